From an optimization exercise on the open Yosys and OpenROAD flow, aimed at small area, a short achievable clock period and few clock cycles; shortcuts taken in it are not production practice. Where RTL was checked, it was by simulation tests only, not by an equivalence proof against the original. Order is by start time. A run may have started before the one above it ended, and the first run may already hold edits. The series may have gaps, and a smaller design here may also do less where the tests do not look. Function not checked in run 2: the RTL went through the layout flow alone. Power is estimated from default activity; no workload was simulated.

==> flow/design.v <==
module zcan_core (
    input  wire        clk,
    input  wire        rst,         
    input  wire        cmd_valid,
    output wire        cmd_ready,
    input  wire [31:0] cmd_word,
    input  wire [3:0]  rd_idx,
    output reg  [31:0] rd_data,
    output wire        tx_valid,
    output wire [7:0]  tx_data,
    input  wire        tx_ready
);
    localparam [7:0] OP_NOP         = 8'h00,
                     OP_SETLO       = 8'h01,
                     OP_SETHI       = 8'h02,
                     OP_ERR_CLR     = 8'h03,
                     OP_CRC_CFG     = 8'h10,
                     OP_CRC_INIT    = 8'h11,
                     OP_CRC_BYTE    = 8'h12,
                     OP_ENC_LONG    = 8'h20,
                     OP_ENC_CV17    = 8'h21,
                     OP_ENC_CV18    = 8'h22,
                     OP_DEC_LONG    = 8'h23,
                     OP_ENC_CONSIST = 8'h24,
                     OP_ENC_CV19    = 8'h25,
                     OP_ENC_CV20    = 8'h26,
                     OP_DEC_CONSIST = 8'h27,
                     OP_CV_PACK     = 8'h28,
                     OP_CV_UNPACK   = 8'h29,
                     OP_RX_BYTE     = 8'h30,
                     OP_RX_RESET    = 8'h31,
                     OP_TX_SOF      = 8'h38,
                     OP_TX_BYTE     = 8'h39,
                     OP_TX_CRC      = 8'h3A,
                     OP_TX_EOF      = 8'h3B;
    localparam [3:0] C_ILLEGAL_OPC = 4'd1,
                     C_RESERVED_NZ = 4'd2,
                     C_BAD_REG     = 4'd3,
                     C_BAD_IMM     = 4'd4,
                     C_TX_SEQ      = 4'd5;
    localparam [1:0] S_IDLE = 2'd0,
                     S_EXEC = 2'd1,
                     S_CRC  = 2'd2,
                     S_TX   = 2'd3;
    localparam [7:0] SOH = 8'h01, DLE = 8'h10, EOT = 8'h17;
    reg [1:0]  state;
    reg [31:0] word_q;
    reg [31:0] opa, opb, crc_poly, crc_seed, crc_mask, crc;
    reg [31:0] res_lo, res_hi;
    reg        st_valid, st_cerr;
    reg [3:0]  st_cause;
    reg        tx_in_frame;
    reg [7:0]  crc_b;
    reg [2:0]  crc_cnt;
    reg [7:0]  tx_buf [0:3];
    reg [2:0]  tx_len;
    reg [2:0]  tx_pos;
    assign cmd_ready = (state == S_IDLE);
    assign tx_valid  = (state == S_TX);
    assign tx_data   = tx_buf[tx_pos[1:0]];
    wire [7:0]  opc   = word_q[31:24];
    wire [3:0]  reg_i = word_q[19:16];
    wire [15:0] imm16 = word_q[15:0];
    wire [7:0]  b8    = word_q[7:0];
    reg fmt_n, fmt_b, fmt_r, opc_ok;
    always @(*) begin
        fmt_n = 1'b0; fmt_b = 1'b0; fmt_r = 1'b0;
        case (opc)
            OP_NOP, OP_ERR_CLR, OP_CRC_INIT,
            OP_ENC_LONG, OP_ENC_CV17, OP_ENC_CV18, OP_DEC_LONG,
            OP_ENC_CONSIST, OP_ENC_CV19, OP_ENC_CV20, OP_DEC_CONSIST,
            OP_CV_PACK, OP_CV_UNPACK, OP_RX_RESET,
            OP_TX_SOF, OP_TX_EOF:                    fmt_n = 1'b1;
            OP_CRC_CFG, OP_CRC_BYTE, OP_RX_BYTE,
            OP_TX_BYTE, OP_TX_CRC:                   fmt_b = 1'b1;
            OP_SETLO, OP_SETHI:                      fmt_r = 1'b1;
            default: ;
        endcase
        opc_ok = fmt_n | fmt_b | fmt_r;
    end
    reg [3:0] err_cause;    
    always @(*) begin
        err_cause = 4'd0;
        if (!opc_ok)
            err_cause = C_ILLEGAL_OPC;
        else if (word_q[23:20] != 4'd0)
            err_cause = C_RESERVED_NZ;
        else if (fmt_n && word_q[19:0] != 20'd0)
            err_cause = C_RESERVED_NZ;
        else if (fmt_b && word_q[19:8] != 12'd0)
            err_cause = C_RESERVED_NZ;
        else if (fmt_r && reg_i > 4'd5)
            err_cause = C_BAD_REG;
        else if (opc == OP_CRC_CFG && b8 > 8'd1)
            err_cause = C_BAD_IMM;
        else if (opc == OP_TX_CRC && b8 != 8'd1 && b8 != 8'd2)
            err_cause = C_BAD_IMM;
        else if (opc == OP_TX_SOF && tx_in_frame)
            err_cause = C_TX_SEQ;
        else if ((opc == OP_TX_BYTE || opc == OP_TX_CRC || opc == OP_TX_EOF) && !tx_in_frame)
            err_cause = C_TX_SEQ;
    end
    localparam [31:0] ADDR_MAX = 32'd10239;
    wire        long_ok   = (opa >= 32'd1) && (opa <= ADDR_MAX);
    wire [15:0] long_addr = 16'hC000 | {2'b00, opa[13:0]};
    wire        dec_bytes_ok = (opa <= 32'hFF) && (opb <= 32'hFF);
    wire [15:0] dec_long_v   = {2'b00, opa[5:0], 8'h00} + {8'h00, opb[7:0]};
    wire        dec_long_ok  = dec_bytes_ok && (dec_long_v <= 16'd10239);
    wire        cons_ok   = (opa <= ADDR_MAX);
    wire [13:0] cons_addr = opa[13:0];
    wire [13:0] cons_mod  = cons_addr % 14'd100;
    wire [13:0] cons_div  = cons_addr / 14'd100;
    reg  [7:0]  cv19, cv20;
    always @(*) begin
        if (cons_addr == 14'd0) begin
            cv19 = 8'd0;
            cv20 = 8'd0;
        end else begin
            if (cons_addr > 14'd127) begin
                cv19 = cons_mod[7:0];
                cv20 = cons_div[7:0];
            end else begin
                cv19 = cons_addr[7:0];
                cv20 = 8'd0;
            end
            if (opb[0])
                cv19 = cv19 | 8'h80;
        end
    end
    wire [15:0] dec_cons_v  = {9'd0, opa[6:0]} + opb[7:0] * 16'd100;
    wire        dec_cons_ok = dec_bytes_ok &&
                              ((opb[7:0] == 8'd0) ? (opa[6:0] != 7'd0)
                                                  : (dec_cons_v <= 16'd10239));
    wire [63:0] cv_key = {16'h0000,
                          opa[19] ? opb[31:24] : 8'h00,
                          opa[18] ? opb[23:16] : 8'h00,
                          opa[17] ? opb[15:8]  : 8'h00,
                          opa[16] ? opb[7:0]   : 8'h00,
                          opa[15:0]};
    wire        unpack_ok = (opb[31:16] == 16'd0);
    reg         codec_op;
    reg         codec_some;
    reg  [63:0] codec_val;
    always @(*) begin
        codec_op   = 1'b1;
        codec_some = 1'b0;
        codec_val  = 64'd0;
        case (opc)
            OP_ENC_LONG:    begin codec_some = long_ok;     codec_val = {48'd0, long_addr}; end
            OP_ENC_CV17:    begin codec_some = long_ok;     codec_val = {56'd0, long_addr[15:8]}; end
            OP_ENC_CV18:    begin codec_some = long_ok;     codec_val = {56'd0, opa[7:0]}; end
            OP_DEC_LONG:    begin codec_some = dec_long_ok; codec_val = {48'd0, dec_long_v}; end
            OP_ENC_CONSIST: begin codec_some = cons_ok;     codec_val = {48'd0, cv19, cv20}; end
            OP_ENC_CV19:    begin codec_some = cons_ok;     codec_val = {56'd0, cv19}; end
            OP_ENC_CV20:    begin codec_some = cons_ok;     codec_val = {56'd0, cv20}; end
            OP_DEC_CONSIST: begin codec_some = dec_cons_ok; codec_val = {48'd0, dec_cons_v}; end
            OP_CV_PACK:     begin codec_some = 1'b1;        codec_val = cv_key; end
            OP_CV_UNPACK:   begin codec_some = unpack_ok;   codec_val = {opb[15:0], opa[31:16], 16'd0, opa[15:0]}; end
            default:        codec_op = 1'b0;
        endcase
    end
    function needs_esc(input [7:0] b);
        needs_esc = (b == SOH) || (b == DLE) || (b == EOT);
    endfunction
    reg [31:0] wr_val;
    always @(*) begin
        case (reg_i)
            4'd0: wr_val = opa;
            4'd1: wr_val = opb;
            4'd2: wr_val = crc_poly;
            4'd3: wr_val = crc_seed;
            4'd4: wr_val = crc_mask;
            default: wr_val = crc;
        endcase
        if (opc == OP_SETLO)
            wr_val[15:0] = imm16;
        else
            wr_val[31:16] = imm16;
    end
    wire crc_t = crc[0] ^ crc_b[0];
    always @(posedge clk) begin
        if (rst) begin
            state       <= S_IDLE;
            word_q      <= 32'd0;
            opa         <= 32'd0;
            opb         <= 32'd0;
            crc_poly    <= 32'h0000008C;
            crc_seed    <= 32'h000000FF;
            crc_mask    <= 32'h000000FF;
            crc         <= 32'h000000FF;
            res_lo      <= 32'd0;
            res_hi      <= 32'd0;
            st_valid    <= 1'b0;
            st_cerr     <= 1'b0;
            st_cause    <= 4'd0;
            tx_in_frame <= 1'b0;
            crc_b       <= 8'd0;
            crc_cnt     <= 3'd0;
            tx_buf[0]   <= 8'd0;
            tx_buf[1]   <= 8'd0;
            tx_buf[2]   <= 8'd0;
            tx_buf[3]   <= 8'd0;
            tx_len      <= 3'd0;
            tx_pos      <= 3'd0;
        end else begin
            case (state)
                S_IDLE: begin
                    if (cmd_valid) begin
                        word_q <= cmd_word;
                        state  <= S_EXEC;
                    end
                end
                S_EXEC: begin
                    state <= S_IDLE;
                    if (err_cause != 4'd0) begin
                        if (!st_cerr)
                            st_cause <= err_cause;
                        st_cerr <= 1'b1;
                    end else if (codec_op) begin
                        st_valid <= codec_some;
                        res_lo   <= codec_some ? codec_val[31:0]  : 32'd0;
                        res_hi   <= codec_some ? codec_val[63:32] : 32'd0;
                    end else begin
                        case (opc)
                            OP_SETLO, OP_SETHI: begin
                                case (reg_i)
                                    4'd0: opa      <= wr_val;
                                    4'd1: opb      <= wr_val;
                                    4'd2: crc_poly <= wr_val;
                                    4'd3: crc_seed <= wr_val;
                                    4'd4: crc_mask <= wr_val;
                                    default: crc   <= wr_val;
                                endcase
                            end
                            OP_ERR_CLR: begin
                                st_cerr  <= 1'b0;
                                st_cause <= 4'd0;
                            end
                            OP_CRC_CFG: begin
                                if (b8[0]) begin
                                    crc_poly <= 32'h00008810;
                                    crc_seed <= 32'h0000FFFF;
                                    crc_mask <= 32'h0000FFFF;
                                end else begin
                                    crc_poly <= 32'h0000008C;
                                    crc_seed <= 32'h000000FF;
                                    crc_mask <= 32'h000000FF;
                                end
                            end
                            OP_CRC_INIT: crc <= crc_seed;
                            OP_CRC_BYTE: begin
                                crc_b   <= b8 & crc_mask[7:0];
                                crc_cnt <= 3'd0;
                                state   <= S_CRC;
                            end
                            OP_TX_SOF: begin
                                tx_buf[0]   <= SOH;
                                tx_buf[1]   <= SOH;
                                tx_len      <= 3'd2;
                                tx_pos      <= 3'd0;
                                tx_in_frame <= 1'b1;
                                state       <= S_TX;
                            end
                            OP_TX_EOF: begin
                                tx_buf[0]   <= EOT;
                                tx_len      <= 3'd1;
                                tx_pos      <= 3'd0;
                                tx_in_frame <= 1'b0;
                                state       <= S_TX;
                            end
                            OP_TX_BYTE: begin
                                if (needs_esc(b8)) begin
                                    tx_buf[0] <= DLE;
                                    tx_buf[1] <= b8 ^ 8'h20;
                                    tx_len    <= 3'd2;
                                end else begin
                                    tx_buf[0] <= b8;
                                    tx_len    <= 3'd1;
                                end
                                tx_pos <= 3'd0;
                                state  <= S_TX;
                            end
                            OP_TX_CRC: begin
                                if (needs_esc(crc[7:0])) begin
                                    tx_buf[0] <= DLE;
                                    tx_buf[1] <= crc[7:0] ^ 8'h20;
                                    if (b8 == 8'd2) begin
                                        if (needs_esc(crc[15:8])) begin
                                            tx_buf[2] <= DLE;
                                            tx_buf[3] <= crc[15:8] ^ 8'h20;
                                            tx_len    <= 3'd4;
                                        end else begin
                                            tx_buf[2] <= crc[15:8];
                                            tx_len    <= 3'd3;
                                        end
                                    end else begin
                                        tx_len <= 3'd2;
                                    end
                                end else begin
                                    tx_buf[0] <= crc[7:0];
                                    if (b8 == 8'd2) begin
                                        if (needs_esc(crc[15:8])) begin
                                            tx_buf[1] <= DLE;
                                            tx_buf[2] <= crc[15:8] ^ 8'h20;
                                            tx_len    <= 3'd3;
                                        end else begin
                                            tx_buf[1] <= crc[15:8];
                                            tx_len    <= 3'd2;
                                        end
                                    end else begin
                                        tx_len <= 3'd1;
                                    end
                                end
                                tx_pos <= 3'd0;
                                state  <= S_TX;
                            end
                            default: ;    
                        endcase
                    end
                end
                S_CRC: begin
                    crc     <= (crc >> 1) ^ (crc_t ? crc_poly : 32'd0);
                    crc_b   <= crc_b >> 1;
                    crc_cnt <= crc_cnt + 3'd1;
                    if (crc_cnt == 3'd7)
                        state <= S_IDLE;
                end
                S_TX: begin
                    if (tx_ready) begin
                        tx_pos <= tx_pos + 3'd1;
                        if (tx_pos + 3'd1 == tx_len)
                            state <= S_IDLE;
                    end
                end
                default: state <= S_IDLE;
            endcase
        end
    end
    always @(*) begin
        case (rd_idx)
            4'd0:  rd_data = opa;
            4'd1:  rd_data = opb;
            4'd2:  rd_data = crc_poly;
            4'd3:  rd_data = crc_seed;
            4'd4:  rd_data = crc_mask;
            4'd5:  rd_data = crc;
            4'd6:  rd_data = res_lo;
            4'd7:  rd_data = res_hi;
            4'd8:  rd_data = {24'd0, st_cause, 2'b00, st_cerr, st_valid};
            4'd11: rd_data = {31'd0, tx_in_frame};
            default: rd_data = 32'd0;    
        endcase
    end
endmodule
==> flow/run.sh <==
#!/bin/bash
# synth_recipe.tcl (not shown) runs the flow's synth.tcl, then flattens the netlist and writes it again
# the make line also repeats each setting of config.mk as NAME=value (left out here)
make -C /OpenROAD-flow-scripts/flow DESIGN_CONFIG=/design/flow/config.mk WORK_HOME=/design/flow/orfs CLKGATE_MAP_FILE= SYNTH_SCRIPT=/design/flow/synth_recipe.tcl finish
==> flow/config.mk <==
export PLATFORM = sky130hd
export DESIGN_NAME = zcan_core
export DESIGN_NICKNAME = zcan_core
export VERILOG_FILES = /design/flow/design.v
export SDC_FILE = /design/flow/constraint.sdc
export NUM_CORES = 4
export LEC_CHECK = 0
export CAP_MARGIN = 20
export CORE_MARGIN = 2
export CORE_UTILIZATION = 40
export SLEW_MARGIN = 20
==> flow/constraint.sdc <==
create_clock -name core_clock -period 10.0 [get_ports {clk}]
set_input_delay 2.0000 -clock core_clock [delete_from_list [all_inputs] [get_ports {clk}]]
set_output_delay 2.0000 -clock core_clock [all_outputs]
set_load 0.01 [all_outputs]
==> flow_metrics.env, run 1 <==
export IMPL_port_buffer_count=81
export IMPL_hold_buffers=0
export IMPL_netlist_top_cell_by_area="dfxtp_1"
export IMPL_viasPerCell=6.56
export IMPL_power_density_nw_per_um2=141
export IMPL_grt_max_degree=188
export IMPL_cpMostUsedCell="clkdlybuf4s50_1"
export IMPL_layoutNonFillerInstCount=3413
export IMPL_global_route_wire_length_before_repair_mm=129
export IMPL_fin_crit_sh=0.676
export IMPL_clockRootBuffer="clkbuf_16"
export IMPL_cts_tree="built"
export IMPL_drt_drc_violations_left=0
export IMPL_crit_family="buffers and inverters"
export IMPL_tns_ps=0
export IMPL_fmax_mhz=148
export IMPL_detailroute_wirelength_met2_mm=37.7
export IMPL_layout_net_count=2801
export IMPL_cp_data_required_time_ps=8000
export IMPL_wl_met3_mm=9.67
export IMPL_drive_above_1_share=0.0688
export IMPL_number_of_antenna_violations_at_the_first_check_in_global_routing=2
export IMPL_synthToLayoutAreaGrowth_pct=12.6
export IMPL_clk_sinks=348
export IMPL_place_inst=3343
export IMPL_cts_made_buffers=40
export IMPL_cp_startpoint="rd_idx[3]"
export IMPL_final_max_slew_viol_count=0
export IMPL_die_width_um=232
export IMPL_worst_ir_drop_vdd_mv=0.103
export IMPL_slew_headroom=0.282
export IMPL_timing_reg2reg_setup_slack_ps=3660
export IMPL_cts_resized=0
export IMPL_dp_slack_ps=3360
export IMPL_synth_top_area_share=0.336
export IMPL_synthesis_instances=2767
export IMPL_drtIter0Drc=3574
export IMPL_start_util=0.404
export IMPL_finalCriticalPeriod_ps=6760
export IMPL_design_core_area_um2=51300
export IMPL_min_delay_start="word_q[20]"
export IMPL_critical_path_max_stage_delay_ps=770
export IMPL_grt_util_overall=0.311
export IMPL_timing_max_cap_violations=0
export IMPL_cpMaxStageDelayCell="clkdlybuf4s50_1"
export IMPL_worstPathBufferInverterCount=3
export IMPL_route_detailed_wl_per_inst_um=25.2
export IMPL_synth_edff_count=0
export IMPL_cp_end_kind="output port"
export IMPL_htree_num_levels=2
export IMPL_vias=22400
export IMPL_ys_dominant_reg_cell="dfxtp_1"
export IMPL_grt_ovfl_total=0
export IMPL_min_path_type="reg2reg"
export IMPL_number_of_different_library_cells_in_the_post_synthesis_netlist=97
export IMPL_clock_path_buffers=3
export IMPL_grt_pass1_vias=20900
export IMPL_synth_avg_cell_area_um2=7.48
export IMPL_finalHoldViolCount=0
export IMPL_clkLatencyLatePin_ps=560
export IMPL_floorplan_io_pins=82
export IMPL_design_die_area_um2=53600
export IMPL_worstPathArrival_ps=4760
export IMPL_critical_path_max_fanout=31
export IMPL_layout_cells_most_common_list="nand2_1, dfxtp_1, nor2_1, a21oi_1, a22oi_1"
export IMPL_top_signal_layer_used="met5"
export IMPL_setup_repair_after_global_routing_missed_its_margin="false"
export IMPL_path_clk_slew_ps=50
export IMPL_final_setup_viol_count=0
export IMPL_finalWirelength_mm=86.1
export IMPL_synth_seq_cells=348
export IMPL_wl_met1_mm=33.9
export IMPL_postLayoutSetupSlackWorst_ps=3240
export IMPL_layout_cell_area_non_filler_um2=23300
export IMPL_routabilityCongestion=0.963
export IMPL_die_h_um=232
export IMPL_finalHoldWorstSlack_ps=455
export IMPL_mappedNetlistNets=2863
export IMPL_rows=83
export IMPL_final_common_cell="nand2_1"
export IMPL_synth_sequential_area_ratio=0.336
export IMPL_ys_warnings_count=2
export IMPL_detailed_place_hpwl_mm=56.8
export IMPL_async_flop_share=0
export IMPL_detail_route_antenna_nets=0
export IMPL_cts_setup_buffers=0
export IMPL_synth_cell_area_um2=20700
export IMPL_worst_setup_path_start_kind="input pin"
export IMPL_run_status="complete, no violations"
export IMPL_tightestPinTransition_ps=1080
export IMPL_leakagePower_nw=8.17
export IMPL_synthTopCellsByArea="dfxtp_1, nand2_1, a21oi_1"
export IMPL_reg2reg_from="opb[1]"
export IMPL_placement_cell_area_um2=22000
export IMPL_worst_setup_path_category="in2out"
export IMPL_dr_pass1_iters=12
export IMPL_timing_clock_skew_ps=19.1
export IMPL_path_cells="clkdlybuf4s50_1 -> nand2b_1 -> nor2_2 -> buf_4 -> a22o_1 -> a221oi_1 -> nand3_1 -> clkdlybuf4s50_1"
## worst reg2reg max path, delay by kind of cell, from the launching register on
family,cells,cell delay (ps)
compound gates,8,1580
xor+xnor,1,210
fa+ha+maj,4,1280
flops,1,810
simple gates,9,2420
## per-layer routing
metal,up-vias,global-route usage
li1,9955,-
met1,10600,0.402
met2,1476,0.485
met3,325,0.0650
met4,2,0.164
met5,-,0
## area by class of cell
type,instances,area [um2]
inverters,55,206
diodes,2,5.00
repair buffers,137,1250
fillers,5053,28000
clock inverters,6,116
well taps,680,851
clock buffers,62,1220
flip-flops and latches,348,6970
multi-input cells,2123,12700
## sequential cells by signal, summed over array words and instances, names as in the netlist, 2 cells and up, named ones only
name,cells
res_hi,32
tx_len,3
st_cause,3
crc_seed,32
tx_buf,32
opb,32
crc_b,8
res_lo,32
crc_mask,32
crc_cnt,3
crc,32
opa,32
tx_pos,3
state,2
word_q,32
crc_poly,32
## power breakdown
group / switching (mW) / internal [mW]
Clock: 0.609 / 0.910
Sequential: 0.0430 / 1.41
Combinational: 0.229 / 0.101
Total: 0.881 / 2.42
## synth_stat cells, types with 5 or more instances
cell type / n
nor4_1: 19
nand4_1: 40
a31oi_1: 38
nor3_1: 39
xor2_1: 22
or4_1: 6
clkbuf_1: 217
dfxtp_1: 348
o31ai_1: 6
a22o_1: 9
nor3b_1: 7
nor2b_1: 11
buf_2: 9
nand3b_1: 6
a222oi_1: 80
o22ai_1: 8
inv_1: 55
o211ai_1: 6
o21a_1: 8
xnor2_1: 40
a21oi_1: 295
a22oi_1: 168
and3_1: 15
a2111oi_0: 5
nand4b_1: 5
or2_2: 9
o221ai_1: 5
nor2_1: 346
a211o_1: 29
mux2i_1: 25
a211oi_1: 71
ha_1: 52
and2_1: 44
or3_1: 14
a21o_1: 27
nand2_1: 448
buf_4: 7
nand2b_1: 10
nand3_1: 38
a221oi_1: 14
buf_1: 8
o21ai_0: 57
## kinds of logic after synthesis
group,share of synthesized area
buffers and inverters,0.0555
multiplexers,0.0139
adder cells (fa/ha/maj),0.0368
flip-flops,0.336
XOR/XNOR,0.0278
AO/OA/AOI/OAI,0.299
AND/OR/NAND/NOR,0.231
## stage by stage
stage	utilization	total power, mW
after floorplan	-	1.66
after global placement	0.428	1.79
after detailed placement	0.428	1.79
after CTS	0.454	3.29
after global routing	0.454	3.38
final	0.454	3.30
## path summary, 6_finish.rpt
| kind | endpoint | cells after the start |
|---|---|---|
| worst max register to register | res_lo[18] | 22 |
| worst max-delay path | rd_data[6] | 8 |
| worst min register to register | word_q[20] | 2 |
| worst min-delay path | word_q[20] | 2 |
Testbench counts, summed over its fixed seeds: cycles 33,889.
==> run 2: changes to the inputs <==
==> flow/design.v (replaced) <==
module zcan_core (
    input  wire        clk,
    input  wire        rst,         
    input  wire        cmd_valid,
    output wire        cmd_ready,
    input  wire [31:0] cmd_word,
    input  wire [3:0]  rd_idx,
    output reg  [31:0] rd_data,
    output wire        tx_valid,
    output reg  [7:0]  tx_data,
    input  wire        tx_ready
);
    localparam [7:0] OP_NOP         = 8'h00,
                     OP_SETLO       = 8'h01,
                     OP_SETHI       = 8'h02,
                     OP_ERR_CLR     = 8'h03,
                     OP_CRC_CFG     = 8'h10,
                     OP_CRC_INIT    = 8'h11,
                     OP_CRC_BYTE    = 8'h12,
                     OP_ENC_LONG    = 8'h20,
                     OP_ENC_CV17    = 8'h21,
                     OP_ENC_CV18    = 8'h22,
                     OP_DEC_LONG    = 8'h23,
                     OP_ENC_CONSIST = 8'h24,
                     OP_ENC_CV19    = 8'h25,
                     OP_ENC_CV20    = 8'h26,
                     OP_DEC_CONSIST = 8'h27,
                     OP_CV_PACK     = 8'h28,
                     OP_CV_UNPACK   = 8'h29,
                     OP_RX_BYTE     = 8'h30,
                     OP_RX_RESET    = 8'h31,
                     OP_TX_SOF      = 8'h38,
                     OP_TX_BYTE     = 8'h39,
                     OP_TX_CRC      = 8'h3A,
                     OP_TX_EOF      = 8'h3B;
    localparam [3:0] C_ILLEGAL_OPC = 4'd1,
                     C_RESERVED_NZ = 4'd2,
                     C_BAD_REG     = 4'd3,
                     C_BAD_IMM     = 4'd4,
                     C_TX_SEQ      = 4'd5;
    localparam [1:0] E_DATA = 2'd0, E_SOF = 2'd1, E_EOF = 2'd2;
    localparam       QD = 4;         
    localparam       QW = 2;         
    reg [31:0] opa, opb, crc_poly, crc_seed, crc_mask, crc;
    reg [31:0] res_lo, res_hi;
    reg        st_valid, st_cerr;
    reg [3:0]  st_cause;
    reg        tx_in_frame;
    reg [1:0]    q_kind [0:QD-1];
    reg [7:0]    q_data [0:QD-1];
    reg [QW-1:0] q_rd, q_wr;
    reg [QW:0]   q_cnt;
    reg          q_phase;        
    reg          rdy;
    assign cmd_ready = rdy;
    wire [7:0]  opc   = cmd_word[31:24];
    wire [3:0]  reg_i = cmd_word[19:16];
    wire [15:0] imm16 = cmd_word[15:0];
    wire [7:0]  b8    = cmd_word[7:0];
    reg fmt_n, fmt_b, fmt_r;
    always @(*) begin
        fmt_n = 1'b0; fmt_b = 1'b0; fmt_r = 1'b0;
        case (opc)
            OP_NOP, OP_ERR_CLR, OP_CRC_INIT,
            OP_ENC_LONG, OP_ENC_CV17, OP_ENC_CV18, OP_DEC_LONG,
            OP_ENC_CONSIST, OP_ENC_CV19, OP_ENC_CV20, OP_DEC_CONSIST,
            OP_CV_PACK, OP_CV_UNPACK, OP_RX_RESET,
            OP_TX_SOF, OP_TX_EOF:                    fmt_n = 1'b1;
            OP_CRC_CFG, OP_CRC_BYTE, OP_RX_BYTE,
            OP_TX_BYTE, OP_TX_CRC:                   fmt_b = 1'b1;
            OP_SETLO, OP_SETHI:                      fmt_r = 1'b1;
            default: ;
        endcase
    end
    reg [3:0] err_cause;    
    always @(*) begin
        err_cause = 4'd0;
        if (!(fmt_n | fmt_b | fmt_r))
            err_cause = C_ILLEGAL_OPC;
        else if (cmd_word[23:20] != 4'd0)
            err_cause = C_RESERVED_NZ;
        else if (fmt_n && cmd_word[19:0] != 20'd0)
            err_cause = C_RESERVED_NZ;
        else if (fmt_b && cmd_word[19:8] != 12'd0)
            err_cause = C_RESERVED_NZ;
        else if (fmt_r && reg_i > 4'd5)
            err_cause = C_BAD_REG;
        else if (opc == OP_CRC_CFG && b8 > 8'd1)
            err_cause = C_BAD_IMM;
        else if (opc == OP_TX_CRC && b8 != 8'd1 && b8 != 8'd2)
            err_cause = C_BAD_IMM;
        else if (opc == OP_TX_SOF && tx_in_frame)
            err_cause = C_TX_SEQ;
        else if ((opc == OP_TX_BYTE || opc == OP_TX_CRC || opc == OP_TX_EOF) && !tx_in_frame)
            err_cause = C_TX_SEQ;
    end
    wire xfer = cmd_valid & rdy;
    wire go   = xfer & (err_cause == 4'd0);
    wire bad  = xfer & (err_cause != 4'd0);
    wire do_setlo = go && opc == OP_SETLO;
    wire do_sethi = go && opc == OP_SETHI;
    wire do_cfg   = go && opc == OP_CRC_CFG;
    wire do_init  = go && opc == OP_CRC_INIT;
    wire do_byte  = go && opc == OP_CRC_BYTE;
    wire do_codec = go && opc[7:4] == 4'h2;
    wire do_sof   = go && opc == OP_TX_SOF;
    wire do_txb   = go && opc == OP_TX_BYTE;
    wire do_txc   = go && opc == OP_TX_CRC;
    wire do_eof   = go && opc == OP_TX_EOF;
    wire do_eclr  = go && opc == OP_ERR_CLR;
    reg [7:0]  crc_a;
    reg [7:0]  crc_t;
    reg [31:0] crc_next;
    wire [7:0] crc_d = crc[7:0] ^ (b8 & crc_mask[7:0]);
    integer j, k;
    always @(*) begin
        crc_a = 8'd1;
        for (j = 1; j < 8; j = j + 1)
            for (k = 1; k <= j; k = k + 1)
                crc_a[j] = crc_a[j] ^ (crc_poly[k-1] & crc_a[j-k]);
        for (j = 0; j < 8; j = j + 1) begin
            crc_t[j] = 1'b0;
            for (k = 0; k <= j; k = k + 1)
                crc_t[j] = crc_t[j] ^ (crc_a[j-k] & crc_d[k]);
        end
        crc_next = crc >> 8;
        for (j = 0; j < 8; j = j + 1)
            crc_next = crc_next ^ ({32{crc_t[j]}} & (crc_poly >> (7 - j)));
    end
    wire        opa_hi0   = (opa[31:14] == 18'd0);
    wire        addr_le   = opa_hi0 && (opa[13:0] <= 14'd10239);
    wire        long_ok   = addr_le && (opa[13:0] != 14'd0);
    wire [15:0] long_addr = {2'b11, opa[13:0]};
    wire        opa_byte = (opa[31:8] == 24'd0);
    wire        opb_byte = (opb[31:8] == 24'd0);
    wire        dec_bytes_ok = opa_byte && opb_byte;
    wire        dec_long_ok  = dec_bytes_ok && (opa[5:0] <= 6'h27);
    wire [13:0] ca   = opa[13:0];
    wire [11:0] ca4  = ca[13:2];
    wire [26:0] cprd = ca4 * 15'd1311;
    wire [6:0]  cdiv = cprd[21:15];                  
    wire [6:0]  cmod = ca[6:0] - {cdiv[4:0], 2'b00} - {cdiv[1:0], 5'd0} - {cdiv[0], 6'd0};
    reg  [7:0]  cv19, cv20;
    always @(*) begin
        if (ca[13:7] != 7'd0) begin
            cv19 = {1'b0, cmod};
            cv20 = {1'b0, cdiv};
        end else begin
            cv19 = {1'b0, ca[6:0]};
            cv20 = 8'd0;
        end
        if (opb[0] && ca != 14'd0)
            cv19[7] = 1'b1;
    end
    wire [13:0] dcv = {7'd0, opa[6:0]} + {opb[7:0], 6'd0} + {1'b0, opb[7:0], 5'd0} + {4'd0, opb[7:0], 2'd0};
    wire        dec_cons_ok = dec_bytes_ok &&
                              ((opb[7:0] == 8'd0) ? (opa[6:0] != 7'd0)
                                                  : (opb[7:0] < 8'd102 ||
                                                     (opb[7:0] == 8'd102 && opa[6:0] <= 7'd39)));
    wire        unpack_ok = (opb[31:16] == 16'd0);
    reg         codec_some;
    reg  [63:0] codec_val;
    always @(*) begin
        codec_some = 1'b0;
        codec_val  = 64'd0;
        case (opc[3:0])
            4'h0: begin codec_some = long_ok;     codec_val = {48'd0, long_addr}; end
            4'h1: begin codec_some = long_ok;     codec_val = {56'd0, long_addr[15:8]}; end
            4'h2: begin codec_some = long_ok;     codec_val = {56'd0, opa[7:0]}; end
            4'h3: begin codec_some = dec_long_ok; codec_val = {48'd0, 2'b00, opa[5:0], opb[7:0]}; end
            4'h4: begin codec_some = addr_le;     codec_val = {48'd0, cv19, cv20}; end
            4'h5: begin codec_some = addr_le;     codec_val = {56'd0, cv19}; end
            4'h6: begin codec_some = addr_le;     codec_val = {56'd0, cv20}; end
            4'h7: begin codec_some = dec_cons_ok; codec_val = {50'd0, dcv}; end
            4'h8: begin codec_some = 1'b1;
                        codec_val = {16'h0000,
                                     opa[19] ? opb[31:24] : 8'h00,
                                     opa[18] ? opb[23:16] : 8'h00,
                                     opa[17] ? opb[15:8]  : 8'h00,
                                     opa[16] ? opb[7:0]   : 8'h00,
                                     opa[15:0]}; end
            4'h9: begin codec_some = unpack_ok;   codec_val = {opb[15:0], opa[31:16], 16'd0, opa[15:0]}; end
            default: ;
        endcase
    end
    wire       push1 = do_sof | do_txb | do_txc | do_eof;
    wire       push2 = do_txc & b8[1];
    wire [1:0] e0_kind = do_sof ? E_SOF : (do_eof ? E_EOF : E_DATA);
    wire [7:0] e0_data = do_txb ? b8 : crc[7:0];
    wire [7:0] e1_data = crc[15:8];
    wire [1:0] h_kind = q_kind[q_rd];
    wire [7:0] h_data = q_data[q_rd];
    wire       h_esc  = (h_data == 8'h01) || (h_data == 8'h10) || (h_data == 8'h17);
    reg        h_last;
    always @(*) begin
        case (h_kind)
            E_SOF: begin tx_data = 8'h01; h_last = q_phase; end
            E_EOF: begin tx_data = 8'h17; h_last = 1'b1; end
            default: begin
                tx_data = (h_esc && !q_phase) ? 8'h10 : (h_data ^ {2'b00, h_esc, 5'd0});
                h_last  = !h_esc || q_phase;
            end
        endcase
    end
    assign tx_valid = (q_cnt != 0);
    wire   tx_go  = tx_valid & tx_ready;
    wire   pop    = tx_go & h_last;
    wire [QW:0] q_cnt_next = q_cnt + {{QW{1'b0}}, push1} + {{QW{1'b0}}, push2} - {{QW{1'b0}}, pop};
    wire [QW-1:0] q_wr1 = q_wr + 1'b1;
    integer s;
    always @(posedge clk) begin
        for (s = 0; s < QD; s = s + 1) begin
            if (push1 && q_wr == s) begin
                q_kind[s] <= e0_kind;
                q_data[s] <= e0_data;
            end
            if (push2 && q_wr1 == s) begin
                q_kind[s] <= E_DATA;
                q_data[s] <= e1_data;
            end
        end
    end
    always @(posedge clk) begin
        if (rst) begin
            q_rd    <= {QW{1'b0}};
            q_wr    <= {QW{1'b0}};
            q_cnt   <= {(QW+1){1'b0}};
            q_phase <= 1'b0;
            rdy     <= 1'b1;
        end else begin
            q_wr  <= q_wr + {{(QW-1){1'b0}}, push1} + {{(QW-1){1'b0}}, push2};
            q_cnt <= q_cnt_next;
            rdy   <= (q_cnt_next <= QD - 2);
            if (tx_go) begin
                q_phase <= !h_last;
                if (h_last)
                    q_rd <= q_rd + 1'b1;
            end
        end
    end
    always @(posedge clk) begin
        if (rst) begin
            opa         <= 32'd0;
            opb         <= 32'd0;
            crc_poly    <= 32'h0000008C;
            crc_seed    <= 32'h000000FF;
            crc_mask    <= 32'h000000FF;
            crc         <= 32'h000000FF;
            res_lo      <= 32'd0;
            res_hi      <= 32'd0;
            st_valid    <= 1'b0;
            st_cerr     <= 1'b0;
            st_cause    <= 4'd0;
            tx_in_frame <= 1'b0;
        end else begin
            if (do_setlo && reg_i == 4'd0) opa[15:0]  <= imm16;
            if (do_sethi && reg_i == 4'd0) opa[31:16] <= imm16;
            if (do_setlo && reg_i == 4'd1) opb[15:0]  <= imm16;
            if (do_sethi && reg_i == 4'd1) opb[31:16] <= imm16;
            if (do_cfg)
                crc_poly <= b8[0] ? 32'h00008810 : 32'h0000008C;
            else begin
                if (do_setlo && reg_i == 4'd2) crc_poly[15:0]  <= imm16;
                if (do_sethi && reg_i == 4'd2) crc_poly[31:16] <= imm16;
            end
            if (do_cfg) begin
                crc_seed <= b8[0] ? 32'h0000FFFF : 32'h000000FF;
                crc_mask <= b8[0] ? 32'h0000FFFF : 32'h000000FF;
            end else begin
                if (do_setlo && reg_i == 4'd3) crc_seed[15:0]  <= imm16;
                if (do_sethi && reg_i == 4'd3) crc_seed[31:16] <= imm16;
                if (do_setlo && reg_i == 4'd4) crc_mask[15:0]  <= imm16;
                if (do_sethi && reg_i == 4'd4) crc_mask[31:16] <= imm16;
            end
            if (do_init)
                crc <= crc_seed;
            else if (do_byte)
                crc <= crc_next;
            else begin
                if (do_setlo && reg_i == 4'd5) crc[15:0]  <= imm16;
                if (do_sethi && reg_i == 4'd5) crc[31:16] <= imm16;
            end
            if (do_codec) begin
                st_valid <= codec_some;
                res_lo   <= codec_some ? codec_val[31:0]  : 32'd0;
                res_hi   <= codec_some ? codec_val[63:32] : 32'd0;
            end
            if (bad) begin
                if (!st_cerr)
                    st_cause <= err_cause;
                st_cerr <= 1'b1;
            end else if (do_eclr) begin
                st_cerr  <= 1'b0;
                st_cause <= 4'd0;
            end
            if (do_sof) tx_in_frame <= 1'b1;
            if (do_eof) tx_in_frame <= 1'b0;
        end
    end
    always @(*) begin
        case (rd_idx)
            4'd0:  rd_data = opa;
            4'd1:  rd_data = opb;
            4'd2:  rd_data = crc_poly;
            4'd3:  rd_data = crc_seed;
            4'd4:  rd_data = crc_mask;
            4'd5:  rd_data = crc;
            4'd6:  rd_data = res_lo;
            4'd7:  rd_data = res_hi;
            4'd8:  rd_data = {24'd0, st_cause, 2'b00, st_cerr, st_valid};
            4'd11: rd_data = {31'd0, tx_in_frame};
            default: rd_data = 32'd0;
        endcase
    end
endmodule
==> run 2 against run 1 <==
Still clean; clock power decreased by 9.9%; first-iteration DRC count is 20% lower; non-clock buffer count shrank 5; die area up 12%; setup slack got worse by 600 ps; fmax decreased by 8.1%; sequential cell count fell by 37; sequential share of layout area fell by 4.4 points; hold slack is essentially flat; power down 5.4%; via count down 2.2%; synthesized cell count increased by 4.5%; largest power group unchanged.
==> flow_metrics.env, run 2 <==
export IMPL_floorplan_io_pins=82
export IMPL_die_width_um=245
export IMPL_drive_above_1_share=0.0525
export IMPL_global_route_wire_length_before_repair_mm=131
export IMPL_final_max_slew_viol_count=0
export IMPL_worst_setup_path_start_kind="flip-flop"
export IMPL_clock_path_buffers=3
export IMPL_multi_input_logic_area_um2=15200
export IMPL_run_status="complete, no violations"
export IMPL_dp_slack_ps=2730
export IMPL_cts_setup_buffers=0
export IMPL_yosys_cell_count_top_type="nand2_1"
export IMPL_finalCoreUtilization=0.447
export IMPL_mappedNetlistNets=3136
export IMPL_clk_sinks=311
export IMPL_finalHoldViolCount=0
export IMPL_cpMostUsedCell="inv_1"
export IMPL_drt_drc_violations_left=0
export IMPL_layout_cell_area_non_filler_um2=25700
export IMPL_cpMaxStageDelayCell="dfxtp_1"
export IMPL_tightestPinTransition_ps=1150
export IMPL_viasPerCell=6.04
export IMPL_design_die_area_um2=59900
export IMPL_cts_made_buffers=35
export IMPL_synth_top_area_share=0.241
export IMPL_fin_crit_sh=0.735
export IMPL_final_setup_viol_count=0
export IMPL_start_util=0.403
export IMPL_slew_headroom=0.234
export IMPL_timing_clock_skew_ps=28.5
export IMPL_path_clk_slew_ps=60
export IMPL_detailed_place_hpwl_mm=61.5
export IMPL_grt_max_degree=177
export IMPL_final_common_cell="nand2_1"
export IMPL_route_detailed_wl_per_inst_um=23.8
export IMPL_design_core_area_um2=57500
export IMPL_filler_cell_count_in_the_final_layout=5792
export IMPL_dr_pass1_iters=7
export IMPL_placement_cell_area_um2=24500
export IMPL_synthTopCellsByArea="dfxtp_1, ha_1, nand2_1"
export IMPL_cts_tree="built"
export IMPL_cp_end_kind="flip-flop"
export IMPL_timing_max_cap_violations=0
export IMPL_postLayoutSetupSlackWorst_ps=2650
export IMPL_grt_util_overall=0.282
export IMPL_synth_avg_cell_area_um2=8.01
export IMPL_vias=21900
export IMPL_critical_path_max_stage_delay_ps=730
export IMPL_number_of_different_library_cells_in_the_post_synthesis_netlist=89
export IMPL_synth_edff_count=32
export IMPL_synthesis_instances=2892
export IMPL_min_path_type="reg2reg"
export IMPL_async_flop_share=0
export IMPL_routabilityCongestion=0.980
export IMPL_ys_dominant_reg_cell="dfxtp_1"
export IMPL_clockRootBuffer="clkbuf_16"
export IMPL_finalWirelength_mm=86.2
export IMPL_rows=88
export IMPL_ys_warnings_count=3
export IMPL_critical_path_max_fanout=12
export IMPL_grt_ovfl_total=0
export IMPL_number_of_antenna_violations_at_the_first_check_in_global_routing=2
export IMPL_layoutNonFillerInstCount=3626
export IMPL_tns_ps=0
export IMPL_port_buffer_count=81
export IMPL_synth_commonest_cells="nand2_1, dfxtp_1, nor2_1, a21oi_1, xnor2_1"
export IMPL_cts_resized=0
export IMPL_layout_area_seq_um2=6550
export IMPL_netlist_top_cell_by_area="dfxtp_1"
export IMPL_power_density_nw_per_um2=121
export IMPL_layout_cells_most_common_list="nand2_1, dfxtp_1, nor2_1, a21oi_1, xnor2_1"
export IMPL_place_inst=3564
export IMPL_leakagePower_nw=9.85
export IMPL_setup_repair_after_global_routing_missed_its_margin="false"
export IMPL_synth_cell_area_um2=23200
export IMPL_drtIter0Drc=2860
export IMPL_hold_buffers=0
export IMPL_fmax_mhz=136
export IMPL_finalCriticalPeriod_ps=7350
export IMPL_htree_num_levels=2
export IMPL_die_h_um=245
export IMPL_worstPathArrival_ps=7820
export IMPL_synth_seq_cells=311
export IMPL_cp_data_required_time_ps=10460
export IMPL_worst_setup_path_category="reg2reg"
export IMPL_detail_route_antenna_nets=0
export IMPL_grt_pass1_vias=20800
export IMPL_synth_sequential_area_ratio=0.283
export IMPL_clkLatencyLatePin_ps=560
export IMPL_layout_net_count=3080
export IMPL_worst_ir_drop_vdd_mv=0.0904
export IMPL_synthToLayoutAreaGrowth_pct=10.8
[run 2: final timing paths]
kind | startpoint | end | slack (ps) | cells after the start
setup / recovery | opa[6] | res_lo[6] | 2650 | 32
hold / removal | res_lo[18] | res_lo[18] | 460 | 2
setup reg to reg | opa[6] | res_lo[6] | 2650 | 32
hold reg to reg | res_lo[18] | res_lo[18] | 460 | 2
[run 2: layout make-up]
| class | instances | share of cell area |
|---|---|---|
| clock buffers | 49 | 0.0389 |
| multi-input cells | 2219 | 0.594 |
| diodes | 2 | 0.000195 |
| clock inverters | 11 | 0.00775 |
| inverters | 137 | 0.0200 |
| flip-flops and latches | 311 | 0.255 |
| well taps | 765 | 0.0373 |
| repair buffers | 132 | 0.0470 |
[run 2: critical path, delay by kind of cell (launching register included)]
kind,cells,cell delay (ps)
compound gates,7,1420
xor+xnor,5,790
fa+ha+maj,9,3230
buf+inv,7,650
flops,1,730
simple gates,4,410
[run 2: logic make-up after synthesis]
family                   count (synthesis)  share of synthesized area
flip-flops                             311                      0.283
XOR/XNOR                               258                      0.115
adder cells (fa/ha/maj)                204                      0.127
multiplexers                            57                     0.0248
AO/OA/AOI/OAI                          645                      0.183
buffers and inverters                  362                     0.0625
AND/OR/NAND/NOR                       1055                      0.205
[run 2: layer usage]
layer	wire length, um	vias to the layer above	track usage
met5	27	-	0
met4	4150	4	0.128
met3	7680	206	0.0459
met2	38400	1133	0.438
met1	35900	10600	0.385
li1	-	9992	-
[run 2: where the power goes]
group	leakage [nW]	switching, mW	internal (mW)
Clock	0.585	0.561	0.806
Combinational	6.74	0.292	0.174
Sequential	2.53	0.0151	1.27
[run 2: per-stage QoR]
stage	power (mW)	hold slack, ps
floorplan	1.58	432
finish	3.12	456
global placement	1.76	439
detailed placement	1.77	447
CTS	3.12	453
global route	3.20	475
==> run 3: changes to the inputs <==
--- a/flow/design.v
+++ b/flow/design.v
@@ -39,5 +39,4 @@
                      C_BAD_IMM     = 4'd4,
                      C_TX_SEQ      = 4'd5;
-    localparam [1:0] E_DATA = 2'd0, E_SOF = 2'd1, E_EOF = 2'd2;
     localparam       QD = 4;         
     localparam       QW = 2;         
@@ -47,5 +46,5 @@
     reg [3:0]  st_cause;
     reg        tx_in_frame;
-    reg [1:0]    q_kind [0:QD-1];
+    reg          q_raw  [0:QD-1];
     reg [7:0]    q_data [0:QD-1];
     reg [QW-1:0] q_rd, q_wr;
@@ -95,18 +94,23 @@
             err_cause = C_TX_SEQ;
     end
-    wire xfer = cmd_valid & rdy;
-    wire go   = xfer & (err_cause == 4'd0);
-    wire bad  = xfer & (err_cause != 4'd0);
-    wire do_setlo = go && opc == OP_SETLO;
-    wire do_sethi = go && opc == OP_SETHI;
-    wire do_cfg   = go && opc == OP_CRC_CFG;
-    wire do_init  = go && opc == OP_CRC_INIT;
-    wire do_byte  = go && opc == OP_CRC_BYTE;
-    wire do_codec = go && opc[7:4] == 4'h2;
-    wire do_sof   = go && opc == OP_TX_SOF;
-    wire do_txb   = go && opc == OP_TX_BYTE;
-    wire do_txc   = go && opc == OP_TX_CRC;
-    wire do_eof   = go && opc == OP_TX_EOF;
-    wire do_eclr  = go && opc == OP_ERR_CLR;
+    wire xfer  = cmd_valid & rdy;
+    wire z_ok  = (cmd_word[23:20] == 4'd0);
+    wire n_ok  = z_ok && (cmd_word[19:0] == 20'd0);
+    wire b_ok  = z_ok && (cmd_word[19:8] == 12'd0);
+    wire r_ok  = z_ok && (reg_i <= 4'd5);
+    wire do_setlo = xfer && opc == OP_SETLO && r_ok;
+    wire do_sethi = xfer && opc == OP_SETHI && r_ok;
+    wire do_eclr  = xfer && opc == OP_ERR_CLR && n_ok;
+    wire do_cfg   = xfer && opc == OP_CRC_CFG && b_ok && b8[7:1] == 7'd0;
+    wire do_init  = xfer && opc == OP_CRC_INIT && n_ok;
+    wire do_byte  = xfer && opc == OP_CRC_BYTE && b_ok;
+    wire do_codec = xfer && opc[7:4] == 4'h2 && opc[3:0] <= 4'h9 && n_ok;
+    wire do_sof   = xfer && opc == OP_TX_SOF && n_ok && !tx_in_frame;
+    wire do_txb   = xfer && opc == OP_TX_BYTE && b_ok && tx_in_frame;
+    wire do_txc   = xfer && opc == OP_TX_CRC && b_ok && b8[7:2] == 6'd0 && (b8[1] ^ b8[0]) && tx_in_frame;
+    wire do_eof   = xfer && opc == OP_TX_EOF && n_ok && tx_in_frame;
+    wire do_none  = xfer && (((opc == OP_NOP || opc == OP_RX_RESET) && n_ok) || (opc == OP_RX_BYTE && b_ok));
+    wire bad      = xfer && !(do_setlo | do_sethi | do_eclr | do_cfg | do_init | do_byte | do_codec |
+                              do_sof | do_txb | do_txc | do_eof | do_none);
     reg [7:0]  crc_a;
     reg [7:0]  crc_t;
@@ -137,8 +141,19 @@
     wire        dec_long_ok  = dec_bytes_ok && (opa[5:0] <= 6'h27);
     wire [13:0] ca   = opa[13:0];
-    wire [11:0] ca4  = ca[13:2];
-    wire [26:0] cprd = ca4 * 15'd1311;
-    wire [6:0]  cdiv = cprd[21:15];                  
-    wire [6:0]  cmod = ca[6:0] - {cdiv[4:0], 2'b00} - {cdiv[1:0], 5'd0} - {cdiv[0], 6'd0};
+    wire [3:0]  cx = ca[13:10];
+    wire [2:0]  cm = ca[9:7];
+    reg  [6:0]  cqx, crx, cqm, crm;
+    integer ti;
+    always @(*) begin
+        cqx = 7'd0; crx = 7'd0; cqm = 7'd0; crm = 7'd0;
+        for (ti = 0; ti < 10; ti = ti + 1)
+            if (cx == ti) begin cqx = (1024 * ti) / 100; crx = (1024 * ti) % 100; end
+        for (ti = 0; ti < 8; ti = ti + 1)
+            if (cm == ti) begin cqm = (128 * ti) / 100; crm = (128 * ti) % 100; end
+    end
+    wire [8:0]  crp = {2'b00, ca[6:0]} + {2'b00, crx} + {2'b00, crm};
+    wire [1:0]  ck  = (crp >= 9'd300) ? 2'd3 : (crp >= 9'd200) ? 2'd2 : (crp >= 9'd100) ? 2'd1 : 2'd0;
+    wire [6:0]  cdiv = cqx + cqm + {5'd0, ck};                                    
+    wire [6:0]  cmod = crp[6:0] - {ck[0], 6'd0} - {ck, 5'd0} - {ck, 2'd0};         
     reg  [7:0]  cv19, cv20;
     always @(*) begin
@@ -153,5 +168,6 @@
             cv19[7] = 1'b1;
     end
-    wire [13:0] dcv = {7'd0, opa[6:0]} + {opb[7:0], 6'd0} + {1'b0, opb[7:0], 5'd0} + {4'd0, opb[7:0], 2'd0};
+    wire [11:0] dcv_h = {7'd0, opa[6:2]} + {1'b0, opb[6:0], 4'd0} + {2'b00, opb[6:0], 3'd0} + {5'd0, opb[6:0]};
+    wire [13:0] dcv   = {dcv_h, opa[1:0]};
     wire        dec_cons_ok = dec_bytes_ok &&
                               ((opb[7:0] == 8'd0) ? (opa[6:0] != 7'd0)
@@ -186,20 +202,19 @@
     wire       push1 = do_sof | do_txb | do_txc | do_eof;
     wire       push2 = do_txc & b8[1];
-    wire [1:0] e0_kind = do_sof ? E_SOF : (do_eof ? E_EOF : E_DATA);
-    wire [7:0] e0_data = do_txb ? b8 : crc[7:0];
+    wire       e0_raw  = do_sof | do_eof;
+    wire [7:0] e0_data = do_sof ? 8'h01 : do_eof ? 8'h17 : do_txb ? b8 : crc[7:0];
     wire [7:0] e1_data = crc[15:8];
-    wire [1:0] h_kind = q_kind[q_rd];
+    wire       h_raw  = q_raw[q_rd];
     wire [7:0] h_data = q_data[q_rd];
     wire       h_esc  = (h_data == 8'h01) || (h_data == 8'h10) || (h_data == 8'h17);
     reg        h_last;
     always @(*) begin
-        case (h_kind)
-            E_SOF: begin tx_data = 8'h01; h_last = q_phase; end
-            E_EOF: begin tx_data = 8'h17; h_last = 1'b1; end
-            default: begin
-                tx_data = (h_esc && !q_phase) ? 8'h10 : (h_data ^ {2'b00, h_esc, 5'd0});
-                h_last  = !h_esc || q_phase;
-            end
-        endcase
+        if (h_raw) begin
+            tx_data = h_data;
+            h_last  = h_data[4] || q_phase;
+        end else begin
+            tx_data = (h_esc && !q_phase) ? 8'h10 : (h_data ^ {2'b00, h_esc, 5'd0});
+            h_last  = !h_esc || q_phase;
+        end
     end
     assign tx_valid = (q_cnt != 0);
@@ -212,9 +227,9 @@
         for (s = 0; s < QD; s = s + 1) begin
             if (push1 && q_wr == s) begin
-                q_kind[s] <= e0_kind;
+                q_raw[s]  <= e0_raw;
                 q_data[s] <= e0_data;
             end
             if (push2 && q_wr1 == s) begin
-                q_kind[s] <= E_DATA;
+                q_raw[s]  <= 1'b0;
                 q_data[s] <= e1_data;
             end
--- a/flow/config.mk
+++ b/flow/config.mk
@@ -6,6 +6,8 @@
 export NUM_CORES = 4
 export LEC_CHECK = 0
+export ABC_CLOCK_PERIOD_IN_PS = 5000
 export CAP_MARGIN = 20
 export CORE_MARGIN = 2
 export CORE_UTILIZATION = 40
+export SETUP_SLACK_MARGIN = 4.6
 export SLEW_MARGIN = 20
==> run 3 against run 2 <==
Still clean on timing, DRC and antenna; sequential power decreased by 3%; hold slack hardly changed; count of clock-buffer cells in the layout decreased by 3; critical path type is now in2out; largest power group unchanged; highest routed layer is now met4.
==> flow_metrics.env, run 3 <==
export IMPL_route_detailed_wl_per_inst_um=25.7
export IMPL_synthTopCellsByArea="dfxtp_1, nand2_1, xnor2_1"
export IMPL_dp_slack_ps=3050
export IMPL_yosys_cell_count_top_type="nand2_1"
export IMPL_path_clk_slew_ps=60
export IMPL_layout_net_count=2879
export IMPL_cts_made_buffers=35
export IMPL_leakagePower_nw=9.41
export IMPL_synth_xor_area_frac=0.119
export IMPL_slew_headroom=0.256
export IMPL_global_route_wire_length_before_repair_mm=132
export IMPL_synth_cell_area_um2=21300
export IMPL_top_signal_layer_used="met4"
export IMPL_floorplan_io_pins=82
export IMPL_min_path_type="reg2reg"
export IMPL_cp_end_kind="output port"
export IMPL_synth_simple_gate_area_frac=0.224
export IMPL_timing_reg2reg_setup_slack_ps=4830
export IMPL_rr_worst_depth=22
export IMPL_run_status="complete, no violations"
export IMPL_worst_r2r_endpoint="res_lo[5]"
export IMPL_cpMaxStageDelayCell="a22o_1"
export IMPL_reg2reg_from="opa[7]"
export IMPL_setup_repair_after_global_routing_missed_its_margin="true"
export IMPL_timing_max_cap_violations=0
export IMPL_synth_commonest_cells="nand2_1, dfxtp_1, a21oi_1, nor2_1, clkbuf_1"
export IMPL_holdPathEnd="res_lo[21]"
export IMPL_finalCriticalPeriod_ps=5430
export IMPL_clkLatencyLatePin_ps=550
export IMPL_power_density_nw_per_um2=115
export IMPL_htree_num_levels=2
export IMPL_final_max_slew_viol_count=0
export IMPL_critical_path_max_stage_delay_ps=260
export IMPL_clk_sinks=307
export IMPL_final_setup_viol_count=0
export IMPL_vias=22200
export IMPL_die_h_um=235
export IMPL_synth_compound_area_share=0.220
export IMPL_critical_path_depth=9
export IMPL_routabilityCongestion=0.935
export IMPL_synth_top_area_share=0.258
export IMPL_finalHoldViolCount=0
export IMPL_tns_ps=0
export IMPL_port_buffer_count=81
export IMPL_design_core_area_um2=52700
export IMPL_min_delay_start="res_lo[21]"
export IMPL_worst_setup_path_category="in2out"
export IMPL_wl_met1_mm=35.2
export IMPL_grt_ovfl_total=0
export IMPL_design_die_area_um2=55200
export IMPL_worstPathArrival_ps=3430
export IMPL_synth_avg_cell_area_um2=7.73
export IMPL_timing_clock_skew_ps=25.7
export IMPL_layoutNonFillerInstCount=3477
export IMPL_synth_sequential_area_ratio=0.303
export IMPL_wl_met3_mm=10.0
export IMPL_placement_cell_area_um2=22500
export IMPL_number_of_antenna_violations_at_the_first_check_in_global_routing=1
export IMPL_netlist_top_cell_by_area="dfxtp_1"
export IMPL_rows=84
export IMPL_filler_cell_count_in_the_final_layout=4963
export IMPL_tightestPinTransition_ps=1110
export IMPL_detailed_place_hpwl_mm=58.3
export IMPL_grt_pass1_vias=20700
export IMPL_cpMostUsedCell="buf_4"
export IMPL_detailroute_wirelength_met2_mm=37.9
export IMPL_viasPerCell=6.38
export IMPL_die_width_um=235
export IMPL_mappedNetlistNets=2878
export IMPL_yosys_mux_area_fraction=0.0292
export IMPL_layout_cells_most_common_list="nand2_1, dfxtp_1, a21oi_1, nor2_1, nand3_1"
export IMPL_detail_route_antenna_nets=0
export IMPL_synth_seq_cells=307
export IMPL_grt_max_degree=110
export IMPL_yosys_area_share_adder=0.0515
export IMPL_synthesis_instances=2761
export IMPL_finalWirelength_mm=89.3
export IMPL_drt_drc_violations_left=0
export IMPL_drive_above_1_share=0.150
export IMPL_postLayoutSetupSlackWorst_ps=4570
export IMPL_grt_util_overall=0.305
export IMPL_hold_buffers=0
export IMPL_number_of_different_library_cells_in_the_post_synthesis_netlist=77
export IMPL_fmax_mhz=184
export IMPL_cp_data_required_time_ps=8000
export IMPL_path_cells="buf_12 -> buf_4 -> nor4_4 -> clkbuf_16 -> buf_4 -> a22o_1 -> a221oi_2 -> nand3_2 -> buf_2"
export IMPL_clock_path_buffers=3
export IMPL_synth_comb_area_leader="simple AND/OR/NAND/NOR gates"
export IMPL_drtIter0Drc=2952
export IMPL_synth_edff_count=32
export IMPL_hold_depth=2
export IMPL_ys_dominant_reg_cell="dfxtp_1"
export IMPL_final_common_cell="nand2_1"
export IMPL_start_util=0.405
export IMPL_async_flop_share=0
export IMPL_dr_pass1_iters=8
export IMPL_ys_warnings_count=3
export IMPL_fin_crit_sh=0.543
export IMPL_crit_family="buffers and inverters"
export IMPL_synthToLayoutAreaGrowth_pct=18.5
export IMPL_clockRootBuffer="clkbuf_16"
export IMPL_place_inst=3339
export IMPL_worst_ir_drop_vdd_mv=0.0987
export IMPL_layout_cell_area_non_filler_um2=25300
export IMPL_worstPathBufferInverterCount=5
export IMPL_critical_path_max_fanout=8
export IMPL_worst_setup_path_start_kind="input pin"
export IMPL_cts_tree="built"
[run 3: worst min-delay path: cells and delay by family (launching register included)]
family	cells	cell delay, ps
flops	1	310
simple gates	1	50
compound gates	1	50
[run 3: metal layers]
layer / up-vias / track usage
met5: - / 0
met4: 0 / 0.159
met3: 332 / 0.0639
met2: 1429 / 0.457
met1: 10600 / 0.412
li1: 9825 / -
[run 3: how the worst max path moves through the flow]
stage / start / to / slack [ps]
final: rd_idx[1] / rd_data[11] / 4570
after global routing: rd_idx[1] / rd_data[25] / 4530
after CTS: rd_idx[3] / rd_data[11] / 4540
after detailed placement: cmd_word[1] / crc[12] / 3050
after global placement: cmd_word[4] / rdy / 3110
after floorplan: rd_idx[2] / rd_data[0] / 4600
[run 3: timing repair]
action,CTS,global route
gates resized for setup,290,86
gates cloned,8,4
endpoints found under the setup margin,180,86
setup buffers,35,27
pin swaps,37,46
[run 3: logic make-up after synthesis]
kind of cell,count (synthesis)
AND/OR/NAND/NOR,1098
multiplexers,58
adder cells (fa/ha/maj),77
flip-flops,307
AO/OA/AOI/OAI,698
XOR/XNOR,236
buffers and inverters,287
[run 3: final cells by class]
| class | instances | area, um2 | area share |
|---|---|---|---|
| flip-flops and latches | 307 | 6490 | 0.257 |
| inverters | 50 | 191 | 0.00757 |
| well taps | 688 | 861 | 0.0340 |
| diodes | 1 | 2.50 | 0.0000990 |
| clock inverters | 17 | 209 | 0.00826 |
| multi-input cells | 2167 | 14500 | 0.574 |
| clock buffers | 46 | 977 | 0.0386 |
| repair buffers | 201 | 2030 | 0.0804 |
[run 3: power by group]
| group | switching (mW) | internal [mW] | leakage [nW] | total [mW] |
|---|---|---|---|---|
| clock | 0.570 | 0.777 | 0.580 | 1.35 |
| sequential | 0.00122 | 1.24 | 2.49 | 1.24 |
| combinational | 0.203 | 0.110 | 6.33 | 0.313 |
| total | 0.774 | 2.13 | 9.41 | 2.90 |
[run 3: per-stage QoR]
step           hold slack, ps  utilization  total power [mW]
2_1_floorplan             432            -              1.44
3_3_place_gp              439        0.427              1.53
3_5_place_dp              447        0.427              1.54
4_1_cts                   455        0.468              2.88
5_1_grt                   465        0.480              2.96
6_report                  455        0.480              2.90
Testbench counts for the RTL of run 3, summed over its fixed seeds: cycles 6,536.
==> run 4: changes to the inputs <==
--- a/flow/design.v
+++ b/flow/design.v
@@ -51,6 +51,8 @@
     reg [QW:0]   q_cnt;
     reg          q_phase;        
-    reg          rdy;
-    assign cmd_ready = rdy;
+    reg          q_f1, q_f2;     
+    wire   maybe_tx  = cmd_word[29] & cmd_word[28] & cmd_word[27];
+    wire   tx_crc2   = cmd_word[25] & ~cmd_word[24] & cmd_word[1];
+    assign cmd_ready = ~maybe_tx | q_f2 | (q_f1 & ~tx_crc2);
     wire [7:0]  opc   = cmd_word[31:24];
     wire [3:0]  reg_i = cmd_word[19:16];
@@ -94,5 +96,5 @@
             err_cause = C_TX_SEQ;
     end
-    wire xfer  = cmd_valid & rdy;
+    wire xfer  = cmd_valid & cmd_ready;
     wire z_ok  = (cmd_word[23:20] == 4'd0);
     wire n_ok  = z_ok && (cmd_word[19:0] == 20'd0);
@@ -222,5 +224,8 @@
     wire   pop    = tx_go & h_last;
     wire [QW:0] q_cnt_next = q_cnt + {{QW{1'b0}}, push1} + {{QW{1'b0}}, push2} - {{QW{1'b0}}, pop};
-    wire [QW-1:0] q_wr1 = q_wr + 1'b1;
+    function [QW-1:0] q_inc(input [QW-1:0] p);
+        q_inc = (p == QD - 1) ? {QW{1'b0}} : p + 1'b1;
+    endfunction
+    wire [QW-1:0] q_wr1 = q_inc(q_wr);
     integer s;
     always @(posedge clk) begin
@@ -242,13 +247,15 @@
             q_cnt   <= {(QW+1){1'b0}};
             q_phase <= 1'b0;
-            rdy     <= 1'b1;
+            q_f1    <= 1'b1;
+            q_f2    <= 1'b1;
         end else begin
-            q_wr  <= q_wr + {{(QW-1){1'b0}}, push1} + {{(QW-1){1'b0}}, push2};
+            q_wr  <= push2 ? q_inc(q_wr1) : push1 ? q_wr1 : q_wr;
             q_cnt <= q_cnt_next;
-            rdy   <= (q_cnt_next <= QD - 2);
+            q_f1  <= (q_cnt_next <= QD - 1);
+            q_f2  <= (q_cnt_next <= QD - 2);
             if (tx_go) begin
                 q_phase <= !h_last;
                 if (h_last)
-                    q_rd <= q_rd + 1'b1;
+                    q_rd <= q_inc(q_rd);
             end
         end
==> run 4 against run 3 <==
Clock power down 4%; first-iteration DRC count decreased by 3.0%; count of clock-buffer cells in the layout decreased by 2; die area grew 0.87%; power is 4.6% higher; critical path type unchanged; largest cell class unchanged.
==> flow_metrics.env, run 4 <==
export IMPL_run_status="complete, no violations"
export IMPL_grt_max_degree=176
export IMPL_floorplan_io_pins=82
export IMPL_synthTopCellsByArea="dfxtp_1, nand2_1, a21oi_1"
export IMPL_detail_route_antenna_nets=0
export IMPL_synth_seq_cells=308
export IMPL_setup_repair_after_global_routing_missed_its_margin="true"
export IMPL_routabilityCongestion=0.968
export IMPL_num_antenna_cells=0
export IMPL_hold_depth=2
export IMPL_synthToLayoutAreaGrowth_pct=15.8
export IMPL_synth_top_area_share=0.257
export IMPL_critical_path_max_fanout=32
export IMPL_final_setup_viol_count=0
export IMPL_finalCriticalPeriod_ps=5400
export IMPL_yosys_mux_area_fraction=0.0186
export IMPL_synthesis_instances=2867
export IMPL_port_buffer_count=81
export IMPL_drtIter0Drc=2862
export IMPL_synth_avg_cell_area_um2=7.51
export IMPL_synth_compound_area_share=0.212
export IMPL_synth_cell_area_um2=21500
export IMPL_global_route_wire_length_before_repair_mm=129
export IMPL_timing_clock_skew_ps=25.6
export IMPL_htree_num_levels=2
export IMPL_grt_busiest_layer="met2"
export IMPL_detailed_place_hpwl_mm=58.6
export IMPL_timing_max_cap_violations=0
export IMPL_die_width_um=236
export IMPL_start_util=0.402
export IMPL_cts_tree="built"
export IMPL_min_path_type="reg2reg"
export IMPL_power_density_nw_per_um2=122
export IMPL_ys_warnings_count=3
export IMPL_grt_pass1_vias=20700
export IMPL_grt_util_met2=0.449
export IMPL_clk_sinks=308
export IMPL_synth_sequential_area_ratio=0.301
export IMPL_yosys_cell_count_top_type="nand2_1"
export IMPL_final_max_slew_viol_count=0
export IMPL_clkLatencyLatePin_ps=560
export IMPL_worst_setup_path_category="in2out"
export IMPL_viasPerCell=6.27
export IMPL_ys_dominant_reg_cell="dfxtp_1"
export IMPL_finalHoldViolCount=0
export IMPL_cts_made_buffers=34
export IMPL_leakagePower_nw=9.16
export IMPL_rows=85
export IMPL_synth_comb_area_leader="simple AND/OR/NAND/NOR gates"
export IMPL_dr_pass1_iters=7
export IMPL_worstPathArrival_ps=3400
export IMPL_fmax_mhz=185
export IMPL_design_core_area_um2=53500
export IMPL_synth_edff_count=32
export IMPL_rr_worst_depth=22
export IMPL_groute_layer_met3_usage=0.0528
export IMPL_synth_xor_area_frac=0.111
export IMPL_drt_drc_violations_left=0
export IMPL_worst_ir_drop_vdd_mv=0.0854
export IMPL_finalWirelength_mm=86.9
export IMPL_async_flop_share=0
export IMPL_tightestPinTransition_ps=1080
export IMPL_grt_ovfl_total=0
export IMPL_synth_simple_gate_area_frac=0.247
export IMPL_layout_net_count=2965
export IMPL_mappedNetlistNets=2988
export IMPL_worst_setup_path_start_kind="input pin"
export IMPL_fin_crit_sh=0.540
export IMPL_number_of_antenna_violations_at_the_first_check_in_global_routing=1
export IMPL_cp_data_required_time_ps=8000
export IMPL_synth_commonest_cells="nand2_1, dfxtp_1, nor2_1, a21oi_1, clkbuf_1"
export IMPL_drive_above_1_share=0.112
export IMPL_grt_use_met1=0.406
export IMPL_final_common_cell="nand2_1"
export IMPL_clock_path_buffers=3
export IMPL_yosys_area_share_adder=0.0530
export IMPL_cp_end_kind="output port"
export IMPL_layout_cells_most_common_list="nand2_1, dfxtp_1, nor2_1, a21oi_1, nand3_1"
export IMPL_tns_ps=0
export IMPL_die_h_um=236
export IMPL_route_detailed_wl_per_inst_um=24.4
export IMPL_vias=22400
export IMPL_total_power_consumption_mw=3.04
export IMPL_path_clk_slew_ps=60
export IMPL_design_die_area_um2=55700
export IMPL_grt_util_overall=0.298
export IMPL_netlist_top_cell_by_area="dfxtp_1"
export IMPL_number_of_different_library_cells_in_the_post_synthesis_netlist=77
export IMPL_slew_headroom=0.274
export IMPL_clockRootBuffer="clkbuf_16"
==> run 4: cells by family (layout without fill, tap and decap cells) <==
family | count (synthesis) | in the layout
buffers and inverters | 311 | 313
and+or+nand+nor | 1222 | 1223
AOI/OAI and AO/OA | 696 | 696
muxes | 40 | 40
DFF | 308 | 308
xor gates and xnor gates | 209 | 209
adders and majority gates | 81 | 81
==> run 4: worst max-delay path: stages <==
cell and delay, ps:
buf_12 110, nand2b_4 170, nor2_2 60, buf_6 190, a222oi_1 290, nand4_1 210, dlygate4sd2_1 340
==> run 4: path summary, 6_finish.rpt <==
| path | endpoint | startpoint | slack, ps |
|---|---|---|---|
| worst max-delay path | rd_data[19] | rd_idx[3] | 4600 |
| worst min-delay path | res_lo[24] | res_lo[24] | 460 |
| worst max register to register | res_lo[6] | opa[9] | 4790 |
| worst min register to register | res_lo[24] | res_lo[24] | 460 |
==> run 4: report_power, final <==
part	internal (mW)	total, mW	switching, mW
Sequential	1.26	1.27	0.0108
Combinational	0.182	0.472	0.290
Clock	0.722	1.30	0.575
==> run 4: area by class of cell <==
| type | count | area (um2) |
|---|---|---|
| Fill cell | 5191 | 28600 |
| Multi-Input combinational cell | 2249 | 14300 |
| Sequential cell | 308 | 6510 |
| Timing Repair Buffer | 190 | 1840 |
| Clock buffer | 44 | 928 |
| Tap cell | 696 | 871 |
| Inverter | 61 | 233 |
| Clock inverter | 18 | 204 |
==> run 4: repair_timing <==
action	4_1_cts	5_1_grt
pin swaps	48	55
gates cloned	5	4
endpoints found under the setup margin	110	101
hold buffers	0	0
gates resized for setup	248	74
setup buffers	13	35
==> run 4: metal layers <==
| metal | vias to the layer above | routed length [um] |
|---|---|---|
| met4 | 0 | 4910 |
| met5 | - | 0 |
| met1 | 10600 | 35200 |
| li1 | 10100 | - |
| met2 | 1387 | 37700 |
| met3 | 263 | 9100 |
==> run 4: metrics by stage <==
stage	utilization	setup WS (ps)	cell area [um2]	hold WS (ps)	cells
floorplan	-	4620	21500	432	2867
global placement	0.424	3440	22700	442	3445
detailed placement	0.424	3380	22700	448	3446
CTS	0.456	4570	24400	457	3526
global route	0.466	4550	24900	486	3566
finish	0.466	4600	24900	459	3566
Testbench counts for the RTL of run 4, summed over its fixed seeds: cycles 6,305.
==> run 5: changes to the inputs <==
--- a/flow/design.v
+++ b/flow/design.v
@@ -52,7 +52,10 @@
     reg          q_phase;        
     reg          q_f1, q_f2;     
+    wire         pop;
     wire   maybe_tx  = cmd_word[29] & cmd_word[28] & cmd_word[27];
     wire   tx_crc2   = cmd_word[25] & ~cmd_word[24] & cmd_word[1];
-    assign cmd_ready = ~maybe_tx | q_f2 | (q_f1 & ~tx_crc2);
+    wire   q_room1   = q_f1 | pop;
+    wire   q_room2   = q_f2 | (q_f1 & pop);
+    assign cmd_ready = ~maybe_tx | q_room2 | (q_room1 & ~tx_crc2);
     wire [7:0]  opc   = cmd_word[31:24];
     wire [3:0]  reg_i = cmd_word[19:16];
@@ -101,18 +104,29 @@
     wire b_ok  = z_ok && (cmd_word[19:8] == 12'd0);
     wire r_ok  = z_ok && (reg_i <= 4'd5);
-    wire do_setlo = xfer && opc == OP_SETLO && r_ok;
-    wire do_sethi = xfer && opc == OP_SETHI && r_ok;
-    wire do_eclr  = xfer && opc == OP_ERR_CLR && n_ok;
-    wire do_cfg   = xfer && opc == OP_CRC_CFG && b_ok && b8[7:1] == 7'd0;
-    wire do_init  = xfer && opc == OP_CRC_INIT && n_ok;
-    wire do_byte  = xfer && opc == OP_CRC_BYTE && b_ok;
-    wire do_codec = xfer && opc[7:4] == 4'h2 && opc[3:0] <= 4'h9 && n_ok;
-    wire do_sof   = xfer && opc == OP_TX_SOF && n_ok && !tx_in_frame;
-    wire do_txb   = xfer && opc == OP_TX_BYTE && b_ok && tx_in_frame;
-    wire do_txc   = xfer && opc == OP_TX_CRC && b_ok && b8[7:2] == 6'd0 && (b8[1] ^ b8[0]) && tx_in_frame;
-    wire do_eof   = xfer && opc == OP_TX_EOF && n_ok && tx_in_frame;
-    wire do_none  = xfer && (((opc == OP_NOP || opc == OP_RX_RESET) && n_ok) || (opc == OP_RX_BYTE && b_ok));
-    wire bad      = xfer && !(do_setlo | do_sethi | do_eclr | do_cfg | do_init | do_byte | do_codec |
-                              do_sof | do_txb | do_txc | do_eof | do_none);
+    wire ok_setlo = opc == OP_SETLO && r_ok;
+    wire ok_sethi = opc == OP_SETHI && r_ok;
+    wire ok_eclr  = opc == OP_ERR_CLR && n_ok;
+    wire ok_cfg   = opc == OP_CRC_CFG && b_ok && b8[7:1] == 7'd0;
+    wire ok_init  = opc == OP_CRC_INIT && n_ok;
+    wire ok_byte  = opc == OP_CRC_BYTE && b_ok;
+    wire ok_codec = opc[7:4] == 4'h2 && opc[3:0] <= 4'h9 && n_ok;
+    wire ok_sof   = opc == OP_TX_SOF && n_ok && !tx_in_frame;
+    wire ok_txb   = opc == OP_TX_BYTE && b_ok && tx_in_frame;
+    wire ok_txc   = opc == OP_TX_CRC && b_ok && b8[7:2] == 6'd0 && (b8[1] ^ b8[0]) && tx_in_frame;
+    wire ok_eof   = opc == OP_TX_EOF && n_ok && tx_in_frame;
+    wire ok_none  = ((opc == OP_NOP || opc == OP_RX_RESET) && n_ok) || (opc == OP_RX_BYTE && b_ok);
+    wire do_setlo = cmd_valid && ok_setlo;
+    wire do_sethi = cmd_valid && ok_sethi;
+    wire do_eclr  = cmd_valid && ok_eclr;
+    wire do_cfg   = cmd_valid && ok_cfg;
+    wire do_init  = cmd_valid && ok_init;
+    wire do_byte  = cmd_valid && ok_byte;
+    wire do_codec = cmd_valid && ok_codec;
+    wire do_sof   = cmd_valid && q_room1 && ok_sof;
+    wire do_txb   = cmd_valid && q_room1 && ok_txb;
+    wire do_txc   = cmd_valid && (b8[1] ? q_room2 : q_room1) && ok_txc;
+    wire do_eof   = cmd_valid && q_room1 && ok_eof;
+    wire bad      = xfer && !(ok_setlo | ok_sethi | ok_eclr | ok_cfg | ok_init | ok_byte | ok_codec |
+                              ok_sof | ok_txb | ok_txc | ok_eof | ok_none);
     reg [7:0]  crc_a;
     reg [7:0]  crc_t;
@@ -211,16 +225,22 @@
     wire       h_esc  = (h_data == 8'h01) || (h_data == 8'h10) || (h_data == 8'h17);
     reg        h_last;
+    reg  [7:0] h_byte;
     always @(*) begin
         if (h_raw) begin
-            tx_data = h_data;
-            h_last  = h_data[4] || q_phase;
+            h_byte = h_data;
+            h_last = h_data[4] || q_phase;
         end else begin
-            tx_data = (h_esc && !q_phase) ? 8'h10 : (h_data ^ {2'b00, h_esc, 5'd0});
-            h_last  = !h_esc || q_phase;
+            h_byte = (h_esc && !q_phase) ? 8'h10 : (h_data ^ {2'b00, h_esc, 5'd0});
+            h_last = !h_esc || q_phase;
         end
     end
-    assign tx_valid = (q_cnt != 0);
-    wire   tx_go  = tx_valid & tx_ready;
-    wire   pop    = tx_go & h_last;
+    reg    ob_valid;
+    assign tx_valid = ob_valid;
+    wire   ob_load = !ob_valid || tx_ready;
+    wire   tx_go   = ob_load && (q_cnt != 0);
+    assign pop     = tx_go & h_last;
+    function q_le(input integer k);    
+        q_le = (k >= 0) && ({{(31-QW){1'b0}}, q_cnt} <= k);
+    endfunction
     wire [QW:0] q_cnt_next = q_cnt + {{QW{1'b0}}, push1} + {{QW{1'b0}}, push2} - {{QW{1'b0}}, pop};
     function [QW-1:0] q_inc(input [QW-1:0] p);
@@ -228,4 +248,7 @@
     endfunction
     wire [QW-1:0] q_wr1 = q_inc(q_wr);
+    always @(posedge clk)
+        if (tx_go)
+            tx_data <= h_byte;
     integer s;
     always @(posedge clk) begin
@@ -249,9 +272,14 @@
             q_f1    <= 1'b1;
             q_f2    <= 1'b1;
+            ob_valid <= 1'b0;
         end else begin
+            if (ob_load)
+                ob_valid <= (q_cnt != 0);
             q_wr  <= push2 ? q_inc(q_wr1) : push1 ? q_wr1 : q_wr;
             q_cnt <= q_cnt_next;
-            q_f1  <= (q_cnt_next <= QD - 1);
-            q_f2  <= (q_cnt_next <= QD - 2);
+            q_f1  <= pop ? (push2 ? q_le(QD - 2) : push1 ? q_le(QD - 1) : 1'b1)
+                         : (push2 ? q_le(QD - 3) : push1 ? q_le(QD - 2) : q_le(QD - 1));
+            q_f2  <= pop ? (push2 ? q_le(QD - 3) : push1 ? q_le(QD - 2) : q_le(QD - 1))
+                         : (push2 ? q_le(QD - 4) : push1 ? q_le(QD - 3) : q_le(QD - 2));
             if (tx_go) begin
                 q_phase <= !h_last;
--- a/flow/config.mk
+++ b/flow/config.mk
@@ -6,8 +6,10 @@
 export NUM_CORES = 4
 export LEC_CHECK = 0
-export ABC_CLOCK_PERIOD_IN_PS = 5000
 export CAP_MARGIN = 20
 export CORE_MARGIN = 2
 export CORE_UTILIZATION = 40
-export SETUP_SLACK_MARGIN = 4.6
+export CTS_BUF_LIST = sky130_fd_sc_hd__clkbuf_16
+export CTS_CLUSTER_DIAMETER = 70
+export CTS_CLUSTER_SIZE = 25
+export SETUP_SLACK_MARGIN = 4.9
 export SLEW_MARGIN = 20
==> run 5 against run 4 <==
Die area rose by 0.41%; first-iteration DRC count fell by 1.8%; global-route usage rose by 0.43 points; setup slack got worse by 90 ps; clock skew rose by 19 ps; via count fell by 2.4%; register-to-register slack improved by 20 ps; sequential power rose by 7%; final cell count fell by 2.3%; count of clock-buffer cells in the layout fell by 19; critical endpoint is now rd_data[12].
==> flow_metrics.env, run 5 <==
export IMPL_clk_sinks=317
export IMPL_clockPowerShare=0.350
export IMPL_leakagePower_nw=9.93
export IMPL_detailed_place_hpwl_mm=57.6
export IMPL_clock_path_buffers=3
export IMPL_viasPerCell=6.27
export IMPL_grt_ovfl_total=0
export IMPL_worst_setup_path_category="in2out"
export IMPL_internal_power_mw=2.22
export IMPL_synth_seq_cells=317
export IMPL_grt_max_degree=118
export IMPL_finalCriticalPeriod_ps=5490
export IMPL_final_common_cell="nand2_1"
export IMPL_fmax_mhz=182
export IMPL_routabilityCongestion=0.968
export IMPL_switchingPower_mw=1.07
export IMPL_synthTopCellsByArea="dfxtp_1, nand2_1, edfxtp_1"
export IMPL_cpMostUsedCell="buf_12"
export IMPL_final_setup_viol_count=0
export IMPL_tightestPinTransition_ps=1030
export IMPL_path_clk_slew_ps=90
export IMPL_final_max_slew_viol_count=0
export IMPL_finalHoldViolCount=0
export IMPL_htree_num_levels=1
export IMPL_power_switching_fraction=0.326
export IMPL_timing_clock_skew_ps=44.7
export IMPL_power_share_combinational=0.236
export IMPL_clkLatencyLatePin_ps=610
export IMPL_start_util=0.403
export IMPL_layout_cells_most_common_list="nand2_1, dfxtp_1, a21oi_1, nor2_1, xnor2_1"
export IMPL_netlist_top_cell_by_area="dfxtp_1"
export IMPL_number_of_different_library_cells_in_the_post_synthesis_netlist=93
export IMPL_min_path_type="reg2reg"
export IMPL_slew_headroom=0.313
export IMPL_grt_pass1_vias=20500
export IMPL_worst_ir_drop_vdd_mv=0.127
export IMPL_design_core_area_um2=53600
export IMPL_async_flop_share=0
export IMPL_drtIter0Drc=2811
export IMPL_detail_route_antenna_nets=0
export IMPL_tns_ps=0
export IMPL_number_of_antenna_violations_at_the_first_check_in_global_routing=2
export IMPL_critical_path_max_fanout=8
export IMPL_synth_top_area_share=0.257
export IMPL_ys_dominant_reg_cell="dfxtp_1"
export IMPL_dp_slack_ps=3180
export IMPL_dr_pass1_iters=9
export IMPL_die_h_um=236
export IMPL_ys_warnings_count=3
export IMPL_layout_net_count=2895
export IMPL_finalCoreUtilization=0.491
export IMPL_postLayoutSetupSlackWorst_ps=4510
export IMPL_setup_repair_after_global_routing_missed_its_margin="true"
export IMPL_drt_drc_violations_left=0
export IMPL_global_route_wire_length_before_repair_mm=130
export IMPL_timing_max_cap_violations=0
export IMPL_critical_path_max_stage_delay_ps=350
export IMPL_fin_crit_sh=0.549
export IMPL_rows=85
export IMPL_finalWirelength_mm=90.4
export IMPL_grt_util_overall=0.302
export IMPL_hold_buffers=0
export IMPL_cpMaxStageDelayCell="nand4_1"
export IMPL_synth_commonest_cells="nand2_1, dfxtp_1, a21oi_1, nor2_1, clkbuf_1"
export IMPL_synthesis_instances=2699
export IMPL_worstPathArrival_ps=3490
export IMPL_die_width_um=236
export IMPL_clockRootBuffer="clkbuf_16"
export IMPL_route_detailed_wl_per_inst_um=26.0
export IMPL_path_cells="buf_12 -> nand2b_4 -> nor3_4 -> buf_6 -> buf_12 -> a222oi_1 -> nand4_1 -> buf_2"
export IMPL_synth_avg_cell_area_um2=8.01
export IMPL_cts_tree="built"
export IMPL_vias=21800
export IMPL_synthToLayoutAreaGrowth_pct=21.9
export IMPL_synth_edff_count=40
export IMPL_port_buffer_count=81
export IMPL_cp_end_kind="output port"
export IMPL_run_status="complete, no violations"
export IMPL_design_die_area_um2=55900
export IMPL_synth_cell_area_um2=21600
export IMPL_drive_above_1_share=0.186
export IMPL_synth_sequential_area_ratio=0.312
export IMPL_worst_setup_path_start_kind="input pin"
export IMPL_mappedNetlistNets=2826
export IMPL_cp_data_required_time_ps=8000
export IMPL_power_frac_seq=0.414
export IMPL_power_density_nw_per_um2=125
export IMPL_cts_made_buffers=25
export IMPL_yosys_cell_count_top_type="nand2_1"
export IMPL_floorplan_io_pins=82
## run 5: cell count changes in the layout (fill, tap and decap cells not counted), moves of 21 or more
cell,previous run,this run
nand2_1,592,563
nor2_1,248,181
buf_4,83,114
o21ai_0,98,69
buf_6,9,30
a31oi_1,30,8
o22ai_1,38,1
nand3_1,146,103
mux2_2,0,34
nor3_1,53,29
mux2i_1,40,19
## run 5: power groups by stage
stage | logic [mW] | clock network (mW) | registers, mW
after global routing | 0.830 | 1.21 | 1.37
after global placement | 0.580 | 0 | 1.38
after floorplan | 0.393 | 0 | 1.39
final | 0.778 | 1.15 | 1.36
after CTS | 0.674 | 1.16 | 1.36
after detailed placement | 0.589 | 0 | 1.38
## run 5: path summary, 6_finish.rpt
| check | start | slack, ps | endpoint | depth (start not counted) |
|---|---|---|---|---|
| setup / recovery | rd_idx[1] | 4510 | rd_data[12] | 8 |
| hold / removal | crc_mask[16] | 480 | crc_mask[16] | 2 |
| setup reg to reg | opa[12] | 4810 | res_lo[5] | 25 |
| hold reg to reg | crc_mask[16] | 480 | crc_mask[16] | 2 |
## run 5: per-stage QoR
step                      power (mW)  instance area, um2  std cells  hold slack, ps
after CTS                       3.19               25100       3405             474
after global routing            3.41               26300       3483             491
final                           3.30               26300       3483             477
after global placement          1.96               22900       3301             449
after floorplan                 1.78               21800       2699             432
after detailed placement        1.97               22900       3301             460
## run 5: layout make-up
cell class | count | area [um2]
well taps | 696 | 871
repair buffers | 269 | 2940
clock inverters | 20 | 322
fillers | 5048 | 27300
clock buffers | 25 | 626
multi-input cells | 2098 | 14600
inverters | 57 | 221
flip-flops and latches | 317 | 6770
diodes | 1 | 2.50
## run 5: critical path: cells and delay by family
family / cells / cell delay, ps
buf+inv: 4 / 630
simple gates: 3 / 550
compound gates: 1 / 300
## run 5: kinds of logic after synthesis
family / share of synthesized area
flip-flops: 0.312
multiplexers: 0.0272
XOR/XNOR: 0.127
adder cells (fa/ha/maj): 0.0563
AND/OR/NAND/NOR: 0.215
buffers and inverters: 0.0542
AO/OA/AOI/OAI: 0.208
## run 5: timing repair
action | CTS | global route
resized for setup | 347 | 135
pin swaps | 78 | 97
gates cloned | 11 | 7
setup endpoints to repair | 181 | 148
setup buffers | 48 | 70
## run 5: layer usage
metal / global-route usage / part of all wire / wire length (um) / vias up
met5: 0 / 0 / 0 / -
met4: 0.175 / 0.063 / 5700 / 0
met3: 0.0688 / 0.11 / 10200 / 341
met2: 0.473 / 0.44 / 40200 / 1347
met1: 0.381 / 0.38 / 34400 / 10500
li1: - / - / - / 9705
Testbench counts for the RTL of run 5, summed over its fixed seeds: cycles 6,192.
==> run 6: changes to the inputs <==
--- a/flow/config.mk
+++ b/flow/config.mk
@@ -9,7 +9,4 @@
 export CORE_MARGIN = 2
 export CORE_UTILIZATION = 40
-export CTS_BUF_LIST = sky130_fd_sc_hd__clkbuf_16
-export CTS_CLUSTER_DIAMETER = 70
-export CTS_CLUSTER_SIZE = 25
 export SETUP_SLACK_MARGIN = 4.9
 export SLEW_MARGIN = 20
==> run 6 against run 5 <==
Power rose by 13%; via count rose by 1.1%; die area did not move; global-route usage rose by 0.74 points; critical path depth fell by 1; first-iteration DRC count fell by 2.7%; sequential share of layout area fell by 0.58 points; critical endpoint is now rd_data[4].
==> flow_metrics.env, run 6 <==
export IMPL_clockRootBuffer="clkbuf_16"
export IMPL_start_util=0.403
export IMPL_tns_ps=0
export IMPL_fmax_mhz=183
export IMPL_vias=22100
export IMPL_ys_warnings_count=3
export IMPL_viasPerCell=6.30
export IMPL_number_of_different_library_cells_in_the_post_synthesis_netlist=93
export IMPL_layout_area_seq_um2=6770
export IMPL_rr_worst_depth=25
export IMPL_finalCoreUtilization=0.503
export IMPL_ys_dominant_reg_cell="dfxtp_1"
export IMPL_critical_path_max_stage_delay_ps=430
export IMPL_finalHoldViolCount=0
export IMPL_mappedNetlistNets=2826
export IMPL_design_die_area_um2=55900
export IMPL_final_max_slew_viol_count=0
export IMPL_timing_clock_skew_ps=15.7
export IMPL_synth_sequential_area_ratio=0.312
export IMPL_design_core_area_um2=53600
export IMPL_min_path_type="reg2reg"
export IMPL_cts_tree="built"
export IMPL_min_delay_start="crc_mask[16]"
export IMPL_worst_setup_path_category="in2out"
export IMPL_setup_repair_after_global_routing_missed_its_margin="true"
export IMPL_finalCriticalPeriod_ps=5480
export IMPL_final_common_cell="nand2_1"
export IMPL_cpMostUsedCell="buf_12"
export IMPL_htree_num_levels=2
export IMPL_netlist_top_cell_by_area="dfxtp_1"
export IMPL_synthesis_instances=2699
export IMPL_wl_met1_mm=35.1
export IMPL_multi_input_logic_area_um2=14600
export IMPL_total_power_consumption_mw=3.74
export IMPL_finalHoldWorstSlack_ps=467
export IMPL_power_switching_fraction=0.294
export IMPL_leakagePower_nw=10.2
export IMPL_clock_path_buffers=3
export IMPL_timing_reg2reg_setup_slack_ps=4820
export IMPL_path_clk_slew_ps=60
export IMPL_route_detailed_wl_per_inst_um=26.1
export IMPL_critical_path_max_fanout=8
export IMPL_power_frac_seq=0.366
export IMPL_grt_util_overall=0.309
export IMPL_dp_slack_ps=3180
export IMPL_layout_cell_area_non_filler_um2=26900
export IMPL_synth_avg_cell_area_um2=8.01
export IMPL_run_status="complete, no violations"
export IMPL_worst_ir_drop_vdd_mv=0.106
export IMPL_cp_data_required_time_ps=8000
export IMPL_clk_sinks=317
export IMPL_layout_net_count=2903
export IMPL_grt_max_degree=118
export IMPL_switchingPower_mw=1.10
export IMPL_wl_met3_mm=10.1
export IMPL_hold_depth=2
export IMPL_synth_commonest_cells="nand2_1, dfxtp_1, a21oi_1, nor2_1, clkbuf_1"
export IMPL_global_route_wire_length_before_repair_mm=132
export IMPL_number_of_antenna_violations_at_the_first_check_in_global_routing=1
export IMPL_grt_ovfl_total=0
export IMPL_synth_seq_cells=317
export IMPL_layoutNonFillerInstCount=3502
export IMPL_cts_made_buffers=37
export IMPL_die_h_um=236
export IMPL_routabilityCongestion=0.968
export IMPL_postLayoutSetupSlackWorst_ps=4520
export IMPL_die_width_um=236
export IMPL_placement_cell_area_um2=22900
export IMPL_drt_drc_violations_left=0
export IMPL_worstPathBufferInverterCount=3
export IMPL_power_share_combinational=0.213
export IMPL_path_cells="buf_12 -> nor2b_4 -> and3_4 -> buf_12 -> a222oi_1 -> o2111ai_2 -> buf_2"
export IMPL_cpMaxStageDelayCell="a222oi_1"
export IMPL_worst_r2r_endpoint="res_lo[5]"
export IMPL_fin_crit_sh=0.548
export IMPL_clkLatencyLatePin_ps=590
export IMPL_drtIter0Drc=2735
export IMPL_worst_setup_path_start_kind="input pin"
export IMPL_synth_top_area_share=0.257
export IMPL_top_signal_layer_used="met4"
export IMPL_reg2reg_from="opa[12]"
export IMPL_crit_family="compound AO/OA/AOI/OAI gates"
export IMPL_timing_max_cap_violations=0
export IMPL_async_flop_share=0
export IMPL_grt_pass1_vias=20800
export IMPL_clockPowerShare=0.421
export IMPL_place_inst=3301
export IMPL_cp_end_kind="output port"
export IMPL_detailroute_wirelength_met2_mm=40.3
export IMPL_drive_above_1_share=0.192
export IMPL_floorplan_io_pins=82
export IMPL_synthTopCellsByArea="dfxtp_1, nand2_1, edfxtp_1"
export IMPL_internal_power_mw=2.64
export IMPL_synthToLayoutAreaGrowth_pct=24.7
export IMPL_slew_headroom=0.334
export IMPL_holdPathEnd="crc_mask[16]"
export IMPL_detailed_place_hpwl_mm=57.6
export IMPL_detail_route_antenna_nets=0
export IMPL_port_buffer_count=81
export IMPL_final_setup_viol_count=0
export IMPL_rows=85
export IMPL_synth_cell_area_um2=21600
export IMPL_hold_buffers=0
export IMPL_power_density_nw_per_um2=139
export IMPL_filler_cell_count_in_the_final_layout=4977
export IMPL_tightestPinTransition_ps=999
export IMPL_layout_cells_most_common_list="nand2_1, dfxtp_1, a21oi_1, nor2_1, xnor2_1"
export IMPL_synth_edff_count=40
export IMPL_dr_pass1_iters=9
export IMPL_finalWirelength_mm=91.5
export IMPL_worstPathArrival_ps=3480
export IMPL_yosys_cell_count_top_type="nand2_1"
-- run 6: power by group through the flow --
| stage | clock, mW | sequential [mW] | combinational (mW) |
|---|---|---|---|
| after floorplan | 0 | 1.39 | 0.393 |
| after global placement | 0 | 1.38 | 0.580 |
| after detailed placement | 0 | 1.38 | 0.589 |
| after CTS | 1.57 | 1.36 | 0.683 |
| after global routing | 1.63 | 1.37 | 0.845 |
| final | 1.57 | 1.37 | 0.796 |
-- run 6: worst register-to-register path, cell delays in order (launching register included) --
cell      delay, ps
dfxtp_4         390
nand2b_4        200
nor2_4          140
a21oi_2          50
o21ai_2         160
fa_1            440
ha_2            210
fa_2            410
buf_4           170
xnor2_4         140
nand2_1          90
nand2_1          70
nor2_2          150
or2_4           170
inv_1            70
fa_1            470
inv_1            40
ha_1            230
fa_1            410
a21o_1          190
a21oi_1         160
xnor2_1         120
a221oi_2        280
nor2_1           90
a21oi_1         130
nor2_1           50
-- run 6: how the worst max path moves through the flow --
stage | startpoint | to | cells after the start
after floorplan | cmd_word[22] | q_cnt[1] | 15
after global placement | rd_idx[2] | rd_data[12] | 8
after detailed placement | rd_idx[2] | rd_data[4] | 7
after CTS | rd_idx[2] | rd_data[28] | 7
after global routing | rd_idx[1] | rd_data[12] | 7
final | rd_idx[2] | rd_data[4] | 7
-- run 6: layout make-up --
type / count / share of cell area
multi-input combinational: 2098 / 0.542
sequential: 317 / 0.251
timing repair buffer: 265 / 0.114
clock buffer: 48 / 0.0381
tap: 696 / 0.0323
clock inverter: 20 / 0.0135
inverter: 57 / 0.00813
antenna: 1 / 0.0000929
-- run 6: routing by layer --
| metal | vias to the layer above | global-route usage |
|---|---|---|
| li1 | 9734 | - |
| met5 | - | 0 |
| met2 | 1410 | 0.478 |
| met4 | 0 | 0.190 |
| met3 | 347 | 0.0688 |
| met1 | 10600 | 0.393 |
-- run 6: cell families (layout without fill, tap and decap cells) --
group | Yosys count | count (layout) | share of synthesized area
and+or+nand+nor | 1067 | 1067 | 0.215
AOI/OAI and AO/OA | 651 | 651 | 0.208
DFF | 317 | 317 | 0.312
buffers and inverters | 284 | 390 | 0.0542
xor gates and xnor gates | 239 | 239 | 0.127
adders and majority gates | 87 | 87 | 0.0563
muxes | 54 | 54 | 0.0272
other | 0 | 1 | 0
-- run 6: timing repair --
action,CTS,global route
endpoints found under the setup margin,181,141
setup buffers,49,63
gates resized for setup,360,147
hold endpoints to repair,0,0
pin swaps,81,99
gates cloned,16,4
==> run 7: changes to the inputs <==
==> flow/design.v: back to that of run 4 <==
--- a/flow/config.mk
+++ b/flow/config.mk
@@ -9,4 +9,7 @@
 export CORE_MARGIN = 2
 export CORE_UTILIZATION = 40
+export CTS_BUF_LIST = sky130_fd_sc_hd__clkbuf_16
+export CTS_CLUSTER_DIAMETER = 70
+export CTS_CLUSTER_SIZE = 25
 export SETUP_SLACK_MARGIN = 4.9
 export SLEW_MARGIN = 20
==> run 7 against run 6 <==
Fmax is 0.70% higher; largest power group is now registers; register-to-register slack better by 80 ps; clock power is 34% lower.
==> flow_metrics.env, run 7 <==
export IMPL_run_status="complete, no violations"
export IMPL_power_density_nw_per_um2=112
export IMPL_die_width_um=236
export IMPL_synth_comb_area_leader="simple AND/OR/NAND/NOR gates"
export IMPL_number_of_different_library_cells_in_the_post_synthesis_netlist=77
export IMPL_holdPathEnd="st_valid"
export IMPL_synth_edff_count=32
export IMPL_global_route_wire_length_before_repair_mm=130
export IMPL_yosys_area_share_adder=0.0530
export IMPL_tightestPinTransition_ps=1130
export IMPL_final_setup_viol_count=0
export IMPL_final_max_slew_viol_count=0
export IMPL_netlist_top_cell_by_area="dfxtp_1"
export IMPL_clock_path_buffers=3
export IMPL_viasPerCell=6.21
export IMPL_synthesis_instances=2867
export IMPL_routabilityCongestion=0.983
export IMPL_dr_pass1_iters=6
export IMPL_fmax_mhz=184
export IMPL_worst_setup_path_category="in2out"
export IMPL_worst_ir_drop_vdd_mv=0.112
export IMPL_design_core_area_um2=53500
export IMPL_synth_top_area_share=0.257
export IMPL_synth_xor_area_frac=0.111
export IMPL_reg2reg_from="opa[12]"
export IMPL_clkLatencyLatePin_ps=590
export IMPL_place_inst=3443
export IMPL_drt_drc_violations_left=0
export IMPL_yosys_cell_count_top_type="nand2_1"
export IMPL_grt_pass1_vias=20200
export IMPL_finalCriticalPeriod_ps=5440
export IMPL_grt_max_degree=177
export IMPL_min_path_type="reg2reg"
export IMPL_vias=22200
export IMPL_fin_crit_sh=0.544
export IMPL_cpMostUsedCell="buf_12"
export IMPL_setup_repair_after_global_routing_missed_its_margin="true"
export IMPL_synthTopCellsByArea="dfxtp_1, nand2_1, a21oi_1"
export IMPL_worst_setup_path_start_kind="input pin"
export IMPL_finalWirelength_mm=88.2
export IMPL_layout_cells_most_common_list="nand2_1, dfxtp_1, nor2_1, a21oi_1, nand3_1"
export IMPL_min_delay_start="st_valid"
export IMPL_synth_commonest_cells="nand2_1, dfxtp_1, nor2_1, a21oi_1, clkbuf_1"
export IMPL_synth_compound_area_share=0.212
export IMPL_critical_path_max_stage_delay_ps=390
export IMPL_route_detailed_wl_per_inst_um=24.6
export IMPL_port_buffer_count=81
export IMPL_worst_r2r_endpoint="res_lo[6]"
export IMPL_grt_ovfl_total=0
export IMPL_synth_avg_cell_area_um2=7.51
export IMPL_cpMaxStageDelayCell="nor3_4"
export IMPL_ys_dominant_reg_cell="dfxtp_1"
export IMPL_cts_tree="built"
export IMPL_cts_made_buffers=24
export IMPL_path_cells="buf_12 -> buf_12 -> nor3_4 -> clkbuf_16 -> a222oi_1 -> o211ai_1 -> buf_2"
export IMPL_hold_depth=2
export IMPL_final_common_cell="nand2_1"
export IMPL_layoutNonFillerInstCount=3580
export IMPL_async_flop_share=0
export IMPL_path_clk_slew_ps=60
export IMPL_filler_cell_count_in_the_final_layout=5225
export IMPL_floorplan_io_pins=82
export IMPL_timing_clock_skew_ps=57.7
export IMPL_worstPathArrival_ps=3440
export IMPL_die_h_um=236
export IMPL_finalHoldWorstSlack_ps=454
export IMPL_layout_net_count=2987
export IMPL_drtIter0Drc=3266
export IMPL_crit_family="buffers and inverters"
export IMPL_clk_sinks=308
export IMPL_design_die_area_um2=55700
export IMPL_slew_headroom=0.246
export IMPL_start_util=0.402
export IMPL_synth_seq_cells=308
export IMPL_grt_util_overall=0.301
export IMPL_number_of_antenna_violations_at_the_first_check_in_global_routing=1
export IMPL_synth_simple_gate_area_frac=0.247
export IMPL_cp_data_required_time_ps=8000
export IMPL_mappedNetlistNets=2988
export IMPL_synth_sequential_area_ratio=0.301
export IMPL_finalHoldViolCount=0
export IMPL_worstPathBufferInverterCount=4
export IMPL_timing_max_cap_violations=0
export IMPL_synthToLayoutAreaGrowth_pct=16.9
export IMPL_timing_reg2reg_setup_slack_ps=4900
export IMPL_rows=85
export IMPL_clockRootBuffer="clkbuf_16"
export IMPL_drive_above_1_share=0.131
export IMPL_finalCoreUtilization=0.470
export IMPL_detail_route_antenna_nets=0
export IMPL_tns_ps=0
export IMPL_ys_warnings_count=3
export IMPL_cp_end_kind="output port"
export IMPL_critical_path_max_fanout=16
export IMPL_detailed_place_hpwl_mm=59.1
export IMPL_rr_worst_depth=26
export IMPL_synth_cell_area_um2=21500
export IMPL_yosys_mux_area_fraction=0.0186
export IMPL_htree_num_levels=1
export IMPL_leakagePower_nw=9.24
[run 7: cell count changes after synthesis, moves of 21 or more]
cell / change
nor2_1: +63
clkbuf_1: +46
nand3_1: +44
o22ai_1: +36
mux2_2: -34
o21ai_0: +33
nand2_1: +24
nor3_1: +23
a31oi_1: +22
buf_2: -22
mux2i_1: +21
[run 7: cell families after synthesis]
family / after synthesis
DFF: 308
and+or+nand+nor: 1222
AOI/OAI and AO/OA: 696
adders and majority gates: 81
buffers and inverters: 311
xor gates and xnor gates: 209
muxes: 40
[run 7: cell type report]
class                      count  area, um2  share of cell area
timing repair buffer         221       2140              0.0849
sequential                   308       6510               0.259
multi-input combinational   2250      14600               0.579
tap                          696        871              0.0346
inverter                      61        239             0.00950
clock inverter                19        231             0.00921
antenna                        1       2.50           0.0000995
clock buffer                  24        601              0.0239
[run 7: metrics by stage]
step	worst slack (ps)	power [mW]	area, um2
floorplan	4900	1.57	21700
global placement	2850	1.73	22700
detailed placement	2780	1.74	22700
CTS	4660	2.78	24500
global route	4580	2.92	25100
finish	4560	2.83	25100
[run 7: how the worst max path moves through the flow]
stage,slack [ps],depth (start not counted),startpoint,end
4_1_cts,4660,7,rd_idx[3],rd_data[16]
5_1_grt,4580,7,rd_idx[3],rd_data[6]
3_3_place_gp,2850,8,rd_idx[0],rd_data[7]
6_report,4560,7,rd_idx[3],rd_data[6]
2_1_floorplan,4900,8,rd_idx[2],rd_data[10]
3_5_place_dp,2780,8,rd_idx[0],rd_data[7]
[run 7: metal layers]
metal	vias to the layer above	wire (um)	GRT usage	part of all wire
li1	10100	-	-	-
met1	10600	36200	0.412	0.41
met2	1275	38700	0.465	0.44
met3	228	8650	0.0469	0.098
met4	0	4620	0.141	0.052
met5	-	0	0	0
[run 7: worst min-delay path: cells and delay by family (launching register included)]
kind            cells  cell delay (ps)
simple gates        1               50
compound gates      1               50
flops               1              310
[run 7: what timing repair did]
item	in CTS	in global routing
gates cloned	6	5
endpoints found under the setup margin	259	121
resized for setup	332	75
hold buffers	0	0
pin swaps	77	66
setup buffers	52	30
[run 7: power breakdown]
| part | switching, mW | internal, mW | leakage, nW | total (mW) |
|---|---|---|---|---|
| combinational | 0.307 | 0.210 | 6.32 | 0.516 |
| sequential | 0.0118 | 1.26 | 2.51 | 1.27 |
| clock | 0.548 | 0.496 | 0.405 | 1.04 |
| total | 0.866 | 1.96 | 9.24 | 2.83 |
Testbench counts for the RTL of run 7, summed over its fixed seeds: cycles 6,305.
==> run 8: changes to the inputs <==
--- a/flow/config.mk
+++ b/flow/config.mk
@@ -12,4 +12,4 @@
 export CTS_CLUSTER_DIAMETER = 70
 export CTS_CLUSTER_SIZE = 25
-export SETUP_SLACK_MARGIN = 4.9
+export SETUP_SLACK_MARGIN = 4.6
 export SLEW_MARGIN = 20
==> run 8 against run 7 <==
Register-to-register slack lost 150 ps; count of clock-buffer cells in the layout shrank 2; die area is the same; largest cell class unchanged.
==> flow_metrics.env, run 8 <==
export IMPL_cp_startpoint="rd_idx[3]"
export IMPL_top_signal_layer_used="met4"
export IMPL_power_density_nw_per_um2=111
export IMPL_cpMostUsedCell="buf_12"
export IMPL_rr_worst_depth=23
export IMPL_critical_path_max_stage_delay_ps=430
export IMPL_finalHoldViolCount=0
export IMPL_drt_drc_violations_left=0
export IMPL_global_route_wire_length_before_repair_mm=128
export IMPL_final_common_cell="nand2_1"
export IMPL_ys_warnings_count=3
export IMPL_layout_cells_most_common_list="nand2_1, dfxtp_1, nor2_1, a21oi_1, nand3_1"
export IMPL_fin_crit_sh=0.547
export IMPL_design_core_area_um2=53500
export IMPL_slew_headroom=0.297
export IMPL_timing_reg2reg_setup_slack_ps=4750
export IMPL_die_width_um=236
export IMPL_routabilityCongestion=0.968
export IMPL_drtIter0Drc=2969
export IMPL_finalWirelength_mm=85.3
export IMPL_number_of_different_library_cells_in_the_post_synthesis_netlist=77
export IMPL_timing_max_cap_violations=0
export IMPL_synthesis_instances=2867
export IMPL_synth_seq_cells=308
export IMPL_cpMaxStageDelayCell="a222oi_1"
export IMPL_yosys_cell_count_top_type="nand2_1"
export IMPL_async_flop_share=0
export IMPL_worst_ir_drop_vdd_mv=0.0868
export IMPL_tns_ps=0
export IMPL_setup_repair_after_global_routing_missed_its_margin="true"
export IMPL_cts_tree="built"
export IMPL_critical_path_depth=7
export IMPL_rows=85
export IMPL_path_clk_slew_ps=90
export IMPL_design_die_area_um2=55700
export IMPL_run_status="complete, no violations"
export IMPL_final_max_slew_viol_count=0
export IMPL_viasPerCell=6.29
export IMPL_grt_util_overall=0.294
export IMPL_number_of_antenna_violations_at_the_first_check_in_global_routing=1
export IMPL_critical_path_max_fanout=32
export IMPL_dp_slack_ps=3380
export IMPL_start_util=0.402
export IMPL_worstPathBufferInverterCount=3
export IMPL_synth_cell_area_um2=21500
export IMPL_clkLatencyLatePin_ps=570
export IMPL_finalCoreUtilization=0.457
export IMPL_netlist_top_cell_by_area="dfxtp_1"
export IMPL_worst_setup_path_category="in2out"
export IMPL_path_cells="buf_12 -> nand2b_4 -> nor2_2 -> buf_12 -> a222oi_1 -> nand4_1 -> buf_2"
export IMPL_wl_met1_mm=35.1
export IMPL_synth_sequential_area_ratio=0.301
export IMPL_synthTopCellsByArea="dfxtp_1, nand2_1, a21oi_1"
export IMPL_vias=22200
export IMPL_grt_max_degree=176
export IMPL_synthToLayoutAreaGrowth_pct=13.6
export IMPL_hold_buffers=0
export IMPL_clk_sinks=308
export IMPL_min_path_type="reg2reg"
export IMPL_worstPathArrival_ps=3470
export IMPL_detailroute_wirelength_met2_mm=37.2
export IMPL_leakagePower_nw=8.93
export IMPL_fmax_mhz=183
export IMPL_dr_pass1_iters=8
export IMPL_cts_made_buffers=22
export IMPL_synth_top_area_share=0.257
export IMPL_clockRootBuffer="clkbuf_16"
export IMPL_detailed_place_hpwl_mm=58.6
export IMPL_grt_pass1_vias=20400
export IMPL_worst_r2r_endpoint="res_lo[6]"
export IMPL_finalCriticalPeriod_ps=5470
export IMPL_ys_dominant_reg_cell="dfxtp_1"
export IMPL_floorplan_io_pins=82
export IMPL_die_h_um=236
export IMPL_port_buffer_count=81
export IMPL_worst_setup_path_start_kind="input pin"
export IMPL_setup_worst_path_end="rd_data[14]"
export IMPL_route_detailed_wl_per_inst_um=24.1
export IMPL_synth_commonest_cells="nand2_1, dfxtp_1, nor2_1, a21oi_1, clkbuf_1"
export IMPL_cp_data_required_time_ps=8000
export IMPL_timing_clock_skew_ps=38.7
export IMPL_clock_path_buffers=3
export IMPL_reg2reg_from="opa[12]"
export IMPL_htree_num_levels=1
export IMPL_synth_edff_count=32
export IMPL_postLayoutSetupSlackWorst_ps=4530
export IMPL_mappedNetlistNets=2988
export IMPL_detail_route_antenna_nets=0
export IMPL_synth_avg_cell_area_um2=7.51
export IMPL_final_setup_viol_count=0
export IMPL_cp_end_kind="output port"
export IMPL_grt_ovfl_total=0
export IMPL_drive_above_1_share=0.104
export IMPL_wl_met3_mm=8.72
export IMPL_num_antenna_cells=0
export IMPL_tightestPinTransition_ps=1050
export IMPL_crit_family="buffers and inverters"
export IMPL_layout_net_count=2944
==> run 8: cell counts after synthesis <==
Identical to the previous run, type by type.
==> run 8: worst reg2reg max path, cell delays in order (launching register included) <==
cell,delay (ps)
dfxtp_4,380
buf_4,150
nor2_4,140
a22oi_2,80
o21ai_2,150
fa_1,460
ha_2,210
fa_2,450
a21oi_2,180
o21bai_2,120
a211oi_2,190
a2bb2oi_2,210
nor2_4,60
a21o_1,240
fa_1,380
ha_1,230
a21o_1,180
a21o_1,200
a221oi_1,290
o22ai_1,110
a221oi_1,370
a21oi_1,130
a21oi_1,140
nor2_1,60
==> run 8: logic make-up after synthesis <==
family                   Yosys count  synth area share
buffers and inverters            311            0.0562
AO/OA/AOI/OAI                    696             0.212
XOR/XNOR                         209             0.111
multiplexers                      40            0.0186
flip-flops                       308             0.301
AND/OR/NAND/NOR                 1222             0.247
adder cells (fa/ha/maj)           81            0.0530
==> run 8: what timing repair did <==
| action | in CTS | in global routing |
|---|---|---|
| setup buffers | 14 | 28 |
| gates resized for setup | 246 | 72 |
| pin swaps | 48 | 61 |
| endpoints found under the hold margin | 0 | 0 |
| gates cloned | 5 | 1 |
| endpoints found under the setup margin | 106 | 140 |
==> run 8: through the flow <==
| stage | instances | total power, mW | hold slack [ps] | area (um2) |
|---|---|---|---|---|
| 2_1_floorplan | 2867 | 1.57 | 432 | 21500 |
| 3_3_place_gp | 3445 | 1.72 | 442 | 22700 |
| 3_5_place_dp | 3446 | 1.73 | 448 | 22700 |
| 4_1_cts | 3504 | 2.71 | 460 | 24000 |
| 5_1_grt | 3534 | 2.80 | 489 | 24400 |
| 6_report | 3534 | 2.72 | 463 | 24400 |
==> run 8: power breakdown <==
| part | internal (mW) | switching [mW] |
|---|---|---|
| Sequential | 1.26 | 0.0112 |
| Clock | 0.443 | 0.539 |
| Combinational | 0.182 | 0.285 |
==> run 8: routing by layer <==
| metal | global-route usage | vias up |
|---|---|---|
| met5 | 0 | - |
| met4 | 0.135 | 0 |
| met3 | 0.0451 | 215 |
| met2 | 0.449 | 1305 |
| met1 | 0.408 | 10700 |
| li1 | - | 10000 |
==> run 8: final cells by class <==
| type | instances | area [um2] |
|---|---|---|
| Clock buffer | 22 | 551 |
| Inverter | 61 | 233 |
| Clock inverter | 17 | 221 |
| Timing Repair Buffer | 182 | 1750 |
| Multi-Input combinational cell | 2248 | 14300 |
| Tap cell | 696 | 871 |
| Fill cell | 5230 | 29100 |
| Sequential cell | 308 | 6500 |
==> run 8: how the worst min path moves through the flow <==
stage                from          to  cells after the start
5_1_grt           st_cerr     st_cerr                      2
4_1_cts        res_lo[31]  res_lo[31]                      2
3_5_place_dp   res_lo[24]  res_lo[24]                      2
2_1_floorplan    st_valid    st_valid                      2
3_3_place_gp   res_lo[31]  res_lo[31]                      2
6_report       res_lo[24]  res_lo[24]                      2
==> run 9: changes to the inputs <==
--- a/flow/config.mk
+++ b/flow/config.mk
@@ -8,8 +8,9 @@
 export CAP_MARGIN = 20
 export CORE_MARGIN = 2
-export CORE_UTILIZATION = 40
+export CORE_UTILIZATION = 55
 export CTS_BUF_LIST = sky130_fd_sc_hd__clkbuf_16
 export CTS_CLUSTER_DIAMETER = 70
 export CTS_CLUSTER_SIZE = 25
+export PLACE_DENSITY = 0.65
 export SETUP_SLACK_MARGIN = 4.6
 export SLEW_MARGIN = 20
==> run 9 against run 8 <==
Non-clock buffer count fell by 10; combinational power barely moved; sequential cell count is the same; count of clock-buffer cells in the layout unchanged; setup slack better by 36 ps; sequential share of layout area grew 0.38 points; via count increased by 0.47%; register-to-register slack got worse by 40 ps; sequential power is essentially flat; hold slack got worse by 9.1 ps.
==> flow_metrics.env, run 9 <==
export IMPL_synthesis_instances=2867
export IMPL_synthToLayoutAreaGrowth_pct=12.0
export IMPL_start_util=0.557
export IMPL_worst_r2r_endpoint="res_lo[6]"
export IMPL_reg2reg_from="opa[13]"
export IMPL_synth_edff_count=32
export IMPL_finalHoldWorstSlack_ps=454
export IMPL_die_width_um=202
export IMPL_layout_area_seq_um2=6500
export IMPL_fmax_mhz=184
export IMPL_power_density_nw_per_um2=114
export IMPL_final_max_slew_viol_count=0
export IMPL_synth_cell_area_um2=21500
export IMPL_grt_pass1_vias=20300
export IMPL_path_clk_slew_ps=70
export IMPL_design_core_area_um2=38600
export IMPL_yosys_cell_count_top_type="nand2_1"
export IMPL_layout_net_count=2936
export IMPL_critical_path_max_fanout=13
export IMPL_drt_drc_violations_left=0
export IMPL_final_setup_viol_count=0
export IMPL_port_buffer_count=81
export IMPL_cp_data_required_time_ps=8000
export IMPL_layout_cells_most_common_list="nand2_1, dfxtp_1, nor2_1, a21oi_1, nand3_1"
export IMPL_drive_above_1_share=0.103
export IMPL_grt_util_overall=0.400
export IMPL_min_path_type="reg2reg"
export IMPL_filler_cell_count_in_the_final_layout=3520
export IMPL_synth_avg_cell_area_um2=7.51
export IMPL_number_of_different_library_cells_in_the_post_synthesis_netlist=77
export IMPL_cts_tree="built"
export IMPL_netlist_top_cell_by_area="dfxtp_1"
export IMPL_synth_top_area_share=0.257
export IMPL_timing_clock_skew_ps=39.2
export IMPL_grt_ovfl_total=0
export IMPL_timing_max_cap_violations=0
export IMPL_global_route_wire_length_before_repair_mm=127
export IMPL_rows=72
export IMPL_finalHoldViolCount=0
export IMPL_viasPerCell=6.67
export IMPL_route_detailed_wl_per_inst_um=25.3
export IMPL_synth_sequential_area_ratio=0.301
export IMPL_num_antenna_cells=0
export IMPL_cp_end_kind="output port"
export IMPL_finalCoreUtilization=0.623
export IMPL_ys_warnings_count=3
export IMPL_design_die_area_um2=40700
export IMPL_worst_setup_path_start_kind="input pin"
export IMPL_detail_route_antenna_nets=0
export IMPL_ys_dominant_reg_cell="dfxtp_1"
export IMPL_routabilityCongestion=0.959
export IMPL_rr_worst_depth=23
export IMPL_grt_max_degree=99
export IMPL_mappedNetlistNets=2988
export IMPL_clock_path_buffers=3
export IMPL_timing_reg2reg_setup_slack_ps=4710
export IMPL_worstPathArrival_ps=3430
export IMPL_detailed_place_hpwl_mm=57.7
export IMPL_tightestPinTransition_ps=1130
export IMPL_drtIter0Drc=3263
export IMPL_synthTopCellsByArea="dfxtp_1, nand2_1, a21oi_1"
export IMPL_placement_cell_area_um2=22400
export IMPL_postLayoutSetupSlackWorst_ps=4570
export IMPL_die_h_um=202
export IMPL_multi_input_logic_area_um2=14300
export IMPL_final_common_cell="nand2_1"
export IMPL_async_flop_share=0
export IMPL_layout_cell_area_non_filler_um2=24100
export IMPL_worst_ir_drop_vdd_mv=0.111
export IMPL_clk_sinks=308
export IMPL_vias=22300
export IMPL_synth_commonest_cells="nand2_1, dfxtp_1, nor2_1, a21oi_1, clkbuf_1"
export IMPL_cts_made_buffers=22
export IMPL_setup_repair_after_global_routing_missed_its_margin="true"
export IMPL_finalWirelength_mm=84.8
export IMPL_cp_startpoint="rd_idx[2]"
export IMPL_worst_setup_path_category="in2out"
export IMPL_setup_worst_path_end="rd_data[18]"
export IMPL_htree_num_levels=1
export IMPL_run_status="complete, no violations"
export IMPL_dp_slack_ps=3210
export IMPL_slew_headroom=0.241
export IMPL_floorplan_io_pins=82
export IMPL_number_of_antenna_violations_at_the_first_check_in_global_routing=0
export IMPL_clockRootBuffer="clkbuf_16"
export IMPL_fin_crit_sh=0.543
export IMPL_leakagePower_nw=8.80
export IMPL_synth_seq_cells=308
export IMPL_tns_ps=0
export IMPL_clkLatencyLatePin_ps=590
export IMPL_dr_pass1_iters=10
export IMPL_finalCriticalPeriod_ps=5430
run 9: how the worst min path moves through the flow:
stage | startpoint | end | slack [ps] | cells after the start
2_1_floorplan | st_valid | st_valid | 430 | 2
6_report | st_valid | st_valid | 450 | 2
5_1_grt | res_lo[17] | res_lo[17] | 470 | 2
3_3_place_gp | crc_mask[16] | crc_mask[16] | 440 | 2
3_5_place_dp | st_valid | st_valid | 450 | 2
4_1_cts | st_valid | st_valid | 460 | 2
run 9: metrics by stage:
step	std cells	total power [mW]
floorplan	2867	1.57
global placement	3263	1.73
detailed placement	3263	1.73
CTS	3317	2.73
global route	3349	2.83
finish	3349	2.75
run 9: layout make-up:
cell class,instances,share of cell area
clock inverters,18,0.0102
clock buffers,22,0.0229
well taps,518,0.0269
inverters,61,0.00997
multi-input cells,2250,0.595
flip-flops and latches,308,0.270
repair buffers,172,0.0656
run 9: cell families after synthesis:
group,count (synthesis),synth area share
XOR/XNOR,209,0.111
flip-flops,308,0.301
multiplexers,40,0.0186
AO/OA/AOI/OAI,696,0.212
adder cells (fa/ha/maj),81,0.0530
AND/OR/NAND/NOR,1222,0.247
buffers and inverters,311,0.0562
run 9: repair_timing:
item / CTS / global route
hold buffers: 0 / 0
setup buffers: 10 / 29
gates resized for setup: 199 / 95
endpoints found under the setup margin: 157 / 153
gates cloned: 4 / 3
pin swaps: 31 / 40
run 9: critical path, cell delays in order:
cell and delay, ps:
buf_4 180, nor2b_2 250, nand2_4 130, nor2_4 180, buf_12 180, nand2_1 70, nand4_1 150, clkdlybuf4s15_1 270
run 9: layer usage:
layer  track usage  wire, um  share of wire
met5             0         0              0
met4         0.161      4310          0.051
met3        0.0901     11600           0.14
met2         0.588     35400           0.42
met1         0.567     33500           0.40
run 9: power by group:
group / leakage (nW) / internal [mW] / switching [mW] / total (mW)
Sequential: 2.51 / 1.26 / 0.0119 / 1.27
Combinational: 5.90 / 0.176 / 0.291 / 0.467
Clock: 0.388 / 0.478 / 0.538 / 1.02
==> run 10: changes to the inputs <==
--- a/flow/design.v
+++ b/flow/design.v
@@ -74,24 +74,16 @@
         endcase
     end
-    reg [3:0] err_cause;    
+    reg [3:0] err_cause;
     always @(*) begin
-        err_cause = 4'd0;
         if (!(fmt_n | fmt_b | fmt_r))
             err_cause = C_ILLEGAL_OPC;
-        else if (cmd_word[23:20] != 4'd0)
+        else if (cmd_word[23:20] != 4'd0 || (fmt_n && cmd_word[19:0] != 20'd0) ||
+                 (fmt_b && cmd_word[19:8] != 12'd0))
             err_cause = C_RESERVED_NZ;
-        else if (fmt_n && cmd_word[19:0] != 20'd0)
-            err_cause = C_RESERVED_NZ;
-        else if (fmt_b && cmd_word[19:8] != 12'd0)
-            err_cause = C_RESERVED_NZ;
-        else if (fmt_r && reg_i > 4'd5)
+        else if (fmt_r)
             err_cause = C_BAD_REG;
-        else if (opc == OP_CRC_CFG && b8 > 8'd1)
+        else if (opc == OP_CRC_CFG || (opc == OP_TX_CRC && b8 != 8'd1 && b8 != 8'd2))
             err_cause = C_BAD_IMM;
-        else if (opc == OP_TX_CRC && b8 != 8'd1 && b8 != 8'd2)
-            err_cause = C_BAD_IMM;
-        else if (opc == OP_TX_SOF && tx_in_frame)
-            err_cause = C_TX_SEQ;
-        else if ((opc == OP_TX_BYTE || opc == OP_TX_CRC || opc == OP_TX_EOF) && !tx_in_frame)
+        else
             err_cause = C_TX_SEQ;
     end
==> run 10 against run 9 <==
First-iteration DRC count down 13%; global-route usage shrank 0.38 points; hold slack improved by 2.3 ps; sequential share of layout area is 0.15 points lower; critical path type unchanged; critical path depth increased by 1; synthesized area shrank 2.4%; synthesized cell count decreased by 7.8%; clock skew fell by 16 ps.
==> flow_metrics.env, run 10 <==
export IMPL_synth_top_area_share=0.263
export IMPL_cts_made_buffers=25
export IMPL_synth_commonest_cells="nand2_1, nor2_1, dfxtp_1, a22oi_1, clkbuf_1"
export IMPL_detail_route_antenna_nets=0
export IMPL_slew_headroom=0.251
export IMPL_critical_path_max_fanout=5
export IMPL_die_width_um=199
export IMPL_worst_setup_path_start_kind="input pin"
export IMPL_min_path_type="reg2reg"
export IMPL_reg2reg_from="opa[12]"
export IMPL_worst_setup_path_category="in2out"
export IMPL_cpMostUsedCell="buf_6"
export IMPL_tns_ps=0
export IMPL_yosys_cell_count_top_type="nand2_1"
export IMPL_floorplan_io_pins=82
export IMPL_synth_seq_cells=308
export IMPL_ys_warnings_count=3
export IMPL_clock_path_buffers=3
export IMPL_cp_startpoint="rd_idx[3]"
export IMPL_crit_family="buffers and inverters"
export IMPL_number_of_antenna_violations_at_the_first_check_in_global_routing=0
export IMPL_design_core_area_um2=37700
export IMPL_start_util=0.558
export IMPL_clkLatencyLatePin_ps=590
export IMPL_path_clk_slew_ps=70
export IMPL_run_status="complete, no violations"
export IMPL_synthTopCellsByArea="dfxtp_1, nand2_1, a22oi_1"
export IMPL_timing_reg2reg_setup_slack_ps=4780
export IMPL_worstPathArrival_ps=3520
export IMPL_port_buffer_count=81
export IMPL_timing_clock_skew_ps=23.6
export IMPL_rr_worst_depth=25
export IMPL_synthToLayoutAreaGrowth_pct=15.2
export IMPL_final_setup_viol_count=0
export IMPL_layout_cells_most_common_list="nand2_1, nor2_1, dfxtp_1, a22oi_1, a21oi_1"
export IMPL_async_flop_share=0
export IMPL_drt_drc_violations_left=0
export IMPL_timing_max_cap_violations=0
export IMPL_mappedNetlistNets=2764
export IMPL_rows=71
export IMPL_fmax_mhz=181
export IMPL_final_max_slew_viol_count=0
export IMPL_design_die_area_um2=39800
export IMPL_cp_end_kind="output port"
export IMPL_htree_num_levels=1
export IMPL_setup_repair_after_global_routing_missed_its_margin="true"
export IMPL_netlist_top_cell_by_area="dfxtp_1"
export IMPL_worst_r2r_endpoint="res_lo[5]"
export IMPL_finalCoreUtilization=0.643
export IMPL_route_detailed_wl_per_inst_um=25.3
export IMPL_power_density_nw_per_um2=111
export IMPL_grt_max_degree=106
export IMPL_setup_worst_path_end="rd_data[6]"
export IMPL_drive_above_1_share=0.115
export IMPL_synthesis_instances=2643
export IMPL_synth_cell_area_um2=21000
export IMPL_leakagePower_nw=8.90
export IMPL_grt_ovfl_total=0
export IMPL_tightestPinTransition_ps=1120
export IMPL_die_h_um=199
export IMPL_dr_pass1_iters=8
export IMPL_path_cells="buf_12 -> nand2b_4 -> buf_6 -> nor2_4 -> buf_6 -> buf_16 -> a222oi_1 -> o2111ai_2 -> buf_2"
export IMPL_drtIter0Drc=2826
export IMPL_grt_pass1_vias=18700
export IMPL_detailed_place_hpwl_mm=54.5
export IMPL_num_antenna_cells=0
export IMPL_worst_ir_drop_vdd_mv=0.138
export IMPL_cpMaxStageDelayCell="a222oi_1"
export IMPL_grt_util_overall=0.396
export IMPL_routabilityCongestion=0.982
export IMPL_cp_data_required_time_ps=8000
export IMPL_synth_sequential_area_ratio=0.309
export IMPL_fin_crit_sh=0.552
export IMPL_viasPerCell=6.58
export IMPL_finalWirelength_mm=80.1
export IMPL_layout_net_count=2762
export IMPL_clk_sinks=308
export IMPL_finalHoldViolCount=0
export IMPL_synth_avg_cell_area_um2=7.95
export IMPL_number_of_different_library_cells_in_the_post_synthesis_netlist=87
export IMPL_finalCriticalPeriod_ps=5520
export IMPL_final_common_cell="nand2_1"
export IMPL_critical_path_depth=9
export IMPL_clockRootBuffer="clkbuf_16"
export IMPL_synth_edff_count=32
export IMPL_hold_buffers=0
export IMPL_critical_path_max_stage_delay_ps=400
export IMPL_ys_dominant_reg_cell="dfxtp_1"
export IMPL_vias=20900
export IMPL_cts_tree="built"
export IMPL_global_route_wire_length_before_repair_mm=119
export IMPL_worstPathBufferInverterCount=5
## run 10: per-stage QoR
stage          area [um2]  power (mW)  worst slack [ps]  cells  hold slack [ps]
3_3_place_gp        22100        1.52              3230   3069              440
5_1_grt             24200        2.74              4460   3171              470
4_1_cts             23800        2.66              4400   3150              454
3_5_place_dp        22100        1.52              3200   3069              442
2_1_floorplan       21000        1.43              4630   2643              432
6_report            24200        2.68              4480   3171              456
## run 10: what timing repair did
action,4_1_cts,5_1_grt
setup endpoints to repair,115,106
cloned,7,3
setup buffers,28,18
gates resized for setup,174,104
pin swaps,26,36
## run 10: cells by family after synthesis
family	after synthesis	share of synthesized area
simple gates	1034	0.216
mux	72	0.0349
buf+inv	279	0.0531
fa+ha+maj	81	0.0543
xor+xnor	217	0.120
flops	308	0.309
compound gates	652	0.212
## run 10: routing by layer
metal / up-vias / track usage / routed length, um
met1: 9941 / 0.571 / 32800
met5: - / 0 / 0
met2: 1332 / 0.592 / 34100
met3: 233 / 0.0668 / 9370
li1: 9346 / - / -
met4: 0 / 0.151 / 3860
## run 10: final cells by class
class,count,area [um2]
multi-input cells,2056,13900
fillers,3335,13500
flip-flops and latches,308,6490
repair buffers,197,2020
well taps,511,639
clock buffers,25,626
clock inverters,21,323
inverters,53,199
## run 10: worst min-delay path by stage
stage,start,end,slack [ps],cells past startpoint
global route,st_valid,st_valid,470,2
detailed placement,st_valid,st_valid,440,2
finish,st_valid,st_valid,460,2
CTS,st_valid,st_valid,450,2
floorplan,st_valid,st_valid,430,2
global placement,st_valid,st_valid,440,2
## run 10: tightest hold or removal path, cell delays in order, from the launching register on
cell and delay (ps):
dfxtp_1 310, nand2_1 50, a21oi_1 50
## run 10: where the power goes
part	internal, mW	switching (mW)	total (mW)
clock network	0.542	0.601	1.14
registers	1.24	0.00156	1.25
logic	0.101	0.189	0.289
total	1.89	0.791	2.68
Testbench counts for the RTL of run 10, summed over its fixed seeds: cycles 6,305.
==> run 11: changes to the inputs <==
--- a/flow/design.v
+++ b/flow/design.v
@@ -49,7 +49,8 @@
     reg [7:0]    q_data [0:QD-1];
     reg [QW-1:0] q_rd, q_wr;
-    reg [QW:0]   q_cnt;
+    reg [QD:1]   q_th;           
     reg          q_phase;        
-    reg          q_f1, q_f2;     
+    wire         q_f1 = !q_th[QD];        
+    wire         q_f2 = !q_th[QD-1];      
     wire   maybe_tx  = cmd_word[29] & cmd_word[28] & cmd_word[27];
     wire   tx_crc2   = cmd_word[25] & ~cmd_word[24] & cmd_word[1];
@@ -74,16 +75,24 @@
         endcase
     end
-    reg [3:0] err_cause;
+    reg [3:0] err_cause;    
     always @(*) begin
+        err_cause = 4'd0;
         if (!(fmt_n | fmt_b | fmt_r))
             err_cause = C_ILLEGAL_OPC;
-        else if (cmd_word[23:20] != 4'd0 || (fmt_n && cmd_word[19:0] != 20'd0) ||
-                 (fmt_b && cmd_word[19:8] != 12'd0))
+        else if (cmd_word[23:20] != 4'd0)
             err_cause = C_RESERVED_NZ;
-        else if (fmt_r)
+        else if (fmt_n && cmd_word[19:0] != 20'd0)
+            err_cause = C_RESERVED_NZ;
+        else if (fmt_b && cmd_word[19:8] != 12'd0)
+            err_cause = C_RESERVED_NZ;
+        else if (fmt_r && reg_i > 4'd5)
             err_cause = C_BAD_REG;
-        else if (opc == OP_CRC_CFG || (opc == OP_TX_CRC && b8 != 8'd1 && b8 != 8'd2))
+        else if (opc == OP_CRC_CFG && b8 > 8'd1)
+            err_cause = C_BAD_IMM;
+        else if (opc == OP_TX_CRC && b8 != 8'd1 && b8 != 8'd2)
             err_cause = C_BAD_IMM;
-        else
+        else if (opc == OP_TX_SOF && tx_in_frame)
+            err_cause = C_TX_SEQ;
+        else if ((opc == OP_TX_BYTE || opc == OP_TX_CRC || opc == OP_TX_EOF) && !tx_in_frame)
             err_cause = C_TX_SEQ;
     end
@@ -212,8 +221,10 @@
         end
     end
-    assign tx_valid = (q_cnt != 0);
+    assign tx_valid = q_th[1];
     wire   tx_go  = tx_valid & tx_ready;
     wire   pop    = tx_go & h_last;
-    wire [QW:0] q_cnt_next = q_cnt + {{QW{1'b0}}, push1} + {{QW{1'b0}}, push2} - {{QW{1'b0}}, pop};
+    function q_ge(input integer k);    
+        q_ge = (k <= 0) || (k <= QD && q_th[(k < 1 || k > QD) ? 1 : k]);
+    endfunction
     function [QW-1:0] q_inc(input [QW-1:0] p);
         q_inc = (p == QD - 1) ? {QW{1'b0}} : p + 1'b1;
@@ -237,13 +248,11 @@
             q_rd    <= {QW{1'b0}};
             q_wr    <= {QW{1'b0}};
-            q_cnt   <= {(QW+1){1'b0}};
+            q_th    <= {QD{1'b0}};
             q_phase <= 1'b0;
-            q_f1    <= 1'b1;
-            q_f2    <= 1'b1;
         end else begin
             q_wr  <= push2 ? q_inc(q_wr1) : push1 ? q_wr1 : q_wr;
-            q_cnt <= q_cnt_next;
-            q_f1  <= (q_cnt_next <= QD - 1);
-            q_f2  <= (q_cnt_next <= QD - 2);
+            for (s = 1; s <= QD; s = s + 1)
+                q_th[s] <= pop ? (push2 ? q_ge(s - 1) : push1 ? q_ge(s) : q_ge(s + 1))
+                               : (push2 ? q_ge(s - 2) : push1 ? q_ge(s - 1) : q_ge(s));
             if (tx_go) begin
                 q_phase <= !h_last;
==> run 11 against run 10 <==
Sequential power about the same; die area is 2.5% higher; synthesized area increased by 2.5%; first-iteration DRC count increased by 25%; setup slack better by 64 ps.
==> flow_metrics.env, run 11 <==
export IMPL_run_status="complete, no violations"
export IMPL_postLayoutSetupSlackWorst_ps=4540
export IMPL_yosys_mux_area_fraction=0.0415
export IMPL_timing_clock_skew_ps=30.5
export IMPL_num_antenna_cells=0
export IMPL_vias=22400
export IMPL_drt_drc_violations_left=0
export IMPL_rr_worst_depth=24
export IMPL_final_setup_viol_count=0
export IMPL_fmax_mhz=183
export IMPL_critical_path_depth=10
export IMPL_power_density_nw_per_um2=107
export IMPL_port_buffer_count=81
export IMPL_grt_pass1_vias=20200
export IMPL_crit_family="buffers and inverters"
export IMPL_worstPathBufferInverterCount=6
export IMPL_viasPerCell=6.82
export IMPL_ys_warnings_count=3
export IMPL_design_core_area_um2=38600
export IMPL_yosys_cell_count_top_type="nand2_1"
export IMPL_worst_setup_path_category="in2out"
export IMPL_tightestPinTransition_ps=1080
export IMPL_detailed_place_hpwl_mm=55.9
export IMPL_htree_num_levels=1
export IMPL_worst_setup_path_start_kind="input pin"
export IMPL_clockRootBuffer="clkbuf_16"
export IMPL_synth_commonest_cells="nand2_1, dfxtp_1, a21oi_1, nor2_1, clkbuf_1"
export IMPL_setup_repair_after_global_routing_missed_its_margin="true"
export IMPL_worst_r2r_endpoint="res_lo[5]"
export IMPL_fin_crit_sh=0.546
export IMPL_synth_sequential_area_ratio=0.300
export IMPL_hold_buffers=0
export IMPL_async_flop_share=0
export IMPL_layout_cells_most_common_list="nand2_1, dfxtp_1, a21oi_1, nor2_1, a22oi_1"
export IMPL_critical_path_max_fanout=11
export IMPL_slew_headroom=0.278
export IMPL_wl_met3_mm=11.2
export IMPL_cp_startpoint="rd_idx[2]"
export IMPL_clk_sinks=307
export IMPL_synthTopCellsByArea="dfxtp_1, nand2_1, a21oi_1"
export IMPL_layout_net_count=2863
export IMPL_grt_ovfl_total=0
export IMPL_die_width_um=202
export IMPL_cp_end_kind="output port"
export IMPL_cp_data_required_time_ps=8000
export IMPL_tns_ps=0
export IMPL_synth_comb_area_leader="compound AO/OA/AOI/OAI gates"
export IMPL_mappedNetlistNets=2891
export IMPL_reg2reg_from="opa[11]"
export IMPL_cpMostUsedCell="buf_6"
export IMPL_drtIter0Drc=3526
export IMPL_filler_cell_count_in_the_final_layout=3432
export IMPL_route_detailed_wl_per_inst_um=25.7
export IMPL_ys_dominant_reg_cell="dfxtp_1"
export IMPL_setup_worst_path_end="rd_data[25]"
export IMPL_finalWirelength_mm=84.4
export IMPL_top_signal_layer_used="met4"
export IMPL_detail_route_antenna_nets=0
export IMPL_synthToLayoutAreaGrowth_pct=13.0
export IMPL_dr_pass1_iters=9
export IMPL_synth_edff_count=32
export IMPL_cpMaxStageDelayCell="a22oi_1"
export IMPL_finalCriticalPeriod_ps=5460
export IMPL_synth_seq_cells=307
export IMPL_path_clk_slew_ps=80
export IMPL_global_route_wire_length_before_repair_mm=125
export IMPL_detailroute_wirelength_met2_mm=34.9
export IMPL_worstPathArrival_ps=3460
export IMPL_min_path_type="reg2reg"
export IMPL_wl_met1_mm=33.2
export IMPL_routabilityCongestion=0.966
export IMPL_synth_compound_area_share=0.231
export IMPL_netlist_top_cell_by_area="dfxtp_1"
export IMPL_number_of_antenna_violations_at_the_first_check_in_global_routing=0
export IMPL_synth_cell_area_um2=21500
export IMPL_finalHoldViolCount=0
export IMPL_design_die_area_um2=40700
export IMPL_path_cells="buf_6 -> nand2b_4 -> buf_6 -> nor2_4 -> buf_12 -> clkbuf_16 -> buf_4 -> a22oi_1 -> nand4_1 -> buf_2"
export IMPL_clock_path_buffers=3
export IMPL_die_h_um=202
export IMPL_cts_tree="built"
export IMPL_number_of_different_library_cells_in_the_post_synthesis_netlist=79
export IMPL_cts_made_buffers=24
export IMPL_final_common_cell="nand2_1"
export IMPL_synth_avg_cell_area_um2=7.77
export IMPL_grt_util_overall=0.396
export IMPL_synth_xor_area_frac=0.106
export IMPL_timing_reg2reg_setup_slack_ps=4760
export IMPL_yosys_area_share_adder=0.0523
export IMPL_dp_slack_ps=3180
export IMPL_start_util=0.557
export IMPL_grt_max_degree=106
export IMPL_clkLatencyLatePin_ps=590
export IMPL_drive_above_1_share=0.114
export IMPL_leakagePower_nw=8.83
export IMPL_synthesis_instances=2770
export IMPL_synth_simple_gate_area_frac=0.216
export IMPL_rows=72
export IMPL_synth_top_area_share=0.256
export IMPL_final_max_slew_viol_count=0
export IMPL_total_power_consumption_mw=2.62
export IMPL_floorplan_io_pins=82
export IMPL_timing_max_cap_violations=0
export IMPL_worst_ir_drop_vdd_mv=0.124
export IMPL_critical_path_max_stage_delay_ps=220
-- run 11: what timing repair did --
item / CTS / global route
pin swaps: 20 / 18
hold endpoints to repair: 0 / 0
cloned: 9 / 5
endpoints found under the setup margin: 135 / 122
setup buffers: 17 / 19
resized for setup: 187 / 73
-- run 11: per-layer routing --
| layer | vias up | GRT usage |
|---|---|---|
| met5 | - | 0 |
| met4 | 0 | 0.179 |
| met3 | 325 | 0.0919 |
| met2 | 1614 | 0.578 |
| met1 | 10500 | 0.555 |
| li1 | 9887 | - |
-- run 11: logic make-up after synthesis --
family	Yosys count
xor gates and xnor gates	205
and+or+nand+nor	1056
adders and majority gates	81
DFF	307
buffers and inverters	282
AOI/OAI and AO/OA	754
muxes	85
-- run 11: area by class of cell --
cell class | instances | area [um2] | share of cell area
Clock buffer | 24 | 601 | 0.0247
Clock inverter | 20 | 270 | 0.0111
Inverter | 46 | 176 | 0.00725
Multi-Input combinational cell | 2183 | 14300 | 0.589
Sequential cell | 307 | 6480 | 0.266
Tap cell | 518 | 648 | 0.0266
Timing Repair Buffer | 180 | 1830 | 0.0753
-- run 11: worst min path at each step --
| stage | start | endpoint | slack, ps | depth (start not counted) |
|---|---|---|---|---|
| 2_1_floorplan | res_lo[6] | res_lo[6] | 430 | 2 |
| 3_3_place_gp | res_lo[16] | res_lo[16] | 440 | 2 |
| 3_5_place_dp | res_lo[24] | res_lo[24] | 440 | 2 |
| 4_1_cts | res_lo[24] | res_lo[24] | 460 | 2 |
| 5_1_grt | res_lo[21] | res_lo[21] | 480 | 2 |
| 6_report | res_lo[24] | res_lo[24] | 460 | 2 |
-- run 11: stage by stage --
step | utilization | std cells | hold WS [ps] | cell area [um2]
after floorplan | - | 2770 | 431 | 21500
after global placement | 0.582 | 3183 | 441 | 22500
after detailed placement | 0.582 | 3183 | 445 | 22500
after CTS | 0.621 | 3253 | 456 | 24000
after global routing | 0.630 | 3278 | 478 | 24300
final | 0.630 | 3278 | 463 | 24300
-- run 11: report_power, final --
| part | leakage (nW) | internal [mW] | switching, mW |
|---|---|---|---|
| clock network | 0.433 | 0.510 | 0.572 |
| registers | 2.50 | 1.24 | 0.000568 |
| logic | 5.90 | 0.101 | 0.193 |
-- run 11: worst register-to-register path, cell delays in order, from the launching register on --
cell and delay [ps]:
dfxtp_1 330, buf_6 200, nor2_2 100, a22oi_1 220, o21ai_2 90, fa_1 460, ha_1 240, fa_1 400
a21o_1 180, a21oi_2 170, xnor2_2 110, a211oi_2 240, nand2b_4 170, inv_1 50, fa_1 470, inv_1 50
ha_1 210, fa_1 410, a21o_1 190, a21oi_2 150, xnor2_1 90, a221oi_1 250, o21ai_1 130, nand2b_1 90
a21oi_1 60
Testbench counts for the RTL of run 11, summed over its fixed seeds: cycles 6,305.
==> run 12: changes to the inputs <==
--- a/flow/design.v
+++ b/flow/design.v
@@ -49,8 +49,7 @@
     reg [7:0]    q_data [0:QD-1];
     reg [QW-1:0] q_rd, q_wr;
-    reg [QD:1]   q_th;           
+    reg [QW:0]   q_cnt;
     reg          q_phase;        
-    wire         q_f1 = !q_th[QD];        
-    wire         q_f2 = !q_th[QD-1];      
+    reg          q_f1, q_f2;     
     wire   maybe_tx  = cmd_word[29] & cmd_word[28] & cmd_word[27];
     wire   tx_crc2   = cmd_word[25] & ~cmd_word[24] & cmd_word[1];
@@ -221,10 +220,8 @@
         end
     end
-    assign tx_valid = q_th[1];
+    assign tx_valid = (q_cnt != 0);
     wire   tx_go  = tx_valid & tx_ready;
     wire   pop    = tx_go & h_last;
-    function q_ge(input integer k);    
-        q_ge = (k <= 0) || (k <= QD && q_th[(k < 1 || k > QD) ? 1 : k]);
-    endfunction
+    wire [QW:0] q_cnt_next = q_cnt + {{QW{1'b0}}, push1} + {{QW{1'b0}}, push2} - {{QW{1'b0}}, pop};
     function [QW-1:0] q_inc(input [QW-1:0] p);
         q_inc = (p == QD - 1) ? {QW{1'b0}} : p + 1'b1;
@@ -248,11 +245,13 @@
             q_rd    <= {QW{1'b0}};
             q_wr    <= {QW{1'b0}};
-            q_th    <= {QD{1'b0}};
+            q_cnt   <= {(QW+1){1'b0}};
             q_phase <= 1'b0;
+            q_f1    <= 1'b1;
+            q_f2    <= 1'b1;
         end else begin
             q_wr  <= push2 ? q_inc(q_wr1) : push1 ? q_wr1 : q_wr;
-            for (s = 1; s <= QD; s = s + 1)
-                q_th[s] <= pop ? (push2 ? q_ge(s - 1) : push1 ? q_ge(s) : q_ge(s + 1))
-                               : (push2 ? q_ge(s - 2) : push1 ? q_ge(s - 1) : q_ge(s));
+            q_cnt <= q_cnt_next;
+            q_f1  <= (q_cnt_next <= QD - 1);
+            q_f2  <= (q_cnt_next <= QD - 2);
             if (tx_go) begin
                 q_phase <= !h_last;
--- a/flow/config.mk
+++ b/flow/config.mk
@@ -10,6 +10,6 @@
 export CORE_UTILIZATION = 55
 export CTS_BUF_LIST = sky130_fd_sc_hd__clkbuf_16
-export CTS_CLUSTER_DIAMETER = 70
-export CTS_CLUSTER_SIZE = 25
+export CTS_CLUSTER_DIAMETER = 80
+export CTS_CLUSTER_SIZE = 30
 export PLACE_DENSITY = 0.65
 export SETUP_SLACK_MARGIN = 4.6
==> run 12 against run 11 <==
Sequential power hardly changed; setup slack lost 12 ps; clock skew is 9.9 ps higher; register-to-register slack worse by 70 ps; via count rose by 1.0%; power is 2.4% higher; critical path type unchanged; critical endpoint is now rd_data[6].
==> flow_metrics.env, run 12 <==
export IMPL_tns_ps=0
export IMPL_yosys_cell_count_top_type="nand2_1"
export IMPL_tightestPinTransition_ps=1100
export IMPL_timing_reg2reg_setup_slack_ps=4690
export IMPL_viasPerCell=6.71
export IMPL_cts_tree="built"
export IMPL_critical_path_max_stage_delay_ps=290
export IMPL_groute_layer_met3_usage=0.0896
export IMPL_hold_buffers=0
export IMPL_path_cells="buf_12 -> nand2b_4 -> buf_6 -> nor2_4 -> clkbuf_16 -> buf_4 -> a221oi_2 -> o211ai_1 -> clkbuf_2"
export IMPL_min_path_type="reg2reg"
export IMPL_clk_sinks=308
export IMPL_place_inst=3263
export IMPL_worstPathBufferInverterCount=5
export IMPL_mappedNetlistNets=2988
export IMPL_route_detailed_wl_per_inst_um=25.7
export IMPL_floorplan_io_pins=82
export IMPL_grt_util_met2=0.588
export IMPL_design_die_area_um2=40700
export IMPL_detailed_place_hpwl_mm=57.7
export IMPL_worstPathArrival_ps=3470
export IMPL_synthTopCellsByArea="dfxtp_1, nand2_1, a21oi_1"
export IMPL_synth_avg_cell_area_um2=7.51
export IMPL_crit_family="buffers and inverters"
export IMPL_synth_edff_count=32
export IMPL_finalCriticalPeriod_ps=5470
export IMPL_grt_util_overall=0.403
export IMPL_synthesis_instances=2867
export IMPL_ys_dominant_reg_cell="dfxtp_1"
export IMPL_cp_end_kind="output port"
export IMPL_ys_warnings_count=3
export IMPL_start_util=0.557
export IMPL_routabilityCongestion=0.959
export IMPL_layout_net_count=2956
export IMPL_cp_data_required_time_ps=8000
export IMPL_final_setup_viol_count=0
export IMPL_vias=22600
export IMPL_grt_busiest_layer="met2"
export IMPL_design_core_area_um2=38600
export IMPL_drt_drc_violations_left=0
export IMPL_cpMaxStageDelayCell="nor2_4"
export IMPL_timing_max_cap_violations=0
export IMPL_async_flop_share=0
export IMPL_finalWirelength_mm=86.6
export IMPL_synthToLayoutAreaGrowth_pct=13.0
export IMPL_synth_cell_area_um2=21500
export IMPL_number_of_antenna_violations_at_the_first_check_in_global_routing=0
export IMPL_setup_repair_after_global_routing_missed_its_margin="true"
export IMPL_die_h_um=202
export IMPL_finalHoldViolCount=0
export IMPL_global_route_wire_length_before_repair_mm=127
export IMPL_drive_above_1_share=0.109
export IMPL_synth_commonest_cells="nand2_1, dfxtp_1, nor2_1, a21oi_1, clkbuf_1"
export IMPL_worst_ir_drop_vdd_mv=0.128
export IMPL_fin_crit_sh=0.547
export IMPL_synth_sequential_area_ratio=0.301
export IMPL_number_of_different_library_cells_in_the_post_synthesis_netlist=77
export IMPL_port_buffer_count=81
export IMPL_rows=72
export IMPL_detail_route_antenna_nets=0
export IMPL_grt_max_degree=99
export IMPL_grt_pass1_vias=20400
export IMPL_cts_made_buffers=19
export IMPL_filler_cell_count_in_the_final_layout=3482
export IMPL_drtIter0Drc=3371
export IMPL_final_common_cell="nand2_1"
export IMPL_slew_headroom=0.261
export IMPL_timing_clock_skew_ps=40.4
export IMPL_layoutNonFillerInstCount=3365
export IMPL_clkLatencyLatePin_ps=570
export IMPL_die_width_um=202
export IMPL_clockRootBuffer="clkbuf_16"
export IMPL_synth_seq_cells=308
export IMPL_leakagePower_nw=8.92
export IMPL_grt_ovfl_total=0
export IMPL_netlist_top_cell_by_area="dfxtp_1"
export IMPL_worst_setup_path_category="in2out"
export IMPL_fmax_mhz=183
export IMPL_htree_num_levels=1
export IMPL_num_antenna_cells=0
export IMPL_power_density_nw_per_um2=110
export IMPL_synth_top_area_share=0.257
export IMPL_dr_pass1_iters=13
export IMPL_critical_path_max_fanout=8
export IMPL_clock_path_buffers=3
export IMPL_final_max_slew_viol_count=0
export IMPL_grt_use_met1=0.572
export IMPL_worst_setup_path_start_kind="input pin"
export IMPL_layout_cells_most_common_list="nand2_1, dfxtp_1, nor2_1, a21oi_1, nand3_1"
export IMPL_run_status="complete, no violations"
export IMPL_path_clk_slew_ps=80
run 12: cell count changes after synthesis, moves of 20 or more:
cell and change:
a222oi_1 +29, a22oi_1 -85, clkbuf_1 +21, mux2_2 -34, nand2_1 +63, nand3_1 +22, nor2_1 +61, nor3_1 +29
o221a_2 -20, o22ai_1 +22
run 12: final cells by class:
class                      instances  area, um2  share of cell area
sequential                       308       6510               0.268
clock buffer                      19        475              0.0196
multi-input combinational       2250      14400               0.590
tap                              518        648              0.0267
clock inverter                    14        214             0.00880
inverter                          61        244              0.0100
timing repair buffer             195       1870              0.0770
run 12: final timing paths:
path / cells past startpoint / from / end
worst min register to register: 2 / st_valid / st_valid
worst max-delay path: 9 / rd_idx[1] / rd_data[6]
worst min-delay path: 2 / st_valid / st_valid
worst max register to register: 23 / opa[13] / res_lo[6]
run 12: cell families after synthesis:
| logic type | share of synthesized area |
|---|---|
| adder cells (fa/ha/maj) | 0.0530 |
| AO/OA/AOI/OAI | 0.212 |
| AND/OR/NAND/NOR | 0.247 |
| XOR/XNOR | 0.111 |
| multiplexers | 0.0186 |
| flip-flops | 0.301 |
| buffers and inverters | 0.0562 |
run 12: repair_timing:
item / CTS / global route
gates cloned: 5 / 5
gates resized for setup: 226 / 101
setup buffers: 21 / 38
endpoints found under the setup margin: 172 / 152
pin swaps: 43 / 48
run 12: worst register-to-register path, stage by stage (launching register included):
cell and delay [ps]:
dfxtp_4 420, buf_4 160, nor3_4 250, a21oi_2 100, fa_1 510, inv_1 80, ha_1 290, a21o_1 180
a21oi_4 260, buf_6 140, buf_4 100, mux2i_1 70, a211o_1 320, a21o_1 220, fa_1 380, ha_1 220
a21o_1 190, a21o_1 200, a221oi_1 300, o22ai_1 140, a221oi_2 290, a21oi_1 120, a21oi_1 130, nor2_1 60
run 12: metrics by stage:
step	utilization	total power, mW	hold slack (ps)	setup WS, ps	cell area [um2]
3_5_place_dp	0.581	1.73	447	3210	22400
6_report	0.629	2.68	455	4530	24300
2_1_floorplan	-	1.57	432	4620	21500
4_1_cts	0.613	2.64	460	4590	23700
5_1_grt	0.629	2.75	477	4480	24300
3_3_place_gp	0.580	1.73	442	3240	22400
run 12: per-layer routing:
| metal | routed length, um | share of wire | vias to the layer above |
|---|---|---|---|
| met4 | 4650 | 0.054 | 0 |
| li1 | - | - | 10000 |
| met1 | 33800 | 0.39 | 10600 |
| met3 | 11900 | 0.14 | 283 |
| met5 | 0 | 0 | - |
| met2 | 36300 | 0.42 | 1622 |
run 12: report_power, final:
group / internal [mW] / switching, mW / total (mW)
Sequential: 1.26 / 0.0117 / 1.27
Clock: 0.393 / 0.536 / 0.929
Combinational: 0.184 / 0.296 / 0.480
Total: 1.83 / 0.843 / 2.68
Testbench counts for the RTL of run 12, summed over its fixed seeds: cycles 6,305.
==> run 13: changes to the inputs <==
--- a/flow/config.mk
+++ b/flow/config.mk
@@ -10,7 +10,8 @@
 export CORE_UTILIZATION = 55
 export CTS_BUF_LIST = sky130_fd_sc_hd__clkbuf_16
-export CTS_CLUSTER_DIAMETER = 80
-export CTS_CLUSTER_SIZE = 30
+export CTS_CLUSTER_DIAMETER = 70
+export CTS_CLUSTER_SIZE = 25
 export PLACE_DENSITY = 0.65
 export SETUP_SLACK_MARGIN = 4.6
 export SLEW_MARGIN = 20
+export TNS_END_PERCENT = 30
==> run 13 against run 12 <==
Largest power group unchanged; count of clock-buffer cells in the layout increased by 4; still clean on timing, DRC and antenna; final area fell by 0.33%; critical path type unchanged; routed wire length shrank 1.0%; largest cell class unchanged; clock power is 9.8% higher; power up 3.2%; highest routed layer is now met5; non-clock buffer count decreased by 17; sequential cell count unchanged; utilization is 0.21 points lower; synthesized cell count is the same; combinational power fell by 0.8%; fmax is 0.48% lower.
==> flow_metrics.env, run 13 <==
export IMPL_global_route_wire_length_before_repair_mm=128
export IMPL_power_density_nw_per_um2=114
export IMPL_num_antenna_cells=0
export IMPL_layout_cell_area_non_filler_um2=24200
export IMPL_synth_sequential_area_ratio=0.301
export IMPL_start_util=0.557
export IMPL_layout_net_count=2944
export IMPL_clockRootBuffer="clkbuf_16"
export IMPL_placement_cell_area_um2=22400
export IMPL_viasPerCell=6.71
export IMPL_rr_worst_depth=22
export IMPL_synth_cell_area_um2=21500
export IMPL_hold_buffers=0
export IMPL_path_clk_slew_ps=90
export IMPL_drive_above_1_share=0.0986
export IMPL_synthesis_instances=2867
export IMPL_ys_warnings_count=3
export IMPL_detailed_place_hpwl_mm=57.5
export IMPL_rows=72
export IMPL_port_buffer_count=81
export IMPL_power_frac_seq=0.459
export IMPL_critical_path_max_fanout=32
export IMPL_setup_repair_after_global_routing_missed_its_margin="true"
export IMPL_drt_drc_violations_left=0
export IMPL_synthToLayoutAreaGrowth_pct=12.6
export IMPL_finalHoldViolCount=0
export IMPL_synth_simple_gate_area_frac=0.247
export IMPL_route_detailed_wl_per_inst_um=25.5
export IMPL_routabilityCongestion=0.973
export IMPL_async_flop_share=0
export IMPL_grt_use_met1=0.561
export IMPL_clk_sinks=308
export IMPL_ys_dominant_reg_cell="dfxtp_1"
export IMPL_groute_layer_met3_usage=0.112
export IMPL_cts_tree="built"
export IMPL_grt_busiest_layer="met2"
export IMPL_slew_headroom=0.254
export IMPL_grt_pass1_vias=20600
export IMPL_finalWirelength_mm=85.7
export IMPL_design_die_area_um2=40700
export IMPL_worst_setup_path_category="in2out"
export IMPL_clock_path_buffers=3
export IMPL_synth_xor_area_frac=0.111
export IMPL_synth_comb_area_leader="simple AND/OR/NAND/NOR gates"
export IMPL_cts_made_buffers=23
export IMPL_synth_avg_cell_area_um2=7.51
export IMPL_netlist_top_cell_by_area="dfxtp_1"
export IMPL_final_common_cell="nand2_1"
export IMPL_synth_compound_area_share=0.212
export IMPL_grt_ovfl_total=0
export IMPL_synth_top_area_share=0.257
export IMPL_design_core_area_um2=38600
export IMPL_power_switching_fraction=0.311
export IMPL_grt_max_degree=97
export IMPL_synth_commonest_cells="nand2_1, dfxtp_1, nor2_1, a21oi_1, clkbuf_1"
export IMPL_worst_ir_drop_vdd_mv=0.166
export IMPL_mappedNetlistNets=2988
export IMPL_tightestPinTransition_ps=1120
export IMPL_yosys_mux_area_fraction=0.0186
export IMPL_tns_ps=0
export IMPL_hold_depth=2
export IMPL_dr_pass1_iters=8
export IMPL_run_status="complete, no violations"
export IMPL_fmax_mhz=182
export IMPL_switchingPower_mw=0.859
export IMPL_yosys_area_share_adder=0.0530
export IMPL_min_path_type="reg2reg"
export IMPL_cp_end_kind="output port"
export IMPL_finalCriticalPeriod_ps=5490
export IMPL_clkLatencyLatePin_ps=580
export IMPL_fin_crit_sh=0.549
export IMPL_worst_setup_path_start_kind="input pin"
export IMPL_clockPowerShare=0.369
export IMPL_yosys_cell_count_top_type="nand2_1"
export IMPL_finalCoreUtilization=0.627
export IMPL_final_setup_viol_count=0
export IMPL_die_width_um=202
export IMPL_detail_route_antenna_nets=0
export IMPL_floorplan_io_pins=82
export IMPL_synth_edff_count=32
export IMPL_vias=22500
export IMPL_number_of_different_library_cells_in_the_post_synthesis_netlist=77
export IMPL_final_max_slew_viol_count=0
export IMPL_timing_clock_skew_ps=31.3
export IMPL_timing_max_cap_violations=0
export IMPL_htree_num_levels=1
export IMPL_synthTopCellsByArea="dfxtp_1, nand2_1, a21oi_1"
export IMPL_grt_util_overall=0.407
export IMPL_die_h_um=202
export IMPL_worstPathArrival_ps=3490
export IMPL_cp_data_required_time_ps=8000
export IMPL_drtIter0Drc=3479
export IMPL_leakagePower_nw=8.89
export IMPL_number_of_antenna_violations_at_the_first_check_in_global_routing=0
export IMPL_power_share_combinational=0.172
export IMPL_grt_util_met2=0.591
export IMPL_layout_cells_most_common_list="nand2_1, dfxtp_1, nor2_1, a21oi_1, nand3_1"
export IMPL_synth_seq_cells=308
export IMPL_internal_power_mw=1.90
## run 13: power by group through the flow
stage               combinational (mW)  clock, mW  sequential (mW)
global route                     0.508       1.06             1.27
CTS                              0.458       1.02             1.27
detailed placement               0.438          0             1.30
floorplan                        0.276          0             1.29
global placement                 0.431          0             1.29
finish                           0.476       1.02             1.27
## run 13: layout make-up
class	count	area, um2
clock buffer	23	576
clock inverter	19	229
fill	3428	14400
inverter	61	236
multi-input combinational	2251	14300
sequential	308	6500
tap	518	648
timing repair buffer	178	1740
## run 13: worst paths after layout
path         startpoint         end  slack, ps
max           rd_idx[0]  rd_data[6]       4510
min          res_lo[24]  res_lo[24]        460
min reg2reg  res_lo[24]  res_lo[24]        460
max reg2reg      opa[8]  res_lo[14]       4720
## run 13: logic make-up after synthesis
family / Yosys count
AOI/OAI and AO/OA: 696
buffers and inverters: 311
adders and majority gates: 81
DFF: 308
and+or+nand+nor: 1222
xor gates and xnor gates: 209
muxes: 40
## run 13: critical path, cell delays in order
cell and delay [ps]:
buf_12 140, nand2_1 140, nor3_2 70, buf_12 160, a222oi_1 540, o211ai_1 220
buf_2 200
## run 13: stage by stage
stage / setup slack (ps) / total power [mW] / hold WS [ps] / cells
final: 4510 / 2.76 / 462 / 3358
after floorplan: 4570 / 1.57 / 432 / 2867
after detailed placement: 3200 / 1.73 / 445 / 3259
after CTS: 4410 / 2.74 / 459 / 3335
after global routing: 4430 / 2.84 / 478 / 3358
after global placement: 3270 / 1.73 / 445 / 3259
## run 13: what timing repair did
item | 4_1_cts | 5_1_grt
pin swaps | 43 | 26
endpoints found under the setup margin | 170 | 141
cloned | 8 | 1
hold endpoints to repair | 0 | 0
resized for setup | 219 | 59
setup buffers | 26 | 21
## run 13: per-layer routing
metal / share of wire / routed length (um)
met5: 0.00098 / 84
met2: 0.42 / 35700
met4: 0.050 / 4320
met3: 0.13 / 11600
met1: 0.40 / 34000

[static timing again, ports no longer ideal]
The flow's constraints put no driver on any port. The routed layouts listed below were extracted and timed again, unchanged, in two steps.
Step 1 assumes that a clkbuf_16 drives the clock port and a buf_2 every other input.
Step 2 times the ports against the registers' clock, not the clock port: input delays grow and output delays shrink by t, the midpoint of the rising clock arrivals with the driver on.
a / b / c = ideal ports / drivers / drivers and shift; a / b = the first two.
| run | t, ns | slack for setup (ns) | latest minus earliest clock arrival (ns) | worst register clock-pin slew, ns |
|---|---|---|---|---|
| run 1 | 0.603 | 3.242 / 3.182 / 3.182 | 0.019 / 0.019 | 0.07 / 0.07 |
| run 2 | 0.603 | 2.646 / 2.646 / 2.646 | 0.030 / 0.031 | 0.07 / 0.07 |
| run 3 | 0.601 | 4.565 / 4.489 / 4.185 | 0.030 / 0.029 | 0.07 / 0.07 |
| run 4 | 0.610 | 4.602 / 4.519 / 4.117 | 0.029 / 0.028 | 0.07 / 0.07 |
| run 5 | 0.641 | 4.513 / 4.429 / 4.361 | 0.053 / 0.053 | 0.10 / 0.10 |
| run 6 | 0.641 | 4.521 / 4.427 / 4.334 | 0.018 / 0.018 | 0.07 / 0.07 |
| run 7 | 0.625 | 4.559 / 4.511 / 4.398 | 0.057 / 0.057 | 0.10 / 0.10 |
| run 8 | 0.609 | 4.534 / 4.449 / 4.159 | 0.041 / 0.041 | 0.10 / 0.10 |
| run 9 | 0.619 | 4.570 / 4.536 / 4.133 | 0.043 / 0.043 | 0.10 / 0.10 |
| run 10 | 0.635 | 4.480 / 4.397 / 4.105 | 0.026 / 0.027 | 0.10 / 0.10 |
| run 11 | 0.628 | 4.544 / 4.472 / 4.153 | 0.031 / 0.032 | 0.10 / 0.10 |
| run 12 | 0.603 | 4.532 / 4.478 / 4.120 | 0.041 / 0.041 | 0.12 / 0.12 |
| run 13 | 0.611 | 4.506 / 4.451 / 4.094 | 0.031 / 0.031 | 0.10 / 0.10 |
After both steps every run listed still meets setup and hold. For run 4, which loses most, drivers alone change the setup slack by -0.083 ns; drivers and shift together by -0.485 ns.
